Context: an optimization exercise on an open-source flow, tuned for small area, a short achievable clock period and few clock cycles per item. The choices shown serve that exercise and are no tape-out recipe.
At most, simulation tests tie the RTL to the original design; equivalence was not proved.
Order is by start time. A run may have started before the one above it ended, and the first run may already hold edits.
Not every run is shown, and edits may drop behaviour that the tests do not exercise.
Only the layout flow was run in runs 2 to 8, 16, 18 to 20 and 26; the RTL was not checked for function there. The flow treats the clock pin as an ideal source, which a real chip does not have.

--- design/flow/config.mk ---
export PLATFORM = sky130hd
export DESIGN_NAME = rpa_pkt
export DESIGN_NICKNAME = rpa_pkt
export VERILOG_FILES = /design/flow/design.v
export SDC_FILE = /design/flow/constraint.sdc
export NUM_CORES = 4
export LEC_CHECK = 0
export CAP_MARGIN = 20
export CORE_MARGIN = 2
export CORE_UTILIZATION = 30
export SLEW_MARGIN = 20
export SYNTH_MEMORY_MAX_BITS = 8192
--- design/flow/run.sh ---
#!/bin/bash
# synth_recipe.tcl (not shown) runs the flow's synth.tcl, then flattens the netlist and writes it again
# the make line also repeats each setting of config.mk as NAME=value (left out here)
make -C /OpenROAD-flow-scripts/flow DESIGN_CONFIG=/design/flow/config.mk WORK_HOME=/design/flow/orfs CLKGATE_MAP_FILE= SYNTH_SCRIPT=/design/flow/synth_recipe.tcl finish
--- design/flow/constraint.sdc ---
create_clock -name core_clock -period 10.0 [get_ports {clk}]
set_input_delay 2.0000 -clock core_clock [delete_from_list [all_inputs] [get_ports {clk}]]
set_output_delay 2.0000 -clock core_clock [all_outputs]
set_load 0.01 [all_outputs]
--- design/flow/design.v ---
module rpa_ring #(
    parameter N  = 128,
    parameter IW = 7
) (
    input              clk,
    input              rst,
    input              clear,       
    input              push,
    input      [39:0]  push_rec,    
    input              pop,
    output     [39:0]  rd_rec,      
    output     [15:0]  free_slots,
    output             empty
);
    reg [IW-1:0] head;
    reg [IW-1:0] tail;
    reg [39:0]   slots [0:N-1];
    wire [IW-1:0] head_inc = (head == N - 1) ? {IW{1'b0}} : head + 1'b1;
    wire [IW-1:0] tail_inc = (tail == N - 1) ? {IW{1'b0}} : tail + 1'b1;
    wire [15:0] used = (head >= tail) ? (head - tail) : (head + N - tail);
    assign free_slots = (N - 1) - used;
    assign empty      = (head == tail);
    assign rd_rec     = slots[tail];
    always @(posedge clk) begin
        if (rst || clear) begin
            head <= {IW{1'b0}};
            tail <= {IW{1'b0}};
        end else begin
            if (push) head <= head_inc;
            if (pop)  tail <= tail_inc;
        end
    end
    always @(posedge clk) begin
        if (push) slots[head] <= push_rec;
    end
endmodule
module rpa_encoder (
    input      [1:0]  wc,       
    input      [31:0] value,
    input      [7:0]  ts,
    output reg [39:0] pkt,
    output reg [2:0]  plen
);
    always @(*) begin
        case (wc)
            2'b00: begin
                pkt  = {24'd0, ts, value[7:0]};
                plen = 3'd2;
            end
            2'b01: begin
                pkt  = {16'd0, ts, value[7:0], value[15:8]};
                plen = 3'd3;
            end
            default: begin
                pkt  = {ts, value[7:0], value[15:8], value[23:16], value[31:24]};
                plen = 3'd5;
            end
        endcase
    end
endmodule
module rpa_cmd_gate (
    input        taken,       
    input  [7:0] byte_in,
    output       cmd_start,   
    output       cmd_reset    
);
    assign cmd_start = taken && (byte_in == 8'h53);
    assign cmd_reset = taken && (byte_in == 8'h52);
endmodule
module rpa_pkt #(
    parameter N = 128,     
    parameter B = 5000     
) (
    input             clk,
    input             rst,
    input             p_req_valid,
    output            p_req_ready,
    input      [31:0] p_req_data,
    output reg        p_rsp_valid,
    output reg [2:0]  p_rsp_status,
    input             c_req_valid,
    output            c_req_ready,
    input      [31:0] c_req_data,
    output reg        c_rsp_valid,
    output reg [2:0]  c_rsp_status,
    output reg        tx_enable,
    input             tx_ready,
    output            tx_send,
    output     [7:0]  tx_data,
    input             tx_complete,
    input             rx_avail,
    output            rx_take,
    input      [7:0]  rx_data,
    input      [7:0]  ts_in
);
    localparam IW = (N <= 2) ? 1 : $clog2(N);
    localparam BW = (B <= 1) ? 1 : $clog2(B);
    localparam OPC_INIT   = 4'h1;
    localparam OPC_STORE  = 4'h2;
    localparam OPC_FLUSH1 = 4'h3;
    localparam OPC_FLUSHB = 4'h4;
    localparam ST_OK       = 3'd0;
    localparam ST_NOT_INIT = 3'd1;
    localparam ST_DISABLED = 3'd2;
    localparam ST_FULL     = 3'd3;
    localparam ST_EMPTY    = 3'd4;
    localparam ST_TIMEOUT  = 3'd5;
    localparam P_IDLE  = 3'd0;
    localparam P_POLL  = 3'd1;
    localparam P_ADMIT = 3'd2;
    localparam P_PUSH  = 3'd3;
    localparam P_DRAIN = 3'd4;
    localparam C_IDLE       = 3'd0;
    localparam C_POLL       = 3'd1;
    localparam C_ADMIT      = 3'd2;
    localparam C_LOOP_TOP   = 3'd3;
    localparam C_LOOP_POLL  = 3'd4;
    localparam C_LOOP_ADMIT = 3'd5;
    localparam C_SEND       = 3'd6;
    localparam C_COMPLETE   = 3'd7;
    reg        init;
    reg        gate;
    reg [1:0]  wc;
    reg [2:0]  p_state;
    reg [15:0] p_k;         
    reg [15:0] p_cnt;       
    reg [2:0]  p_status;    
    reg [2:0]  c_state;
    reg        c_mode_buf;  
    reg [39:0] pkt;
    reg [2:0]  plen;
    reg [2:0]  byte_idx;
    reg [BW-1:0] budget;
    wire        ring_empty;
    wire [15:0] ring_free;
    wire [39:0] ring_rd;
    wire        ring_push;
    wire        ring_pop;
    wire [39:0] ring_push_rec;
    wire [3:0] p_opc = p_req_data[3:0];
    wire [3:0] c_opc = c_req_data[3:0];
    wire p_req_fire = p_req_valid && p_req_ready;
    wire c_req_fire = c_req_valid && c_req_ready;
    wire p_init_req = (p_state == P_IDLE) && p_req_fire && (p_opc == OPC_INIT);
    wire c_init_req = (c_state == C_IDLE) && c_req_fire && (c_opc == OPC_INIT);
    wire do_init    = p_init_req || c_init_req;
    wire [1:0] init_wc = p_init_req ? p_req_data[5:4] : c_req_data[5:4];
    assign p_req_ready = (p_state == P_IDLE) || (p_state == P_PUSH) || (p_state == P_DRAIN);
    assign c_req_ready = (c_state == C_IDLE);
    wire p_poll = (p_state == P_POLL) && init;
    wire c_poll_want = ((c_state == C_POLL) && init) || (c_state == C_LOOP_POLL);
    wire c_poll = c_poll_want && !p_poll;
    assign rx_take = (p_poll || c_poll) && rx_avail;
    wire cmd_start;
    wire cmd_reset;
    rpa_cmd_gate u_gate (
        .taken     (rx_take),
        .byte_in   (rx_data),
        .cmd_start (cmd_start),
        .cmd_reset (cmd_reset)
    );
    reg [31:0] store_mask;
    always @(*) begin
        case (wc)
            2'b00:   store_mask = 32'h0000_00FF;
            2'b01:   store_mask = 32'h0000_FFFF;
            default: store_mask = 32'hFFFF_FFFF;
        endcase
    end
    assign ring_push     = (p_state == P_PUSH) && p_req_valid;
    assign ring_push_rec = {ts_in, p_req_data & store_mask};
    wire dequeue = ((c_state == C_ADMIT) && gate && !ring_empty && !c_mode_buf) ||
                   ((c_state == C_LOOP_ADMIT) && gate && !ring_empty);
    assign ring_pop = dequeue;
    wire [39:0] enc_pkt;
    wire [2:0]  enc_plen;
    rpa_encoder u_enc (
        .wc    (wc),
        .value (ring_rd[31:0]),
        .ts    (ring_rd[39:32]),
        .pkt   (enc_pkt),
        .plen  (enc_plen)
    );
    rpa_ring #(.N(N), .IW(IW)) u_ring (
        .clk        (clk),
        .rst        (rst),
        .clear      (do_init || cmd_reset),
        .push       (ring_push),
        .push_rec   (ring_push_rec),
        .pop        (ring_pop),
        .rd_rec     (ring_rd),
        .free_slots (ring_free),
        .empty      (ring_empty)
    );
    reg [7:0] cur_byte;
    always @(*) begin
        case (byte_idx)
            3'd0:    cur_byte = pkt[7:0];
            3'd1:    cur_byte = pkt[15:8];
            3'd2:    cur_byte = pkt[23:16];
            3'd3:    cur_byte = pkt[31:24];
            default: cur_byte = pkt[39:32];
        endcase
    end
    assign tx_send = (c_state == C_SEND) && tx_ready;
    assign tx_data = cur_byte;
    always @(posedge clk) begin
        if (rst) begin
            init      <= 1'b0;
            gate      <= 1'b0;
            wc        <= 2'b00;
            tx_enable <= 1'b0;
        end else begin
            tx_enable <= do_init;
            if (do_init) begin
                init <= 1'b1;
                wc   <= init_wc;
                gate <= 1'b0;
            end else if (cmd_reset) begin
                gate <= 1'b0;
            end else if (cmd_start) begin
                gate <= 1'b1;
            end
        end
    end
    always @(posedge clk) begin
        if (rst) begin
            p_state      <= P_IDLE;
            p_k          <= 16'd0;
            p_cnt        <= 16'd0;
            p_status     <= ST_OK;
            p_rsp_valid  <= 1'b0;
            p_rsp_status <= ST_OK;
        end else begin
            p_rsp_valid <= 1'b0;
            case (p_state)
                P_IDLE: begin
                    if (p_req_fire) begin
                        if (p_opc == OPC_INIT) begin
                            p_rsp_valid  <= 1'b1;
                            p_rsp_status <= ST_OK;
                        end else if (p_opc == OPC_STORE) begin
                            p_k     <= p_req_data[23:8];
                            p_cnt   <= 16'd0;
                            p_state <= P_POLL;
                        end
                    end
                end
                P_POLL: begin
                    if (!init) begin
                        if (p_k == 16'd0) begin
                            p_rsp_valid  <= 1'b1;
                            p_rsp_status <= ST_NOT_INIT;
                            p_state      <= P_IDLE;
                        end else begin
                            p_status <= ST_NOT_INIT;
                            p_state  <= P_DRAIN;
                        end
                    end else begin
                        p_state <= P_ADMIT;
                    end
                end
                P_ADMIT: begin
                    if (!gate || (p_k > ring_free)) begin
                        if (p_k == 16'd0) begin
                            p_rsp_valid  <= 1'b1;
                            p_rsp_status <= gate ? ST_FULL : ST_DISABLED;
                            p_state      <= P_IDLE;
                        end else begin
                            p_status <= gate ? ST_FULL : ST_DISABLED;
                            p_state  <= P_DRAIN;
                        end
                    end else if (p_k == 16'd0) begin
                        p_rsp_valid  <= 1'b1;
                        p_rsp_status <= ST_OK;
                        p_state      <= P_IDLE;
                    end else begin
                        p_state <= P_PUSH;
                    end
                end
                P_PUSH: begin
                    if (p_req_valid) begin
                        p_cnt <= p_cnt + 16'd1;
                        if (p_cnt == p_k - 16'd1) begin
                            p_rsp_valid  <= 1'b1;
                            p_rsp_status <= ST_OK;
                            p_state      <= P_IDLE;
                        end
                    end
                end
                P_DRAIN: begin
                    if (p_req_valid) begin
                        p_cnt <= p_cnt + 16'd1;
                        if (p_cnt == p_k - 16'd1) begin
                            p_rsp_valid  <= 1'b1;
                            p_rsp_status <= p_status;
                            p_state      <= P_IDLE;
                        end
                    end
                end
                default: p_state <= P_IDLE;
            endcase
        end
    end
    always @(posedge clk) begin
        if (rst) begin
            c_state      <= C_IDLE;
            c_mode_buf   <= 1'b0;
            pkt          <= 40'd0;
            plen         <= 3'd0;
            byte_idx     <= 3'd0;
            budget       <= {BW{1'b0}};
            c_rsp_valid  <= 1'b0;
            c_rsp_status <= ST_OK;
        end else begin
            c_rsp_valid <= 1'b0;
            if (dequeue) begin
                pkt      <= enc_pkt;
                plen     <= enc_plen;
                byte_idx <= 3'd0;
                budget   <= {BW{1'b0}};
            end
            case (c_state)
                C_IDLE: begin
                    if (c_req_fire) begin
                        if (c_opc == OPC_INIT) begin
                            c_rsp_valid  <= 1'b1;
                            c_rsp_status <= ST_OK;
                        end else if (c_opc == OPC_FLUSH1) begin
                            c_mode_buf <= 1'b0;
                            c_state    <= C_POLL;
                        end else if (c_opc == OPC_FLUSHB) begin
                            c_mode_buf <= 1'b1;
                            c_state    <= C_POLL;
                        end
                    end
                end
                C_POLL: begin
                    if (!init) begin
                        c_rsp_valid  <= 1'b1;
                        c_rsp_status <= ST_NOT_INIT;
                        c_state      <= C_IDLE;
                    end else if (c_poll) begin
                        c_state <= C_ADMIT;
                    end
                end
                C_ADMIT: begin
                    if (!gate) begin
                        c_rsp_valid  <= 1'b1;
                        c_rsp_status <= ST_DISABLED;
                        c_state      <= C_IDLE;
                    end else if (ring_empty) begin
                        c_rsp_valid  <= 1'b1;
                        c_rsp_status <= ST_EMPTY;
                        c_state      <= C_IDLE;
                    end else if (c_mode_buf) begin
                        c_state <= C_LOOP_TOP;
                    end else begin
                        c_state <= C_SEND;
                    end
                end
                C_LOOP_TOP: begin
                    if (ring_empty) begin
                        c_rsp_valid  <= 1'b1;
                        c_rsp_status <= ST_OK;
                        c_state      <= C_IDLE;
                    end else begin
                        c_state <= C_LOOP_POLL;
                    end
                end
                C_LOOP_POLL: begin
                    if (c_poll) c_state <= C_LOOP_ADMIT;
                end
                C_LOOP_ADMIT: begin
                    if (!gate) begin
                        c_rsp_valid  <= 1'b1;
                        c_rsp_status <= ST_DISABLED;
                        c_state      <= C_IDLE;
                    end else if (ring_empty) begin
                        c_rsp_valid  <= 1'b1;
                        c_rsp_status <= ST_OK;
                        c_state      <= C_IDLE;
                    end else begin
                        c_state <= C_SEND;
                    end
                end
                C_SEND: begin
                    if (tx_ready) begin
                        budget <= {BW{1'b0}};
                        if (byte_idx == plen - 3'd1) begin
                            byte_idx <= 3'd0;
                            c_state  <= C_COMPLETE;
                        end else begin
                            byte_idx <= byte_idx + 3'd1;
                        end
                    end else if (budget == B - 1) begin
                        c_rsp_valid  <= 1'b1;
                        c_rsp_status <= ST_TIMEOUT;
                        c_state      <= C_IDLE;
                    end else begin
                        budget <= budget + 1'b1;
                    end
                end
                C_COMPLETE: begin
                    if (tx_complete) begin
                        if (c_mode_buf) begin
                            c_state <= C_LOOP_TOP;
                        end else begin
                            c_rsp_valid  <= 1'b1;
                            c_rsp_status <= ST_OK;
                            c_state      <= C_IDLE;
                        end
                    end
                end
                default: c_state <= C_IDLE;
            endcase
        end
    end
endmodule
==> out/qor.yml, run 1 <==
run_status:
  outcome: "no timing/DRC/antenna violations"
run:
  drv_cap: 0
layout:
  area_growth_pct: 14.9
  drive_gt1_share_pct: 23.6
  instances_no_fill: 19600
  design_area_sq_um: 233000
  finalNetCount: 10300
sta:
  fin_skew_ns: 0.0602
  setup_viol: 0
  max_slew_margin_pct: 12.1
  worstMarginPinSlew_ns: 1.31
  fmax_ghz: 0.150
  setup_tns_ns: 0
  post-route-period-util_pct: 66.7
  layout_setup_ws_ns: 3.33
  drv_slew: 0
  finalHoldViolations: 0
  min_period_ns: 6.67
  rsz0062_at_grt: "false"
routing:
  drtAntennaViolNets: 0
  drtPass1Iterations: 6
  drt_iter0_markers: 13800
  wl_per_cell_um: 29.0
  drc: 0
  drt-total-wl_um: 568000
  vias_per_cell: 5.28
  vias: 103000
synthesis:
  syn_area_per_cell_sq_um: 20.8
  synth_flop_cell: "edfxtp_1"
  synth_edf_count: 5120
  ys_types: 82
  synth.most_common_cell: "edfxtp_1"
  yosys-top-cells-count: "5120 x edfxtp_1, 1116 x mux4_2, 439 x mux2i_1"
  synthTopCellsByArea: "edfxtp_1 76%, mux4_2 12%, mux2i_1 2.2%"
  muxShareOfSynthArea_pct: 15.0
  synth_top_area_cell: "edfxtp_1"
  syn_inst: 9773
  ys_seq_area_share_pct: 77.0
  synth_fa_ha_area_share_pct: 0.232
  synth_comb_area_leader: "multiplexers"
  synthXorXnorAreaFrac_pct: 0.235
  synth_compound_area_share_pct: 3.44
  synthesis.area_sq_um: 203000
  async_flop_share_pct: 0
  synth_nets: 9897
  synth.top_cell.area_share_pct: 75.7
  synth-simple-area-share_pct: 2.81
  ys_ff_latch: 5253
  yosys_warnings: 3
clocking:
  numCtsBuffers: 518
  post_cts_buffers: 0
  ctsResizeCount: 0
  root_buffer: "clkbuf_16"
  cts_tree: "built"
  htree_levels: 6
  hold_buffers: 0
  clock_path_buffers: 4
  path_clk_slew_ns: 0.06
  clk_latency_ns: 1.06
  cts_sinks: 5253
placement:
  dpl-instance-area_sq_um: 217000
  io_buffers: 80
  place_inst: 18600
  gp_congestion: 0.875
  place_ws_ns: 2.71
  hpwl_um: 339000
global_route:
  grt_pass1_wl_um: 789000
  grt_max_degree: 118
  antenna_found_initial: 47
  grt_pass1_vias: 100000
  overflow: 0
  groute.usage.overall_pct: 16.0
worst_setup_path:
  path_buf_inv: 2
  timing.rr.end: "u_ring.slots[15][32]"
  cp_slowest_cell: "a21oi_1"
  cp_data_required_time_ns: 8.00
  ff2ff_setup_slack_ns: 4.29
  cp_top_family: "compound AO/OA/AOI/OAI gates"
  path_max_fanout: 16
  critPathKind: "flop to output pin"
  cp-end-kind: "output pin"
  start_kind: "flop"
  critPathArrivalTime_ns: 4.67
  reg2reg_from: "p_state[1]"
  crit_chain: "inv_1 > ha_1 > nor3_1 > o21bai_1 > nor2_1 > a21oi_1 > clkdlybuf4s50_1"
  r2r_cells: 7
  crit_path_max_incr_delay_ns: 0.83
floorplan:
  dieArea_sq_um: 684000
  initial_core_util_pct: 30.1
  num_rows: 302
  coreArea_sq_um: 676000
  die_y_um: 827
  io_pins: 108
  chipWidth_um: 827
hold_path:
  hp-class: "flop to flop"
  hp-start: "c_rsp_status[2]"
  worst_hold_path.endpoint: "c_rsp_status[2]"
  hold_depth: 2
[area by class of cell]
class / instances / area, sq um
multi-input combinational: 3931 / 45400
timing repair buffer: 443 / 3810
sequential: 5253 / 156000
tap: 8968 / 11200
inverter: 42 / 169
clock buffer: 658 / 13800
fill: 62600 / 442000
clock inverter: 253 / 2470
antenna: 15 / 37.5
[worst max path at each step]
| stage | to | start | depth (start not counted) | slack (ns) |
|---|---|---|---|---|
| floorplan | u_ring.slots[127][0] | p_req_valid | 7 | 4.42 |
| global placement | u_ring.slots[15][36] | p_req_valid | 7 | 2.79 |
| detailed placement | u_ring.slots[15][36] | p_req_valid | 7 | 2.71 |
| CTS | tx_data[6] | byte_idx[0] | 7 | 3.34 |
| global route | tx_data[6] | byte_idx[0] | 7 | 3.06 |
| finish | tx_data[3] | byte_idx[0] | 7 | 3.33 |
[worst min-delay path: cells and delay by family (launching register included)]
| kind | cells | cell delay, ns |
|---|---|---|
| compound gates | 1 | 0.05 |
| flops | 1 | 0.31 |
| simple gates | 1 | 0.05 |
[flip-flops by register name (all words and copies together) (netlist names), 2 cells and up, named ones only]
signal	cells
u_ring.slots	5120
pkt	40
p_cnt	16
p_k	16
budget	13
u_ring.head	7
u_ring.tail	7
byte_idx	3
c_rsp_status	3
c_state	3
p_state	3
plen	3
p_rsp_status	2
p_status	2
wc	2
[layer usage]
metal  part of all wire (%)  track usage, %  wire length (um)  vias up
met5                 0.0046               0                26        -
met4                    2.5            3.90             14200        4
met3                     10            3.85             58300      756
met2                     45            24.3            256000     5100
met1                     42            23.3            240000    55700
li1                       -               -                 -    41800
[cells in the final DEF, fill, tap and decap left out, drive strengths merged, types with 13 or more instances in the layout]
cell / instances
nor2b: 84
clkinv: 186
edfxtp: 5120
inv: 64
nand3: 74
mux2i: 439
and3: 19
nand4: 31
a21oi: 177
mux4: 1116
xnor2: 27
buf: 380
clkdlybuf4s50: 63
a211oi: 86
and2: 35
o22ai: 229
a211o: 18
nand2: 304
o41ai: 30
xor2: 25
nand2b: 30
a22oi: 192
mux2: 82
dfxtp: 133
a221oi: 34
a2111oi: 36
a22o: 20
nand3b: 20
or3: 29
diode: 15
o21ai: 69
nor2: 367
nor4: 44
ha: 36
nor3: 85
a31oi: 13
bufinv: 36
clkbuf: 658
[per-stage QoR]
stage	hold slack (ns)	util (%)
after floorplan	0.432	-
after global placement	0.449	32.1
after detailed placement	0.449	32.1
after CTS	0.459	34.5
after global routing	0.494	34.5
final	0.460	34.5
[logic make-up after synthesis]
logic type	after synthesis
XOR/XNOR	53
adder cells (fa/ha/maj)	37
AO/OA/AOI/OAI	1017
other	1
flip-flops	5253
multiplexers	1637
AND/OR/NAND/NOR	1186
buffers and inverters	589
Testbench counts, summed over its fixed seeds: cycles 21,491, items 1,920.
Power of run 1 is not shown: the default activity estimate is doubtful for this run.
==> run 2: changes to the inputs <==
==> design/flow/design.v (replaced) <==
module rpa_ring #(
    parameter L  = 128,
    parameter SW = 128,
    parameter SR = 8
) (
    input              clk,
    input              rst,
    input              clear,       
    input              push,        
    input      [39:0]  push_rec,
    output             wr_ok,       
    input              fetch_req,   
    output             fetch,       
    output     [39:0]  rd_rec
);
    localparam PW  = $clog2(L);
    localparam NW  = L / SW;
    localparam NR  = L / SR;
    localparam LSW = $clog2(SW);
    localparam LSR = $clog2(SR);
    wire [40*L-1:0] slots;
    reg [PW-1:0]   hq;
    reg [PW-1:0]   fp;
    wire empty = (hq == fp);
    assign wr_ok = (hq[LSW-1:0] == 1);
    wire [PW-LSW-1:0] wtap = hq[PW-1:LSW];
    wire rd_ok = (fp[LSR-1:0] == 0);
    assign fetch = fetch_req && rd_ok && !empty && !clear;
    wire [PW-LSR-1:0] rtap = fp[PW-1:LSR];
    reg [39:0] rd;
    integer i;
    always @(*) begin
        rd = 40'd0;
        for (i = 0; i < NR; i = i + 1)
            if (rtap == i) rd = rd | slots[40*(i*SR) +: 40];
    end
    assign rd_rec = rd;
    genvar g;
    generate
        for (g = 0; g < L; g = g + 1) begin : sl
            reg [39:0] q;
            if ((g % SW) == 0) begin : wt
                wire wr = push && (wtap == (g / SW));
                always @(posedge clk)
                    q <= wr ? push_rec : slots[40*((g + 1) % L) +: 40];
            end else begin : nt
                always @(posedge clk)
                    q <= slots[40*((g + 1) % L) +: 40];
            end
            assign slots[40*g +: 40] = q;
        end
    endgenerate
    always @(posedge clk) begin
        if (rst || clear || (empty && !push)) begin
            hq <= 1;
            fp <= 1;
        end else begin
            hq <= hq - 1 + push;
            fp <= fp - 1 + fetch;
        end
    end
endmodule
module rpa_encoder (
    input      [31:0] value,
    input      [7:0]  ts,
    output     [39:0] rec
);
    assign rec = {ts, value[7:0], value[15:8], value[23:16], value[31:24]};
endmodule
module rpa_cmd_gate (
    input        taken,       
    input  [7:0] byte_in,
    output       cmd_start,   
    output       cmd_reset    
);
    assign cmd_start = taken && (byte_in == 8'h53);
    assign cmd_reset = taken && (byte_in == 8'h52);
endmodule
module rpa_pkt #(
    parameter N = 128,     
    parameter B = 5000     
) (
    input             clk,
    input             rst,
    input             p_req_valid,
    output            p_req_ready,
    input      [31:0] p_req_data,
    output reg        p_rsp_valid,
    output reg [2:0]  p_rsp_status,
    input             c_req_valid,
    output            c_req_ready,
    input      [31:0] c_req_data,
    output reg        c_rsp_valid,
    output reg [2:0]  c_rsp_status,
    output reg        tx_enable,
    input             tx_ready,
    output            tx_send,
    output     [7:0]  tx_data,
    input             tx_complete,
    input             rx_avail,
    output            rx_take,
    input      [7:0]  rx_data,
    input      [7:0]  ts_in
);
    localparam BW = (B <= 1) ? 1 : $clog2(B);
    localparam CW = $clog2(N);           
    localparam OPC_INIT   = 4'h1;
    localparam OPC_STORE  = 4'h2;
    localparam OPC_FLUSH1 = 4'h3;
    localparam OPC_FLUSHB = 4'h4;
    localparam ST_OK       = 3'd0;
    localparam ST_NOT_INIT = 3'd1;
    localparam ST_DISABLED = 3'd2;
    localparam ST_FULL     = 3'd3;
    localparam ST_EMPTY    = 3'd4;
    localparam ST_TIMEOUT  = 3'd5;
    localparam P_IDLE  = 2'd0;
    localparam P_POLL  = 2'd1;
    localparam P_PUSH  = 2'd2;
    localparam P_DRAIN = 2'd3;
    localparam C_IDLE  = 3'd0;
    localparam C_POLL1 = 3'd1;    
    localparam C_CHK   = 3'd2;    
    localparam C_LOOP  = 3'd3;    
    localparam C_SEND  = 3'd4;    
    localparam C_CMPL  = 3'd5;    
    reg          init;
    reg          gate;
    reg [1:0]    wc;
    reg [CW-1:0] used;            
    reg [1:0]    p_state;
    reg [15:0]   p_rem;           
    reg          p_kz;            
    reg          p_big;           
    reg [CW-1:0] p_k;             
    reg [2:0]    p_status;
    reg [2:0]    c_state;
    reg          c_mode_buf;      
    reg          c_first;         
    reg [2:0]    idx;             
    reg [BW-1:0] budget;
    reg [39:0]   e0, e1;
    reg          f0, f1;
    reg          cur;
    wire used_z  = (used == {CW{1'b0}});
    wire cur_full = cur ? f1 : f0;
    wire nxt_full = cur ? f0 : f1;
    wire [3:0] p_opc = p_req_data[3:0];
    wire [3:0] c_opc = c_req_data[3:0];
    wire ring_wr_ok;
    assign c_req_ready = (c_state == C_IDLE);
    assign p_req_ready = (p_state == P_IDLE) || (p_state == P_DRAIN) ||
                         ((p_state == P_PUSH) && ring_wr_ok);
    wire p_req_fire = p_req_valid && p_req_ready;
    wire c_req_fire = c_req_valid && c_req_ready;
    wire p_init_req = (p_state == P_IDLE) && p_req_fire && (p_opc == OPC_INIT);
    wire c_init_req = (c_state == C_IDLE) && c_req_fire && (c_opc == OPC_INIT);
    wire do_init    = p_init_req || c_init_req;
    wire [1:0] init_wc = p_init_req ? p_req_data[5:4] : c_req_data[5:4];
    wire loop_top = (c_state == C_LOOP) ||
                    ((c_state == C_CMPL) && tx_complete && c_mode_buf);
    wire c_poll1  = (c_state == C_POLL1) && init && (c_mode_buf || used_z || cur_full);
    wire c_poll   = c_poll1 || (loop_top && !used_z && cur_full);
    wire pop_now  = c_poll && !rx_avail && gate && !used_z &&
                    !((c_state == C_POLL1) && c_mode_buf);
    wire pop_chk  = (c_state == C_CHK) && gate && !used_z && !(c_first && c_mode_buf) && cur_full;
    wire pop      = pop_now || pop_chk;
    wire p_poll   = (p_state == P_POLL) && init && !c_poll;
    assign rx_take = c_poll || p_poll;
    wire taken = rx_take && rx_avail;
    wire cmd_start;
    wire cmd_reset;
    rpa_cmd_gate u_gate (
        .taken     (taken),
        .byte_in   (rx_data),
        .cmd_start (cmd_start),
        .cmd_reset (cmd_reset)
    );
    wire clear = do_init || cmd_reset;
    wire push = (p_state == P_PUSH) && p_req_valid && ring_wr_ok;
    wire [39:0] push_rec;
    rpa_encoder u_enc (
        .value (p_req_data),
        .ts    (ts_in),
        .rec   (push_rec)
    );
    wire        fetch_req = !cur_full || !nxt_full;
    wire        fetch;
    wire [39:0] rd_rec;
    rpa_ring #(.L(N)) u_ring (
        .clk       (clk),
        .rst       (rst),
        .clear     (clear),
        .push      (push),
        .push_rec  (push_rec),
        .wr_ok     (ring_wr_ok),
        .fetch_req (fetch_req),
        .fetch     (fetch),
        .rd_rec    (rd_rec)
    );
    wire sending = (c_state == C_SEND) || pop;
    assign tx_send = tx_ready && sending;
    wire [39:0] ecur = cur ? e1 : e0;
    wire [2:0] idx_tx = (c_state == C_SEND) ? idx : idx_start;
    assign tx_data = ecur[8*idx_tx +: 8];
    wire [2:0] idx_start = (wc == 2'b00) ? 3'd3 : (wc == 2'b01) ? 3'd2 : 3'd0;
    wire last_sent = tx_send && (c_state == C_SEND) && (idx == 3'd4);
    wire timeout   = (c_state == C_SEND) && !tx_ready && (budget == B - 1);
    wire release_cur = last_sent || timeout;
    wire fill_cur = !cur_full;                 
    wire fill1    = fill_cur ? cur : !cur;
    wire keep_cur = (c_state == C_SEND) || pop;
    always @(posedge clk) begin
        if (fetch && fill1 == 1'b0) e0 <= rd_rec;
        if (fetch && fill1 == 1'b1) e1 <= rd_rec;
    end
    always @(posedge clk) begin
        if (rst) begin
            f0  <= 1'b0;
            f1  <= 1'b0;
            cur <= 1'b0;
        end else begin
            if (clear) begin
                if (!(keep_cur && !release_cur && cur == 1'b0)) f0 <= 1'b0;
                if (!(keep_cur && !release_cur && cur == 1'b1)) f1 <= 1'b0;
            end else begin
                if ((release_cur && cur == 1'b0) || (fetch && fill1 == 1'b0))
                    f0 <= fetch && fill1 == 1'b0;
                if ((release_cur && cur == 1'b1) || (fetch && fill1 == 1'b1))
                    f1 <= fetch && fill1 == 1'b1;
            end
            if (release_cur) cur <= !cur;
        end
    end
    always @(posedge clk) begin
        if (rst) begin
            init      <= 1'b0;
            gate      <= 1'b0;
            wc        <= 2'b00;
            tx_enable <= 1'b0;
            used      <= {CW{1'b0}};
        end else begin
            tx_enable <= do_init;
            if (do_init) begin
                init <= 1'b1;
                wc   <= init_wc;
                gate <= 1'b0;
            end else if (cmd_reset) begin
                gate <= 1'b0;
            end else if (cmd_start) begin
                gate <= 1'b1;
            end
            if (clear)
                used <= {CW{1'b0}};
            else
                used <= used + push - pop;
        end
    end
    wire          p_gate_now = cmd_start || (gate && !cmd_reset);
    wire [CW-1:0] used_adm   = used - pop;
    wire [CW:0]   k_sum      = {1'b0, p_k} + {1'b0, used_adm};
    wire          p_fits     = !p_big && !k_sum[CW];
    wire          p_last     = (p_rem == 16'd1);
    always @(posedge clk) begin
        if (rst) begin
            p_state      <= P_IDLE;
            p_rem        <= 16'd0;
            p_kz         <= 1'b0;
            p_big        <= 1'b0;
            p_k          <= {CW{1'b0}};
            p_status     <= ST_OK;
            p_rsp_valid  <= 1'b0;
            p_rsp_status <= ST_OK;
        end else begin
            p_rsp_valid <= 1'b0;
            case (p_state)
                P_IDLE: begin
                    if (p_req_fire) begin
                        if (p_opc == OPC_INIT) begin
                            p_rsp_valid  <= 1'b1;
                            p_rsp_status <= ST_OK;
                        end else if (p_opc == OPC_STORE) begin
                            p_rem   <= p_req_data[23:8];
                            p_kz    <= (p_req_data[23:8] == 16'd0);
                            p_big   <= (p_req_data[23:8+CW] != 0);
                            p_k     <= p_req_data[8+CW-1:8];
                            p_state <= P_POLL;
                        end
                    end
                end
                P_POLL: begin
                    if (!init) begin
                        if (p_kz) begin
                            p_rsp_valid  <= 1'b1;
                            p_rsp_status <= ST_NOT_INIT;
                            p_state      <= P_IDLE;
                        end else begin
                            p_status <= ST_NOT_INIT;
                            p_state  <= P_DRAIN;
                        end
                    end else if (p_poll) begin
                        if (!p_gate_now || !p_fits) begin
                            if (p_kz) begin
                                p_rsp_valid  <= 1'b1;
                                p_rsp_status <= p_gate_now ? ST_FULL : ST_DISABLED;
                                p_state      <= P_IDLE;
                            end else begin
                                p_status <= p_gate_now ? ST_FULL : ST_DISABLED;
                                p_state  <= P_DRAIN;
                            end
                        end else if (p_kz) begin
                            p_rsp_valid  <= 1'b1;
                            p_rsp_status <= ST_OK;
                            p_state      <= P_IDLE;
                        end else begin
                            p_state <= P_PUSH;
                        end
                    end
                end
                P_PUSH: begin
                    if (push) begin
                        p_rem <= p_rem - 16'd1;
                        if (p_last) begin
                            p_rsp_valid  <= 1'b1;
                            p_rsp_status <= ST_OK;
                            p_state      <= P_IDLE;
                        end
                    end
                end
                default: begin  
                    if (p_req_valid) begin
                        p_rem <= p_rem - 16'd1;
                        if (p_last) begin
                            p_rsp_valid  <= 1'b1;
                            p_rsp_status <= p_status;
                            p_state      <= P_IDLE;
                        end
                    end
                end
            endcase
        end
    end
    always @(posedge clk) begin
        if (rst) begin
            c_state      <= C_IDLE;
            c_mode_buf   <= 1'b0;
            c_first      <= 1'b0;
            idx          <= 3'd0;
            budget       <= {BW{1'b0}};
            c_rsp_valid  <= 1'b0;
            c_rsp_status <= ST_OK;
        end else begin
            c_rsp_valid <= 1'b0;
            if (pop || tx_send)
                budget <= {BW{1'b0}};
            else if (c_state == C_SEND && !tx_ready)
                budget <= budget + 1'b1;
            if (tx_send)
                idx <= idx_tx + 3'd1;
            else if (pop)
                idx <= idx_start;
            case (c_state)
                C_IDLE: begin
                    if (c_req_fire) begin
                        if (c_opc == OPC_INIT) begin
                            c_rsp_valid  <= 1'b1;
                            c_rsp_status <= ST_OK;
                        end else if (c_opc == OPC_FLUSH1) begin
                            c_mode_buf <= 1'b0;
                            c_state    <= C_POLL1;
                        end else if (c_opc == OPC_FLUSHB) begin
                            c_mode_buf <= 1'b1;
                            c_state    <= C_POLL1;
                        end
                    end
                end
                C_POLL1: begin
                    if (!init) begin
                        c_rsp_valid  <= 1'b1;
                        c_rsp_status <= ST_NOT_INIT;
                        c_state      <= C_IDLE;
                    end else if (c_poll) begin
                        if (rx_avail) begin
                            c_first <= 1'b1;
                            c_state <= C_CHK;
                        end else if (!gate) begin
                            c_rsp_valid  <= 1'b1;
                            c_rsp_status <= ST_DISABLED;
                            c_state      <= C_IDLE;
                        end else if (used_z) begin
                            c_rsp_valid  <= 1'b1;
                            c_rsp_status <= ST_EMPTY;
                            c_state      <= C_IDLE;
                        end else if (c_mode_buf) begin
                            c_state <= C_LOOP;
                        end else begin
                            c_state <= C_SEND;
                        end
                    end
                end
                C_CHK: begin
                    if (!gate) begin
                        c_rsp_valid  <= 1'b1;
                        c_rsp_status <= ST_DISABLED;
                        c_state      <= C_IDLE;
                    end else if (used_z) begin
                        c_rsp_valid  <= 1'b1;
                        c_rsp_status <= c_first ? ST_EMPTY : ST_OK;
                        c_state      <= C_IDLE;
                    end else if (c_first && c_mode_buf) begin
                        c_state <= C_LOOP;
                    end else if (cur_full) begin
                        c_state <= C_SEND;
                    end
                end
                C_SEND: begin
                    if (last_sent) begin
                        c_state <= C_CMPL;
                    end else if (timeout) begin
                        c_rsp_valid  <= 1'b1;
                        c_rsp_status <= ST_TIMEOUT;
                        c_state      <= C_IDLE;
                    end
                end
                default: begin  
                    if (c_state == C_CMPL && tx_complete && !c_mode_buf) begin
                        c_rsp_valid  <= 1'b1;
                        c_rsp_status <= ST_OK;
                        c_state      <= C_IDLE;
                    end else if (loop_top) begin
                        if (used_z) begin
                            c_rsp_valid  <= 1'b1;
                            c_rsp_status <= ST_OK;
                            c_state      <= C_IDLE;
                        end else if (c_poll) begin
                            c_first <= 1'b0;
                            if (rx_avail) begin
                                c_state <= C_CHK;
                            end else if (!gate) begin
                                c_rsp_valid  <= 1'b1;
                                c_rsp_status <= ST_DISABLED;
                                c_state      <= C_IDLE;
                            end else begin
                                c_state <= C_SEND;
                            end
                        end else begin
                            c_state <= C_LOOP;
                        end
                    end
                end
            endcase
        end
    end
endmodule
--- a/design/flow/config.mk
+++ b/design/flow/config.mk
@@ -7,6 +7,6 @@
 export LEC_CHECK = 0
 export CAP_MARGIN = 20
 export CORE_MARGIN = 2
-export CORE_UTILIZATION = 30
+export CORE_UTILIZATION = 60
 export SLEW_MARGIN = 20
 export SYNTH_MEMORY_MAX_BITS = 8192
==> run 2 against run 1 <==
Sequential share of layout area rose by 13 points. Highest routed layer is now met4. Utilization grew 36 points. Register-to-register slack improved by 0.95 ns. Wire length down 68%. Area after synthesis down 44%. Via count fell by 56%. Still clean on timing, DRC and antenna. Die area shrank 72%. Hold slack lost 0.20 ns. Sequential cell count up 33.
==> out/qor.yml, run 2 <==
worst_setup_path:
  path_max_fanout: 25
  start_kind: "flop"
  critPathKind: "flop to output pin"
  critPathArrivalTime_ns: 4.70
  crit_path_max_incr_delay_ns: 0.68
  r2r_cells: 19
  cp_data_required_time_ns: 8.00
  cp_slowest_cell: "nor3b_2"
  crit_chain: "nor3b_2 > nand2_1 > o31a_1 > inv_2 > mux4_2 > a21oi_1 > o21ai_0 > clkdlybuf4s50_1"
  cp-end-kind: "output pin"
sta:
  setup_viol: 0
  finalHoldViolations: 0
  post-route-period-util_pct: 67.0
  fmax_ghz: 0.149
  min_period_ns: 6.70
  rsz0062_at_grt: "false"
  setup_tns_ns: 0
  max_slew_margin_pct: 38.5
  drv_slew: 0
  fin_skew_ns: 0.0637
  worstMarginPinSlew_ns: 0.923
clocking:
  hold_buffers: 0
  post_cts_buffers: 0
  htree_levels: 5
  numCtsBuffers: 463
  ctsResizeCount: 0
  path_clk_slew_ns: 0.06
  cts_tree: "built"
  clk_latency_ns: 0.98
  root_buffer: "clkbuf_16"
  clock_path_buffers: 4
  cts_sinks: 5286
synthesis:
  synthXorXnorAreaFrac_pct: 0.305
  ys_seq_area_share_pct: 92.9
  syn_area_per_cell_sq_um: 17.8
  synthTopCellsByArea: "dfxtp_1 91%, edfxtp_1 2.1%, a22oi_1 1.6%"
  synth_compound_area_share_pct: 3.75
  yosys-top-cells-count: "5206 x dfxtp_1, 242 x a22oi_1, 99 x nor2_1"
  synth_edf_count: 80
  synth_comb_area_leader: "compound AO/OA/AOI/OAI gates"
  synth.most_common_cell: "dfxtp_1"
  synth_flop_cell: "dfxtp_1"
  synth.top_cell.area_share_pct: 90.8
  synth_top_area_cell: "dfxtp_1"
  ys_types: 88
  yosys_warnings: 3
  synthesis.area_sq_um: 115000
  synth-simple-area-share_pct: 1.63
  syn_inst: 6464
  synth_fa_ha_area_share_pct: 0.377
  async_flop_share_pct: 0
  synth_nets: 6585
  muxShareOfSynthArea_pct: 0.493
  ys_ff_latch: 5286
floorplan:
  die_y_um: 441
  chipWidth_um: 441
  initial_core_util_pct: 60.3
  io_pins: 108
  coreArea_sq_um: 190000
  dieArea_sq_um: 195000
  num_rows: 160
global_route:
  grt_pass1_wl_um: 270000
  antenna_found_initial: 5
  grt_pass1_vias: 45100
  overflow: 0
  groute.usage.overall_pct: 18.5
  grt_max_degree: 54
layout:
  drive_gt1_share_pct: 11.4
  fillerInstances: 12200
  finalCoreUtilization_pct: 70.4
  largest_reg_flops: 5120
  regMostFlops: "u_ring.sl.q"
  final_cell_mix: "5204 x dfxtp_1, 468 x clkbuf_16, 242 x a22oi_1, 110 x clkbuf_8, 95 x clkbuf_1"
  finalNetCount: 7039
  layout_commonest_cell: "dfxtp_1"
  reg_top3: "u_ring.sl.q (5120), e0 (40), e1 (40)"
  design_area_sq_um: 134000
  area_growth_pct: 16.6
placement:
  gp_congestion: 0.793
  io_buffers: 62
  hpwl_um: 94600
  dpl-instance-area_sq_um: 119000
routing:
  drtPass1Iterations: 5
  vias_per_cell: 4.63
  drc: 0
  drtAntennaViolNets: 0
  drt_iter0_markers: 2425
  drt-total-wl_um: 180000
  vias: 45300
  wl_per_cell_um: 18.4
hold_path:
  hp-class: "flop to flop"
  hold_depth: 0
run:
  drv_cap: 0
run_status:
  outcome: "no timing/DRC/antenna violations"
[run 2: changes by cell type after synthesis, sizes merged, moves of 127 or more]
cell,before,now
dfxtp,133,5206
edfxtp,5120,80
mux4,1116,16
mux2i,439,19
buf,294,22
nor2,367,99
nand2,304,69
o22ai,229,0
clkbuf,253,92
a21oi,177,50
[run 2: per-stage QoR]
step	hold WS, ns	setup WS (ns)	std cells
global route	0.263	3.05	9786
detailed placement	0.312	3.38	8964
CTS	0.256	3.15	9786
finish	0.263	3.30	9788
global placement	0.309	3.40	8964
floorplan	0.310	4.84	6464
[run 2: final cells by class]
type / count / area, sq um / share of cell area, %
flip-flops and latches: 5286 / 107000 / 79.7
clock buffers: 673 / 13600 / 10.1
multi-input cells: 1021 / 7630 / 5.70
well taps: 2511 / 3140 / 2.35
clock inverters: 149 / 1730 / 1.29
repair buffers: 103 / 953 / 0.712
inverters: 43 / 161 / 0.121
diodes: 2 / 5.00 / 0.00374
[run 2: final timing paths]
check                                      endpoint                start  slack, ns
worst max-delay path                     tx_data[1]           c_state[2]       3.30
worst min register to register  u_ring.sl[77].q[19]  u_ring.sl[78].q[19]       0.26
worst max register to register      p_rsp_status[1]              used[4]       5.24
worst min-delay path            u_ring.sl[77].q[19]  u_ring.sl[78].q[19]       0.26
[run 2: critical path, delay by kind of cell, from the launching register on]
| family | cells | cell delay (ns) |
|---|---|---|
| AOI/OAI and AO/OA | 3 | 0.86 |
| buffers and inverters | 2 | 1.10 |
| DFF | 1 | 0.67 |
| and+or+nand+nor | 2 | 0.79 |
| muxes | 1 | 0.31 |
[run 2: metal layers]
metal	track usage (%)	up-vias	share of wire, %
met2	27.6	745	43
met1	27.4	22000	51
met3	3.35	341	3.6
met4	6.29	0	2.3
li1	-	22200	-
met5	0	-	0
[run 2: cells by family (layout without fill, tap and decap cells)]
logic type,after synthesis,in the layout
flops,5286,5286
compound gates,561,561
simple gates,349,349
buf+inv,157,968
xor+xnor,40,40
mux,36,36
fa+ha+maj,34,34
other cells,1,3
Power of run 2 is not shown: the default activity estimate is doubtful for this run.
==> run 3: changes to the inputs <==
--- a/design/flow/config.mk
+++ b/design/flow/config.mk
@@ -5,8 +5,10 @@
 export SDC_FILE = /design/flow/constraint.sdc
 export NUM_CORES = 4
 export LEC_CHECK = 0
+export ABC_CLOCK_PERIOD_IN_PS = 4000
 export CAP_MARGIN = 20
 export CORE_MARGIN = 2
 export CORE_UTILIZATION = 60
+export SETUP_SLACK_MARGIN = 5
 export SLEW_MARGIN = 20
 export SYNTH_MEMORY_MAX_BITS = 8192
==> run 3 against run 2 <==
Global-route usage rose by 0.081 points. Largest cell class unchanged. Clock skew is 0.019 ns higher. Via count is essentially flat. Critical endpoint is now tx_send. Sequential share of layout area shrank 0.37 points. Area after synthesis stayed put. Count of clock-buffer cells in the layout shrank 13. Non-clock buffer count increased by 25. Wire length rose by 0.24%. Final area is 0.48% higher.
==> out/qor.yml, run 3 <==
global_route:
  overflow: 0
  grt_pass1_vias: 45400
  groute.usage.overall_pct: 18.6
  grt_max_degree: 54
  antenna_found_initial: 4
  grt_pass1_wl_um: 271000
floorplan:
  num_rows: 160
  io_pins: 108
  coreArea_sq_um: 190000
  dieArea_sq_um: 195000
  die_y_um: 441
  initial_core_util_pct: 60.3
  chipWidth_um: 441
layout:
  regMostFlops: "u_ring.sl.q"
  largest_reg_flops: 5120
  finalNetCount: 7065
  layout_commonest_cell: "dfxtp_1"
  ff_latch_area_sq_um: 107000
  area_growth_pct: 17.2
  multi_input_area_sq_um: 7830
  fillerInstances: 12300
  drive_gt1_share_pct: 12.5
  reg_top3: "u_ring.sl.q (5120), e0 (40), e1 (40)"
  antenna_cells: 0
  final_cell_mix: "5201 x dfxtp_1, 472 x clkbuf_16, 242 x a22oi_1, 111 x clkbuf_8, 92 x clkinv_2"
worst_setup_path:
  endpoint: "tx_send"
  crit_chain: "buf_8 > and4b_2 > o21ai_4 > o21ai_4 > a31o_4 > o21ai_4 > inv_2 > buf_6"
  crit_path_max_incr_delay_ns: 0.24
  critPathMostFrequentCell: "o21ai_4"
  cp_data_required_time_ns: 8.00
  reg2reg_from: "used[3]"
  critPathKind: "input pin to output pin"
  critPathLaunch: "tx_complete"
  critPathArrivalTime_ns: 3.12
  start_kind: "input pin"
  cp-end-kind: "output pin"
  r2r_cells: 20
  ff2ff_setup_slack_ns: 5.56
  cp_slowest_cell: "a31o_4"
  path_max_fanout: 2
  timing.rr.end: "p_rsp_status[1]"
synthesis:
  synth.most_common_cell: "dfxtp_1"
  async_flop_share_pct: 0
  synthesis.area_sq_um: 115000
  ys_types: 88
  synthTopCellsByArea: "dfxtp_1 91%, edfxtp_1 2.1%, a22oi_1 1.6%"
  synth_flop_cell: "dfxtp_1"
  yosys-top-cells-count: "5206 x dfxtp_1, 242 x a22oi_1, 99 x nor2_1"
  synth_nets: 6585
  synth_edf_count: 80
  syn_area_per_cell_sq_um: 17.8
  synth.top_cell.area_share_pct: 90.8
  synth_top_area_cell: "dfxtp_1"
  ys_seq_area_share_pct: 92.9
  syn_inst: 6464
  ys_ff_latch: 5286
  yosys_warnings: 3
clocking:
  clock_path_buffers: 4
  numCtsBuffers: 462
  cts_sinks: 5286
  htree_levels: 5
  clk_latency_ns: 0.99
  cts_tree: "built"
  path_clk_slew_ns: 0.06
  root_buffer: "clkbuf_16"
placement:
  io_buffers: 62
  hpwl_um: 96000
  place_ws_ns: 3.55
  gp_congestion: 0.780
routing:
  wl_per_cell_um: 18.4
  drt_iter0_markers: 2270
  drtPass1Iterations: 5
  drtAntennaViolNets: 0
  drt-total-wl_um: 180000
  vias_per_cell: 4.62
  vias: 45300
  drc: 0
sta:
  fmax_ghz: 0.195
  post-route-period-util_pct: 51.2
  drv_slew: 0
  fin_skew_ns: 0.0824
  layout_setup_ws_ns: 4.88
  worstMarginPinSlew_ns: 1.02
  rsz0062_at_grt: "true"
  setup_viol: 0
  finalHoldViolations: 0
  max_slew_margin_pct: 31.9
  min_period_ns: 5.12
  setup_tns_ns: 0
run:
  drv_cap: 0
hold_path:
  hp-class: "flop to flop"
run_status:
  outcome: "no timing/DRC/antenna violations"
## run 3: cell counts after synthesis
Identical to the previous run, type by type.
## run 3: worst max-delay path, delay by kind of cell
family                 cells  cell delay, ns
and+or+nand+nor            1            0.23
buffers and inverters      3            0.29
AOI/OAI and AO/OA          4            0.60
## run 3: layout make-up
type                    count  area share (%)
well taps                2511            2.34
multi-input cells        1021            5.82
repair inverters            2          0.0149
flip-flops and latches   5286            79.3
clock buffers             660            10.1
repair buffers            128           0.827
clock inverters           161            1.42
inverters                  43           0.140
## run 3: metrics by stage
step	hold slack, ns	cells	area (sq um)	utilization [%]
after CTS	0.243	9811	134000	70.7
after floorplan	0.310	6464	115000	-
after global placement	0.310	8969	119000	62.3
final	0.250	9812	134000	70.7
after global routing	0.253	9812	134000	70.7
after detailed placement	0.312	8969	119000	62.3
## run 3: how the worst min path moves through the flow
stage | startpoint | depth (start not counted) | endpoint
after global placement | u_ring.sl[5].q[7] | 0 | u_ring.sl[4].q[7]
after global routing | u_ring.sl[78].q[20] | 0 | u_ring.sl[77].q[20]
after detailed placement | u_ring.sl[103].q[30] | 0 | u_ring.sl[102].q[30]
final | u_ring.sl[57].q[20] | 0 | u_ring.sl[56].q[20]
after floorplan | u_ring.sl[1].q[0] | 0 | u_ring.sl[0].q[0]
after CTS | u_ring.sl[78].q[20] | 0 | u_ring.sl[77].q[20]
## run 3: metal layers
layer,wire [um],GRT usage (%),vias to the layer above
li1,-,-,22200
met1,91100,27.5,22000
met2,77600,27.5,743
met3,6760,3.55,367
met4,4830,6.63,0
met5,0,0,-
## run 3: repair_timing
item                                    4_1_cts  5_1_grt
hold buffers                                  0        0
gates cloned                                  2        0
gates resized for setup                      94       37
hold endpoints to repair                      0        0
pin swaps                                    10       12
endpoints found under the setup margin       13       10
setup buffers                                19        1
## run 3: cell families (layout without fill, tap and decap cells)
kind of cell    Yosys count  count (layout)  synth area share [%]
buf+inv                 157             994                 0.545
xor+xnor                 40              40                 0.305
simple gates            349             349                  1.63
mux                      36              36                 0.493
compound gates          561             561                  3.75
other cells               1               1               0.00327
fa+ha+maj                34              34                 0.377
flops                  5286            5286                  92.9
Power of run 3 is not shown: the default activity estimate is doubtful for this run.
==> run 4: changes to the inputs <==
==> design/flow/design.v (replaced) <==
module rpa_ring #(
    parameter L  = 128,
    parameter SW = 128,
    parameter SR = 8
) (
    input              clk,
    input              rst,
    input              clear,       
    input              push,        
    input      [39:0]  push_rec,
    output reg         wr_ok,       
    input              fetch_req,   
    output             fetch,       
    output     [39:0]  rd_rec
);
    localparam PW  = $clog2(L);
    localparam NR  = L / SR;
    localparam LSR = $clog2(SR);
    wire [40*L-1:0] slots;
    reg [PW-1:0]    hq;
    reg [PW-1:0]    fp;
    reg             can_fetch;      
    wire empty = (hq == fp);
    assign fetch = fetch_req && can_fetch && !clear;
    wire [PW-LSR-1:0] rtap = fp[PW-1:LSR];
    reg [39:0] rd;
    integer i;
    always @(*) begin
        rd = 40'd0;
        for (i = 0; i < NR; i = i + 1)
            if (rtap == i) rd = rd | slots[40*(i*SR) +: 40];
    end
    assign rd_rec = rd;
    wire [PW-1:0] wpos = hq - 1'b1;
    genvar g;
    generate
        for (g = 0; g < L; g = g + 1) begin : sl
            reg [39:0] q;
            if ((g % SW) == 0) begin : wt
                wire wr = push && (SW == L || wpos == g);
                always @(posedge clk)
                    q <= wr ? push_rec : slots[40*((g + 1) % L) +: 40];
            end else begin : nt
                always @(posedge clk)
                    q <= slots[40*((g + 1) % L) +: 40];
            end
            assign slots[40*g +: 40] = q;
        end
    endgenerate
    reg [PW-1:0] hq_n, fp_n;
    always @(*) begin
        if (clear || (empty && !push)) begin
            hq_n = 1;
            fp_n = 1;
        end else begin
            hq_n = hq - 1 + push;
            fp_n = fp - 1 + fetch;
        end
    end
    always @(posedge clk) begin
        if (rst) begin
            hq        <= 1;
            fp        <= 1;
            wr_ok     <= 1'b1;
            can_fetch <= 1'b0;
        end else begin
            hq        <= hq_n;
            fp        <= fp_n;
            wr_ok     <= ((hq_n - 1'b1) % SW) == 0;
            can_fetch <= (hq_n != fp_n) && (fp_n[LSR-1:0] == 0);
        end
    end
endmodule
module rpa_encoder (
    input      [31:0] value,
    input      [7:0]  ts,
    output     [39:0] rec
);
    assign rec = {ts, value[7:0], value[15:8], value[23:16], value[31:24]};
endmodule
module rpa_cmd_gate (
    input        taken,       
    input  [7:0] byte_in,
    output       cmd_start,   
    output       cmd_reset    
);
    assign cmd_start = taken && (byte_in == 8'h53);
    assign cmd_reset = taken && (byte_in == 8'h52);
endmodule
module rpa_pkt #(
    parameter N = 128,     
    parameter B = 5000     
) (
    input             clk,
    input             rst,
    input             p_req_valid,
    output            p_req_ready,
    input      [31:0] p_req_data,
    output reg        p_rsp_valid,
    output reg [2:0]  p_rsp_status,
    input             c_req_valid,
    output reg        c_req_ready,
    input      [31:0] c_req_data,
    output reg        c_rsp_valid,
    output reg [2:0]  c_rsp_status,
    output reg        tx_enable,
    input             tx_ready,
    output            tx_send,
    output reg [7:0]  tx_data,
    input             tx_complete,
    input             rx_avail,
    output            rx_take,
    input      [7:0]  rx_data,
    input      [7:0]  ts_in
);
    localparam BW = (B <= 1) ? 1 : $clog2(B);
    localparam CW = $clog2(N);           
    localparam OPC_INIT   = 4'h1;
    localparam OPC_STORE  = 4'h2;
    localparam OPC_FLUSH1 = 4'h3;
    localparam OPC_FLUSHB = 4'h4;
    localparam ST_OK       = 3'd0;
    localparam ST_NOT_INIT = 3'd1;
    localparam ST_DISABLED = 3'd2;
    localparam ST_FULL     = 3'd3;
    localparam ST_EMPTY    = 3'd4;
    localparam ST_TIMEOUT  = 3'd5;
    localparam P_IDLE  = 2'd0;
    localparam P_POLL  = 2'd1;
    localparam P_PUSH  = 2'd2;
    localparam P_DRAIN = 2'd3;
    localparam C_IDLE  = 3'd0;
    localparam C_POLL1 = 3'd1;    
    localparam C_CHK   = 3'd2;    
    localparam C_LOOP  = 3'd3;    
    localparam C_SEND  = 3'd4;    
    localparam C_CMPL  = 3'd5;    
    reg          init;
    reg          gate;
    reg [1:0]    wc;
    reg [CW-1:0] used;            
    reg [1:0]    p_state;
    reg [15:0]   p_rem;           
    reg          p_kz;            
    reg          p_big;           
    reg [CW-1:0] p_k;             
    reg [2:0]    p_status;
    reg [2:0]    c_state;
    reg          c_mode_buf;      
    reg          c_first;         
    reg [2:0]    idx;             
    reg [BW-1:0] budget;
    reg [39:0]   e0, e1;
    reg          f0, f1;
    reg          cur;
    reg          fl_send;         
    reg          fl_cpoll_i;      
    reg          fl_cpoll_c;      
    reg          fl_cpop_i;       
    reg          fl_cpop_c;       
    reg          fl_chkpop;       
    reg          fl_ppoll;        
    reg          p_rdy;           
    reg          p_inpush;        
    wire c_poll  = fl_cpoll_i || (fl_cpoll_c && tx_complete);
    wire p_poll  = fl_ppoll && !c_poll;
    assign rx_take = c_poll || fl_ppoll;
    wire taken   = rx_take && rx_avail;
    wire pop_imm = (fl_cpop_i || (fl_cpop_c && tx_complete)) && !rx_avail;
    wire pop     = pop_imm || fl_chkpop;
    assign tx_send = tx_ready && (fl_send || pop);
    wire cmd_start;
    wire cmd_reset;
    rpa_cmd_gate u_gate (
        .taken     (taken),
        .byte_in   (rx_data),
        .cmd_start (cmd_start),
        .cmd_reset (cmd_reset)
    );
    wire [3:0] p_opc = p_req_data[3:0];
    wire [3:0] c_opc = c_req_data[3:0];
    wire p_req_fire = p_req_valid && p_req_ready;
    wire c_req_fire = c_req_valid && c_req_ready;
    wire p_init_req = (p_state == P_IDLE) && p_req_fire && (p_opc == OPC_INIT);
    wire c_init_req = (c_state == C_IDLE) && c_req_fire && (c_opc == OPC_INIT);
    wire do_init    = p_init_req || c_init_req;
    wire [1:0] init_wc = p_init_req ? p_req_data[5:4] : c_req_data[5:4];
    wire clear = do_init || cmd_reset;
    wire        ring_wr_ok;
    assign p_req_ready = p_rdy || (p_inpush && ring_wr_ok);
    wire        push = (p_state == P_PUSH) && p_req_fire;
    wire [39:0] push_rec;
    rpa_encoder u_enc (
        .value (p_req_data),
        .ts    (ts_in),
        .rec   (push_rec)
    );
    wire cur_full = cur ? f1 : f0;
    wire nxt_full = cur ? f0 : f1;
    wire        fetch_req = !cur_full || !nxt_full;
    wire        fill1     = cur_full ? !cur : cur;    
    wire        fetch;
    wire [39:0] rd_rec;
    rpa_ring #(.L(N)) u_ring (
        .clk       (clk),
        .rst       (rst),
        .clear     (clear),
        .push      (push),
        .push_rec  (push_rec),
        .wr_ok     (ring_wr_ok),
        .fetch_req (fetch_req),
        .fetch     (fetch),
        .rd_rec    (rd_rec)
    );
    wire [2:0] idx_start = (wc == 2'b00) ? 3'd3 : (wc == 2'b01) ? 3'd2 : 3'd0;
    wire last_sent   = tx_send && fl_send && (idx == 3'd4);
    wire timeout     = fl_send && !tx_ready && (budget == B - 1);
    wire release_cur = last_sent || timeout;
    wire keep_cur    = (fl_send || pop) && !release_cur;
    reg          init_n, gate_n;
    reg [1:0]    wc_n;
    reg [CW-1:0] used_n;
    reg          used_z_n;
    reg          f0_n, f1_n, cur_n;
    reg [39:0]   e0_n, e1_n;
    reg [2:0]    idx_n;
    reg [2:0]    c_state_n;
    reg          c_mode_buf_n, c_first_n;
    reg          c_rsp_valid_n;
    reg [2:0]    c_rsp_status_n;
    reg [1:0]    p_state_n;
    reg          p_rsp_valid_n;
    reg [2:0]    p_rsp_status_n;
    reg [2:0]    p_status_n;
    wire used_z = (used == {CW{1'b0}});
    wire used_o = (used == {{(CW-1){1'b0}}, 1'b1});
    wire          p_gate_now = cmd_start || (gate && !cmd_reset);
    wire [CW-1:0] used_adm   = used - fl_chkpop;
    wire [CW:0]   k_sum      = {1'b0, p_k} + {1'b0, used_adm};
    wire          p_fits     = !p_big && !k_sum[CW];
    wire          p_last     = (p_rem == 16'd1);
    always @(*) begin
        init_n = init;
        gate_n = gate;
        wc_n   = wc;
        if (do_init) begin
            init_n = 1'b1;
            wc_n   = init_wc;
            gate_n = 1'b0;
        end else if (cmd_reset) begin
            gate_n = 1'b0;
        end else if (cmd_start) begin
            gate_n = 1'b1;
        end
        if (clear) begin
            used_n   = {CW{1'b0}};
            used_z_n = 1'b1;
        end else begin
            used_n   = used + push - pop;
            used_z_n = (used_z && !push) || (used_o && pop && !push);
        end
        e0_n = e0;
        e1_n = e1;
        if (fetch && !fill1) e0_n = rd_rec;
        if (fetch &&  fill1) e1_n = rd_rec;
        f0_n = f0;
        f1_n = f1;
        if (release_cur && !cur) f0_n = 1'b0;
        if (release_cur &&  cur) f1_n = 1'b0;
        if (fetch && !fill1) f0_n = 1'b1;
        if (fetch &&  fill1) f1_n = 1'b1;
        if (clear) begin
            if (!(keep_cur && !cur)) f0_n = 1'b0;
            if (!(keep_cur &&  cur)) f1_n = 1'b0;
        end
        cur_n = release_cur ? !cur : cur;
        c_state_n      = c_state;
        c_mode_buf_n   = c_mode_buf;
        c_first_n      = c_first;
        c_rsp_valid_n  = 1'b0;
        c_rsp_status_n = c_rsp_status;
        idx_n          = idx;
        if (tx_send)
            idx_n = (fl_send ? idx : idx_start) + 3'd1;
        else if (pop)
            idx_n = idx_start;
        case (c_state)
            C_IDLE: begin
                if (c_req_fire) begin
                    if (c_opc == OPC_INIT) begin
                        c_rsp_valid_n  = 1'b1;
                        c_rsp_status_n = ST_OK;
                    end else if (c_opc == OPC_FLUSH1) begin
                        c_mode_buf_n = 1'b0;
                        c_state_n    = C_POLL1;
                    end else if (c_opc == OPC_FLUSHB) begin
                        c_mode_buf_n = 1'b1;
                        c_state_n    = C_POLL1;
                    end
                end
            end
            C_POLL1: begin
                if (!init) begin
                    c_rsp_valid_n  = 1'b1;
                    c_rsp_status_n = ST_NOT_INIT;
                    c_state_n      = C_IDLE;
                end else if (c_poll) begin
                    if (rx_avail) begin
                        c_first_n = 1'b1;
                        c_state_n = C_CHK;
                    end else if (!gate) begin
                        c_rsp_valid_n  = 1'b1;
                        c_rsp_status_n = ST_DISABLED;
                        c_state_n      = C_IDLE;
                    end else if (used_z) begin
                        c_rsp_valid_n  = 1'b1;
                        c_rsp_status_n = ST_EMPTY;
                        c_state_n      = C_IDLE;
                    end else if (c_mode_buf) begin
                        c_state_n = C_LOOP;
                    end else begin
                        c_state_n = C_SEND;
                    end
                end
            end
            C_CHK: begin
                if (!gate) begin
                    c_rsp_valid_n  = 1'b1;
                    c_rsp_status_n = ST_DISABLED;
                    c_state_n      = C_IDLE;
                end else if (used_z) begin
                    c_rsp_valid_n  = 1'b1;
                    c_rsp_status_n = c_first ? ST_EMPTY : ST_OK;
                    c_state_n      = C_IDLE;
                end else if (c_first && c_mode_buf) begin
                    c_state_n = C_LOOP;
                end else if (cur_full) begin
                    c_state_n = C_SEND;
                end
            end
            C_SEND: begin
                if (last_sent) begin
                    c_state_n = C_CMPL;
                end else if (timeout) begin
                    c_rsp_valid_n  = 1'b1;
                    c_rsp_status_n = ST_TIMEOUT;
                    c_state_n      = C_IDLE;
                end
            end
            default: begin  
                if (c_state == C_CMPL && !tx_complete) begin
                    c_state_n = C_CMPL;
                end else if (c_state == C_CMPL && !c_mode_buf) begin
                    c_rsp_valid_n  = 1'b1;
                    c_rsp_status_n = ST_OK;
                    c_state_n      = C_IDLE;
                end else if (used_z) begin
                    c_rsp_valid_n  = 1'b1;
                    c_rsp_status_n = ST_OK;
                    c_state_n      = C_IDLE;
                end else if (c_poll) begin
                    c_first_n = 1'b0;
                    if (rx_avail) begin
                        c_state_n = C_CHK;
                    end else if (!gate) begin
                        c_rsp_valid_n  = 1'b1;
                        c_rsp_status_n = ST_DISABLED;
                        c_state_n      = C_IDLE;
                    end else begin
                        c_state_n = C_SEND;
                    end
                end else begin
                    c_state_n = C_LOOP;
                end
            end
        endcase
        p_state_n      = p_state;
        p_rsp_valid_n  = 1'b0;
        p_rsp_status_n = p_rsp_status;
        p_status_n     = p_status;
        case (p_state)
            P_IDLE: begin
                if (p_req_fire) begin
                    if (p_opc == OPC_INIT) begin
                        p_rsp_valid_n  = 1'b1;
                        p_rsp_status_n = ST_OK;
                    end else if (p_opc == OPC_STORE) begin
                        p_state_n = P_POLL;
                    end
                end
            end
            P_POLL: begin
                if (!init) begin
                    if (p_kz) begin
                        p_rsp_valid_n  = 1'b1;
                        p_rsp_status_n = ST_NOT_INIT;
                        p_state_n      = P_IDLE;
                    end else begin
                        p_status_n = ST_NOT_INIT;
                        p_state_n  = P_DRAIN;
                    end
                end else if (p_poll) begin
                    if (!p_gate_now || !p_fits) begin
                        if (p_kz) begin
                            p_rsp_valid_n  = 1'b1;
                            p_rsp_status_n = p_gate_now ? ST_FULL : ST_DISABLED;
                            p_state_n      = P_IDLE;
                        end else begin
                            p_status_n = p_gate_now ? ST_FULL : ST_DISABLED;
                            p_state_n  = P_DRAIN;
                        end
                    end else if (p_kz) begin
                        p_rsp_valid_n  = 1'b1;
                        p_rsp_status_n = ST_OK;
                        p_state_n      = P_IDLE;
                    end else begin
                        p_state_n = P_PUSH;
                    end
                end
            end
            default: begin  
                if (p_req_fire && p_last) begin
                    p_rsp_valid_n  = 1'b1;
                    p_rsp_status_n = (p_state == P_PUSH) ? ST_OK : p_status;
                    p_state_n      = P_IDLE;
                end
            end
        endcase
    end
    wire cur_full_n = cur_n ? f1_n : f0_n;
    always @(posedge clk) begin
        e0 <= e0_n;
        e1 <= e1_n;
    end
    always @(posedge clk) begin
        if (rst) begin
            init         <= 1'b0;
            gate         <= 1'b0;
            wc           <= 2'b00;
            used         <= {CW{1'b0}};
            tx_enable    <= 1'b0;
            f0           <= 1'b0;
            f1           <= 1'b0;
            cur          <= 1'b0;
            idx          <= 3'd0;
            budget       <= {BW{1'b0}};
            c_state      <= C_IDLE;
            c_mode_buf   <= 1'b0;
            c_first      <= 1'b0;
            c_rsp_valid  <= 1'b0;
            c_rsp_status <= ST_OK;
            c_req_ready  <= 1'b1;
            p_state      <= P_IDLE;
            p_rem        <= 16'd0;
            p_kz         <= 1'b0;
            p_big        <= 1'b0;
            p_k          <= {CW{1'b0}};
            p_status     <= ST_OK;
            p_rsp_valid  <= 1'b0;
            p_rsp_status <= ST_OK;
            p_rdy        <= 1'b1;
            p_inpush     <= 1'b0;
            tx_data      <= 8'd0;
            fl_send      <= 1'b0;
            fl_cpoll_i   <= 1'b0;
            fl_cpoll_c   <= 1'b0;
            fl_cpop_i    <= 1'b0;
            fl_cpop_c    <= 1'b0;
            fl_chkpop    <= 1'b0;
            fl_ppoll     <= 1'b0;
        end else begin
            init         <= init_n;
            gate         <= gate_n;
            wc           <= wc_n;
            used         <= used_n;
            tx_enable    <= do_init;
            f0           <= f0_n;
            f1           <= f1_n;
            cur          <= cur_n;
            idx          <= idx_n;
            if (pop || tx_send)
                budget <= {BW{1'b0}};
            else if (fl_send && !tx_ready)
                budget <= budget + 1'b1;
            c_state      <= c_state_n;
            c_mode_buf   <= c_mode_buf_n;
            c_first      <= c_first_n;
            c_rsp_valid  <= c_rsp_valid_n;
            c_rsp_status <= c_rsp_status_n;
            c_req_ready  <= (c_state_n == C_IDLE);
            p_state      <= p_state_n;
            if (p_state == P_IDLE && p_req_fire) begin
                p_rem <= p_req_data[23:8];
                p_kz  <= (p_req_data[23:8] == 16'd0);
                p_big <= (p_req_data[23:8+CW] != 0);
                p_k   <= p_req_data[8+CW-1:8];
            end else if (p_state != P_IDLE && p_req_fire) begin
                p_rem <= p_rem - 16'd1;
            end
            p_status     <= p_status_n;
            p_rsp_valid  <= p_rsp_valid_n;
            p_rsp_status <= p_rsp_status_n;
            p_rdy        <= (p_state_n == P_IDLE) || (p_state_n == P_DRAIN);
            p_inpush     <= (p_state_n == P_PUSH);
            if (c_state_n == C_SEND)
                tx_data <= (cur_n ? e1_n : e0_n) >> (8 * idx_n);
            else
                tx_data <= (cur_n ? e1_n : e0_n) >> (8 * idx_start);
            fl_send    <= (c_state_n == C_SEND);
            fl_cpoll_c <= (c_state_n == C_CMPL) && c_mode_buf_n && !used_z_n && cur_full_n;
            fl_cpop_c  <= (c_state_n == C_CMPL) && c_mode_buf_n && !used_z_n && cur_full_n && gate_n;
            fl_cpoll_i <= ((c_state_n == C_POLL1) && init_n && (c_mode_buf_n || used_z_n || cur_full_n)) ||
                          ((c_state_n == C_LOOP) && !used_z_n && cur_full_n);
            fl_cpop_i  <= ((c_state_n == C_POLL1) && init_n && !c_mode_buf_n && !used_z_n && cur_full_n && gate_n) ||
                          ((c_state_n == C_LOOP) && !used_z_n && cur_full_n && gate_n);
            fl_chkpop  <= (c_state_n == C_CHK) && gate_n && !used_z_n && !(c_first_n && c_mode_buf_n) && cur_full_n;
            fl_ppoll   <= (p_state_n == P_POLL) && init_n;
        end
    end
endmodule
==> run 4 against run 3 <==
Still clean on timing, DRC and antenna. Cell count up 4.4%. Die area is 1.5% higher. Area after synthesis is 1.5% higher. Sequential share of layout area shrank 1.5 points.
==> out/qor.yml, run 4 <==
routing:
  drtPass1Iterations: 9
  drt-total-wl_um: 193000
  vias: 48200
  drtAntennaViolNets: 0
  drt_iter0_markers: 2615
  wl_per_cell_um: 18.9
  drc: 0
  vias_per_cell: 4.70
layout:
  regMostFlops: "u_ring.sl.q"
  design_area_sq_um: 136000
  area_growth_pct: 17.2
  layout_commonest_cell: "dfxtp_1"
  largest_reg_flops: 5120
  finalNetCount: 7459
  drive_gt1_share_pct: 12.7
  final_cell_mix: "5302 x dfxtp_1, 471 x clkbuf_16, 269 x a22oi_1, 191 x nor2_1, 148 x a21oi_1"
  reg_top3: "u_ring.sl.q (5120), e0 (40), e1 (40)"
hold_path:
  hp-class: "flop to flop"
global_route:
  groute.usage.overall_pct: 19.6
  antenna_found_initial: 10
  grt_max_degree: 106
  grt_pass1_vias: 48200
  grt_pass1_wl_um: 290000
  overflow: 0
synthesis:
  synth_top_area_cell: "dfxtp_1"
  syn_area_per_cell_sq_um: 16.9
  synth.top_cell.area_share_pct: 91.2
  synth_nets: 7008
  syn_inst: 6889
  async_flop_share_pct: 0
  synthesis.area_sq_um: 116000
  ys_seq_area_share_pct: 91.2
  yosys-top-cells-count: "5306 x dfxtp_1, 269 x a22oi_1, 194 x nor2_1"
  ys_ff_latch: 5306
  yosys_warnings: 2
  synthTopCellsByArea: "dfxtp_1 91%, a22oi_1 1.7%, mux2_2 0.65%"
  synth.most_common_cell: "dfxtp_1"
  ys_types: 97
  synth_edf_count: 0
  synth_flop_cell: "dfxtp_1"
worst_setup_path:
  cp-end-kind: "output pin"
  start_kind: "input pin"
  critPathArrivalTime_ns: 2.97
  path_max_fanout: 6
  cp_slowest_cell: "o21ai_4"
  cp_data_required_time_ns: 8.00
  critPathKind: "input pin to output pin"
  critPathMostFrequentCell: "buf_6"
  crit_path_max_incr_delay_ns: 0.16
  crit_chain: "buf_6 > a21oi_4 > nor2_2 > nor2_4 > inv_4 > o21ai_4 > clkinv_4 > buf_6"
clocking:
  hold_buffers: 0
  numCtsBuffers: 466
  root_buffer: "clkbuf_16"
  cts_sinks: 5306
  htree_levels: 5
  clock_path_buffers: 4
  path_clk_slew_ns: 0.07
  cts_tree: "built"
  clk_latency_ns: 0.97
run:
  drv_cap: 0
placement:
  gp_congestion: 0.814
  io_buffers: 80
  dpl-instance-area_sq_um: 120000
  hpwl_um: 108000
floorplan:
  dieArea_sq_um: 198000
  num_rows: 161
  io_pins: 108
  die_y_um: 445
  chipWidth_um: 445
  coreArea_sq_um: 193000
  initial_core_util_pct: 60.4
sta:
  rsz0062_at_grt: "true"
  hold_slack_ns: 0.296
  max_slew_margin_pct: 25.6
  fmax_ghz: 0.201
  min_period_ns: 4.97
  drv_slew: 0
  finalHoldViolations: 0
  fin_skew_ns: 0.0328
  worstMarginPinSlew_ns: 1.11
  setup_viol: 0
  setup_tns_ns: 0
  post-route-period-util_pct: 49.7
run_status:
  outcome: "no timing/DRC/antenna violations"
==> run 4: cell count changes after synthesis, sizes merged, moves of 45 or more <==
cell	previous run	this run
a22o	45	0
dfxtp	5206	5306
nand2	69	132
edfxtp	80	0
a21oi	50	150
nor2	99	195
mux2	1	67
==> run 4: worst max-delay path, delay by kind of cell <==
family | cells | cell delay [ns]
AND/OR/NAND/NOR | 2 | 0.20
buffers and inverters | 4 | 0.46
AO/OA/AOI/OAI | 2 | 0.28
==> run 4: logic make-up after synthesis <==
group,synth area share (%)
multiplexers,0.837
AND/OR/NAND/NOR,2.53
flip-flops,91.2
buffers and inverters,0.669
XOR/XNOR,0.346
adder cells (fa/ha/maj),0.350
other,0.00322
AO/OA/AOI/OAI,4.08
==> run 4: path summary, 6_finish.rpt <==
path	start	to	slack [ns]	depth (start not counted)
setup / recovery	tx_complete	tx_send	5.03	8
hold / removal	u_ring.sl[46].q[18]	u_ring.sl[45].q[18]	0.30	0
setup reg to reg	u_ring.fp[6]	tx_data[5]	5.41	11
hold reg to reg	u_ring.sl[46].q[18]	u_ring.sl[45].q[18]	0.30	0
==> run 4: per-layer routing <==
layer  GRT usage (%)  up-vias  wire [um]
li1                -    23600          -
met1            27.8    23300      94600
met2            29.9      852      85000
met3            3.75      438       7660
met4            7.48        2       6020
met5               0        -         13
==> run 4: repair_timing <==
action / 4_1_cts / 5_1_grt
setup endpoints to repair: 4 / 11
pin swaps: 3 / 3
resized for setup: 28 / 7
setup buffers: 3 / 0
==> run 4: area by class of cell <==
type,instances,area (sq um)
sequential,5306,106000
clock buffer,656,13700
timing repair buffer,134,1200
fill,12500,56300
clock inverter,185,2300
multi-input combinational,1396,9730
tap,2526,3160
inverter,36,145
antenna,3,7.51
==> run 4: through the flow <==
| step | instances | setup slack (ns) | util, % |
|---|---|---|---|
| 2_1_floorplan | 6889 | 5.07 | - |
| 3_3_place_gp | 9394 | 3.29 | 62.4 |
| 3_5_place_dp | 9394 | 3.30 | 62.4 |
| 4_1_cts | 10200 | 4.98 | 70.8 |
| 5_1_grt | 10200 | 4.96 | 70.8 |
| 6_report | 10200 | 5.03 | 70.8 |
Power of run 4 is not shown: the default activity estimate is doubtful for this run.
==> run 5: changes to the inputs <==
--- a/design/flow/config.mk
+++ b/design/flow/config.mk
@@ -9,6 +9,9 @@
 export CAP_MARGIN = 20
 export CORE_MARGIN = 2
 export CORE_UTILIZATION = 60
+export CTS_BUF_LIST = sky130_fd_sc_hd__clkbuf_16
+export CTS_CLUSTER_DIAMETER = 80
+export CTS_CLUSTER_SIZE = 30
 export SETUP_SLACK_MARGIN = 5
 export SLEW_MARGIN = 20
 export SYNTH_MEMORY_MAX_BITS = 8192
==> run 5 against run 4 <==
Highest routed layer is now met4. Sequential share of layout area grew 6.7 points. Synthesized cell count is the same. Fmax grew 0.45%. Hold slack gained 0.021 ns. Wire length shrank 4.4%.
==> out/qor.yml, run 5 <==
run_status:
  outcome: "no timing/DRC/antenna violations"
layout:
  multi_input_area_sq_um: 9720
  fillerInstances: 13600
  finalCoreUtilization_pct: 65.2
  final_cell_mix: "5302 x dfxtp_1, 269 x a22oi_1, 200 x clkbuf_16, 191 x nor2_1, 148 x a21oi_1"
  ff_latch_area_sq_um: 106000
  instances_no_fill: 9618
  regMostFlops: "u_ring.sl.q"
  largest_reg_flops: 5120
  drive_gt1_share_pct: 5.94
  reg_top3: "u_ring.sl.q (5120), e0 (40), e1 (40)"
  area_growth_pct: 7.86
  finalNetCount: 7192
  layout_commonest_cell: "dfxtp_1"
floorplan:
  die_y_um: 445
  initial_core_util_pct: 60.4
  chipWidth_um: 445
  num_rows: 161
  dieArea_sq_um: 198000
  io_pins: 108
  coreArea_sq_um: 193000
worst_setup_path:
  cp_top_family: "buffers and inverters"
  critPathKind: "input pin to output pin"
  critPathArrivalTime_ns: 2.95
  cp_data_required_time_ns: 8.00
  cp_slowest_cell: "a21oi_2"
  cp-end-kind: "output pin"
  crit_path_max_incr_delay_ns: 0.16
  crit_chain: "buf_6 > a21oi_2 > nor2_2 > nor2_4 > inv_4 > o21ai_4 > inv_4 > buf_6"
  path_buf_inv: 4
  path_max_fanout: 6
  start_kind: "input pin"
synthesis:
  yosys-top-cells-count: "5306 x dfxtp_1, 269 x a22oi_1, 194 x nor2_1"
  synthXorXnorAreaFrac_pct: 0.346
  ys_types: 97
  synth_comb_area_leader: "compound AO/OA/AOI/OAI gates"
  synthesis.area_sq_um: 116000
  synth_edf_count: 0
  synth_fa_ha_area_share_pct: 0.350
  yosys_warnings: 2
  ys_ff_latch: 5306
  synthTopCellsByArea: "dfxtp_1 91%, a22oi_1 1.7%, mux2_2 0.65%"
  syn_inst: 6889
  ys_seq_area_share_pct: 91.2
  synth-simple-area-share_pct: 2.53
  syn_area_per_cell_sq_um: 16.9
  synth_top_area_cell: "dfxtp_1"
  synth_nets: 7008
  muxShareOfSynthArea_pct: 0.837
  synth.top_cell.area_share_pct: 91.2
  synth.most_common_cell: "dfxtp_1"
  async_flop_share_pct: 0
  synth_flop_cell: "dfxtp_1"
  synth_compound_area_share_pct: 4.08
sta:
  min_period_ns: 4.95
  fin_skew_ns: 0.0320
  hold_slack_ns: 0.317
  post-route-period-util_pct: 49.5
  setup_viol: 0
  setup_tns_ns: 0
  fmax_ghz: 0.202
  max_slew_margin_pct: 29.0
  rsz0062_at_grt: "true"
  drv_slew: 0
  finalHoldViolations: 0
  worstMarginPinSlew_ns: 1.06
clocking:
  clock_path_buffers: 3
  hold_buffers: 0
  numCtsBuffers: 197
  htree_levels: 4
  clk_latency_ns: 0.86
  path_clk_slew_ns: 0.10
  cts_sinks: 5306
  cts_tree: "built"
  root_buffer: "clkbuf_16"
global_route:
  antenna_found_initial: 7
  groute.usage.overall_pct: 18.6
  overflow: 0
  grt_max_degree: 106
  grt_pass1_vias: 44700
  grt_pass1_wl_um: 275000
placement:
  place_inst: 9394
  gp_congestion: 0.814
  io_buffers: 80
  hpwl_um: 108000
routing:
  drt_iter0_markers: 2613
  vias: 46000
  drc: 0
  drtPass1Iterations: 17
  vias_per_cell: 4.78
  drtAntennaViolNets: 0
  drt-total-wl_um: 185000
  wl_per_cell_um: 19.2
run:
  drv_cap: 0
hold_path:
  hp-class: "flop to flop"
==> run 5: worst paths after layout <==
check,startpoint,end,slack [ns],depth (start not counted)
hold reg to reg,u_ring.sl[62].q[18],u_ring.sl[61].q[18],0.32,0
setup / recovery,tx_complete,tx_send,5.05,8
hold / removal,u_ring.sl[62].q[18],u_ring.sl[61].q[18],0.32,0
setup reg to reg,u_ring.fp[6],tx_data[4],5.41,12
==> run 5: cell families after synthesis <==
group,count (synthesis)
mux,89
other cells,1
fa+ha+maj,32
buf+inv,187
simple gates,568
flops,5306
xor+xnor,46
compound gates,660
==> run 5: routing by layer <==
metal,vias up,GRT usage (%),part of all wire (%)
met5,-,0,0
met4,0,5.23,2.6
met3,285,2.74,3.1
met2,605,28.6,44
met1,22400,27.7,51
li1,22700,-,-
==> run 5: repair_timing <==
item	CTS	global route
endpoints found under the setup margin	12	13
resized for setup	29	5
pin swaps	4	3
setup buffers	3	2
==> run 5: through the flow <==
| step | cell area (sq um) | worst slack (ns) |
|---|---|---|
| floorplan | 116000 | 5.07 |
| global placement | 120000 | 3.29 |
| detailed placement | 120000 | 3.30 |
| CTS | 126000 | 5.01 |
| global route | 126000 | 4.85 |
| finish | 126000 | 5.05 |
==> run 5: layout make-up <==
cell class,count,share of cell area [%]
Antenna cell,3,0.00597
Clock buffer,200,3.98
Clock inverter,15,0.126
Inverter,36,0.114
Multi-Input combinational cell,1396,7.74
Sequential cell,5306,84.5
Tap cell,2526,2.52
Timing Repair Buffer,136,0.973
Power of run 5 is not shown: the default activity estimate is doubtful for this run.
==> run 6: changes to the inputs <==
--- a/design/flow/config.mk
+++ b/design/flow/config.mk
@@ -9,9 +9,9 @@
 export CAP_MARGIN = 20
 export CORE_MARGIN = 2
 export CORE_UTILIZATION = 60
-export CTS_BUF_LIST = sky130_fd_sc_hd__clkbuf_16
-export CTS_CLUSTER_DIAMETER = 80
-export CTS_CLUSTER_SIZE = 30
+export CTS_BUF_LIST = sky130_fd_sc_hd__clkbuf_8
+export CTS_CLUSTER_DIAMETER = 40
+export CTS_CLUSTER_SIZE = 16
 export SETUP_SLACK_MARGIN = 5
 export SLEW_MARGIN = 20
 export SYNTH_MEMORY_MAX_BITS = 8192
==> run 6 against run 5 <==
Count of clock-buffer cells in the layout grew 317. Final area rose by 4.6%. Die area unchanged. Via count up 4.4%. Sequential share of layout area decreased by 3.7 points. Wire length up 3.0%. Synthesized cell count did not move. Setup slack got worse by 0.0050 ns. Register-to-register slack improved by 0.03 ns. Non-clock buffer count rose by 3. Hold slack lost 0.029 ns. First-iteration DRC count fell by 4.5%. Critical path type unchanged. Largest cell class unchanged.
==> out/qor.yml, run 6 <==
run_status:
  outcome: "no timing/DRC/antenna violations"
routing:
  drtPass1Iterations: 6
  vias: 48000
  vias_per_cell: 4.69
  drt_iter0_markers: 2496
  drt-total-wl_um: 190000
  drc: 0
  drtAntennaViolNets: 0
  wl_per_cell_um: 18.6
clocking:
  clock_path_buffers: 4
  path_clk_slew_ns: 0.09
  cts_sinks: 5306
  root_buffer: "clkbuf_8"
  numCtsBuffers: 478
  htree_levels: 5
  hold_buffers: 0
  cts_tree: "built"
  clk_latency_ns: 1.13
layout:
  largest_reg_flops: 5120
  reg_top3: "u_ring.sl.q (5120), e0 (40), e1 (40)"
  regMostFlops: "u_ring.sl.q"
  final_cell_mix: "5302 x dfxtp_1, 517 x clkbuf_8, 269 x a22oi_1, 191 x nor2_1, 148 x a21oi_1"
  layout_commonest_cell: "dfxtp_1"
  area_growth_pct: 12.8
  drive_gt1_share_pct: 13.1
  finalNetCount: 7476
sta:
  setup_viol: 0
  finalHoldViolations: 0
  post-route-period-util_pct: 49.5
  setup_tns_ns: 0
  fin_skew_ns: 0.0656
  rsz0062_at_grt: "false"
  max_slew_margin_pct: 26.1
  min_period_ns: 4.95
  fmax_ghz: 0.202
  worstMarginPinSlew_ns: 1.10
  drv_slew: 0
floorplan:
  coreArea_sq_um: 193000
  dieArea_sq_um: 198000
  die_y_um: 445
  io_pins: 108
  initial_core_util_pct: 60.4
  num_rows: 161
  chipWidth_um: 445
synthesis:
  synth_top_area_cell: "dfxtp_1"
  syn_inst: 6889
  yosys_warnings: 2
  ys_seq_area_share_pct: 91.2
  yosys-top-cells-count: "5306 x dfxtp_1, 269 x a22oi_1, 194 x nor2_1"
  synth.most_common_cell: "dfxtp_1"
  synth.top_cell.area_share_pct: 91.2
  ys_types: 97
  synthTopCellsByArea: "dfxtp_1 91%, a22oi_1 1.7%, mux2_2 0.65%"
  synthesis.area_sq_um: 116000
  async_flop_share_pct: 0
  synth_flop_cell: "dfxtp_1"
  synth_edf_count: 0
  synth_nets: 7008
  ys_ff_latch: 5306
  syn_area_per_cell_sq_um: 16.9
worst_setup_path:
  cp_top_family: "buffers and inverters"
  critPathMostFrequentCell: "nor2_4"
  path_max_fanout: 5
  cp_data_required_time_ns: 8.00
  cp_slowest_cell: "o21ai_4"
  cp-end-kind: "output pin"
  crit_chain: "buf_12 > a21oi_4 > nor2_4 > nor2_4 > inv_4 > o21ai_4 > clkinv_4 > buf_6"
  critPathKind: "input pin to output pin"
  start_kind: "input pin"
  critPathArrivalTime_ns: 2.95
  crit_path_max_incr_delay_ns: 0.16
  path_buf_inv: 4
placement:
  io_buffers: 80
  gp_congestion: 0.814
  hpwl_um: 108000
global_route:
  grt_pass1_vias: 47900
  grt_max_degree: 106
  grt_pass1_wl_um: 287000
  overflow: 0
  groute.usage.overall_pct: 19.3
  antenna_found_initial: 8
run:
  drv_cap: 0
hold_path:
  hp-class: "flop to flop"
[run 6: cell counts after synthesis]
No cell type changed its count.
[run 6: cell families (layout without fill, tap and decap cells)]
logic type                 count (synthesis)  in the layout  synth area share, %
and+or+nand+nor                          568            568                 2.53
other                                      1             13              0.00322
buffers and inverters                    187            999                0.669
xor gates and xnor gates                  46             46                0.346
DFF                                     5306           5306                 91.2
muxes                                     89             89                0.837
adders and majority gates                 32             32                0.350
AOI/OAI and AO/OA                        660            660                 4.08
[run 6: final timing paths]
kind,startpoint,to,slack (ns),depth (start not counted)
max,tx_complete,tx_send,5.05,8
min,u_ring.sl[79].q[15],u_ring.sl[78].q[15],0.29,0
max reg2reg,u_ring.fp[4],tx_data[5],5.44,10
min reg2reg,u_ring.sl[79].q[15],u_ring.sl[78].q[15],0.29,0
[run 6: final cells by class]
class	instances	area (sq um)
clock inverters	307	3750
diodes	12	30.0
inverters	36	143
flip-flops and latches	5306	106000
multi-input cells	1396	9730
well taps	2526	3160
clock buffers	517	7120
fillers	13100	61400
repair buffers	139	1250
[run 6: layer usage]
layer  track usage [%]  vias up  wire length (um)
met1              27.9    23200             94700
li1                  -    23600                 -
met2              29.1      794             83100
met5                 0        -                 0
met4              7.71        0              6020
met3              3.37      429              6640
[run 6: stage by stage]
stage	std cells	setup WS [ns]	utilization (%)	hold slack (ns)	instance area [sq um]
2_1_floorplan	6889	5.07	-	0.310	116000
4_1_cts	10200	4.98	68.1	0.290	131000
6_report	10200	5.05	68.2	0.288	131000
5_1_grt	10200	5.01	68.2	0.295	131000
3_5_place_dp	9394	3.30	62.4	0.312	120000
3_3_place_gp	9394	3.29	62.4	0.310	120000
[run 6: timing repair]
action / CTS / global route
gates resized for setup: 28 / 9
pin swaps: 3 / 5
setup buffers: 3 / 5
setup endpoints to repair: 2 / 3
Power of run 6 is not shown: the default activity estimate is doubtful for this run.
==> run 7: changes to the inputs <==
--- a/design/flow/design.v
+++ b/design/flow/design.v
@@ -1,6 +1,5 @@
 module rpa_ring #(
     parameter L  = 128,
-    parameter SW = 128,
     parameter SR = 8
 ) (
     input              clk,
@@ -19,8 +18,8 @@
     wire [40*L-1:0] slots;
     reg [PW-1:0]    hq;
     reg [PW-1:0]    fp;
+    reg [PW-1:0]    nf;
     reg             can_fetch;      
-    wire empty = (hq == fp);
     assign fetch = fetch_req && can_fetch && !clear;
     wire [PW-LSR-1:0] rtap = fp[PW-1:LSR];
     reg [39:0] rd;
@@ -31,15 +30,13 @@
             if (rtap == i) rd = rd | slots[40*(i*SR) +: 40];
     end
     assign rd_rec = rd;
-    wire [PW-1:0] wpos = hq - 1'b1;
     genvar g;
     generate
         for (g = 0; g < L; g = g + 1) begin : sl
             reg [39:0] q;
-            if ((g % SW) == 0) begin : wt
-                wire wr = push && (SW == L || wpos == g);
+            if (g == 0) begin : wt
                 always @(posedge clk)
-                    q <= wr ? push_rec : slots[40*((g + 1) % L) +: 40];
+                    q <= push ? push_rec : slots[40*((g + 1) % L) +: 40];
             end else begin : nt
                 always @(posedge clk)
                     q <= slots[40*((g + 1) % L) +: 40];
@@ -47,27 +44,29 @@
             assign slots[40*g +: 40] = q;
         end
     endgenerate
-    reg [PW-1:0] hq_n, fp_n;
-    always @(*) begin
-        if (clear || (empty && !push)) begin
-            hq_n = 1;
-            fp_n = 1;
-        end else begin
-            hq_n = hq - 1 + push;
-            fp_n = fp - 1 + fetch;
-        end
-    end
+    wire nf_z    = (nf == {PW{1'b0}});
+    wire nf_o    = (nf == {{(PW-1){1'b0}}, 1'b1});
+    wire realign = clear || (nf_z && !push);
+    wire nf_nz_n = push || (!nf_z && !(nf_o && fetch));
     always @(posedge clk) begin
         if (rst) begin
             hq        <= 1;
             fp        <= 1;
+            nf        <= {PW{1'b0}};
+            wr_ok     <= 1'b1;
+            can_fetch <= 1'b0;
+        end else if (realign) begin
+            hq        <= 1;
+            fp        <= 1;
+            nf        <= {PW{1'b0}};
             wr_ok     <= 1'b1;
             can_fetch <= 1'b0;
         end else begin
-            hq        <= hq_n;
-            fp        <= fp_n;
-            wr_ok     <= ((hq_n - 1'b1) % SW) == 0;
-            can_fetch <= (hq_n != fp_n) && (fp_n[LSR-1:0] == 0);
+            hq        <= hq - 1'b1 + push;
+            fp        <= fp - 1'b1 + fetch;
+            nf        <= nf + push - fetch;
+            wr_ok     <= push ? wr_ok : (hq == 2);
+            can_fetch <= nf_nz_n && (fetch ? (fp[LSR-1:0] == 0) : (fp[LSR-1:0] == 1));
         end
     end
 endmodule
@@ -154,6 +153,7 @@
     reg          f0, f1;
     reg          cur;
     reg          fl_send;         
+    reg          fl_sendc;        
     reg          fl_cpoll_i;      
     reg          fl_cpoll_c;      
     reg          fl_cpop_i;       
@@ -168,7 +168,7 @@
     wire taken   = rx_take && rx_avail;
     wire pop_imm = (fl_cpop_i || (fl_cpop_c && tx_complete)) && !rx_avail;
     wire pop     = pop_imm || fl_chkpop;
-    assign tx_send = tx_ready && (fl_send || pop);
+    assign tx_send = tx_ready && (fl_sendc || pop_imm);
     wire cmd_start;
     wire cmd_reset;
     rpa_cmd_gate u_gate (
@@ -183,8 +183,9 @@
     wire c_req_fire = c_req_valid && c_req_ready;
     wire p_init_req = (p_state == P_IDLE) && p_req_fire && (p_opc == OPC_INIT);
     wire c_init_req = (c_state == C_IDLE) && c_req_fire && (c_opc == OPC_INIT);
-    wire do_init    = p_init_req || c_init_req;
-    wire [1:0] init_wc = p_init_req ? p_req_data[5:4] : c_req_data[5:4];
+    wire init_req   = p_init_req || c_init_req;
+    reg       do_init;
+    reg [1:0] init_wc;
     wire clear = do_init || cmd_reset;
     wire        ring_wr_ok;
     assign p_req_ready = p_rdy || (p_inpush && ring_wr_ok);
@@ -201,7 +202,7 @@
     wire        fill1     = cur_full ? !cur : cur;    
     wire        fetch;
     wire [39:0] rd_rec;
-    rpa_ring #(.L(N)) u_ring (
+    rpa_ring #(.L(N), .SR(8)) u_ring (
         .clk       (clk),
         .rst       (rst),
         .clear     (clear),
@@ -439,6 +440,8 @@
             wc           <= 2'b00;
             used         <= {CW{1'b0}};
             tx_enable    <= 1'b0;
+            do_init      <= 1'b0;
+            init_wc      <= 2'b00;
             f0           <= 1'b0;
             f1           <= 1'b0;
             cur          <= 1'b0;
@@ -462,6 +465,7 @@
             p_inpush     <= 1'b0;
             tx_data      <= 8'd0;
             fl_send      <= 1'b0;
+            fl_sendc     <= 1'b0;
             fl_cpoll_i   <= 1'b0;
             fl_cpoll_c   <= 1'b0;
             fl_cpop_i    <= 1'b0;
@@ -473,7 +477,9 @@
             gate         <= gate_n;
             wc           <= wc_n;
             used         <= used_n;
-            tx_enable    <= do_init;
+            tx_enable    <= init_req;
+            do_init      <= init_req;
+            if (init_req) init_wc <= p_init_req ? p_req_data[5:4] : c_req_data[5:4];
             f0           <= f0_n;
             f1           <= f1_n;
             cur          <= cur_n;
@@ -507,6 +513,8 @@
             else
                 tx_data <= (cur_n ? e1_n : e0_n) >> (8 * idx_start);
             fl_send    <= (c_state_n == C_SEND);
+            fl_sendc   <= (c_state_n == C_SEND) ||
+                          ((c_state_n == C_CHK) && gate_n && !used_z_n && !(c_first_n && c_mode_buf_n) && cur_full_n);
             fl_cpoll_c <= (c_state_n == C_CMPL) && c_mode_buf_n && !used_z_n && cur_full_n;
             fl_cpop_c  <= (c_state_n == C_CMPL) && c_mode_buf_n && !used_z_n && cur_full_n && gate_n;
             fl_cpoll_i <= ((c_state_n == C_POLL1) && init_n && (c_mode_buf_n || used_z_n || cur_full_n)) ||
--- a/design/flow/config.mk
+++ b/design/flow/config.mk
@@ -9,9 +9,9 @@
 export CAP_MARGIN = 20
 export CORE_MARGIN = 2
 export CORE_UTILIZATION = 60
-export CTS_BUF_LIST = sky130_fd_sc_hd__clkbuf_8
-export CTS_CLUSTER_DIAMETER = 40
-export CTS_CLUSTER_SIZE = 16
+export CTS_BUF_LIST = sky130_fd_sc_hd__clkbuf_16
+export CTS_CLUSTER_DIAMETER = 80
+export CTS_CLUSTER_SIZE = 30
 export SETUP_SLACK_MARGIN = 5
 export SLEW_MARGIN = 20
 export SYNTH_MEMORY_MAX_BITS = 8192
==> run 7 against run 6 <==
Still clean. Register-to-register slack better by 0.08 ns. Cell count is 5.4% lower. Wire length is 4.1% lower. Sequential cell count is 10 higher. Utilization is 3.0 points lower. Final area is 4.3% lower. Critical path type unchanged.
==> out/qor.yml, run 7 <==
routing:
  drt-total-wl_um: 183000
  drtAntennaViolNets: 0
  wl_per_cell_um: 18.9
  drc: 0
  drt_iter0_markers: 2843
  vias_per_cell: 4.73
  drtPass1Iterations: 5
  vias: 45800
clocking:
  clk_latency_ns: 0.86
  htree_levels: 4
  path_clk_slew_ns: 0.10
  clock_path_buffers: 3
  cts_sinks: 5316
  numCtsBuffers: 198
  cts_tree: "built"
  hold_buffers: 0
  root_buffer: "clkbuf_16"
synthesis:
  synth_edf_count: 0
  synth_flop_cell: "dfxtp_1"
  synthesis.area_sq_um: 117000
  ys_ff_latch: 5316
  yosys_warnings: 2
  synth_top_area_cell: "dfxtp_1"
  synthTopCellsByArea: "dfxtp_1 91%, a22oi_1 1.5%, nor2_1 0.72%"
  ys_seq_area_share_pct: 91.3
  syn_area_per_cell_sq_um: 16.8
  synth.top_cell.area_share_pct: 91.3
  synth.most_common_cell: "dfxtp_1"
  ys_types: 78
  yosys-top-cells-count: "5316 x dfxtp_1, 237 x a22oi_1, 225 x nor2_1"
  async_flop_share_pct: 0
  syn_inst: 6950
  synth_nets: 7080
hold_path:
  hp-class: "flop to flop"
  worst_hold_path.endpoint: "u_ring.sl[74].q[13]"
  hp-start: "u_ring.sl[75].q[13]"
  hold_depth: 0
worst_setup_path:
  reg2reg_from: "u_ring.fp[6]"
  path_max_fanout: 7
  critPathArrivalTime_ns: 2.96
  cp_data_required_time_ns: 8.00
  r2r_cells: 10
  cp-end-kind: "output pin"
  crit_chain: "buf_2 > a211o_1 > nand3_4 > inv_2 > clkdlybuf4s15_2"
  timing.rr.end: "tx_data[1]"
  critPathLaunch: "tx_complete"
  start_kind: "input pin"
  ff2ff_setup_slack_ns: 5.52
  crit_path_max_incr_delay_ns: 0.34
  critPathKind: "input pin to output pin"
  cp_slowest_cell: "a211o_1"
sta:
  fmax_ghz: 0.202
  setup_tns_ns: 0
  max_slew_margin_pct: 18.9
  min_period_ns: 4.96
  setup_viol: 0
  fin_skew_ns: 0.0359
  rsz0062_at_grt: "true"
  post-route-period-util_pct: 49.6
  finalHoldViolations: 0
  worstMarginPinSlew_ns: 1.21
  drv_slew: 0
layout:
  final_cell_mix: "5313 x dfxtp_1, 237 x a22oi_1, 225 x nor2_1, 204 x clkbuf_16, 189 x nand2_1"
  regMostFlops: "u_ring.sl.q"
  largest_reg_flops: 5120
  drive_gt1_share_pct: 4.64
  area_growth_pct: 7.85
  instances_no_fill: 9681
  reg_top3: "u_ring.sl.q (5120), e0 (40), e1 (40)"
  finalNetCount: 7257
  layout_commonest_cell: "dfxtp_1"
floorplan:
  initial_core_util_pct: 60.5
  coreArea_sq_um: 193000
  dieArea_sq_um: 198000
  io_pins: 108
  num_rows: 161
  die_y_um: 445
  chipWidth_um: 445
placement:
  hpwl_um: 105000
  gp_congestion: 0.811
  place_inst: 9450
  io_buffers: 80
global_route:
  grt.met1_usage_pct: 27.3
  overflow: 0
  busiest_layer: "met2"
  grt_pass1_wl_um: 270000
  grt_max_degree: 98
  groute.usage.overall_pct: 18.3
  met3_usage_pct: 2.57
  antenna_found_initial: 9
  use_met2_pct: 27.9
  grt_pass1_vias: 44200
run_status:
  outcome: "no timing/DRC/antenna violations"
run:
  drv_cap: 0
## run 7: cell count changes in the layout (fill, tap and decap cells not counted), moves of 24 or more
cell,before,now
a22o_1,0,34
a22oi_1,269,237
bufinv_16,63,0
clkbuf_16,0,204
clkbuf_8,517,0
clkinv_2,56,0
clkinv_4,48,0
clkinvlp_4,63,0
inv_6,32,8
mux2_2,67,12
nand2_1,129,189
nor2_1,191,225
## run 7: what timing repair did
item / in CTS / in global routing
hold endpoints to repair: 0 / 0
cloned: 0 / 1
setup buffers: 0 / 2
pin swaps: 0 / 2
endpoints found under the setup margin: 12 / 2
resized for setup: 13 / 5
## run 7: cell families after synthesis
kind of cell	Yosys count	share of synthesized area, %
simple gates	639	2.65
buf+inv	200	0.703
other cells	1	0.00322
xor+xnor	35	0.263
flops	5316	91.3
fa+ha+maj	43	0.475
mux	59	0.525
compound gates	657	4.07
## run 7: critical path, delay by kind of cell
kind / cells / cell delay [ns]
compound gates: 1 / 0.34
buf+inv: 3 / 0.50
simple gates: 1 / 0.12
## run 7: through the flow
stage                     hold WS (ns)  util, %  setup WS, ns  area (sq um)
final                            0.305     65.2          5.04        126000
after global routing             0.310     65.2          4.99        126000
after CTS                        0.313     65.2          4.94        126000
after detailed placement         0.312     62.4          3.85        120000
after global placement           0.310     62.4          3.91        120000
after floorplan                  0.310        -          5.38        117000
## run 7: area by class of cell
cell class / count / area (sq um)
Clock inverter: 19 / 241
Multi-Input combinational cell: 1435 / 9440
Sequential cell: 5316 / 106000
Timing Repair Buffer: 125 / 1120
Tap cell: 2526 / 3160
Fill cell: 13700 / 67100
Inverter: 51 / 191
Antenna cell: 5 / 12.5
Clock buffer: 204 / 5100
## run 7: metal layers
metal  vias up  wire [um]
li1      22800          -
met1     22300      93300
met2       516      80000
met3       262       4980
met4         0       4360
met5         -          0
## run 7: worst max-delay path by stage
stage	slack [ns]	cells past startpoint	to
4_1_cts	4.94	5	tx_send
2_1_floorplan	5.38	3	tx_send
3_5_place_dp	3.85	11	tx_data[1]
3_3_place_gp	3.91	11	tx_data[1]
5_1_grt	4.99	16	used[6]
6_report	5.04	5	tx_send
Power of run 7 is not shown: the default activity estimate is doubtful for this run.
==> run 8: changes to the inputs <==
==> design/flow/flow/run.sh (new file) <==
#!/bin/bash
# Standard synthesis unchanged, then the standard layout with a larger
# setup slack margin for the timing repair after CTS and global routing.
set -euo pipefail
MARGIN=${MARGIN:-5.6}
bash standard.sh synth > synth.log 2>&1
sed "s/CLKGATE_MAP_FILE= /CLKGATE_MAP_FILE= SETUP_SLACK_MARGIN=$MARGIN /" standard.sh > standard_margin.sh
bash standard_margin.sh finish > layout.log 2>&1
==> design/flow/standard.sh (new file) <==
#!/bin/bash
# synth_recipe.tcl (not shown) runs the flow's synth.tcl, then flattens the netlist and writes it again
# the make line also repeats each setting of config.mk as NAME=value (left out here)
make -C /OpenROAD-flow-scripts/flow DESIGN_CONFIG=/design/flow/config.mk WORK_HOME=/design/flow/orfs CLKGATE_MAP_FILE= SYNTH_SCRIPT=/design/flow/synth_recipe.tcl "${@:-finish}"
--- a/design/flow/config.mk
+++ b/design/flow/config.mk
@@ -12,6 +12,5 @@
 export CTS_BUF_LIST = sky130_fd_sc_hd__clkbuf_16
 export CTS_CLUSTER_DIAMETER = 80
 export CTS_CLUSTER_SIZE = 30
-export SETUP_SLACK_MARGIN = 5
 export SLEW_MARGIN = 20
 export SYNTH_MEMORY_MAX_BITS = 8192
removed: design/flow/run.sh
==> run 8 against run 7 <==
Setup slack better by 0.32 ns. First-iteration DRC count is 3.6% higher. Register-to-register slack better by 0.28 ns. Synthesized cell count stayed put. Utilization is 0.15 points higher. Global-route usage is 0.17 points higher. Sequential share of layout area is 0.20 points lower. Area after synthesis stayed put. Critical endpoint unchanged.
==> out/qor.yml, run 8 <==
worst_setup_path:
  cp_num_cells: 5
  crit_chain: "buf_12 > a211o_1 > nand3_4 > inv_4 > buf_6"
  cp_top_family: "compound AO/OA/AOI/OAI gates"
  cp_data_required_time_ns: 8.00
  critPathArrivalTime_ns: 2.64
  crit_path_max_incr_delay_ns: 0.29
  path_buf_inv: 3
  cp-end-kind: "output pin"
  critPathKind: "input pin to output pin"
  cp_slowest_cell: "a211o_1"
  r2r_cells: 8
  path_max_fanout: 6
  start_kind: "input pin"
synthesis:
  async_flop_share_pct: 0
  ys_types: 78
  syn_area_per_cell_sq_um: 16.8
  syn_inst: 6950
  yosys_warnings: 2
  synth_top_area_cell: "dfxtp_1"
  synthTopCellsByArea: "dfxtp_1 91%, a22oi_1 1.5%, nor2_1 0.72%"
  synth_flop_cell: "dfxtp_1"
  synth_edf_count: 0
  synth.top_cell.area_share_pct: 91.3
  yosys-top-cells-count: "5316 x dfxtp_1, 237 x a22oi_1, 225 x nor2_1"
  synthesis.area_sq_um: 117000
  synth.most_common_cell: "dfxtp_1"
  ys_seq_area_share_pct: 91.3
  ys_ff_latch: 5316
  synth_nets: 7080
global_route:
  antenna_found_initial: 11
  grt_pass1_vias: 44600
  groute.usage.overall_pct: 18.4
  overflow: 0
  grt_pass1_wl_um: 273000
  grt_max_degree: 98
sta:
  fin_skew_ns: 0.0236
  fmax_ghz: 0.215
  hold_slack_ns: 0.323
  finalHoldViolations: 0
  min_period_ns: 4.64
  setup_viol: 0
  setup_tns_ns: 0
  post-route-period-util_pct: 46.4
  drv_slew: 0
  worstMarginPinSlew_ns: 1.16
  rsz0062_at_grt: "true"
  max_slew_margin_pct: 21.8
layout:
  largest_reg_flops: 5120
  finalNetCount: 7269
  regMostFlops: "u_ring.sl.q"
  layout_commonest_cell: "dfxtp_1"
  ff_latch_area_sq_um: 106000
  multi_input_area_sq_um: 9540
  drive_gt1_share_pct: 5.00
  reg_top3: "u_ring.sl.q (5120), e0 (40), e1 (40)"
  final_cell_mix: "5313 x dfxtp_1, 237 x a22oi_1, 223 x nor2_1, 205 x clkbuf_16, 189 x nand2_1"
  fillerInstances: 13700
  area_growth_pct: 8.10
hold_path:
  hold_depth: 0
  hp-class: "flop to flop"
floorplan:
  num_rows: 161
  coreArea_sq_um: 193000
  io_pins: 108
  dieArea_sq_um: 198000
  die_y_um: 445
  initial_core_util_pct: 60.5
  chipWidth_um: 445
routing:
  vias: 46000
  vias_per_cell: 4.75
  wl_per_cell_um: 19.0
  drt-total-wl_um: 184000
  drtAntennaViolNets: 0
  drtPass1Iterations: 5
  drt_iter0_markers: 2945
  drc: 0
placement:
  io_buffers: 80
  hpwl_um: 105000
  gp_congestion: 0.800
clocking:
  clk_latency_ns: 0.85
  htree_levels: 4
  path_clk_slew_ns: 0.10
  cts_sinks: 5316
  cts_tree: "built"
  root_buffer: "clkbuf_16"
  hold_buffers: 0
  clock_path_buffers: 3
  numCtsBuffers: 198
run_status:
  outcome: "no timing/DRC/antenna violations"
run:
  drv_cap: 0
-- run 8: changes by cell type in the layout (fill, tap and decap cells not counted), moves of 3 or more --
| cell | change |
|---|---|
| buf_6 | +4 |
| buf_4 | +7 |
| inv_16 | +3 |
| inv_2 | -3 |
| buf_12 | +4 |
-- run 8: routing by layer --
metal / track usage (%) / vias to the layer above / share of wire [%]
met3: 2.60 / 252 / 3.0
met1: 27.7 / 22400 / 51
met5: 0 / - / 0
met4: 4.92 / 0 / 2.3
li1: - / 22800 / -
met2: 28.2 / 610 / 43
-- run 8: kinds of logic (layout without fill, tap and decap cells) --
family,Yosys count,after routing,synth area share [%]
flip-flops,5316,5316,91.3
multiplexers,59,59,0.525
adder cells (fa/ha/maj),43,43,0.475
AND/OR/NAND/NOR,639,641,2.65
other,1,7,0.00322
AO/OA/AOI/OAI,657,657,4.07
XOR/XNOR,35,35,0.263
buffers and inverters,200,410,0.703
-- run 8: final timing paths --
check,slack [ns],to,startpoint
max,5.36,tx_send,tx_complete
min,0.32,u_ring.sl[50].q[4],u_ring.sl[51].q[4]
max reg2reg,5.80,tx_data[0],u_ring.fp[5]
min reg2reg,0.32,u_ring.sl[50].q[4],u_ring.sl[51].q[4]
-- run 8: metrics by stage --
step	std cells	area [sq um]	util (%)	setup slack, ns
after global routing	9689	126000	65.3	5.35
after detailed placement	9448	120000	62.4	3.56
after floorplan	6950	117000	-	5.55
after global placement	9448	120000	62.4	3.54
final	9694	126000	65.4	5.36
after CTS	9678	126000	65.3	5.32
-- run 8: layout make-up --
type	instances	share of cell area (%)
Antenna cell	6	0.0119
Inverter	51	0.177
Sequential cell	5316	84.5
Clock inverter	18	0.182
Clock buffer	205	4.07
Multi-Input combinational cell	1436	7.57
Timing Repair Buffer	136	1.01
Tap cell	2526	2.51
-- run 8: timing repair --
action	CTS	global route
setup endpoints to repair	51	12
setup buffers	7	8
gates cloned	0	2
pin swaps	2	12
gates resized for setup	38	12
Power of run 8 is not shown: the default activity estimate is doubtful for this run.
==> run 9: changes to the inputs <==
--- a/design/flow/design.v
+++ b/design/flow/design.v
@@ -153,6 +153,7 @@
     reg          f0, f1;
     reg          cur;
     reg          fl_send;         
+    reg          fl_last;         
     reg          fl_sendc;        
     reg          fl_cpoll_i;      
     reg          fl_cpoll_c;      
@@ -214,10 +215,12 @@
         .rd_rec    (rd_rec)
     );
     wire [2:0] idx_start = (wc == 2'b00) ? 3'd3 : (wc == 2'b01) ? 3'd2 : 3'd0;
-    wire last_sent   = tx_send && fl_send && (idx == 3'd4);
+    wire [2:0] idx_tx = fl_send ? idx : idx_start;
+    wire rel_early   = tx_send && (idx_tx == 3'd3);
+    wire last_sent   = tx_send && fl_last;
     wire timeout     = fl_send && !tx_ready && (budget == B - 1);
-    wire release_cur = last_sent || timeout;
-    wire keep_cur    = (fl_send || pop) && !release_cur;
+    wire release_cur = rel_early || (timeout && !fl_last);
+    wire keep_cur    = (fl_send || pop) && !release_cur && !fl_last;
     reg          init_n, gate_n;
     reg [1:0]    wc_n;
     reg [CW-1:0] used_n;
@@ -282,7 +285,7 @@
         c_rsp_status_n = c_rsp_status;
         idx_n          = idx;
         if (tx_send)
-            idx_n = (fl_send ? idx : idx_start) + 3'd1;
+            idx_n = idx_tx + 3'd1;
         else if (pop)
             idx_n = idx_start;
         case (c_state)
@@ -465,6 +468,7 @@
             p_inpush     <= 1'b0;
             tx_data      <= 8'd0;
             fl_send      <= 1'b0;
+            fl_last      <= 1'b0;
             fl_sendc     <= 1'b0;
             fl_cpoll_i   <= 1'b0;
             fl_cpoll_c   <= 1'b0;
@@ -508,7 +512,12 @@
             p_rsp_status <= p_rsp_status_n;
             p_rdy        <= (p_state_n == P_IDLE) || (p_state_n == P_DRAIN);
             p_inpush     <= (p_state_n == P_PUSH);
-            if (c_state_n == C_SEND)
+            fl_last <= rel_early || (fl_last && !tx_send && !timeout);
+            if (rel_early)
+                tx_data <= cur ? e1[39:32] : e0[39:32];
+            else if (fl_last && !tx_send)
+                tx_data <= tx_data;
+            else if (c_state_n == C_SEND)
                 tx_data <= (cur_n ? e1_n : e0_n) >> (8 * idx_n);
             else
                 tx_data <= (cur_n ? e1_n : e0_n) >> (8 * idx_start);
==> design/flow/run.sh (new file) <==
#!/bin/bash
# synth_recipe.tcl (not shown) runs the flow's synth.tcl, then flattens the netlist and writes it again
# the make line also repeats each setting of config.mk as NAME=value (left out here)
make -C /OpenROAD-flow-scripts/flow DESIGN_CONFIG=/design/flow/config.mk WORK_HOME=/design/flow/orfs CLKGATE_MAP_FILE= SYNTH_SCRIPT=/design/flow/synth_recipe.tcl finish
--- a/design/flow/config.mk
+++ b/design/flow/config.mk
@@ -12,5 +12,6 @@
 export CTS_BUF_LIST = sky130_fd_sc_hd__clkbuf_16
 export CTS_CLUSTER_DIAMETER = 80
 export CTS_CLUSTER_SIZE = 30
+export SETUP_SLACK_MARGIN = 5
 export SLEW_MARGIN = 20
 export SYNTH_MEMORY_MAX_BITS = 8192
removed: design/flow/flow/run.sh
removed: design/flow/standard.sh
==> run 9 against run 8 <==
Still clean on timing, DRC and antenna. Setup slack lost 0.33 ns. Hold slack lost 0.011 ns. Non-clock buffer count grew 1. Sequential cell count grew 1. Area after synthesis grew 1.0%. Via count grew 3.2%. Final area grew 0.99%. Critical path depth is the same. Sequential share of layout area shrank 0.81 points. Clock skew shrank 0.0019 ns. Utilization shrank 0.099 points. Largest cell class unchanged.
==> out/qor.yml, run 9 <==
clocking:
  numCtsBuffers: 199
  htree_levels: 4
  path_clk_slew_ns: 0.10
  clk_latency_ns: 0.86
  cts_sinks: 5317
  clock_path_buffers: 3
  root_buffer: "clkbuf_16"
  cts_tree: "built"
  hold_buffers: 0
placement:
  gp_congestion: 0.830
  hpwl_um: 117000
  io_buffers: 80
  dpl-instance-area_sq_um: 122000
synthesis:
  synth_flop_cell: "dfxtp_1"
  ys_seq_area_share_pct: 90.4
  synthesis.area_sq_um: 118000
  yosys-top-cells-count: "5317 x dfxtp_1, 258 x nand2_1, 201 x nor2_1"
  synthTopCellsByArea: "dfxtp_1 90%, a22oi_1 0.99%, mux2_2 0.85%"
  synth_nets: 7248
  yosys_warnings: 2
  synth_edf_count: 0
  synth.most_common_cell: "dfxtp_1"
  async_flop_share_pct: 0
  ys_ff_latch: 5317
  syn_area_per_cell_sq_um: 16.5
  syn_inst: 7117
  synth.top_cell.area_share_pct: 90.4
  ys_types: 93
  synth_top_area_cell: "dfxtp_1"
sta:
  fin_skew_ns: 0.0217
  worstMarginPinSlew_ns: 1.12
  drv_slew: 0
  min_period_ns: 4.97
  fmax_ghz: 0.201
  setup_viol: 0
  rsz0062_at_grt: "false"
  setup_tns_ns: 0
  finalHoldViolations: 0
  post-route-period-util_pct: 49.7
  max_slew_margin_pct: 25.0
layout:
  finalNetCount: 7436
  design_area_sq_um: 127000
  regMostFlops: "u_ring.sl.q"
  final_cell_mix: "5313 x dfxtp_1, 258 x nand2_1, 208 x clkbuf_16, 200 x nor2_1, 156 x a22oi_1"
  reg_top3: "u_ring.sl.q (5120), e0 (40), e1 (40)"
  area_growth_pct: 8.09
  largest_reg_flops: 5120
  drive_gt1_share_pct: 5.77
  layout_commonest_cell: "dfxtp_1"
floorplan:
  die_y_um: 447
  num_rows: 162
  io_pins: 108
  coreArea_sq_um: 195000
  dieArea_sq_um: 200000
  chipWidth_um: 447
  initial_core_util_pct: 60.4
worst_setup_path:
  start_kind: "input pin"
  path_max_fanout: 9
  critPathArrivalTime_ns: 2.97
  cp-end-kind: "output pin"
  cp_data_required_time_ns: 8.00
  critPathKind: "input pin to output pin"
global_route:
  overflow: 0
  grt_pass1_vias: 46200
  grt_pass1_wl_um: 287000
  groute.usage.overall_pct: 19.4
  antenna_found_initial: 11
  grt_max_degree: 91
hold_path:
  hp-class: "flop to flop"
routing:
  wl_per_cell_um: 19.5
  drtPass1Iterations: 5
  drt_iter0_markers: 3300
  dr_wl_met2_um: 84800
  routed.top_layer: "met5"
  vias: 47500
  drt-total-wl_um: 194000
  wl_met3_um: 7030
  vias_per_cell: 4.77
  wl_met1_um: 98300
  drc: 0
  drtAntennaViolNets: 0
run_status:
  outcome: "no timing/DRC/antenna violations"
run:
  drv_cap: 0
run 9: cell count changes in the layout (fill, tap and decap cells not counted), sizes merged, moves of 9 or more:
| cell | previous run | this run |
|---|---|---|
| a21oi | 140 | 104 |
| nand3 | 35 | 55 |
| nor2 | 225 | 203 |
| a22oi | 237 | 156 |
| a211o | 19 | 3 |
| a22o | 34 | 44 |
| nand4 | 38 | 28 |
| nand2 | 191 | 259 |
| and2 | 12 | 21 |
| a2bb2oi | 17 | 4 |
| mux2 | 17 | 94 |
| o21ai | 53 | 128 |
| a211oi | 24 | 15 |
run 9: layout make-up:
class | count | area, sq um
Sequential cell | 5317 | 106000
Fill cell | 14000 | 67700
Multi-Input combinational cell | 1589 | 10600
Clock buffer | 208 | 5200
Tap cell | 2624 | 3280
Timing Repair Buffer | 137 | 1220
Clock inverter | 18 | 265
Inverter | 61 | 233
Antenna cell | 7 | 17.5
run 9: what timing repair did:
item / CTS / global route
setup endpoints to repair: 10 / 8
setup buffers: 3 / 0
gates resized for setup: 17 / 3
pin swaps: 3 / 2
gates cloned: 1 / 1
run 9: final timing paths:
kind                        from             endpoint  slack (ns)  depth (start not counted)
max                  tx_complete              tx_send        5.03                          5
min          u_ring.sl[21].q[36]  u_ring.sl[20].q[36]        0.31                          0
max reg2reg         u_ring.fp[3]           tx_data[6]        5.20                         11
min reg2reg  u_ring.sl[21].q[36]  u_ring.sl[20].q[36]        0.31                          0
run 9: per-layer routing:
metal / global-route usage [%] / vias up
li1: - / 23400
met1: 29.1 / 23200
met2: 29.7 / 679
met3: 3.01 / 262
met4: 5.09 / 2
met5: 0 / -
run 9: logic make-up after synthesis:
logic type	Yosys count	share of synthesized area, %
AO/OA/AOI/OAI	640	3.80
XOR/XNOR	35	0.260
adder cells (fa/ha/maj)	44	0.480
buffers and inverters	213	0.770
flip-flops	5317	90.4
multiplexers	134	1.24
other	1	0.00319
AND/OR/NAND/NOR	733	3.03
run 9: critical path: stages:
cell and delay (ns):
buf_2 0.16, a211o_1 0.32, nand3_4 0.12, inv_4 0.07, dlygate4sd2_1 0.29
run 9: per-stage QoR:
| stage | util [%] | setup slack, ns | std cells | hold slack (ns) |
|---|---|---|---|---|
| after floorplan | - | 5.18 | 7117 | 0.310 |
| after global placement | 62.4 | 3.40 | 9723 | 0.310 |
| after detailed placement | 62.4 | 3.36 | 9723 | 0.312 |
| after CTS | 65.2 | 5.00 | 9953 | 0.315 |
| after global routing | 65.2 | 5.01 | 9956 | 0.314 |
| final | 65.3 | 5.03 | 9961 | 0.313 |
Testbench counts for the RTL of run 9, summed over its fixed seeds: cycles 13,806, items 1,920.
Power of run 9 is not shown: the default activity estimate is doubtful for this run.
==> run 10: changes to the inputs <==
==> design/flow/flow/run.sh (new file) <==
#!/bin/bash
# Standard synthesis unchanged, then the standard layout with a larger
# setup slack margin for the timing repair after CTS and global routing.
set -euo pipefail
MARGIN=${MARGIN:-6.2}
bash standard.sh synth > synth.log 2>&1
sed "s/CLKGATE_MAP_FILE= /CLKGATE_MAP_FILE= SETUP_SLACK_MARGIN=$MARGIN /" standard.sh > standard_margin.sh
bash standard_margin.sh finish > layout.log 2>&1
==> design/flow/standard.sh (new file) <==
#!/bin/bash
# synth_recipe.tcl (not shown) runs the flow's synth.tcl, then flattens the netlist and writes it again
# the make line also repeats each setting of config.mk as NAME=value (left out here)
make -C /OpenROAD-flow-scripts/flow DESIGN_CONFIG=/design/flow/config.mk WORK_HOME=/design/flow/orfs CLKGATE_MAP_FILE= SYNTH_SCRIPT=/design/flow/synth_recipe.tcl "${@:-finish}"
--- a/design/flow/config.mk
+++ b/design/flow/config.mk
@@ -12,6 +12,5 @@
 export CTS_BUF_LIST = sky130_fd_sc_hd__clkbuf_16
 export CTS_CLUSTER_DIAMETER = 80
 export CTS_CLUSTER_SIZE = 30
-export SETUP_SLACK_MARGIN = 5
 export SLEW_MARGIN = 20
 export SYNTH_MEMORY_MAX_BITS = 8192
removed: design/flow/run.sh
==> run 10 against run 9 <==
The layout now fails its checks (capacitance limit, slew limit). Via count rose by 0.77%. Area after synthesis unchanged. Setup slack improved by 0.28 ns. Count of clock-buffer cells in the layout decreased by 5. Final area is 1.2% higher. Register-to-register slack improved by 1.1 ns. Cell count is 0.82% higher. Die area did not move. Synthesized cell count is the same. Fmax grew 6.1%. First-iteration DRC count decreased by 6.4%. Critical path depth unchanged. Critical endpoint unchanged. Largest cell class unchanged.
==> out/qor.yml, run 10 <==
global_route:
  overflow: 0
  antenna_found_initial: 17
  grt_pass1_vias: 46300
  grt_pass1_wl_um: 292000
  grt_max_degree: 49
  groute.usage.overall_pct: 19.9
synthesis:
  ys_seq_area_share_pct: 90.4
  synthTopCellsByArea: "dfxtp_1 90%, a22oi_1 0.99%, mux2_2 0.85%"
  syn_inst: 7117
  syn_area_per_cell_sq_um: 16.5
  async_flop_share_pct: 0
  synth.most_common_cell: "dfxtp_1"
  synth_flop_cell: "dfxtp_1"
  ys_ff_latch: 5317
  synth_edf_count: 0
  yosys_warnings: 2
  synth_nets: 7248
  synth_top_area_cell: "dfxtp_1"
  synthesis.area_sq_um: 118000
  yosys-top-cells-count: "5317 x dfxtp_1, 258 x nand2_1, 201 x nor2_1"
  ys_types: 93
  synth.top_cell.area_share_pct: 90.4
run_status:
  outcome: "finished with violations"
  violatedChecks: "capacitance limit, slew limit"
floorplan:
  chipWidth_um: 447
  initial_core_util_pct: 60.4
  num_rows: 162
  dieArea_sq_um: 200000
  io_pins: 108
  die_y_um: 447
  coreArea_sq_um: 195000
routing:
  vias_per_cell: 4.76
  drtAntennaViolNets: 0
  drt-total-wl_um: 199000
  drt_iter0_markers: 3090
  vias: 47800
  wl_per_cell_um: 19.8
  drtPass1Iterations: 7
  drc: 0
worst_setup_path:
  start_kind: "input pin"
  critPathArrivalTime_ns: 2.68
  critPathLaunch: "tx_complete"
  reg2reg_from: "u_ring.fp[4]"
  cp_data_required_time_ns: 8.00
  path_max_fanout: 4
  endpoint: "tx_send"
  cp-end-kind: "output pin"
  r2r_cells: 10
  ff2ff_setup_slack_ns: 6.32
  critPathKind: "input pin to output pin"
  timing.rr.end: "tx_data[3]"
sta:
  setup_tns_ns: 0
  fmax_ghz: 0.213
  min_period_ns: 4.68
  finalHoldViolations: 0
  fin_skew_ns: 0.0301
  post-route-period-util_pct: 46.8
  setup_viol: 0
  drv_slew: 9
  rsz0062_at_grt: "true"
  worstMarginPinSlew_ns: 1.59
  max_slew_margin_pct: -6.28
layout:
  finalNetCount: 7523
  regMostFlops: "u_ring.sl.q"
  drive_gt1_share_pct: 8.40
  reg_top3: "u_ring.sl.q (5120), e0 (40), e1 (40)"
  layout_commonest_cell: "dfxtp_1"
  area_growth_pct: 9.40
  largest_reg_flops: 5120
  final_cell_mix: "5302 x dfxtp_1, 256 x nand2_1, 203 x clkbuf_16, 185 x nor2_1, 153 x a22oi_1"
placement:
  io_buffers: 80
  gp_congestion: 0.829
  hpwl_um: 118000
clocking:
  numCtsBuffers: 200
  htree_levels: 4
  cts_tree: "built"
  hold_buffers: 0
  cts_sinks: 5317
  path_clk_slew_ns: 0.10
  clock_path_buffers: 3
  clk_latency_ns: 0.87
  root_buffer: "clkbuf_16"
run:
  drv_cap: 1
hold_path:
  hp-class: "flop to flop"
run 10: cell counts after synthesis:
Identical to the previous run, type by type.
run 10: worst min-delay path by stage:
| stage | startpoint | slack (ns) | cells after the start | to |
|---|---|---|---|---|
| after floorplan | u_ring.sl[101].q[0] | 0.31 | 0 | u_ring.sl[100].q[0] |
| after global placement | u_ring.sl[7].q[32] | 0.31 | 0 | u_ring.sl[6].q[32] |
| after detailed placement | u_ring.sl[103].q[5] | 0.31 | 0 | u_ring.sl[102].q[5] |
| after CTS | u_ring.sl[30].q[26] | 0.31 | 0 | u_ring.sl[29].q[26] |
| after global routing | u_ring.sl[2].q[27] | 0.31 | 0 | u_ring.sl[1].q[27] |
| final | u_ring.sl[30].q[26] | 0.32 | 0 | u_ring.sl[29].q[26] |
run 10: cells by family (layout without fill, tap and decap cells):
group | Yosys count | in the layout | synth area share, %
multiplexers | 134 | 134 | 1.24
AND/OR/NAND/NOR | 733 | 743 | 3.03
XOR/XNOR | 35 | 35 | 0.260
AO/OA/AOI/OAI | 640 | 640 | 3.80
other | 1 | 3 | 0.00319
buffers and inverters | 213 | 503 | 0.770
flip-flops | 5317 | 5317 | 90.4
adder cells (fa/ha/maj) | 44 | 44 | 0.480
run 10: worst max-delay path: stages:
cell	delay [ns]
buf_12	0.11
a211o_1	0.30
nand3_4	0.09
inv_4	0.05
buf_6	0.12
run 10: what timing repair did:
| action | CTS | global route |
|---|---|---|
| hold endpoints to repair | 0 | 0 |
| gates resized for setup | 169 | 72 |
| pin swaps | 32 | 32 |
| endpoints found under the setup margin | 153 | 21 |
| gates cloned | 9 | 5 |
| setup buffers | 57 | 23 |
run 10: metrics by stage:
step                      cells  area, sq um  hold WS (ns)  setup slack [ns]  utilization [%]
after global routing      10000       129000         0.312              5.30             66.0
final                     10000       129000         0.316              5.32             66.0
after detailed placement   9720       122000         0.312              3.78             62.5
after global placement     9720       122000         0.310              3.79             62.5
after floorplan            7117       118000         0.310              5.43                -
after CTS                 10000       128000         0.309              5.26             65.8
run 10: metal layers:
metal	vias to the layer above	global-route usage, %	part of all wire (%)
met1	23200	29.5	50
met2	752	30.3	43
met3	321	3.07	3.8
met4	2	5.73	2.6
li1	23600	-	-
met5	-	0	0.0070
run 10: layout make-up:
cell class | count | area [sq um]
well taps | 2624 | 3280
clock inverters | 24 | 320
diodes | 2 | 5.00
repair buffers | 215 | 2100
fillers | 13900 | 66200
inverters | 61 | 270
clock buffers | 203 | 5080
flip-flops and latches | 5317 | 106000
multi-input cells | 1597 | 11200
Power of run 10 is not shown: the default activity estimate is doubtful for this run.
==> run 11: changes to the inputs <==
==> design/flow/flow/run.sh (replaced) <==
#!/bin/bash
# Standard synthesis unchanged, then the standard layout with a larger
# setup slack margin for the timing repair after CTS and global routing,
# and gate sizing not limited to the same cell footprint.
set -euo pipefail
MARGIN=${MARGIN:-5.8}
bash standard.sh synth > synth.log 2>&1
sed "s/CLKGATE_MAP_FILE= /CLKGATE_MAP_FILE= SETUP_SLACK_MARGIN=$MARGIN MATCH_CELL_FOOTPRINT=0 /" standard.sh > standard_margin.sh
bash standard_margin.sh finish > layout.log 2>&1
==> run 11 against run 10 <==
The run now finishes clean. Global-route usage down 0.28 points. Final area shrank 0.73%. Clock skew up 0.013 ns. First-iteration DRC count increased by 7.2%. Die area unchanged. Critical path depth unchanged. Count of clock-buffer cells in the layout grew 6. Non-clock buffer count decreased by 52. Hold slack lost 0.0032 ns. Cell count is 0.54% lower. Synthesized cell count unchanged. Critical path type unchanged. Largest cell class unchanged.
==> out/qor.yml, run 11 <==
worst_setup_path:
  cp-end-kind: "output pin"
  critPathArrivalTime_ns: 2.68
  cp_data_required_time_ns: 8.00
  start_kind: "input pin"
  path_max_fanout: 5
  critPathKind: "input pin to output pin"
floorplan:
  die_y_um: 447
  num_rows: 162
  dieArea_sq_um: 200000
  coreArea_sq_um: 195000
  chipWidth_um: 447
  initial_core_util_pct: 60.4
  io_pins: 108
layout:
  area_growth_pct: 8.60
  reg_top3: "u_ring.sl.q (5120), e0 (40), e1 (40)"
  fillerInstances: 13900
  regMostFlops: "u_ring.sl.q"
  layout_commonest_cell: "dfxtp_1"
  finalNetCount: 7461
  drive_gt1_share_pct: 6.68
  final_cell_mix: "5312 x dfxtp_1, 256 x nand2_1, 211 x clkbuf_16, 194 x nor2_1, 156 x a22oi_1"
  largest_reg_flops: 5120
routing:
  drtAntennaViolNets: 0
  wl_per_cell_um: 19.7
  wl_met1_um: 101000
  dr_wl_met2_um: 84800
  drtPass1Iterations: 6
  vias_per_cell: 4.75
  vias: 47500
  drc: 0
  routed.top_layer: "met5"
  wl_met3_um: 7010
  drt-total-wl_um: 197000
  drt_iter0_markers: 3313
sta:
  setup_viol: 0
  hold_slack_ns: 0.313
  worstMarginPinSlew_ns: 1.01
  setup_tns_ns: 0
  max_slew_margin_pct: 32.8
  fmax_ghz: 0.213
  post-route-period-util_pct: 46.8
  min_period_ns: 4.68
  fin_skew_ns: 0.0434
  finalHoldViolations: 0
  drv_slew: 0
  rsz0062_at_grt: "true"
synthesis:
  yosys-top-cells-count: "5317 x dfxtp_1, 258 x nand2_1, 201 x nor2_1"
  synth.top_cell.area_share_pct: 90.4
  synthTopCellsByArea: "dfxtp_1 90%, a22oi_1 0.99%, mux2_2 0.85%"
  syn_area_per_cell_sq_um: 16.5
  synthesis.area_sq_um: 118000
  yosys_warnings: 2
  async_flop_share_pct: 0
  ys_types: 93
  synth_flop_cell: "dfxtp_1"
  syn_inst: 7117
  synth_top_area_cell: "dfxtp_1"
  synth.most_common_cell: "dfxtp_1"
  ys_ff_latch: 5317
  ys_seq_area_share_pct: 90.4
  synth_nets: 7248
  synth_edf_count: 0
clocking:
  clock_path_buffers: 3
  cts_sinks: 5317
  htree_levels: 4
  numCtsBuffers: 199
  clk_latency_ns: 0.87
  cts_tree: "built"
  root_buffer: "clkbuf_16"
  path_clk_slew_ns: 0.11
hold_path:
  hp-class: "flop to flop"
global_route:
  grt_pass1_wl_um: 287000
  grt_max_degree: 91
  groute.usage.overall_pct: 19.6
  antenna_found_initial: 20
  overflow: 0
  grt_pass1_vias: 45800
placement:
  io_buffers: 80
  gp_congestion: 0.823
  hpwl_um: 117000
run:
  drv_cap: 0
run_status:
  outcome: "no timing/DRC/antenna violations"
-- run 11: cell types whose count changed in the layout (fill, tap and decap cells not counted), sizes merged, moves of 7 or more --
cell           before  now
dlygate4sd2        17    0
nand3              62   55
clkdlybuf4s50      43   70
inv                78   68
buf               137   86
diode               2   10
-- run 11: cells by family after synthesis --
| kind of cell | synth area share, % |
|---|---|
| buf+inv | 0.770 |
| other cells | 0.00319 |
| xor+xnor | 0.260 |
| compound gates | 3.80 |
| mux | 1.24 |
| fa+ha+maj | 0.480 |
| simple gates | 3.03 |
| flops | 90.4 |
-- run 11: layer usage --
metal | global-route usage [%] | vias up
met3 | 2.75 | 237
li1 | - | 23400
met4 | 4.88 | 2
met5 | 0 | -
met1 | 30.0 | 23100
met2 | 29.4 | 706
-- run 11: final cells by class --
| class | instances | area, sq um | share of cell area (%) |
|---|---|---|---|
| Multi-Input combinational cell | 1588 | 10800 | 8.42 |
| Sequential cell | 5317 | 106000 | 83.3 |
| Inverter | 61 | 235 | 0.184 |
| Tap cell | 2624 | 3280 | 2.57 |
| Antenna cell | 10 | 25.0 | 0.0196 |
| Timing Repair Buffer | 163 | 1650 | 1.29 |
| Clock inverter | 17 | 195 | 0.153 |
| Clock buffer | 209 | 5230 | 4.09 |
-- run 11: metrics by stage --
stage          setup slack (ns)  cells  area, sq um  utilization, %
3_5_place_dp               3.92   9717       122000            62.4
4_1_cts                    5.28   9965       128000            65.4
5_1_grt                    5.30   9982       128000            65.6
6_report                   5.32   9989       128000            65.6
3_3_place_gp               3.94   9717       122000            62.4
2_1_floorplan              5.43   7117       118000               -
-- run 11: worst paths after layout --
check	start	to	slack (ns)	cells past startpoint
worst min-delay path	u_ring.sl[113].q[11]	u_ring.sl[112].q[11]	0.31	0
worst max register to register	u_ring.fp[3]	tx_data[4]	5.79	11
worst max-delay path	tx_complete	tx_send	5.32	5
worst min register to register	u_ring.sl[113].q[11]	u_ring.sl[112].q[11]	0.31	0
-- run 11: repair_timing --
| action | CTS | global route |
|---|---|---|
| hold buffers | 0 | 0 |
| gates resized for setup | 62 | 32 |
| cloned | 1 | 2 |
| setup endpoints to repair | 74 | 12 |
| pin swaps | 8 | 17 |
| setup buffers | 21 | 12 |
-- run 11: critical path, cell delays in order --
cell and delay (ns):
buf_12 0.11, a211o_1 0.30, nand3_4 0.09, inv_4 0.05, buf_6 0.12
Power of run 11 is not shown: the default activity estimate is doubtful for this run.
==> run 12: changes to the inputs <==
--- a/design/flow/design.v
+++ b/design/flow/design.v
@@ -1,5 +1,5 @@
 module rpa_ring #(
-    parameter L  = 128,
+    parameter L  = 126,
     parameter SR = 8
 ) (
     input              clk,
@@ -13,7 +13,7 @@
     output     [39:0]  rd_rec
 );
     localparam PW  = $clog2(L);
-    localparam NR  = L / SR;
+    localparam NR  = (L + SR - 1) / SR;
     localparam LSR = $clog2(SR);
     wire [40*L-1:0] slots;
     reg [PW-1:0]    hq;
@@ -48,6 +48,9 @@
     wire nf_o    = (nf == {{(PW-1){1'b0}}, 1'b1});
     wire realign = clear || (nf_z && !push);
     wire nf_nz_n = push || (!nf_z && !(nf_o && fetch));
+    wire nf_full_n = ((nf == L - 2) && push && !fetch) || ((nf == L - 1) && !fetch);
+    wire [PW-1:0] hq_m1 = (hq == 0) ? L - 1 : hq - 1'b1;
+    wire [PW-1:0] fp_m1 = (fp == 0) ? L - 1 : fp - 1'b1;
     always @(posedge clk) begin
         if (rst) begin
             hq        <= 1;
@@ -62,10 +65,10 @@
             wr_ok     <= 1'b1;
             can_fetch <= 1'b0;
         end else begin
-            hq        <= hq - 1'b1 + push;
-            fp        <= fp - 1'b1 + fetch;
+            hq        <= push ? hq : hq_m1;
+            fp        <= fetch ? fp : fp_m1;
             nf        <= nf + push - fetch;
-            wr_ok     <= push ? wr_ok : (hq == 2);
+            wr_ok     <= (push ? (hq == 1) : (hq == 2)) && !nf_full_n;
             can_fetch <= nf_nz_n && (fetch ? (fp[LSR-1:0] == 0) : (fp[LSR-1:0] == 1));
         end
     end
@@ -203,7 +206,7 @@
     wire        fill1     = cur_full ? !cur : cur;    
     wire        fetch;
     wire [39:0] rd_rec;
-    rpa_ring #(.L(N), .SR(8)) u_ring (
+    rpa_ring #(.L(N - 2), .SR(8)) u_ring (
         .clk       (clk),
         .rst       (rst),
         .clear     (clear),
==> design/flow/run.sh (new file) <==
#!/bin/bash
# synth_recipe.tcl (not shown) runs the flow's synth.tcl, then flattens the netlist and writes it again
# the make line also repeats each setting of config.mk as NAME=value (left out here)
make -C /OpenROAD-flow-scripts/flow DESIGN_CONFIG=/design/flow/config.mk WORK_HOME=/design/flow/orfs CLKGATE_MAP_FILE= SYNTH_SCRIPT=/design/flow/synth_recipe.tcl finish
--- a/design/flow/config.mk
+++ b/design/flow/config.mk
@@ -10,7 +10,8 @@
 export CORE_MARGIN = 2
 export CORE_UTILIZATION = 60
 export CTS_BUF_LIST = sky130_fd_sc_hd__clkbuf_16
-export CTS_CLUSTER_DIAMETER = 80
-export CTS_CLUSTER_SIZE = 30
+export CTS_CLUSTER_DIAMETER = 90
+export CTS_CLUSTER_SIZE = 36
+export SETUP_SLACK_MARGIN = 5
 export SLEW_MARGIN = 20
 export SYNTH_MEMORY_MAX_BITS = 8192
removed: design/flow/flow/run.sh
removed: design/flow/standard.sh
==> run 12 against run 11 <==
Hold slack gained 0.0041 ns. Clock skew shrank 0.018 ns. Critical path depth stayed put. Fmax fell by 4.6%. Largest cell class unchanged. Highest routed layer unchanged.
==> out/qor.yml, run 12 <==
clocking:
  htree_levels: 4
  numCtsBuffers: 165
  root_buffer: "clkbuf_16"
  clock_path_buffers: 3
  hold_buffers: 0
  path_clk_slew_ns: 0.12
  cts_tree: "built"
  clk_latency_ns: 0.87
  cts_sinks: 5237
global_route:
  groute.usage.overall_pct: 18.6
  antenna_found_initial: 20
  grt_pass1_vias: 44500
  overflow: 0
  grt_pass1_wl_um: 273000
  grt_max_degree: 82
synthesis:
  syn_area_per_cell_sq_um: 16.5
  synth_top_area_cell: "dfxtp_1"
  synth.most_common_cell: "dfxtp_1"
  async_flop_share_pct: 0
  synthesis.area_sq_um: 116000
  synth_nets: 7131
  synth_edf_count: 0
  ys_seq_area_share_pct: 90.7
  yosys-top-cells-count: "5237 x dfxtp_1, 263 x nand2_1, 202 x nor2_1"
  synth.top_cell.area_share_pct: 90.7
  yosys_warnings: 2
  synthTopCellsByArea: "dfxtp_1 91%, a22oi_1 0.97%, nand2_1 0.85%"
  syn_inst: 6996
  ys_types: 90
  ys_ff_latch: 5237
  synth_flop_cell: "dfxtp_1"
hold_path:
  hp-start: "u_ring.sl[114].q[27]"
  hp-class: "flop to flop"
worst_setup_path:
  start_kind: "input pin"
  ff2ff_setup_slack_ns: 5.45
  timing.rr.end: "tx_data[4]"
  crit_chain: "buf_4 > a211o_1 > nand3_4 > inv_8 > dlygate4sd2_1"
  cp_data_required_time_ns: 8.00
  critPathLaunch: "tx_complete"
  critPathKind: "input pin to output pin"
  crit_path_max_incr_delay_ns: 0.31
  cp-end-kind: "output pin"
  reg2reg_from: "u_ring.fp[5]"
  cp_slowest_cell: "a211o_1"
  endpoint: "tx_send"
  critPathArrivalTime_ns: 2.91
  path_max_fanout: 9
  r2r_cells: 11
sta:
  finalHoldViolations: 0
  drv_slew: 0
  fin_skew_ns: 0.0251
  max_slew_margin_pct: 16.1
  setup_tns_ns: 0
  worstMarginPinSlew_ns: 1.25
  layout_setup_ws_ns: 5.09
  setup_viol: 0
  post-route-period-util_pct: 49.1
  fmax_ghz: 0.204
  min_period_ns: 4.91
  hold_slack_ns: 0.317
  rsz0062_at_grt: "false"
floorplan:
  num_rows: 161
  die_y_um: 443
  initial_core_util_pct: 60.2
  io_pins: 108
  dieArea_sq_um: 196000
  coreArea_sq_um: 192000
  chipWidth_um: 443
layout:
  instances_no_fill: 9700
  regMostFlops: "u_ring.sl.q"
  area_growth_pct: 7.30
  final_cell_mix: "5233 x dfxtp_1, 263 x nand2_1, 201 x nor2_1, 165 x clkbuf_16, 149 x a22oi_1"
  drive_gt1_share_pct: 4.69
  reg_top3: "u_ring.sl.q (5040), e0 (40), e1 (40)"
  layout_commonest_cell: "dfxtp_1"
  largest_reg_flops: 5040
  finalNetCount: 7282
routing:
  vias_per_cell: 4.76
  drtAntennaViolNets: 0
  vias: 46200
  wl_per_cell_um: 18.9
  drtPass1Iterations: 5
  drt-total-wl_um: 184000
  drt_iter0_markers: 3188
  drc: 0
run_status:
  outcome: "no timing/DRC/antenna violations"
placement:
  place_inst: 9502
  io_buffers: 80
  gp_congestion: 0.835
  place_ws_ns: 3.93
  hpwl_um: 108000
run:
  drv_cap: 0
-- run 12: changes by cell type in the layout (fill, tap and decap cells not counted), moves of 13 or more --
cell	delta
a221o_1	+17
a21oi_1	+26
a221oi_1	-17
mux2_2	-60
nand3_1	+31
and2_1	-14
buf_4	-13
dfxtp_1	-79
clkbuf_16	-46
a22o_1	-35
mux2i_1	+25
-- run 12: worst max-delay path: cells and delay by family --
kind	cells	cell delay [ns]
compound gates	1	0.31
simple gates	1	0.12
buf+inv	3	0.47
-- run 12: timing repair --
action	in CTS	in global routing
cloned	0	0
gates resized for setup	18	3
pin swaps	2	1
endpoints found under the hold margin	0	0
setup endpoints to repair	4	3
setup buffers	4	0
-- run 12: worst min-delay path by stage --
stage                                       to  cells past startpoint  slack, ns
after floorplan            u_ring.sl[100].q[0]                      0       0.31
after global placement     u_ring.sl[28].q[20]                      0       0.31
after detailed placement  u_ring.sl[120].q[33]                      0       0.31
after CTS                  u_ring.sl[49].q[27]                      0       0.32
after global routing       u_ring.sl[11].q[27]                      0       0.33
final                     u_ring.sl[113].q[27]                      0       0.32
-- run 12: cell families (layout without fill, tap and decap cells) --
group	after synthesis	after routing	share of synthesized area (%)
compound gates	637	637	3.80
xor+xnor	29	29	0.220
fa+ha+maj	48	48	0.533
buf+inv	199	371	0.711
flops	5237	5237	90.7
mux	95	95	0.865
other cells	1	7	0.00325
simple gates	750	750	3.13
-- run 12: metrics by stage --
stage / util, % / cell area, sq um
after floorplan: - / 116000
after global placement: 62.2 / 119000
after detailed placement: 62.2 / 119000
after CTS: 64.6 / 124000
after global routing: 64.6 / 124000
final: 64.6 / 124000
-- run 12: cell type report --
type | count | area [sq um]
diodes | 6 | 15.0
clock buffers | 165 | 4130
clock inverters | 23 | 342
fillers | 13900 | 68000
inverters | 53 | 209
multi-input cells | 1560 | 10100
flip-flops and latches | 5237 | 105000
well taps | 2526 | 3160
repair buffers | 130 | 1170
-- run 12: routing by layer --
layer | track usage, % | wire length [um] | part of all wire [%]
met2 | 27.6 | 77300 | 42
met5 | 0 | 40 | 0.022
met3 | 3.08 | 7530 | 4.1
met4 | 6.38 | 5950 | 3.2
met1 | 27.9 | 92900 | 51
Testbench counts for the RTL of run 12, summed over its fixed seeds: cycles 13,955, items 1,920.
Power of run 12 is not shown: the default activity estimate is doubtful for this run.
==> run 13: changes to the inputs <==
==> design/flow/flow/run.sh (new file) <==
#!/bin/bash
# Standard synthesis unchanged, then the standard layout with a larger
# setup slack margin for the timing repair after CTS and global routing
# and gate sizing not limited to the same cell footprint.
set -euo pipefail
MARGIN=${MARGIN:-5.6}
bash standard.sh synth > synth.log 2>&1
sed "s/CLKGATE_MAP_FILE= /CLKGATE_MAP_FILE= SETUP_SLACK_MARGIN=$MARGIN /" standard.sh > standard_margin.sh
bash standard_margin.sh finish > layout.log 2>&1
==> design/flow/standard.sh (new file) <==
#!/bin/bash
# synth_recipe.tcl (not shown) runs the flow's synth.tcl, then flattens the netlist and writes it again
# the make line also repeats each setting of config.mk as NAME=value (left out here)
make -C /OpenROAD-flow-scripts/flow DESIGN_CONFIG=/design/flow/config.mk WORK_HOME=/design/flow/orfs CLKGATE_MAP_FILE= SYNTH_SCRIPT=/design/flow/synth_recipe.tcl "${@:-finish}"
--- a/design/flow/config.mk
+++ b/design/flow/config.mk
@@ -10,8 +10,7 @@
 export CORE_MARGIN = 2
 export CORE_UTILIZATION = 60
 export CTS_BUF_LIST = sky130_fd_sc_hd__clkbuf_16
-export CTS_CLUSTER_DIAMETER = 90
-export CTS_CLUSTER_SIZE = 36
-export SETUP_SLACK_MARGIN = 5
+export CTS_CLUSTER_DIAMETER = 80
+export CTS_CLUSTER_SIZE = 30
 export SLEW_MARGIN = 20
 export SYNTH_MEMORY_MAX_BITS = 8192
removed: design/flow/run.sh
==> run 13 against run 12 <==
Still clean. Synthesized cell count stayed put. Sequential share of layout area is 0.83 points lower. Count of clock-buffer cells in the layout is 34 higher. Sequential cell count stayed put. Utilization is 0.64 points higher. Largest cell class unchanged.
==> out/qor.yml, run 13 <==
run_status:
  outcome: "no timing/DRC/antenna violations"
global_route:
  groute.usage.overall_pct: 18.9
  antenna_found_initial: 14
  grt_pass1_wl_um: 277000
  grt_pass1_vias: 45200
  overflow: 0
  grt_max_degree: 82
layout:
  area_growth_pct: 8.36
  finalNetCount: 7336
  finalCoreUtilization_pct: 65.2
  drive_gt1_share_pct: 5.84
  reg_top3: "u_ring.sl.q (5040), e0 (40), e1 (40)"
  layout_commonest_cell: "dfxtp_1"
  regMostFlops: "u_ring.sl.q"
  largest_reg_flops: 5040
  final_cell_mix: "5233 x dfxtp_1, 261 x nand2_1, 199 x clkbuf_16, 193 x nor2_1, 149 x a22oi_1"
clocking:
  root_buffer: "clkbuf_16"
  clk_latency_ns: 0.87
  numCtsBuffers: 195
  path_clk_slew_ns: 0.10
  hold_buffers: 0
  cts_sinks: 5237
  cts_tree: "built"
  htree_levels: 4
  clock_path_buffers: 3
synthesis:
  synth_comb_area_leader: "compound AO/OA/AOI/OAI gates"
  synthesis.area_sq_um: 116000
  synth_nets: 7131
  ys_seq_area_share_pct: 90.7
  synth_top_area_cell: "dfxtp_1"
  muxShareOfSynthArea_pct: 0.865
  yosys-top-cells-count: "5237 x dfxtp_1, 263 x nand2_1, 202 x nor2_1"
  ys_types: 90
  synth.top_cell.area_share_pct: 90.7
  syn_area_per_cell_sq_um: 16.5
  synth_edf_count: 0
  yosys_warnings: 2
  ys_ff_latch: 5237
  synth_compound_area_share_pct: 3.80
  syn_inst: 6996
  synth-simple-area-share_pct: 3.13
  synth_fa_ha_area_share_pct: 0.533
  synthXorXnorAreaFrac_pct: 0.220
  async_flop_share_pct: 0
  synth.most_common_cell: "dfxtp_1"
  synthTopCellsByArea: "dfxtp_1 91%, a22oi_1 0.97%, nand2_1 0.85%"
  synth_flop_cell: "dfxtp_1"
routing:
  drc: 0
  drtAntennaViolNets: 0
  drtPass1Iterations: 7
  drt_iter0_markers: 2892
  vias: 46500
  drt-total-wl_um: 186000
  wl_per_cell_um: 19.1
  vias_per_cell: 4.76
hold_path:
  hp-class: "flop to flop"
run:
  drv_cap: 0
sta:
  drv_slew: 0
  setup_viol: 0
  fmax_ghz: 0.214
  finalHoldViolations: 0
  worstMarginPinSlew_ns: 1.25
  fin_skew_ns: 0.0417
  rsz0062_at_grt: "true"
  hold_slack_ns: 0.317
  setup_tns_ns: 0
  max_slew_margin_pct: 16.1
  post-route-period-util_pct: 46.8
  min_period_ns: 4.68
placement:
  gp_congestion: 0.830
  io_buffers: 80
  hpwl_um: 108000
worst_setup_path:
  cp_data_required_time_ns: 8.00
  critPathArrivalTime_ns: 2.68
  path_max_fanout: 4
  start_kind: "input pin"
  critPathKind: "input pin to output pin"
  cp-end-kind: "output pin"
floorplan:
  num_rows: 161
  initial_core_util_pct: 60.2
  dieArea_sq_um: 196000
  chipWidth_um: 443
  die_y_um: 443
  coreArea_sq_um: 192000
  io_pins: 108
[run 13: final cells by class]
type                            count  area [sq um]
Tap cell                         2526          3160
Fill cell                       13700         66800
Antenna cell                        8          20.0
Timing Repair Buffer              153          1430
Sequential cell                  5237        105000
Multi-Input combinational cell   1561         10200
Clock inverter                     22           319
Clock buffer                      199          4980
Inverter                           53           209
[run 13: path summary, 6_finish.rpt]
path	start	endpoint	slack [ns]	cells past startpoint
max	tx_complete	tx_send	5.32	5
min reg2reg	u_ring.sl[109].q[10]	u_ring.sl[108].q[10]	0.32	0
max reg2reg	u_ring.fp[5]	tx_data[0]	5.74	12
min	u_ring.sl[109].q[10]	u_ring.sl[108].q[10]	0.32	0
[run 13: per-stage QoR]
step / cells / instance area [sq um] / worst slack (ns)
CTS: 9737 / 125000 / 5.28
global placement: 9503 / 119000 / 4.02
finish: 9759 / 125000 / 5.32
detailed placement: 9503 / 119000 / 4.05
global route: 9753 / 125000 / 5.31
floorplan: 6996 / 116000 / 5.11
[run 13: kinds of logic after synthesis]
group / Yosys count
flops: 5237
simple gates: 750
compound gates: 637
buf+inv: 199
mux: 95
fa+ha+maj: 48
xor+xnor: 29
other cells: 1
[run 13: layer usage]
layer	vias to the layer above	track usage (%)	part of all wire (%)
met5	-	0	0
met4	0	5.38	2.5
met3	260	2.74	3.7
met2	684	28.3	43
met1	22600	28.6	51
li1	23000	-	-
[run 13: critical path, stage by stage]
cell	delay [ns]
buf_12	0.11
a211o_1	0.30
nand3_4	0.11
inv_8	0.04
buf_6	0.11
[run 13: timing repair]
action                     4_1_cts  5_1_grt
cloned                           1        1
resized for setup               43       22
setup buffers                   12       13
setup endpoints to repair       22       12
pin swaps                        8       16
Power of run 13 is not shown: the default activity estimate is doubtful for this run.
==> run 14: changes to the inputs <==
--- a/design/flow/config.mk
+++ b/design/flow/config.mk
@@ -5,7 +5,7 @@
 export SDC_FILE = /design/flow/constraint.sdc
 export NUM_CORES = 4
 export LEC_CHECK = 0
-export ABC_CLOCK_PERIOD_IN_PS = 4000
+export ABC_CLOCK_PERIOD_IN_PS = 1000
 export CAP_MARGIN = 20
 export CORE_MARGIN = 2
 export CORE_UTILIZATION = 60
==> run 14 against run 13 <==
Via count unchanged. Area after synthesis is the same. Hold slack unchanged. First-iteration DRC count unchanged. Critical path depth unchanged. Synthesized cell count is the same. Cell count unchanged. Die area did not move. Fmax stayed put. Count of clock-buffer cells in the layout is the same.
==> out/qor.yml, run 14 <==
run_status:
  outcome: "no timing/DRC/antenna violations"
clocking:
  root_buffer: "clkbuf_16"
  hold_buffers: 0
  clk_latency_ns: 0.87
  numCtsBuffers: 195
  cts_sinks: 5237
  clock_path_buffers: 3
  cts_tree: "built"
  htree_levels: 4
  path_clk_slew_ns: 0.10
synthesis:
  yosys_warnings: 2
  ys_types: 90
  syn_area_per_cell_sq_um: 16.5
  ys_seq_area_share_pct: 90.7
  syn_inst: 6996
  async_flop_share_pct: 0
  synth_nets: 7131
  synth_edf_count: 0
  synth.top_cell.area_share_pct: 90.7
  synthTopCellsByArea: "dfxtp_1 91%, a22oi_1 0.97%, nand2_1 0.85%"
  synthesis.area_sq_um: 116000
  ys_ff_latch: 5237
  synth_flop_cell: "dfxtp_1"
  synth_top_area_cell: "dfxtp_1"
  synth.most_common_cell: "dfxtp_1"
  yosys-top-cells-count: "5237 x dfxtp_1, 263 x nand2_1, 202 x nor2_1"
floorplan:
  num_rows: 161
  die_y_um: 443
  io_pins: 108
  coreArea_sq_um: 192000
  dieArea_sq_um: 196000
  chipWidth_um: 443
  initial_core_util_pct: 60.2
placement:
  place_ws_ns: 4.05
  hpwl_um: 108000
  io_buffers: 80
  gp_congestion: 0.830
worst_setup_path:
  cp_data_required_time_ns: 8.00
  critPathArrivalTime_ns: 2.68
  critPathKind: "input pin to output pin"
  path_max_fanout: 4
  start_kind: "input pin"
  cp-end-kind: "output pin"
global_route:
  overflow: 0
  grt_pass1_wl_um: 277000
  grt_pass1_vias: 45200
  grt_max_degree: 82
  antenna_found_initial: 14
  groute.usage.overall_pct: 18.9
sta:
  worstMarginPinSlew_ns: 1.25
  drv_slew: 0
  min_period_ns: 4.68
  finalHoldViolations: 0
  setup_viol: 0
  fin_skew_ns: 0.0417
  post-route-period-util_pct: 46.8
  fmax_ghz: 0.214
  max_slew_margin_pct: 16.1
  layout_setup_ws_ns: 5.32
  setup_tns_ns: 0
  rsz0062_at_grt: "true"
layout:
  final_cell_mix: "5233 x dfxtp_1, 261 x nand2_1, 199 x clkbuf_16, 193 x nor2_1, 149 x a22oi_1"
  reg_top3: "u_ring.sl.q (5040), e0 (40), e1 (40)"
  finalNetCount: 7336
  area_growth_pct: 8.36
  regMostFlops: "u_ring.sl.q"
  finalCoreUtilization_pct: 65.2
  layout_commonest_cell: "dfxtp_1"
  largest_reg_flops: 5040
  drive_gt1_share_pct: 5.84
routing:
  wl_per_cell_um: 19.1
  drtAntennaViolNets: 0
  drtPass1Iterations: 7
  drt-total-wl_um: 186000
  vias: 46500
  drt_iter0_markers: 2892
  drc: 0
  vias_per_cell: 4.76
hold_path:
  hp-class: "flop to flop"
run:
  drv_cap: 0
-- run 14: cell counts after synthesis --
No cell type changed its count.
-- run 14: final cells by class --
type,instances,area [sq um]
flip-flops and latches,5237,105000
fillers,13700,66800
multi-input cells,1561,10200
clock buffers,199,4980
well taps,2526,3160
repair buffers,153,1430
clock inverters,22,319
inverters,53,209
diodes,8,20.0
-- run 14: worst paths after layout --
path,depth (start not counted),slack (ns),to,startpoint
worst max-delay path,5,5.32,tx_send,tx_complete
worst min-delay path,0,0.32,u_ring.sl[108].q[10],u_ring.sl[109].q[10]
worst max register to register,12,5.74,tx_data[0],u_ring.fp[5]
worst min register to register,0,0.32,u_ring.sl[108].q[10],u_ring.sl[109].q[10]
-- run 14: repair_timing --
| action | 4_1_cts | 5_1_grt |
|---|---|---|
| gates resized for setup | 43 | 22 |
| endpoints found under the setup margin | 22 | 12 |
| pin swaps | 8 | 16 |
| cloned | 1 | 1 |
| setup buffers | 12 | 13 |
-- run 14: kinds of logic after synthesis --
logic type / synth area share (%)
AND/OR/NAND/NOR: 3.13
flip-flops: 90.7
adder cells (fa/ha/maj): 0.533
buffers and inverters: 0.711
multiplexers: 0.865
AO/OA/AOI/OAI: 3.80
XOR/XNOR: 0.220
other: 0.00325
-- run 14: critical path, stage by stage --
cell     delay [ns]
buf_12         0.11
a211o_1        0.30
nand3_4        0.11
inv_8          0.04
buf_6          0.11
-- run 14: metrics by stage --
step / std cells / instance area (sq um) / hold WS (ns)
2_1_floorplan: 6996 / 116000 / 0.310
3_3_place_gp: 9503 / 119000 / 0.309
3_5_place_dp: 9503 / 119000 / 0.312
4_1_cts: 9737 / 125000 / 0.314
5_1_grt: 9753 / 125000 / 0.320
6_report: 9759 / 125000 / 0.317
-- run 14: routing by layer --
layer | part of all wire, % | track usage, %
met5 | 0 | 0
met2 | 43 | 28.3
met1 | 51 | 28.6
met4 | 2.5 | 5.38
met3 | 3.7 | 2.74
Power of run 14 is not shown: the default activity estimate is doubtful for this run.
==> run 15: changes to the inputs <==
==> design/flow/flow/run.sh (replaced) <==
#!/bin/bash
# Standard synthesis unchanged, then the standard layout with a larger
# setup slack margin for the timing repair after CTS and global routing.
set -euo pipefail
MARGIN=${MARGIN:-5.6}
bash standard.sh synth > synth.log 2>&1
sed "s/CLKGATE_MAP_FILE= /CLKGATE_MAP_FILE= SETUP_SLACK_MARGIN=$MARGIN /" standard.sh > standard_margin.sh
bash standard_margin.sh finish > layout.log 2>&1
--- a/design/flow/config.mk
+++ b/design/flow/config.mk
@@ -5,7 +5,7 @@
 export SDC_FILE = /design/flow/constraint.sdc
 export NUM_CORES = 4
 export LEC_CHECK = 0
-export ABC_CLOCK_PERIOD_IN_PS = 1000
+export ABC_CLOCK_PERIOD_IN_PS = 4000
 export CAP_MARGIN = 20
 export CORE_MARGIN = 2
 export CORE_UTILIZATION = 60
==> run 15 against run 14 <==
Still clean. Highest routed layer unchanged. Global-route usage did not move. Area after synthesis did not move. Critical path depth unchanged. Sequential share of layout area did not move. Sequential cell count did not move. Non-clock buffer count unchanged. Hold slack did not move. Wire length did not move. Utilization unchanged. Via count stayed put. Cell count did not move. Largest cell class unchanged.
==> out/qor.yml, run 15 <==
run_status:
  outcome: "no timing/DRC/antenna violations"
clocking:
  clock_path_buffers: 3
  numCtsBuffers: 195
  hold_buffers: 0
  cts_sinks: 5237
  cts_tree: "built"
  root_buffer: "clkbuf_16"
  htree_levels: 4
  path_clk_slew_ns: 0.10
  clk_latency_ns: 0.87
worst_setup_path:
  critPathArrivalTime_ns: 2.68
  start_kind: "input pin"
  path_max_fanout: 4
  cp-end-kind: "output pin"
  cp_data_required_time_ns: 8.00
  critPathKind: "input pin to output pin"
global_route:
  groute.usage.overall_pct: 18.9
  grt_max_degree: 82
  grt_pass1_vias: 45200
  antenna_found_initial: 14
  overflow: 0
  grt_pass1_wl_um: 277000
sta:
  setup_viol: 0
  fin_skew_ns: 0.0417
  fmax_ghz: 0.214
  setup_tns_ns: 0
  layout_setup_ws_ns: 5.32
  rsz0062_at_grt: "true"
  post-route-period-util_pct: 46.8
  min_period_ns: 4.68
  max_slew_margin_pct: 16.1
  drv_slew: 0
  finalHoldViolations: 0
  worstMarginPinSlew_ns: 1.25
synthesis:
  synthesis.area_sq_um: 116000
  synth.most_common_cell: "dfxtp_1"
  syn_area_per_cell_sq_um: 16.5
  async_flop_share_pct: 0
  synth_top_area_cell: "dfxtp_1"
  yosys-top-cells-count: "5237 x dfxtp_1, 263 x nand2_1, 202 x nor2_1"
  synthTopCellsByArea: "dfxtp_1 91%, a22oi_1 0.97%, nand2_1 0.85%"
  yosys_warnings: 2
  ys_types: 90
  synth.top_cell.area_share_pct: 90.7
  synth_nets: 7131
  synth_edf_count: 0
  ys_seq_area_share_pct: 90.7
  syn_inst: 6996
  ys_ff_latch: 5237
  synth_flop_cell: "dfxtp_1"
placement:
  place_inst: 9503
  place_ws_ns: 4.05
  hpwl_um: 108000
  io_buffers: 80
  dpl-instance-area_sq_um: 119000
  gp_congestion: 0.830
layout:
  layout_commonest_cell: "dfxtp_1"
  regMostFlops: "u_ring.sl.q"
  final_cell_mix: "5233 x dfxtp_1, 261 x nand2_1, 199 x clkbuf_16, 193 x nor2_1, 149 x a22oi_1"
  largest_reg_flops: 5040
  reg_top3: "u_ring.sl.q (5040), e0 (40), e1 (40)"
  instances_no_fill: 9759
  design_area_sq_um: 125000
  drive_gt1_share_pct: 5.84
  area_growth_pct: 8.36
  finalNetCount: 7336
routing:
  vias: 46500
  drt_iter0_markers: 2892
  wl_per_cell_um: 19.1
  drtAntennaViolNets: 0
  drc: 0
  drt-total-wl_um: 186000
  drtPass1Iterations: 7
  vias_per_cell: 4.76
floorplan:
  num_rows: 161
  initial_core_util_pct: 60.2
  die_y_um: 443
  coreArea_sq_um: 192000
  io_pins: 108
  dieArea_sq_um: 196000
  chipWidth_um: 443
hold_path:
  hp-class: "flop to flop"
run:
  drv_cap: 0
## run 15: cell counts after synthesis
No cell type changed its count.
## run 15: critical path, stage by stage
cell and delay (ns):
buf_12 0.11, a211o_1 0.30, nand3_4 0.11, inv_8 0.04
buf_6 0.11
## run 15: kinds of logic after synthesis
family                   share of synthesized area [%]
AO/OA/AOI/OAI                                     3.80
XOR/XNOR                                         0.220
adder cells (fa/ha/maj)                          0.533
buffers and inverters                            0.711
flip-flops                                        90.7
multiplexers                                     0.865
other                                          0.00325
AND/OR/NAND/NOR                                   3.13
## run 15: stage by stage
| stage | hold WS [ns] | utilization (%) |
|---|---|---|
| floorplan | 0.310 | - |
| global placement | 0.309 | 62.2 |
| detailed placement | 0.312 | 62.2 |
| CTS | 0.314 | 65.1 |
| global route | 0.320 | 65.2 |
| finish | 0.317 | 65.2 |
## run 15: path summary, 6_finish.rpt
path                        startpoint                   end  slack [ns]  depth (start not counted)
setup / recovery           tx_complete               tx_send        5.32                          5
hold / removal    u_ring.sl[109].q[10]  u_ring.sl[108].q[10]        0.32                          0
setup reg to reg          u_ring.fp[5]            tx_data[0]        5.74                         12
hold reg to reg   u_ring.sl[109].q[10]  u_ring.sl[108].q[10]        0.32                          0
## run 15: final cells by class
cell class,instances,area (sq um)
Multi-Input combinational cell,1561,10200
Clock buffer,199,4980
Clock inverter,22,319
Timing Repair Buffer,153,1430
Sequential cell,5237,105000
Inverter,53,209
Fill cell,13700,66800
Tap cell,2526,3160
Antenna cell,8,20.0
## run 15: timing repair
action                                  CTS  global route
pin swaps                                 8            16
setup buffers                            12            13
cloned                                    1             1
endpoints found under the setup margin   22            12
resized for setup                        43            22
## run 15: routing by layer
| layer | share of wire [%] | track usage (%) |
|---|---|---|
| met5 | 0 | 0 |
| met3 | 3.7 | 2.74 |
| met4 | 2.5 | 5.38 |
| met1 | 51 | 28.6 |
| met2 | 43 | 28.3 |
Power of run 15 is not shown: the default activity estimate is doubtful for this run.
==> run 16: changes to the inputs <==
--- a/design/flow/design.v
+++ b/design/flow/design.v
@@ -89,6 +89,22 @@
     assign cmd_start = taken && (byte_in == 8'h53);
     assign cmd_reset = taken && (byte_in == 8'h52);
 endmodule
+module rpa_txgate (
+    input  tx_ready,
+    input  tx_complete,
+    input  rx_avail,
+    input  fl_sendc,     
+    input  fl_cpop_i,    
+    input  fl_cpop_c,    
+    input  fl_cpoll_i,   
+    input  fl_cpoll_c,   
+    input  fl_ppoll,     
+    output tx_send,
+    output rx_take
+);
+    assign tx_send = tx_ready && (fl_sendc || (!rx_avail && (fl_cpop_i || (fl_cpop_c && tx_complete))));
+    assign rx_take = fl_ppoll || fl_cpoll_i || (fl_cpoll_c && tx_complete);
+endmodule
 module rpa_pkt #(
     parameter N = 128,     
     parameter B = 5000     
@@ -168,11 +184,24 @@
     reg          p_inpush;        
     wire c_poll  = fl_cpoll_i || (fl_cpoll_c && tx_complete);
     wire p_poll  = fl_ppoll && !c_poll;
-    assign rx_take = c_poll || fl_ppoll;
-    wire taken   = rx_take && rx_avail;
+    wire rx_take_i = c_poll || fl_ppoll;
+    wire taken   = rx_take_i && rx_avail;
     wire pop_imm = (fl_cpop_i || (fl_cpop_c && tx_complete)) && !rx_avail;
     wire pop     = pop_imm || fl_chkpop;
-    assign tx_send = tx_ready && (fl_sendc || pop_imm);
+    wire tx_send_i = tx_ready && (fl_sendc || pop_imm);
+    rpa_txgate u_txg (
+        .tx_ready    (tx_ready),
+        .tx_complete (tx_complete),
+        .rx_avail    (rx_avail),
+        .fl_sendc    (fl_sendc),
+        .fl_cpop_i   (fl_cpop_i),
+        .fl_cpop_c   (fl_cpop_c),
+        .fl_cpoll_i  (fl_cpoll_i),
+        .fl_cpoll_c  (fl_cpoll_c),
+        .fl_ppoll    (fl_ppoll),
+        .tx_send     (tx_send),
+        .rx_take     (rx_take)
+    );
     wire cmd_start;
     wire cmd_reset;
     rpa_cmd_gate u_gate (
@@ -219,8 +248,8 @@
     );
     wire [2:0] idx_start = (wc == 2'b00) ? 3'd3 : (wc == 2'b01) ? 3'd2 : 3'd0;
     wire [2:0] idx_tx = fl_send ? idx : idx_start;
-    wire rel_early   = tx_send && (idx_tx == 3'd3);
-    wire last_sent   = tx_send && fl_last;
+    wire rel_early   = tx_send_i && (idx_tx == 3'd3);
+    wire last_sent   = tx_send_i && fl_last;
     wire timeout     = fl_send && !tx_ready && (budget == B - 1);
     wire release_cur = rel_early || (timeout && !fl_last);
     wire keep_cur    = (fl_send || pop) && !release_cur && !fl_last;
@@ -287,7 +316,7 @@
         c_rsp_valid_n  = 1'b0;
         c_rsp_status_n = c_rsp_status;
         idx_n          = idx;
-        if (tx_send)
+        if (tx_send_i)
             idx_n = idx_tx + 3'd1;
         else if (pop)
             idx_n = idx_start;
@@ -491,7 +520,7 @@
             f1           <= f1_n;
             cur          <= cur_n;
             idx          <= idx_n;
-            if (pop || tx_send)
+            if (pop || tx_send_i)
                 budget <= {BW{1'b0}};
             else if (fl_send && !tx_ready)
                 budget <= budget + 1'b1;
@@ -515,10 +544,10 @@
             p_rsp_status <= p_rsp_status_n;
             p_rdy        <= (p_state_n == P_IDLE) || (p_state_n == P_DRAIN);
             p_inpush     <= (p_state_n == P_PUSH);
-            fl_last <= rel_early || (fl_last && !tx_send && !timeout);
+            fl_last <= rel_early || (fl_last && !tx_send_i && !timeout);
             if (rel_early)
                 tx_data <= cur ? e1[39:32] : e0[39:32];
-            else if (fl_last && !tx_send)
+            else if (fl_last && !tx_send_i)
                 tx_data <= tx_data;
             else if (c_state_n == C_SEND)
                 tx_data <= (cur_n ? e1_n : e0_n) >> (8 * idx_n);
--- a/design/flow/config.mk
+++ b/design/flow/config.mk
@@ -13,4 +13,6 @@
 export CTS_CLUSTER_DIAMETER = 80
 export CTS_CLUSTER_SIZE = 30
 export SLEW_MARGIN = 20
+export SYNTH_HIERARCHICAL = 1
 export SYNTH_MEMORY_MAX_BITS = 8192
+export SYNTH_MINIMUM_KEEP_SIZE = 0
==> run 16 against run 15 <==
Sequential cell count unchanged. Critical path depth decreased by 1. Area after synthesis increased by 0.72%. Count of clock-buffer cells in the layout increased by 4. Non-clock buffer count decreased by 29. Register-to-register slack got worse by 0.04 ns. Setup slack got worse by 0.037 ns. Die area increased by 0.71%. Cell count decreased by 2.3%. First-iteration DRC count decreased by 9.2%. Synthesized cell count decreased by 2.3%. Critical endpoint unchanged.
==> out/qor.yml, run 16 <==
run_status:
  outcome: "no timing/DRC/antenna violations"
synthesis:
  synth_nets: 6969
  yosys-top-cells-count: "5237 x dfxtp_1, 185 x nor2_1, 164 x a22oi_1"
  async_flop_share_pct: 0
  synth_flop_cell: "dfxtp_1"
  synth_comb_area_leader: "compound AO/OA/AOI/OAI gates"
  muxShareOfSynthArea_pct: 2.44
  syn_inst: 6835
  ys_ff_latch: 5237
  synth_compound_area_share_pct: 3.52
  synth.most_common_cell: "dfxtp_1"
  synth.top_cell.area_share_pct: 90.1
  synthesis.area_sq_um: 116000
  synth_fa_ha_area_share_pct: 0.518
  ys_types: 85
  synthXorXnorAreaFrac_pct: 0.218
  synth_top_area_cell: "dfxtp_1"
  syn_area_per_cell_sq_um: 17.0
  synth_edf_count: 0
  yosys_warnings: 8
  ys_seq_area_share_pct: 90.1
  synthTopCellsByArea: "dfxtp_1 90%, mux2_2 1.2%, a22oi_1 1.1%"
  synth-simple-area-share_pct: 2.15
worst_setup_path:
  path_max_fanout: 4
  endpoint: "tx_send"
  cp_num_cells: 4
  timing.rr.end: "tx_data[3]"
  ff2ff_setup_slack_ns: 5.70
  cp_top_family: "buffers and inverters"
  r2r_cells: 9
  cp_data_required_time_ns: 8.00
  path_buf_inv: 2
  crit_path_max_incr_delay_ns: 0.25
  cp_slowest_cell: "a211o_1"
  cp-end-kind: "output pin"
  critPathLaunch: "tx_complete"
  critPathKind: "input pin to output pin"
  crit_chain: "buf_12 > a211o_1 > and3_4 > buf_6"
  start_kind: "input pin"
  reg2reg_from: "u_ring.fp[4]"
  critPathArrivalTime_ns: 2.71
sta:
  worstMarginPinSlew_ns: 1.05
  fmax_ghz: 0.212
  setup_viol: 0
  setup_tns_ns: 0
  finalHoldViolations: 0
  drv_slew: 0
  rsz0062_at_grt: "true"
  layout_setup_ws_ns: 5.29
  max_slew_margin_pct: 30.2
  fin_skew_ns: 0.0271
  min_period_ns: 4.71
  post-route-period-util_pct: 47.1
global_route:
  grt_pass1_wl_um: 266000
  overflow: 0
  antenna_found_initial: 24
  grt_max_degree: 65
  groute.usage.overall_pct: 17.9
  grt_pass1_vias: 44200
floorplan:
  coreArea_sq_um: 193000
  dieArea_sq_um: 198000
  num_rows: 161
  io_pins: 108
  initial_core_util_pct: 60.4
  chipWidth_um: 444
  die_y_um: 444
routing:
  drt_iter0_markers: 2626
  wl_per_cell_um: 18.6
  drt-total-wl_um: 177000
  drtAntennaViolNets: 0
  wl_met3_um: 6360
  vias: 45100
  vias_per_cell: 4.73
  drtPass1Iterations: 5
  drc: 0
  dr_wl_met2_um: 75500
  wl_met1_um: 89000
  routed.top_layer: "met5"
clocking:
  cts_sinks: 5237
  htree_levels: 4
  numCtsBuffers: 197
  clock_path_buffers: 3
  clk_latency_ns: 0.86
  hold_buffers: 0
  root_buffer: "clkbuf_16"
  path_clk_slew_ns: 0.10
  cts_tree: "built"
layout:
  regMostFlops: "u_ring.sl.q"
  instances_no_fill: 9537
  largest_reg_flops: 5040
  area_growth_pct: 7.77
  reg_top3: "u_ring.sl.q (5040), e0 (40), e1 (40)"
  final_cell_mix: "5233 x dfxtp_1, 203 x clkbuf_16, 182 x nor2_1, 164 x a22oi_1, 114 x mux2_2"
  finalNetCount: 7110
  drive_gt1_share_pct: 7.10
  layout_commonest_cell: "dfxtp_1"
  finalCoreUtilization_pct: 65.1
placement:
  gp_congestion: 0.804
  hpwl_um: 103000
  place_inst: 9290
  io_buffers: 80
  place_ws_ns: 3.43
run:
  drv_cap: 0
hold_path:
  hp-class: "flop to flop"
run 16: cell types whose count changed in the layout (fill, tap and decap cells not counted), sizes merged, moves of 23 or more:
cell,change
a222oi,-36
nand3,-70
buf,-29
nand2,-160
o21ai,-66
a311oi,+34
or3,+34
nor3,-28
o21bai,+23
mux2,+96
o22ai,+39
mux4,+37
a21oi,-60
run 16: worst min-delay path by stage:
stage	slack, ns	cells past startpoint	startpoint	end
floorplan	0.31	0	u_ring.sl[101].q[0]	u_ring.sl[100].q[0]
global placement	0.31	0	u_ring.sl[73].q[23]	u_ring.sl[72].q[23]
detailed placement	0.31	0	u_ring.sl[113].q[10]	u_ring.sl[112].q[10]
CTS	0.31	0	u_ring.sl[77].q[6]	u_ring.sl[76].q[6]
global route	0.32	0	u_ring.sl[77].q[6]	u_ring.sl[76].q[6]
finish	0.31	0	u_ring.sl[77].q[6]	u_ring.sl[76].q[6]
run 16: Yosys stat by module, one instance, submodules excluded, excerpt:
module,cells,flops+latches,copies in the design
rpa_encoder,40,0,1
rpa_txgate,4,0,1
rpa_cmd_gate,5,0,1
rpa_pkt,956,174,1
run 16: cell type report:
cell class	count	area, sq um
timing repair buffer	124	1210
fill	13600	67200
clock inverter	23	323
tap	2526	3160
antenna	8	20.0
sequential	5237	105000
multi-input combinational	1365	10600
clock buffer	203	5080
inverter	51	199
run 16: cells by family after synthesis:
| group | Yosys count |
|---|---|
| AO/OA/AOI/OAI | 570 |
| buffers and inverters | 234 |
| XOR/XNOR | 29 |
| adder cells (fa/ha/maj) | 47 |
| other | 1 |
| flip-flops | 5237 |
| AND/OR/NAND/NOR | 497 |
| multiplexers | 220 |
run 16: what timing repair did:
item                                   in CTS  in global routing
gates resized for setup                    50                 14
pin swaps                                   4                  6
endpoints found under the hold margin       0                  0
setup endpoints to repair                 144                 16
setup buffers                               7                  3
cloned                                      2                  1
run 16: metrics by stage:
stage / hold WS (ns) / instance area (sq um)
2_1_floorplan: 0.310 / 117000
3_3_place_gp: 0.310 / 120000
3_5_place_dp: 0.312 / 120000
4_1_cts: 0.314 / 125000
5_1_grt: 0.315 / 125000
6_report: 0.312 / 125000
run 16: metal layers:
| layer | global-route usage [%] | vias up |
|---|---|---|
| met2 | 26.9 | 595 |
| met3 | 2.96 | 308 |
| met5 | 0 | - |
| met4 | 6.60 | 4 |
| li1 | - | 22400 |
| met1 | 26.3 | 21800 |
Power of run 16 is not shown: the default activity estimate is doubtful for this run.
==> run 17: changes to the inputs <==
==> design/flow/design.v: back to that of run 12 <==
--- a/design/flow/config.mk
+++ b/design/flow/config.mk
@@ -8,11 +8,9 @@
 export ABC_CLOCK_PERIOD_IN_PS = 4000
 export CAP_MARGIN = 20
 export CORE_MARGIN = 2
-export CORE_UTILIZATION = 60
+export CORE_UTILIZATION = 70
 export CTS_BUF_LIST = sky130_fd_sc_hd__clkbuf_16
 export CTS_CLUSTER_DIAMETER = 80
 export CTS_CLUSTER_SIZE = 30
 export SLEW_MARGIN = 20
-export SYNTH_HIERARCHICAL = 1
 export SYNTH_MEMORY_MAX_BITS = 8192
-export SYNTH_MINIMUM_KEEP_SIZE = 0
==> run 17 against run 16 <==
Still clean. Sequential share of layout area is 0.54 points higher. Hold slack lost 0.0059 ns. Largest cell class unchanged. Cell count shrank 1.2%. Wire length grew 7.5%. Critical endpoint unchanged. Final area down 0.65%. Global-route usage up 4.6 points. Clock skew rose by 0.0089 ns. Setup slack gained 0.031 ns. Via count up 3.5%. Register-to-register slack about the same.
==> out/qor.yml, run 17 <==
clocking:
  clock_path_buffers: 3
  path_clk_slew_ns: 0.10
  cts_tree: "built"
  numCtsBuffers: 195
  root_buffer: "clkbuf_16"
  htree_levels: 4
  clk_latency_ns: 0.86
  cts_sinks: 5237
  hold_buffers: 0
global_route:
  grt_pass1_wl_um: 281000
  overflow: 0
  groute.usage.overall_pct: 22.5
  antenna_found_initial: 19
  grt_pass1_vias: 45700
  grt_max_degree: 82
worst_setup_path:
  critPathArrivalTime_ns: 2.68
  path_max_fanout: 4
  start_kind: "input pin"
  timing.rr.end: "tx_data[7]"
  cp_slowest_cell: "a211o_1"
  ff2ff_setup_slack_ns: 5.70
  cp-end-kind: "output pin"
  reg2reg_from: "u_ring.fp[3]"
  cp_data_required_time_ns: 8.00
  r2r_cells: 10
  crit_path_max_incr_delay_ns: 0.29
  crit_chain: "buf_12 > a211o_1 > nand3_4 > inv_8 > buf_8"
  critPathKind: "input pin to output pin"
routing:
  vias: 46700
  vias_per_cell: 4.96
  drt-total-wl_um: 190000
  drtPass1Iterations: 5
  drt_iter0_markers: 3315
  drc: 0
  drtAntennaViolNets: 0
  wl_per_cell_um: 20.2
layout:
  finalNetCount: 7336
  multi_input_area_sq_um: 10200
  ff_latch_area_sq_um: 105000
  reg_top3: "u_ring.sl.q (5040), e0 (40), e1 (40)"
  area_growth_pct: 7.84
  fillerInstances: 9722
  largest_reg_flops: 5040
  final_cell_mix: "5233 x dfxtp_1, 261 x nand2_1, 197 x nor2_1, 197 x clkbuf_16, 149 x a22oi_1"
  regMostFlops: "u_ring.sl.q"
  drive_gt1_share_pct: 5.65
  instances_no_fill: 9418
  layout_commonest_cell: "dfxtp_1"
synthesis:
  synthesis.area_sq_um: 116000
  synth_edf_count: 0
  yosys_warnings: 2
  synth_nets: 7131
  yosys-top-cells-count: "5237 x dfxtp_1, 263 x nand2_1, 202 x nor2_1"
  synth_top_area_cell: "dfxtp_1"
  syn_area_per_cell_sq_um: 16.5
  ys_seq_area_share_pct: 90.7
  synth.top_cell.area_share_pct: 90.7
  synth.most_common_cell: "dfxtp_1"
  synthTopCellsByArea: "dfxtp_1 91%, a22oi_1 0.97%, nand2_1 0.85%"
  synth_flop_cell: "dfxtp_1"
  ys_types: 90
  syn_inst: 6996
  ys_ff_latch: 5237
  async_flop_share_pct: 0
placement:
  hpwl_um: 111000
  io_buffers: 80
  gp_congestion: 0.834
  place_inst: 9167
sta:
  min_period_ns: 4.68
  setup_tns_ns: 0
  rsz0062_at_grt: "true"
  max_slew_margin_pct: 28.0
  post-route-period-util_pct: 46.8
  drv_slew: 0
  worstMarginPinSlew_ns: 1.08
  fmax_ghz: 0.213
  fin_skew_ns: 0.0360
  finalHoldViolations: 0
  setup_viol: 0
run:
  drv_cap: 0
hold_path:
  worst_hold_path.endpoint: "u_ring.sl[108].q[4]"
  hold_depth: 0
  hp-start: "u_ring.sl[109].q[4]"
  hp-class: "flop to flop"
floorplan:
  num_rows: 149
  initial_core_util_pct: 70.3
  dieArea_sq_um: 168000
  chipWidth_um: 410
  coreArea_sq_um: 164000
  die_y_um: 410
  io_pins: 108
run_status:
  outcome: "no timing/DRC/antenna violations"
==> run 17: routing by layer <==
| layer | wire length (um) | global-route usage [%] | share of wire (%) | up-vias |
|---|---|---|---|---|
| met3 | 8300 | 3.53 | 4.4 | 241 |
| li1 | - | - | - | 23000 |
| met1 | 93700 | 33.8 | 49 | 22700 |
| met5 | 16 | 0 | 0.0084 | - |
| met2 | 84400 | 34.6 | 44 | 827 |
| met4 | 3910 | 5.81 | 2.1 | 2 |
==> run 17: layout make-up <==
type | instances | area share [%]
Clock buffer | 197 | 3.96
Inverter | 53 | 0.169
Clock inverter | 20 | 0.193
Multi-Input combinational cell | 1560 | 8.19
Tap cell | 2189 | 2.20
Timing Repair Buffer | 154 | 1.13
Sequential cell | 5237 | 84.1
Antenna cell | 8 | 0.0161
==> run 17: critical path, delay by kind of cell <==
family / cells / cell delay [ns]
AOI/OAI and AO/OA: 1 / 0.29
buffers and inverters: 3 / 0.28
and+or+nand+nor: 1 / 0.11
==> run 17: kinds of logic (layout without fill, tap and decap cells) <==
kind of cell    count (synthesis)  count (layout)  share of synthesized area (%)
fa+ha+maj                      48              48                          0.533
other cells                     1               9                        0.00325
buf+inv                       199             424                          0.711
simple gates                  750             750                           3.13
compound gates                637             637                           3.80
flops                        5237            5237                           90.7
mux                            95              95                          0.865
xor+xnor                       29              29                          0.220
==> run 17: stage by stage <==
stage / setup WS [ns] / util, % / hold slack [ns] / instance area [sq um]
finish: 5.32 / 75.8 / 0.306 / 125000
CTS: 5.25 / 75.7 / 0.307 / 124000
floorplan: 5.11 / - / 0.310 / 116000
global route: 5.29 / 75.8 / 0.311 / 125000
global placement: 3.94 / 72.4 / 0.310 / 119000
detailed placement: 3.91 / 72.4 / 0.312 / 119000
==> run 17: what timing repair did <==
item | in CTS | in global routing
setup buffers | 16 | 10
endpoints found under the hold margin | 0 | 0
setup endpoints to repair | 23 | 12
resized for setup | 50 | 20
pin swaps | 15 | 14
==> run 17: how the worst max path moves through the flow <==
stage / from / to / slack, ns / cells after the start
2_1_floorplan: rx_data[2] / u_ring.nf[6] / 5.11 / 16
3_3_place_gp: tx_complete / tx_send / 3.94 / 5
6_report: tx_complete / tx_send / 5.32 / 5
5_1_grt: tx_complete / tx_send / 5.29 / 5
4_1_cts: tx_complete / tx_send / 5.25 / 5
3_5_place_dp: tx_complete / tx_send / 3.91 / 5
Testbench counts for the RTL of run 17, summed over its fixed seeds: cycles 13,955, items 1,920.
Power of run 17 is not shown: the default activity estimate is doubtful for this run.
==> run 18: changes to the inputs <==
--- a/design/flow/design.v
+++ b/design/flow/design.v
@@ -158,6 +158,8 @@
     reg          fl_send;         
     reg          fl_last;         
     reg          fl_sendc;        
+    reg          fl_ts;           
+    reg          fl_tu;           
     reg          fl_cpoll_i;      
     reg          fl_cpoll_c;      
     reg          fl_cpop_i;       
@@ -172,7 +174,7 @@
     wire taken   = rx_take && rx_avail;
     wire pop_imm = (fl_cpop_i || (fl_cpop_c && tx_complete)) && !rx_avail;
     wire pop     = pop_imm || fl_chkpop;
-    assign tx_send = tx_ready && (fl_sendc || pop_imm);
+    assign tx_send = tx_ready && (fl_ts || (fl_cpop_c && tx_complete)) && !(rx_avail && fl_tu);
     wire cmd_start;
     wire cmd_reset;
     rpa_cmd_gate u_gate (
@@ -435,6 +437,11 @@
         endcase
     end
     wire cur_full_n = cur_n ? f1_n : f0_n;
+    wire fl_sendc_n  = (c_state_n == C_SEND) ||
+                       ((c_state_n == C_CHK) && gate_n && !used_z_n && !(c_first_n && c_mode_buf_n) && cur_full_n);
+    wire fl_cpop_c_n = (c_state_n == C_CMPL) && c_mode_buf_n && !used_z_n && cur_full_n && gate_n;
+    wire fl_cpop_i_n = ((c_state_n == C_POLL1) && init_n && !c_mode_buf_n && !used_z_n && cur_full_n && gate_n) ||
+                       ((c_state_n == C_LOOP) && !used_z_n && cur_full_n && gate_n);
     always @(posedge clk) begin
         e0 <= e0_n;
         e1 <= e1_n;
@@ -473,6 +480,8 @@
             fl_send      <= 1'b0;
             fl_last      <= 1'b0;
             fl_sendc     <= 1'b0;
+            fl_ts        <= 1'b0;
+            fl_tu        <= 1'b0;
             fl_cpoll_i   <= 1'b0;
             fl_cpoll_c   <= 1'b0;
             fl_cpop_i    <= 1'b0;
@@ -525,14 +534,14 @@
             else
                 tx_data <= (cur_n ? e1_n : e0_n) >> (8 * idx_start);
             fl_send    <= (c_state_n == C_SEND);
-            fl_sendc   <= (c_state_n == C_SEND) ||
-                          ((c_state_n == C_CHK) && gate_n && !used_z_n && !(c_first_n && c_mode_buf_n) && cur_full_n);
+            fl_sendc   <= fl_sendc_n;
             fl_cpoll_c <= (c_state_n == C_CMPL) && c_mode_buf_n && !used_z_n && cur_full_n;
-            fl_cpop_c  <= (c_state_n == C_CMPL) && c_mode_buf_n && !used_z_n && cur_full_n && gate_n;
+            fl_cpop_c  <= fl_cpop_c_n;
             fl_cpoll_i <= ((c_state_n == C_POLL1) && init_n && (c_mode_buf_n || used_z_n || cur_full_n)) ||
                           ((c_state_n == C_LOOP) && !used_z_n && cur_full_n);
-            fl_cpop_i  <= ((c_state_n == C_POLL1) && init_n && !c_mode_buf_n && !used_z_n && cur_full_n && gate_n) ||
-                          ((c_state_n == C_LOOP) && !used_z_n && cur_full_n && gate_n);
+            fl_cpop_i  <= fl_cpop_i_n;
+            fl_ts      <= fl_sendc_n || fl_cpop_i_n;
+            fl_tu      <= fl_cpop_i_n || fl_cpop_c_n;
             fl_chkpop  <= (c_state_n == C_CHK) && gate_n && !used_z_n && !(c_first_n && c_mode_buf_n) && cur_full_n;
             fl_ppoll   <= (p_state_n == P_POLL) && init_n;
         end
--- a/design/flow/config.mk
+++ b/design/flow/config.mk
@@ -8,7 +8,7 @@
 export ABC_CLOCK_PERIOD_IN_PS = 4000
 export CAP_MARGIN = 20
 export CORE_MARGIN = 2
-export CORE_UTILIZATION = 70
+export CORE_UTILIZATION = 60
 export CTS_BUF_LIST = sky130_fd_sc_hd__clkbuf_16
 export CTS_CLUSTER_DIAMETER = 80
 export CTS_CLUSTER_SIZE = 30
==> run 18 against run 17 <==
Register-to-register slack better by 0.04 ns. Die area is 17% higher. Utilization is 10 points lower. Non-clock buffer count is 3 higher. Setup slack better by 0.055 ns. Hold slack better by 0.010 ns. Still clean. Highest routed layer unchanged. Synthesized cell count is 0.69% higher. Global-route usage is 3.1 points lower. Sequential share of layout area is 0.91 points lower. Cell count is 4.1% higher.
==> out/qor.yml, run 18 <==
synthesis:
  synth.most_common_cell: "dfxtp_1"
  synth_nets: 7179
  ys_seq_area_share_pct: 90.3
  ys_types: 94
  async_flop_share_pct: 0
  synth_edf_count: 0
  synth_flop_cell: "dfxtp_1"
  syn_area_per_cell_sq_um: 16.5
  syn_inst: 7044
  synth_top_area_cell: "dfxtp_1"
  synthesis.area_sq_um: 116000
  yosys_warnings: 2
  synth.top_cell.area_share_pct: 90.3
  yosys-top-cells-count: "5238 x dfxtp_1, 292 x nand2_1, 189 x nor2_1"
  ys_ff_latch: 5238
  synthTopCellsByArea: "dfxtp_1 90%, a22oi_1 1.1%, nand2_1 0.94%"
layout:
  largest_reg_flops: 5040
  drive_gt1_share_pct: 6.25
  finalNetCount: 7377
  design_area_sq_um: 126000
  regMostFlops: "u_ring.sl.q"
  layout_commonest_cell: "dfxtp_1"
  fillerInstances: 13700
  area_growth_pct: 8.47
  final_cell_mix: "5234 x dfxtp_1, 289 x nand2_1, 203 x clkbuf_16, 186 x nor2_1, 165 x a22oi_1"
  reg_top3: "u_ring.sl.q (5040), e0 (40), e1 (40)"
global_route:
  busiest_layer: "met1"
  grt_pass1_wl_um: 285000
  grt_pass1_vias: 45800
  overflow: 0
  grt.met1_usage_pct: 30.2
  use_met2_pct: 28.4
  groute.usage.overall_pct: 19.4
  antenna_found_initial: 9
  met3_usage_pct: 3.16
  grt_max_degree: 80
hold_path:
  worst_hold_path.endpoint: "u_ring.sl[96].q[11]"
  hold_depth: 0
  hp-start: "u_ring.sl[97].q[11]"
  hp-class: "flop to flop"
sta:
  worstMarginPinSlew_ns: 1.08
  finalHoldViolations: 0
  max_slew_margin_pct: 27.8
  rsz0062_at_grt: "true"
  drv_slew: 0
  fin_skew_ns: 0.0391
  fmax_ghz: 0.216
  setup_viol: 0
  setup_tns_ns: 0
  min_period_ns: 4.63
  post-route-period-util_pct: 46.3
  hold_slack_ns: 0.316
worst_setup_path:
  crit_path_max_incr_delay_ns: 0.19
  critPathMostFrequentCell: "buf_6"
  critPathLaunch: "rx_avail"
  cp-end-kind: "output pin"
  ff2ff_setup_slack_ns: 5.74
  r2r_cells: 11
  crit_chain: "buf_6 > a21boi_4 > nand2_4 > inv_6 > buf_6"
  start_kind: "input pin"
  critPathKind: "input pin to output pin"
  critPathArrivalTime_ns: 2.63
  cp_slowest_cell: "a21boi_4"
  path_buf_inv: 3
  cp_data_required_time_ns: 8.00
  timing.rr.end: "tx_data[5]"
  cp_top_family: "buffers and inverters"
  path_max_fanout: 7
  reg2reg_from: "u_ring.fp[5]"
floorplan:
  die_y_um: 444
  io_pins: 108
  initial_core_util_pct: 60.4
  dieArea_sq_um: 197000
  coreArea_sq_um: 192000
  num_rows: 161
  chipWidth_um: 444
routing:
  drc: 0
  drt_iter0_markers: 3168
  vias_per_cell: 4.82
  drtAntennaViolNets: 0
  drt-total-wl_um: 192000
  drtPass1Iterations: 7
  wl_per_cell_um: 19.6
  vias: 47200
placement:
  hpwl_um: 114000
  io_buffers: 80
  dpl-instance-area_sq_um: 120000
  gp_congestion: 0.816
clocking:
  clk_latency_ns: 0.87
  cts_tree: "built"
  numCtsBuffers: 197
  clock_path_buffers: 3
  cts_sinks: 5238
  hold_buffers: 0
  htree_levels: 4
  root_buffer: "clkbuf_16"
  path_clk_slew_ns: 0.10
run_status:
  outcome: "no timing/DRC/antenna violations"
run:
  drv_cap: 0
run 18: cell count changes in the layout (fill, tap and decap cells not counted), sizes merged, moves of 15 or more:
| cell | change |
|---|---|
| a21oi | -42 |
| nand3 | -40 |
| o22ai | +32 |
| mux2 | +29 |
| nand2 | +29 |
| a22o | +20 |
| a22oi | +17 |
| nor2 | -16 |
| a31oi | -15 |
run 18: layer usage:
metal  up-vias  part of all wire, %
li1      23200                    -
met2       837                   42
met4         2                  2.1
met5         -               0.0068
met3       278                  4.6
met1     22900                   52
run 18: cells by family (layout without fill, tap and decap cells):
family	count (synthesis)	after routing	synth area share (%)
AO/OA/AOI/OAI	663	663	4.09
XOR/XNOR	29	29	0.219
adder cells (fa/ha/maj)	49	49	0.540
buffers and inverters	209	433	0.732
flip-flops	5238	5238	90.3
multiplexers	127	127	1.19
other	1	7	0.00323
AND/OR/NAND/NOR	728	729	2.96
run 18: worst max path at each step:
stage          slack [ns]            to  cells past startpoint
2_1_floorplan        5.49  u_ring.nf[6]                     17
3_3_place_gp         3.98       tx_send                      5
3_5_place_dp         3.93    fl_cpoll_i                     10
4_1_cts              5.32       tx_send                      5
5_1_grt              5.35       tx_send                      5
6_report             5.37       tx_send                      5
run 18: layout make-up:
cell class	count	area [sq um]	share of cell area [%]
timing repair buffer	157	1460	1.16
clock buffer	203	5080	4.03
antenna	6	15.0	0.0119
tap	2526	3160	2.51
clock inverter	23	313	0.248
inverter	50	205	0.163
sequential	5238	105000	83.2
multi-input combinational	1598	10900	8.65
run 18: timing repair:
| item | in CTS | in global routing |
|---|---|---|
| setup buffers | 13 | 13 |
| resized for setup | 59 | 18 |
| endpoints found under the setup margin | 49 | 19 |
| pin swaps | 11 | 9 |
| cloned | 0 | 1 |
run 18: stage by stage:
| stage | setup WS, ns | utilization, % | instances |
|---|---|---|---|
| 2_1_floorplan | 5.49 | - | 7044 |
| 3_3_place_gp | 3.98 | 62.5 | 9542 |
| 3_5_place_dp | 3.93 | 62.5 | 9542 |
| 4_1_cts | 5.32 | 65.4 | 9781 |
| 5_1_grt | 5.35 | 65.5 | 9797 |
| 6_report | 5.37 | 65.5 | 9801 |
Power of run 18 is not shown: the default activity estimate is doubtful for this run.
==> run 19: changes to the inputs <==
--- a/design/flow/design.v
+++ b/design/flow/design.v
@@ -89,6 +89,22 @@
     assign cmd_start = taken && (byte_in == 8'h53);
     assign cmd_reset = taken && (byte_in == 8'h52);
 endmodule
+module rpa_txgate (
+    input  tx_ready,
+    input  tx_complete,
+    input  rx_avail,
+    input  fl_ts,        
+    input  fl_cpop_c,    
+    input  fl_tu,        
+    input  fl_cpoll_i,   
+    input  fl_cpoll_c,   
+    input  fl_ppoll,     
+    output tx_send,
+    output rx_take
+);
+    assign tx_send = tx_ready && (fl_ts || (fl_cpop_c && tx_complete)) && !(rx_avail && fl_tu);
+    assign rx_take = fl_ppoll || fl_cpoll_i || (fl_cpoll_c && tx_complete);
+endmodule
 module rpa_pkt #(
     parameter N = 128,     
     parameter B = 5000     
@@ -170,11 +186,24 @@
     reg          p_inpush;        
     wire c_poll  = fl_cpoll_i || (fl_cpoll_c && tx_complete);
     wire p_poll  = fl_ppoll && !c_poll;
-    assign rx_take = c_poll || fl_ppoll;
-    wire taken   = rx_take && rx_avail;
+    wire rx_take_i = c_poll || fl_ppoll;
+    wire taken   = rx_take_i && rx_avail;
     wire pop_imm = (fl_cpop_i || (fl_cpop_c && tx_complete)) && !rx_avail;
     wire pop     = pop_imm || fl_chkpop;
-    assign tx_send = tx_ready && (fl_ts || (fl_cpop_c && tx_complete)) && !(rx_avail && fl_tu);
+    wire tx_send_i = tx_ready && (fl_sendc || pop_imm);
+    rpa_txgate u_txg (
+        .tx_ready    (tx_ready),
+        .tx_complete (tx_complete),
+        .rx_avail    (rx_avail),
+        .fl_ts       (fl_ts),
+        .fl_cpop_c   (fl_cpop_c),
+        .fl_tu       (fl_tu),
+        .fl_cpoll_i  (fl_cpoll_i),
+        .fl_cpoll_c  (fl_cpoll_c),
+        .fl_ppoll    (fl_ppoll),
+        .tx_send     (tx_send),
+        .rx_take     (rx_take)
+    );
     wire cmd_start;
     wire cmd_reset;
     rpa_cmd_gate u_gate (
@@ -221,8 +250,8 @@
     );
     wire [2:0] idx_start = (wc == 2'b00) ? 3'd3 : (wc == 2'b01) ? 3'd2 : 3'd0;
     wire [2:0] idx_tx = fl_send ? idx : idx_start;
-    wire rel_early   = tx_send && (idx_tx == 3'd3);
-    wire last_sent   = tx_send && fl_last;
+    wire rel_early   = tx_send_i && (idx_tx == 3'd3);
+    wire last_sent   = tx_send_i && fl_last;
     wire timeout     = fl_send && !tx_ready && (budget == B - 1);
     wire release_cur = rel_early || (timeout && !fl_last);
     wire keep_cur    = (fl_send || pop) && !release_cur && !fl_last;
@@ -289,7 +318,7 @@
         c_rsp_valid_n  = 1'b0;
         c_rsp_status_n = c_rsp_status;
         idx_n          = idx;
-        if (tx_send)
+        if (tx_send_i)
             idx_n = idx_tx + 3'd1;
         else if (pop)
             idx_n = idx_start;
@@ -500,7 +529,7 @@
             f1           <= f1_n;
             cur          <= cur_n;
             idx          <= idx_n;
-            if (pop || tx_send)
+            if (pop || tx_send_i)
                 budget <= {BW{1'b0}};
             else if (fl_send && !tx_ready)
                 budget <= budget + 1'b1;
@@ -524,10 +553,10 @@
             p_rsp_status <= p_rsp_status_n;
             p_rdy        <= (p_state_n == P_IDLE) || (p_state_n == P_DRAIN);
             p_inpush     <= (p_state_n == P_PUSH);
-            fl_last <= rel_early || (fl_last && !tx_send && !timeout);
+            fl_last <= rel_early || (fl_last && !tx_send_i && !timeout);
             if (rel_early)
                 tx_data <= cur ? e1[39:32] : e0[39:32];
-            else if (fl_last && !tx_send)
+            else if (fl_last && !tx_send_i)
                 tx_data <= tx_data;
             else if (c_state_n == C_SEND)
                 tx_data <= (cur_n ? e1_n : e0_n) >> (8 * idx_n);
==> design/flow/flow/run.sh (replaced) <==
#!/bin/bash
# Standard synthesis unchanged, then the standard layout with a larger
# setup slack margin for the timing repair after CTS and global routing, and
# the smallest buffer as the port buffer (timing repair sizes it up where needed).
set -euo pipefail
MARGIN=${MARGIN:-5.6}
bash standard.sh synth > synth.log 2>&1
sed "s/CLKGATE_MAP_FILE= /CLKGATE_MAP_FILE= SETUP_SLACK_MARGIN=$MARGIN 'BUFFER_PORTS_ARGS=-buffer_cell sky130_fd_sc_hd__buf_1' /" standard.sh > standard_margin.sh
bash standard_margin.sh finish > layout.log 2>&1
--- a/design/flow/config.mk
+++ b/design/flow/config.mk
@@ -13,4 +13,6 @@
 export CTS_CLUSTER_DIAMETER = 80
 export CTS_CLUSTER_SIZE = 30
 export SLEW_MARGIN = 20
+export SYNTH_HIERARCHICAL = 1
 export SYNTH_MEMORY_MAX_BITS = 8192
+export SYNTH_MINIMUM_KEEP_SIZE = 0
==> run 19 against run 18 <==
Synthesized cell count shrank 2.4%. Via count shrank 2.6%. Sequential cell count grew 1. Register-to-register slack lost 0.23 ns. Final area shrank 0.27%. Setup slack lost 0.015 ns. Cell count shrank 2.0%. Fmax shrank 0.32%. Global-route usage shrank 0.69 points. Count of clock-buffer cells in the layout shrank 8. Sequential share of layout area grew 0.24 points. Critical path type unchanged.
==> out/qor.yml, run 19 <==
run_status:
  outcome: "no timing/DRC/antenna violations"
layout:
  final_cell_mix: "5235 x dfxtp_1, 199 x nor2_1, 195 x clkbuf_16, 163 x a22oi_1, 104 x mux2_2"
  design_area_sq_um: 126000
  fillerInstances: 13800
  reg_top3: "u_ring.sl.q (5040), e0 (40), e1 (40)"
  regMostFlops: "u_ring.sl.q"
  finalNetCount: 7174
  area_growth_pct: 7.41
  largest_reg_flops: 5040
  layout_commonest_cell: "dfxtp_1"
  drive_gt1_share_pct: 7.72
sta:
  drv_slew: 0
  fmax_ghz: 0.215
  setup_tns_ns: 0
  rsz0062_at_grt: "true"
  worstMarginPinSlew_ns: 0.932
  layout_setup_ws_ns: 5.36
  max_slew_margin_pct: 37.4
  min_period_ns: 4.64
  post-route-period-util_pct: 46.4
  finalHoldViolations: 0
  fin_skew_ns: 0.0358
  setup_viol: 0
routing:
  drt_iter0_markers: 2904
  drc: 0
  drt-total-wl_um: 186000
  vias_per_cell: 4.79
  drtAntennaViolNets: 0
  drtPass1Iterations: 5
  wl_per_cell_um: 19.4
  vias: 46000
synthesis:
  synth_flop_cell: "dfxtp_1"
  synthTopCellsByArea: "dfxtp_1 90%, mux4_2 1.2%, a22oi_1 1.0%"
  synth_nets: 7007
  synth.top_cell.area_share_pct: 89.6
  yosys_warnings: 8
  synth_top_area_cell: "dfxtp_1"
  synth_edf_count: 0
  ys_ff_latch: 5239
  ys_seq_area_share_pct: 89.6
  ys_types: 90
  yosys-top-cells-count: "5239 x dfxtp_1, 202 x nor2_1, 163 x a22oi_1"
  syn_inst: 6873
  synth.most_common_cell: "dfxtp_1"
  syn_area_per_cell_sq_um: 17.0
  async_flop_share_pct: 0
  synthesis.area_sq_um: 117000
worst_setup_path:
  cp_data_required_time_ns: 8.00
  crit_path_max_incr_delay_ns: 0.28
  crit_chain: "buf_12 > a21oi_4 > a211oi_4 > buf_2"
  start_kind: "input pin"
  critPathKind: "input pin to output pin"
  cp-end-kind: "output pin"
  critPathArrivalTime_ns: 2.64
  path_max_fanout: 6
  cp_slowest_cell: "a211oi_4"
run:
  drv_cap: 0
global_route:
  grt_pass1_vias: 44700
  grt_max_degree: 64
  grt_pass1_wl_um: 277000
  groute.usage.overall_pct: 18.7
  antenna_found_initial: 11
  overflow: 0
floorplan:
  dieArea_sq_um: 199000
  coreArea_sq_um: 194000
  initial_core_util_pct: 60.2
  die_y_um: 446
  num_rows: 162
  io_pins: 108
  chipWidth_um: 446
clocking:
  path_clk_slew_ns: 0.10
  cts_sinks: 5239
  clock_path_buffers: 3
  hold_buffers: 0
  clk_latency_ns: 0.87
  cts_tree: "built"
  root_buffer: "clkbuf_16"
  htree_levels: 4
  numCtsBuffers: 195
placement:
  place_ws_ns: 2.83
  gp_congestion: 0.813
  io_buffers: 80
  hpwl_um: 110000
  dpl-instance-area_sq_um: 120000
hold_path:
  hp-class: "flop to flop"
## run 19: cell count changes after synthesis, moves of 27 or more
cell      before  now
nand2_1      292  102
o21ai_0      119   54
mux4_2         3   61
mux2_2        55  106
clkbuf_1     105   59
a221o_1        5   46
buf_4          2   43
or3_1         11   52
a311oi_1       4   39
a22o_1        29    1
a222oi_1      27    0
## run 19: cell type report
| class | instances | area [sq um] | area share (%) |
|---|---|---|---|
| flip-flops and latches | 5239 | 105000 | 83.5 |
| multi-input cells | 1400 | 11100 | 8.87 |
| clock buffers | 195 | 4880 | 3.88 |
| well taps | 2542 | 3180 | 2.53 |
| repair buffers | 150 | 992 | 0.790 |
| clock inverters | 26 | 353 | 0.281 |
| inverters | 54 | 216 | 0.172 |
| diodes | 3 | 7.51 | 0.00597 |
## run 19: what timing repair did
action,in CTS,in global routing
pin swaps,5,15
resized for setup,53,14
setup endpoints to repair,112,18
setup buffers,20,11
cloned,3,1
## run 19: critical path: cells and delay by family
family          cells  cell delay (ns)
compound gates      2             0.34
buf+inv             2             0.30
## run 19: logic make-up (layout without fill, tap and decap cells)
kind of cell    Yosys count  in the layout  synth area share (%)
other cells               1              4               0.00321
flops                  5239           5239                  89.6
mux                     243            243                  2.88
xor+xnor                 29             29                 0.217
fa+ha+maj                47             47                 0.515
simple gates            527            530                  2.24
buf+inv                 237            425                  1.08
compound gates          550            550                  3.42
## run 19: stage by stage
| stage | instances | hold slack (ns) | utilization (%) |
|---|---|---|---|
| 2_1_floorplan | 6873 | 0.310 | - |
| 3_3_place_gp | 9350 | 0.309 | 61.6 |
| 3_5_place_dp | 9350 | 0.312 | 61.7 |
| 4_1_cts | 9594 | 0.300 | 64.6 |
| 5_1_grt | 9607 | 0.301 | 64.6 |
| 6_report | 9609 | 0.301 | 64.6 |
## run 19: final timing paths
kind / startpoint / end / slack, ns / cells after the start
setup / recovery: tx_complete / tx_send / 5.36 / 4
hold / removal: u_ring.sl[86].q[32] / u_ring.sl[85].q[32] / 0.30 / 0
setup reg to reg: u_ring.fp[6] / tx_data[7] / 5.51 / 11
hold reg to reg: u_ring.sl[86].q[32] / u_ring.sl[85].q[32] / 0.30 / 0
## run 19: metal layers
metal	wire length, um	vias to the layer above	global-route usage (%)
met3	6120	275	2.83
met1	93000	22500	27.5
met5	7	-	0
met4	5850	2	6.42
met2	81000	605	28.5
li1	-	22600	-
## run 19: per-module statistics from Yosys (local to each module, per instance), a selection
| module | flops+latches | times used | cells inside | cell area [sq um] |
|---|---|---|---|---|
| rpa_cmd_gate | 0 | 1 | 5 | 36.3 |
| rpa_encoder | 0 | 1 | 40 | 300 |
| rpa_pkt | 176 | 1 | 994 | 9250 |
| rpa_txgate | 0 | 1 | 4 | 30.0 |
Power of run 19 is not shown: the default activity estimate is doubtful for this run.
==> run 20: changes to the inputs <==
==> design/flow/flow/run.sh (replaced) <==
#!/bin/bash
# Standard synthesis unchanged, then the standard layout with a larger
# setup slack margin for the timing repair after CTS and global routing.
set -euo pipefail
MARGIN=${MARGIN:-5.6}
bash standard.sh synth > synth.log 2>&1
sed "s/CLKGATE_MAP_FILE= /CLKGATE_MAP_FILE= SETUP_SLACK_MARGIN=$MARGIN /" standard.sh > standard_margin.sh
bash standard_margin.sh finish > layout.log 2>&1
==> run 20 against run 19 <==
Still clean on timing, DRC and antenna. Global-route usage hardly changed. Synthesized cell count stayed put. Utilization is 0.26 points higher. Register-to-register slack better by 0.05 ns. First-iteration DRC count is 14% lower. Critical endpoint unchanged. Highest routed layer unchanged.
==> out/qor.yml, run 20 <==
run_status:
  outcome: "no timing/DRC/antenna violations"
sta:
  fmax_ghz: 0.215
  setup_tns_ns: 0
  drv_slew: 0
  max_slew_margin_pct: 32.9
  rsz0062_at_grt: "true"
  fin_skew_ns: 0.0327
  min_period_ns: 4.64
  post-route-period-util_pct: 46.4
  finalHoldViolations: 0
  setup_viol: 0
  worstMarginPinSlew_ns: 1.00
synthesis:
  yosys-top-cells-count: "5239 x dfxtp_1, 202 x nor2_1, 163 x a22oi_1"
  synth_top_area_cell: "dfxtp_1"
  syn_inst: 6873
  synth_nets: 7007
  async_flop_share_pct: 0
  synthTopCellsByArea: "dfxtp_1 90%, mux4_2 1.2%, a22oi_1 1.0%"
  ys_seq_area_share_pct: 89.6
  synth.top_cell.area_share_pct: 89.6
  ys_ff_latch: 5239
  ys_types: 90
  synth.most_common_cell: "dfxtp_1"
  synth_edf_count: 0
  syn_area_per_cell_sq_um: 17.0
  synth_flop_cell: "dfxtp_1"
  synthesis.area_sq_um: 117000
  yosys_warnings: 8
hold_path:
  hp-start: "u_ring.sl[76].q[15]"
  worst_hold_path.endpoint: "u_ring.sl[75].q[15]"
  hold_depth: 0
  hp-class: "flop to flop"
placement:
  hpwl_um: 109000
  io_buffers: 80
  gp_congestion: 0.820
global_route:
  grt_pass1_vias: 45000
  overflow: 0
  groute.usage.overall_pct: 18.7
  antenna_found_initial: 9
  grt_max_degree: 64
  grt_pass1_wl_um: 277000
floorplan:
  dieArea_sq_um: 199000
  die_y_um: 446
  coreArea_sq_um: 194000
  io_pins: 108
  chipWidth_um: 446
  initial_core_util_pct: 60.2
  num_rows: 162
clocking:
  cts_sinks: 5239
  cts_tree: "built"
  clk_latency_ns: 0.87
  numCtsBuffers: 196
  path_clk_slew_ns: 0.10
  htree_levels: 4
  root_buffer: "clkbuf_16"
  hold_buffers: 0
  clock_path_buffers: 3
layout:
  reg_top3: "u_ring.sl.q (5040), e0 (40), e1 (40)"
  final_cell_mix: "5235 x dfxtp_1, 203 x clkbuf_16, 199 x nor2_1, 163 x a22oi_1, 106 x mux2_2"
  area_growth_pct: 7.84
  finalNetCount: 7161
  largest_reg_flops: 5040
  layout_commonest_cell: "dfxtp_1"
  regMostFlops: "u_ring.sl.q"
  drive_gt1_share_pct: 7.55
  fillerInstances: 13700
worst_setup_path:
  cp-end-kind: "output pin"
  critPathKind: "input pin to output pin"
  crit_path_max_incr_delay_ns: 0.32
  cp_data_required_time_ns: 8.00
  critPathLaunch: "rx_avail"
  ff2ff_setup_slack_ns: 5.56
  path_max_fanout: 9
  cp_top_family: "buffers and inverters"
  critPathArrivalTime_ns: 2.64
  start_kind: "input pin"
  timing.rr.end: "tx_data[7]"
  path_buf_inv: 2
  reg2reg_from: "u_ring.fp[3]"
  r2r_cells: 12
  cp_slowest_cell: "a211oi_4"
  crit_chain: "buf_12 > a211oi_4 > buf_2"
run:
  drv_cap: 0
routing:
  drtAntennaViolNets: 0
  drc: 0
  drt-total-wl_um: 185000
  drtPass1Iterations: 5
  vias_per_cell: 4.78
  vias: 45900
  wl_per_cell_um: 19.3
  drt_iter0_markers: 2500
## run 20: layout make-up
| class | instances | area [sq um] | area share, % |
|---|---|---|---|
| multi-input cells | 1401 | 11200 | 8.86 |
| repair buffers | 135 | 1320 | 1.05 |
| inverters | 54 | 209 | 0.166 |
| clock inverters | 17 | 288 | 0.228 |
| well taps | 2542 | 3180 | 2.52 |
| clock buffers | 203 | 5080 | 4.03 |
| diodes | 6 | 15.0 | 0.0119 |
| flip-flops and latches | 5239 | 105000 | 83.1 |
## run 20: how the worst max path moves through the flow
stage / to / slack [ns] / cells past startpoint
finish: tx_send / 5.36 / 3
global placement: tx_data[7] / 2.56 / 15
CTS: tx_send / 5.32 / 4
detailed placement: tx_data[7] / 2.47 / 15
floorplan: tx_data[1] / 5.11 / 15
global route: tx_data[7] / 5.34 / 17
## run 20: cell families (layout without fill, tap and decap cells)
group	Yosys count	count (layout)	synth area share, %
flip-flops	5239	5239	89.6
AO/OA/AOI/OAI	550	550	3.42
AND/OR/NAND/NOR	527	531	2.24
multiplexers	243	243	2.88
buffers and inverters	237	409	1.08
adder cells (fa/ha/maj)	47	47	0.515
XOR/XNOR	29	29	0.217
other	1	7	0.00321
## run 20: stage by stage
stage                     cell area (sq um)  utilization (%)  hold slack [ns]  std cells  setup WS (ns)
after floorplan                      117000                -            0.310       6873           5.11
after global placement               120000             61.9            0.310       9348           2.56
after detailed placement             120000             61.9            0.312       9348           2.47
after CTS                            126000             64.8            0.316       9583           5.32
after global routing                 126000             64.9            0.317       9592           5.34
final                                126000             64.9            0.310       9597           5.36
## run 20: worst register-to-register path, cell delays in order (launching register included)
cell and delay, ns:
dfxtp_4 0.50, buf_6 0.33, buf_12 0.30, and2b_4 0.39
buf_4 0.31, a22oi_1 0.25, a311oi_1 0.20, or3_1 0.57
mux2_2 0.34, mux4_2 0.52, a221o_1 0.32, a211oi_2 0.18
a31oi_1 0.11
## run 20: metal layers
metal / up-vias / GRT usage, % / wire (um)
li1: 22600 / - / -
met1: 22400 / 27.7 / 93600
met2: 595 / 28.6 / 81000
met3: 300 / 2.73 / 5600
met4: 2 / 5.75 / 5010
met5: - / 0 / 13
## run 20: modules after synthesis (local to each module, per instance), excerpt
module | area [sq um] | times used
rpa_cmd_gate | 36.3 | 1
rpa_encoder | 300 | 1
rpa_txgate | 30.0 | 1
rpa_pkt | 9250 | 1
## run 20: what timing repair did
action | 4_1_cts | 5_1_grt
endpoints found under the setup margin | 157 | 18
resized for setup | 69 | 15
pin swaps | 9 | 7
hold endpoints to repair | 0 | 0
setup buffers | 12 | 6
cloned | 3 | 2
Power of run 20 is not shown: the default activity estimate is doubtful for this run.
==> run 21: changes to the inputs <==
--- a/design/flow/design.v
+++ b/design/flow/design.v
@@ -89,22 +89,6 @@
     assign cmd_start = taken && (byte_in == 8'h53);
     assign cmd_reset = taken && (byte_in == 8'h52);
 endmodule
-module rpa_txgate (
-    input  tx_ready,
-    input  tx_complete,
-    input  rx_avail,
-    input  fl_ts,        
-    input  fl_cpop_c,    
-    input  fl_tu,        
-    input  fl_cpoll_i,   
-    input  fl_cpoll_c,   
-    input  fl_ppoll,     
-    output tx_send,
-    output rx_take
-);
-    assign tx_send = tx_ready && (fl_ts || (fl_cpop_c && tx_complete)) && !(rx_avail && fl_tu);
-    assign rx_take = fl_ppoll || fl_cpoll_i || (fl_cpoll_c && tx_complete);
-endmodule
 module rpa_pkt #(
     parameter N = 128,     
     parameter B = 5000     
@@ -159,9 +143,6 @@
     reg [CW-1:0] used;            
     reg [1:0]    p_state;
     reg [15:0]   p_rem;           
-    reg          p_kz;            
-    reg          p_big;           
-    reg [CW-1:0] p_k;             
     reg [2:0]    p_status;
     reg [2:0]    c_state;
     reg          c_mode_buf;      
@@ -186,24 +167,11 @@
     reg          p_inpush;        
     wire c_poll  = fl_cpoll_i || (fl_cpoll_c && tx_complete);
     wire p_poll  = fl_ppoll && !c_poll;
-    wire rx_take_i = c_poll || fl_ppoll;
-    wire taken   = rx_take_i && rx_avail;
+    assign rx_take = c_poll || fl_ppoll;
+    wire taken   = rx_take && rx_avail;
     wire pop_imm = (fl_cpop_i || (fl_cpop_c && tx_complete)) && !rx_avail;
     wire pop     = pop_imm || fl_chkpop;
-    wire tx_send_i = tx_ready && (fl_sendc || pop_imm);
-    rpa_txgate u_txg (
-        .tx_ready    (tx_ready),
-        .tx_complete (tx_complete),
-        .rx_avail    (rx_avail),
-        .fl_ts       (fl_ts),
-        .fl_cpop_c   (fl_cpop_c),
-        .fl_tu       (fl_tu),
-        .fl_cpoll_i  (fl_cpoll_i),
-        .fl_cpoll_c  (fl_cpoll_c),
-        .fl_ppoll    (fl_ppoll),
-        .tx_send     (tx_send),
-        .rx_take     (rx_take)
-    );
+    assign tx_send = tx_ready && (fl_ts || (fl_cpop_c && tx_complete)) && !(rx_avail && fl_tu);
     wire cmd_start;
     wire cmd_reset;
     rpa_cmd_gate u_gate (
@@ -250,8 +218,8 @@
     );
     wire [2:0] idx_start = (wc == 2'b00) ? 3'd3 : (wc == 2'b01) ? 3'd2 : 3'd0;
     wire [2:0] idx_tx = fl_send ? idx : idx_start;
-    wire rel_early   = tx_send_i && (idx_tx == 3'd3);
-    wire last_sent   = tx_send_i && fl_last;
+    wire rel_early   = tx_send && (idx_tx == 3'd3);
+    wire last_sent   = tx_send && fl_last;
     wire timeout     = fl_send && !tx_ready && (budget == B - 1);
     wire release_cur = rel_early || (timeout && !fl_last);
     wire keep_cur    = (fl_send || pop) && !release_cur && !fl_last;
@@ -274,7 +242,9 @@
     wire used_o = (used == {{(CW-1){1'b0}}, 1'b1});
     wire          p_gate_now = cmd_start || (gate && !cmd_reset);
     wire [CW-1:0] used_adm   = used - fl_chkpop;
-    wire [CW:0]   k_sum      = {1'b0, p_k} + {1'b0, used_adm};
+    wire          p_kz       = (p_rem == 16'd0);
+    wire          p_big      = (p_rem[15:CW] != 0);
+    wire [CW:0]   k_sum      = {1'b0, p_rem[CW-1:0]} + {1'b0, used_adm};
     wire          p_fits     = !p_big && !k_sum[CW];
     wire          p_last     = (p_rem == 16'd1);
     always @(*) begin
@@ -318,7 +288,7 @@
         c_rsp_valid_n  = 1'b0;
         c_rsp_status_n = c_rsp_status;
         idx_n          = idx;
-        if (tx_send_i)
+        if (tx_send)
             idx_n = idx_tx + 3'd1;
         else if (pop)
             idx_n = idx_start;
@@ -497,9 +467,6 @@
             c_req_ready  <= 1'b1;
             p_state      <= P_IDLE;
             p_rem        <= 16'd0;
-            p_kz         <= 1'b0;
-            p_big        <= 1'b0;
-            p_k          <= {CW{1'b0}};
             p_status     <= ST_OK;
             p_rsp_valid  <= 1'b0;
             p_rsp_status <= ST_OK;
@@ -529,7 +496,7 @@
             f1           <= f1_n;
             cur          <= cur_n;
             idx          <= idx_n;
-            if (pop || tx_send_i)
+            if (pop || tx_send)
                 budget <= {BW{1'b0}};
             else if (fl_send && !tx_ready)
                 budget <= budget + 1'b1;
@@ -542,9 +509,6 @@
             p_state      <= p_state_n;
             if (p_state == P_IDLE && p_req_fire) begin
                 p_rem <= p_req_data[23:8];
-                p_kz  <= (p_req_data[23:8] == 16'd0);
-                p_big <= (p_req_data[23:8+CW] != 0);
-                p_k   <= p_req_data[8+CW-1:8];
             end else if (p_state != P_IDLE && p_req_fire) begin
                 p_rem <= p_rem - 16'd1;
             end
@@ -553,10 +517,10 @@
             p_rsp_status <= p_rsp_status_n;
             p_rdy        <= (p_state_n == P_IDLE) || (p_state_n == P_DRAIN);
             p_inpush     <= (p_state_n == P_PUSH);
-            fl_last <= rel_early || (fl_last && !tx_send_i && !timeout);
+            fl_last <= rel_early || (fl_last && !tx_send && !timeout);
             if (rel_early)
                 tx_data <= cur ? e1[39:32] : e0[39:32];
-            else if (fl_last && !tx_send_i)
+            else if (fl_last && !tx_send)
                 tx_data <= tx_data;
             else if (c_state_n == C_SEND)
                 tx_data <= (cur_n ? e1_n : e0_n) >> (8 * idx_n);
==> design/flow/flow/run.sh (replaced) <==
#!/bin/bash
# Standard synthesis unchanged, then the standard layout with a larger
# setup slack margin for the timing repair after CTS and global routing, and
# the smallest buffer as the port buffer (timing repair sizes it up where needed).
set -euo pipefail
MARGIN=${MARGIN:-5.6}
bash standard.sh synth > synth.log 2>&1
sed "s/CLKGATE_MAP_FILE= /CLKGATE_MAP_FILE= SETUP_SLACK_MARGIN=$MARGIN 'BUFFER_PORTS_ARGS=-buffer_cell sky130_fd_sc_hd__buf_1' /" standard.sh > standard_margin.sh
bash standard_margin.sh finish > layout.log 2>&1
--- a/design/flow/config.mk
+++ b/design/flow/config.mk
@@ -10,9 +10,7 @@
 export CORE_MARGIN = 2
 export CORE_UTILIZATION = 60
 export CTS_BUF_LIST = sky130_fd_sc_hd__clkbuf_16
-export CTS_CLUSTER_DIAMETER = 80
-export CTS_CLUSTER_SIZE = 30
+export CTS_CLUSTER_DIAMETER = 84
+export CTS_CLUSTER_SIZE = 32
 export SLEW_MARGIN = 20
-export SYNTH_HIERARCHICAL = 1
 export SYNTH_MEMORY_MAX_BITS = 8192
-export SYNTH_MINIMUM_KEEP_SIZE = 0
==> run 21 against run 20 <==
Still clean. Via count is 0.39% lower. Synthesized cell count is 0.51% higher. Clock skew is 0.00087 ns higher. Hold slack worse by 0.0037 ns. Final area is 1.6% lower. Wire length is 2.5% higher.
==> out/qor.yml, run 21 <==
sta:
  min_period_ns: 4.61
  post-route-period-util_pct: 46.1
  rsz0062_at_grt: "true"
  worstMarginPinSlew_ns: 0.980
  fin_skew_ns: 0.0336
  finalHoldViolations: 0
  setup_tns_ns: 0
  setup_viol: 0
  drv_slew: 0
  layout_setup_ws_ns: 5.39
  fmax_ghz: 0.217
  max_slew_margin_pct: 34.4
routing:
  drc: 0
  vias: 45700
  drtPass1Iterations: 7
  drt-total-wl_um: 190000
  drt_iter0_markers: 2764
  drtAntennaViolNets: 0
  wl_per_cell_um: 19.7
  vias_per_cell: 4.74
clocking:
  cts_tree: "built"
  clock_path_buffers: 3
  clk_latency_ns: 0.86
  root_buffer: "clkbuf_16"
  cts_sinks: 5229
  htree_levels: 4
  path_clk_slew_ns: 0.11
  hold_buffers: 0
  numCtsBuffers: 183
layout:
  reg_top3: "u_ring.sl.q (5040), e0 (40), e1 (40)"
  finalCoreUtilization_pct: 64.7
  final_cell_mix: "5225 x dfxtp_1, 240 x nand2_1, 189 x clkbuf_16, 155 x nor2_1, 126 x a22oi_1"
  finalNetCount: 7235
  fillerInstances: 13700
  layout_commonest_cell: "dfxtp_1"
  design_area_sq_um: 124000
  area_growth_pct: 7.50
  drive_gt1_share_pct: 5.74
  regMostFlops: "u_ring.sl.q"
  largest_reg_flops: 5040
global_route:
  antenna_found_initial: 12
  grt_pass1_vias: 44800
  groute.usage.overall_pct: 19.3
  grt_max_degree: 68
  grt_pass1_wl_um: 281000
  overflow: 0
floorplan:
  num_rows: 161
  io_pins: 108
  chipWidth_um: 443
  dieArea_sq_um: 196000
  die_y_um: 443
  initial_core_util_pct: 60.2
  coreArea_sq_um: 192000
synthesis:
  syn_inst: 6908
  synthesis.area_sq_um: 115000
  ys_seq_area_share_pct: 90.6
  async_flop_share_pct: 0
  yosys-top-cells-count: "5229 x dfxtp_1, 243 x nand2_1, 158 x nor2_1"
  synthTopCellsByArea: "dfxtp_1 91%, mux2i_1 1.1%, a22oi_1 0.82%"
  synth.most_common_cell: "dfxtp_1"
  ys_ff_latch: 5229
  yosys_warnings: 2
  synth_top_area_cell: "dfxtp_1"
  synth_edf_count: 0
  ys_types: 88
  synth.top_cell.area_share_pct: 90.6
  syn_area_per_cell_sq_um: 16.7
  synth_nets: 7043
  synth_flop_cell: "dfxtp_1"
run_status:
  outcome: "no timing/DRC/antenna violations"
placement:
  dpl-instance-area_sq_um: 119000
  io_buffers: 80
  place_ws_ns: 4.10
  gp_congestion: 0.798
  hpwl_um: 114000
worst_setup_path:
  critPathKind: "input pin to output pin"
  cp_data_required_time_ns: 8.00
  path_max_fanout: 4
  cp-end-kind: "output pin"
  reg2reg_from: "u_ring.fp[4]"
  timing.rr.end: "tx_data[2]"
  start_kind: "input pin"
  ff2ff_setup_slack_ns: 5.73
  r2r_cells: 9
  critPathArrivalTime_ns: 2.61
hold_path:
  hold_depth: 0
  hp-class: "flop to flop"
  worst_hold_path.endpoint: "u_ring.sl[2].q[33]"
  hp-start: "u_ring.sl[3].q[33]"
run:
  drv_cap: 0
## run 21: worst max path at each step
stage,start,end,slack [ns],depth (start not counted)
3_5_place_dp,p_req_valid,u_ring.nf[6],4.10,15
3_3_place_gp,p_req_valid,u_ring.nf[6],4.10,15
2_1_floorplan,rx_avail,tx_send,5.45,5
4_1_cts,tx_complete,tx_send,5.38,5
6_report,tx_complete,tx_send,5.39,5
5_1_grt,tx_complete,tx_send,5.38,5
## run 21: per-layer routing
layer  vias up  part of all wire, %  global-route usage (%)
met3       266                  3.0                    2.81
met5         -                0.022                       0
li1      22600                    -                       -
met1     22200                   49                    27.8
met4         6                  2.8                    5.90
met2       565                   45                    30.6
## run 21: repair_timing
item,CTS,global route
setup buffers,5,13
pin swaps,4,5
cloned,3,0
resized for setup,24,5
endpoints found under the setup margin,27,10
## run 21: stage by stage
step	hold WS, ns	std cells
floorplan	0.310	6908
global placement	0.310	9420
detailed placement	0.312	9420
CTS	0.314	9636
global route	0.315	9650
finish	0.306	9654
## run 21: cell families after synthesis
logic type	after synthesis	synth area share, %
flops	5229	90.6
simple gates	660	2.73
compound gates	556	3.39
buf+inv	204	0.750
mux	180	1.72
fa+ha+maj	48	0.533
xor+xnor	30	0.228
other cells	1	0.00325
## run 21: area by class of cell
cell class	instances	area, sq um	area share [%]
tap	2526	3160	2.55
clock inverter	19	203	0.163
clock buffer	189	4730	3.81
multi-input combinational	1478	10200	8.22
timing repair buffer	148	907	0.731
antenna	5	12.5	0.0101
inverter	60	234	0.188
sequential	5229	105000	84.3
## run 21: worst max-delay path, stage by stage
cell and delay, ns:
buf_12 0.11, a21o_1 0.18, nand3_4 0.12, inv_8 0.06, buf_8 0.13
Testbench counts for the RTL of run 21, summed over its fixed seeds: cycles 13,955, items 1,920.
Power of run 21 is not shown: the default activity estimate is doubtful for this run.
==> run 22: changes to the inputs <==
==> design/flow/flow/run.sh (replaced) <==
#!/bin/bash
# Standard synthesis unchanged, then the standard layout with a larger
# setup slack margin for the timing repair after CTS and global routing, and
# the smallest buffer as the port buffer (timing repair sizes it up where needed).
set -euo pipefail
MARGIN=${MARGIN:-5.75}
bash standard.sh synth > synth.log 2>&1
sed "s/CLKGATE_MAP_FILE= /CLKGATE_MAP_FILE= SETUP_SLACK_MARGIN=$MARGIN 'BUFFER_PORTS_ARGS=-buffer_cell sky130_fd_sc_hd__buf_1' /" standard.sh > standard_margin.sh
bash standard_margin.sh finish > layout.log 2>&1
==> run 22 against run 21 <==
Still clean. Critical path depth did not move. Non-clock buffer count fell by 2. Hold slack got worse by 0.0024 ns. Fmax up 0.25%. Final area rose by 0.32%. Sequential cell count did not move. Setup slack gained 0.011 ns. Critical path type unchanged.
==> out/qor.yml, run 22 <==
clocking:
  root_buffer: "clkbuf_16"
  clock_path_buffers: 3
  hold_buffers: 0
  cts_tree: "built"
  cts_sinks: 5229
  htree_levels: 4
  path_clk_slew_ns: 0.10
  numCtsBuffers: 186
  clk_latency_ns: 0.87
routing:
  drt_iter0_markers: 2854
  vias_per_cell: 4.76
  drc: 0
  drt-total-wl_um: 193000
  vias: 46000
  drtAntennaViolNets: 0
  wl_per_cell_um: 19.9
  drtPass1Iterations: 6
synthesis:
  ys_seq_area_share_pct: 90.6
  ys_types: 88
  syn_area_per_cell_sq_um: 16.7
  yosys-top-cells-count: "5229 x dfxtp_1, 243 x nand2_1, 158 x nor2_1"
  synth_nets: 7043
  yosys_warnings: 2
  synth_top_area_cell: "dfxtp_1"
  syn_inst: 6908
  synthesis.area_sq_um: 115000
  async_flop_share_pct: 0
  synth.most_common_cell: "dfxtp_1"
  ys_ff_latch: 5229
  synth_flop_cell: "dfxtp_1"
  synth_edf_count: 0
  synthTopCellsByArea: "dfxtp_1 91%, mux2i_1 1.1%, a22oi_1 0.82%"
  synth.top_cell.area_share_pct: 90.6
worst_setup_path:
  cp_data_required_time_ns: 8.00
  critPathKind: "input pin to output pin"
  r2r_cells: 9
  path_max_fanout: 4
  crit_chain: "buf_12 > a21o_1 > nand3_4 > inv_8 > buf_8"
  crit_path_max_incr_delay_ns: 0.18
  cp_slowest_cell: "a21o_1"
  critPathArrivalTime_ns: 2.60
  start_kind: "input pin"
  cp-end-kind: "output pin"
sta:
  worstMarginPinSlew_ns: 0.933
  post-route-period-util_pct: 46.0
  fmax_ghz: 0.217
  drv_slew: 0
  rsz0062_at_grt: "true"
  max_slew_margin_pct: 37.5
  setup_viol: 0
  fin_skew_ns: 0.0275
  setup_tns_ns: 0
  min_period_ns: 4.60
  finalHoldViolations: 0
hold_path:
  hold_depth: 0
  hp-class: "flop to flop"
floorplan:
  num_rows: 161
  coreArea_sq_um: 192000
  initial_core_util_pct: 60.2
  chipWidth_um: 443
  io_pins: 108
  die_y_um: 443
  dieArea_sq_um: 196000
layout:
  layout_commonest_cell: "dfxtp_1"
  instances_no_fill: 9656
  drive_gt1_share_pct: 5.99
  final_cell_mix: "5225 x dfxtp_1, 239 x nand2_1, 190 x clkbuf_16, 155 x nor2_1, 126 x a22oi_1"
  reg_top3: "u_ring.sl.q (5040), e0 (40), e1 (40)"
  finalNetCount: 7237
  fillerInstances: 13800
  regMostFlops: "u_ring.sl.q"
  largest_reg_flops: 5040
  area_growth_pct: 7.84
run:
  drv_cap: 0
placement:
  gp_congestion: 0.825
  io_buffers: 80
  place_inst: 9411
  hpwl_um: 113000
global_route:
  grt_max_degree: 59
  antenna_found_initial: 16
  overflow: 0
  groute.usage.overall_pct: 19.4
  grt_pass1_vias: 44900
  grt_pass1_wl_um: 282000
run_status:
  outcome: "no timing/DRC/antenna violations"
==> run 22: cell types whose count changed in the layout (fill, tap and decap cells not counted), sizes merged, moves of 2 or more <==
cell,delta
buf,-5
diode,-3
clkbuf,+2
clkinv,+5
==> run 22: path summary, 6_finish.rpt <==
| path | from | endpoint | slack [ns] |
|---|---|---|---|
| hold / removal | u_ring.sl[108].q[31] | u_ring.sl[107].q[31] | 0.30 |
| hold reg to reg | u_ring.sl[108].q[31] | u_ring.sl[107].q[31] | 0.30 |
| setup reg to reg | u_ring.fp[5] | tx_data[4] | 5.87 |
| setup / recovery | tx_complete | tx_send | 5.40 |
==> run 22: area by class of cell <==
class	count	area (sq um)	share of cell area [%]
diodes	2	5.00	0.00402
clock buffers	188	4700	3.78
clock inverters	26	419	0.337
inverters	60	253	0.203
multi-input cells	1479	10300	8.31
flip-flops and latches	5229	105000	84.1
well taps	2526	3160	2.54
repair buffers	146	965	0.775
==> run 22: metal layers <==
layer / part of all wire (%) / global-route usage, % / up-vias / wire length [um]
li1: - / - / 22600 / -
met1: 48 / 27.8 / 22400 / 93300
met2: 45 / 31.0 / 634 / 86900
met3: 3.5 / 2.73 / 281 / 6760
met4: 2.9 / 6.09 / 2 / 5580
met5: 0.0068 / 0 / - / 13
==> run 22: cells by family (layout without fill, tap and decap cells) <==
family | Yosys count | after routing | synth area share, %
flops | 5229 | 5229 | 90.6
mux | 180 | 180 | 1.72
xor+xnor | 30 | 30 | 0.228
buf+inv | 204 | 420 | 0.750
other cells | 1 | 3 | 0.00325
fa+ha+maj | 48 | 48 | 0.533
simple gates | 660 | 664 | 2.73
compound gates | 556 | 556 | 3.39
==> run 22: per-stage QoR <==
step | cell area, sq um | setup slack (ns) | hold WS, ns | utilization [%]
final | 125000 | 5.40 | 0.304 | 64.9
after global routing | 125000 | 5.39 | 0.316 | 64.9
after CTS | 124000 | 5.40 | 0.303 | 64.8
after detailed placement | 119000 | 3.74 | 0.312 | 61.9
after global placement | 119000 | 3.68 | 0.310 | 61.9
after floorplan | 116000 | 5.45 | 0.310 | -
==> run 22: critical path: cells and delay by family <==
kind / cells / cell delay, ns
compound gates: 1 / 0.18
buf+inv: 3 / 0.29
simple gates: 1 / 0.12
==> run 22: timing repair <==
| action | CTS | global route |
|---|---|---|
| setup buffers | 9 | 15 |
| endpoints found under the setup margin | 59 | 12 |
| cloned | 2 | 3 |
| gates resized for setup | 52 | 14 |
| pin swaps | 6 | 18 |
Power of run 22 is not shown: the default activity estimate is doubtful for this run.
==> run 23: changes to the inputs <==
==> design/flow/flow/run.sh (replaced) <==
#!/bin/bash
# Standard synthesis unchanged, then the standard layout with a larger
# setup slack margin for the timing repair after CTS and global routing, and
# the smallest buffer as the port buffer (timing repair sizes it up where needed).
set -euo pipefail
MARGIN=${MARGIN:-5.6}
bash standard.sh synth > synth.log 2>&1
sed "s/CLKGATE_MAP_FILE= /CLKGATE_MAP_FILE= SETUP_SLACK_MARGIN=$MARGIN 'BUFFER_PORTS_ARGS=-buffer_cell sky130_fd_sc_hd__buf_1' /" standard.sh > standard_margin.sh
bash standard_margin.sh finish > layout.log 2>&1
--- a/design/flow/config.mk
+++ b/design/flow/config.mk
@@ -8,9 +8,9 @@
 export ABC_CLOCK_PERIOD_IN_PS = 4000
 export CAP_MARGIN = 20
 export CORE_MARGIN = 2
-export CORE_UTILIZATION = 60
+export CORE_UTILIZATION = 66
 export CTS_BUF_LIST = sky130_fd_sc_hd__clkbuf_16
 export CTS_CLUSTER_DIAMETER = 84
-export CTS_CLUSTER_SIZE = 32
+export CTS_CLUSTER_SIZE = 34
 export SLEW_MARGIN = 20
 export SYNTH_MEMORY_MAX_BITS = 8192
==> run 23 against run 22 <==
Die area is 9.0% lower. First-iteration DRC count is 0.35% higher. Global-route usage is 1.4 points higher. Hold slack better by 0.022 ns. Wire length is 3.3% lower. Utilization is 6.3 points higher. Clock skew is 0.0025 ns lower. Critical path type unchanged. Largest cell class unchanged. Via count is 0.76% lower. Register-to-register slack worse by 0.16 ns. Critical path depth stayed put. Synthesized cell count stayed put.
==> out/qor.yml, run 23 <==
clocking:
  cts_sinks: 5229
  numCtsBuffers: 174
  path_clk_slew_ns: 0.11
  clk_latency_ns: 0.84
  hold_buffers: 0
  cts_tree: "built"
  htree_levels: 4
  root_buffer: "clkbuf_16"
  clock_path_buffers: 3
routing:
  drt_iter0_markers: 2864
  vias_per_cell: 4.83
  drtAntennaViolNets: 0
  drc: 0
  drt-total-wl_um: 186000
  drtPass1Iterations: 5
  wl_per_cell_um: 19.7
  vias: 45600
sta:
  max_slew_margin_pct: 28.9
  setup_tns_ns: 0
  drv_slew: 0
  worstMarginPinSlew_ns: 1.06
  rsz0062_at_grt: "true"
  layout_setup_ws_ns: 5.41
  min_period_ns: 4.59
  fin_skew_ns: 0.0250
  fmax_ghz: 0.218
  finalHoldViolations: 0
  setup_viol: 0
  post-route-period-util_pct: 45.9
floorplan:
  chipWidth_um: 422
  coreArea_sq_um: 174000
  io_pins: 108
  dieArea_sq_um: 178000
  num_rows: 153
  initial_core_util_pct: 66.4
  die_y_um: 422
worst_setup_path:
  critPathArrivalTime_ns: 2.59
  start_kind: "input pin"
  r2r_cells: 10
  path_max_fanout: 4
  critPathLaunch: "tx_complete"
  endpoint: "tx_send"
  critPathKind: "input pin to output pin"
  timing.rr.end: "tx_data[4]"
  crit_chain: "buf_12 > a21o_1 > nand3_4 > inv_8 > buf_8"
  path_buf_inv: 3
  cp_slowest_cell: "a21o_1"
  cp_data_required_time_ns: 8.00
  crit_path_max_incr_delay_ns: 0.17
  reg2reg_from: "u_ring.fp[6]"
  cp_num_cells: 5
  cp_top_family: "buffers and inverters"
  ff2ff_setup_slack_ns: 5.71
  cp-end-kind: "output pin"
global_route:
  met3_usage_pct: 2.90
  grt_pass1_vias: 44900
  use_met2_pct: 33.1
  busiest_layer: "met2"
  grt_pass1_wl_um: 277000
  groute.usage.overall_pct: 20.9
  overflow: 0
  antenna_found_initial: 6
  grt_max_degree: 59
  grt.met1_usage_pct: 30.1
synthesis:
  synth.top_cell.area_share_pct: 90.6
  synth_fa_ha_area_share_pct: 0.533
  yosys_warnings: 2
  synth-simple-area-share_pct: 2.73
  yosys-top-cells-count: "5229 x dfxtp_1, 243 x nand2_1, 158 x nor2_1"
  synth_comb_area_leader: "compound AO/OA/AOI/OAI gates"
  muxShareOfSynthArea_pct: 1.72
  synth.most_common_cell: "dfxtp_1"
  ys_ff_latch: 5229
  synthXorXnorAreaFrac_pct: 0.228
  synthesis.area_sq_um: 115000
  ys_types: 88
  ys_seq_area_share_pct: 90.6
  synth_flop_cell: "dfxtp_1"
  async_flop_share_pct: 0
  syn_area_per_cell_sq_um: 16.7
  synth_nets: 7043
  syn_inst: 6908
  synth_edf_count: 0
  synth_compound_area_share_pct: 3.39
  synthTopCellsByArea: "dfxtp_1 91%, mux2i_1 1.1%, a22oi_1 0.82%"
  synth_top_area_cell: "dfxtp_1"
layout:
  final_cell_mix: "5225 x dfxtp_1, 238 x nand2_1, 176 x clkbuf_16, 157 x nor2_1, 126 x a22oi_1"
  instances_no_fill: 9438
  reg_top3: "u_ring.sl.q (5040), e0 (40), e1 (40)"
  layout_commonest_cell: "dfxtp_1"
  ff_latch_area_sq_um: 105000
  finalNetCount: 7219
  area_growth_pct: 7.06
  fillerInstances: 11500
  drive_gt1_share_pct: 5.57
  largest_reg_flops: 5040
  regMostFlops: "u_ring.sl.q"
  multi_input_area_sq_um: 10200
placement:
  io_buffers: 80
  hpwl_um: 112000
  place_inst: 9215
  place_ws_ns: 4.35
  gp_congestion: 0.834
hold_path:
  hp-class: "flop to flop"
  hold_depth: 0
run:
  drv_cap: 0
run_status:
  outcome: "no timing/DRC/antenna violations"
[run 23: cell count changes in the layout (fill, tap and decap cells not counted), sizes merged]
cell and change:
clkinv -7, inv +6, clkbuf -16, or3 -1
and4bb -2, diode +3
[run 23: kinds of logic (layout without fill, tap and decap cells)]
logic type	after synthesis	in the layout
flip-flops	5229	5229
AND/OR/NAND/NOR	660	661
AO/OA/AOI/OAI	556	556
buffers and inverters	204	403
multiplexers	180	180
adder cells (fa/ha/maj)	48	48
XOR/XNOR	30	30
other	1	6
[run 23: metal layers]
layer | wire (um) | share of wire, % | up-vias
met5 | 0 | 0 | -
met4 | 5540 | 3.0 | 0
met3 | 5680 | 3.0 | 251
met2 | 84000 | 45 | 603
met1 | 91000 | 49 | 22100
li1 | - | - | 22600
[run 23: worst min path at each step]
stage	startpoint	endpoint	slack, ns
2_1_floorplan	u_ring.sl[101].q[0]	u_ring.sl[100].q[0]	0.31
3_3_place_gp	u_ring.sl[71].q[20]	u_ring.sl[70].q[20]	0.31
3_5_place_dp	u_ring.sl[101].q[31]	u_ring.sl[100].q[31]	0.31
4_1_cts	u_ring.sl[87].q[11]	u_ring.sl[86].q[11]	0.32
5_1_grt	u_ring.sl[106].q[9]	u_ring.sl[105].q[9]	0.32
6_report	u_ring.sl[61].q[9]	u_ring.sl[60].q[9]	0.33
[run 23: final cells by class]
type	instances	share of cell area (%)
clock inverters	24	0.236
repair inverters	1	0.00405
multi-input cells	1476	8.25
flip-flops and latches	5229	84.7
well taps	2325	2.35
inverters	60	0.194
diodes	5	0.0101
repair buffers	142	0.713
clock buffers	176	3.56
[run 23: worst reg2reg max path, cell delays in order (launching register included)]
cell	delay (ns)
dfxtp_4	0.75
buf_6	0.48
nor2b_4	0.08
buf_4	0.29
nand2_2	0.40
o22ai_1	0.15
or4_1	0.75
mux2_2	0.39
mux4_2	0.47
and2_1	0.17
o31a_1	0.23
[run 23: repair_timing]
item,in CTS,in global routing
setup buffers,9,6
hold endpoints to repair,0,0
gates resized for setup,28,22
pin swaps,3,6
cloned,1,1
setup endpoints to repair,22,14
[run 23: through the flow]
stage | utilization [%] | area, sq um | hold WS, ns
after floorplan | - | 116000 | 0.310
after global placement | 68.2 | 119000 | 0.310
after detailed placement | 68.2 | 119000 | 0.312
after CTS | 71.1 | 124000 | 0.315
after global routing | 71.1 | 124000 | 0.325
final | 71.1 | 124000 | 0.326
Power of run 23 is not shown: the default activity estimate is doubtful for this run.
==> run 24: changes to the inputs <==
==> design/flow/config.mk (replaced) <==
export PLATFORM = sky130hd
export DESIGN_NAME = rpa_pkt
export DESIGN_NICKNAME = rpa_pkt
export VERILOG_FILES = /design/flow/design.v
export SDC_FILE = /design/flow/constraint.sdc
export NUM_CORES = 4
export LEC_CHECK = 0
export ABC_CLOCK_PERIOD_IN_PS = 4000
export CAP_MARGIN = 5
export CORE_MARGIN = 2
export CORE_UTILIZATION = 60
export CTS_BUF_LIST = sky130_fd_sc_hd__clkbuf_16
export CTS_CLUSTER_DIAMETER = 84
export CTS_CLUSTER_SIZE = 32
export SLEW_MARGIN = 5
export SYNTH_MEMORY_MAX_BITS = 8192
==> run 24 against run 23 <==
Global-route usage shrank 1.6 points. Utilization shrank 6.5 points. Critical path type unchanged. Register-to-register slack gained 0.02 ns. Non-clock buffer count grew 6. Via count grew 0.23%. Final area grew 0.41%. Setup slack lost 0.019 ns. Area after synthesis is the same. Critical endpoint unchanged. Cell count grew 2.3%. Largest cell class unchanged. Synthesized cell count is the same. First-iteration DRC count shrank 3.5%. Clock skew grew 0.0085 ns.
==> out/qor.yml, run 24 <==
sta:
  fmax_ghz: 0.217
  worstMarginPinSlew_ns: 1.18
  layout_setup_ws_ns: 5.39
  fin_skew_ns: 0.0335
  setup_tns_ns: 0
  max_slew_margin_pct: 21.1
  post-route-period-util_pct: 46.1
  drv_slew: 0
  rsz0062_at_grt: "true"
  setup_viol: 0
  min_period_ns: 4.61
  finalHoldViolations: 0
placement:
  place_ws_ns: 4.10
  io_buffers: 80
  gp_congestion: 0.798
  hpwl_um: 114000
synthesis:
  syn_area_per_cell_sq_um: 16.7
  ys_seq_area_share_pct: 90.6
  synth_nets: 7043
  synthTopCellsByArea: "dfxtp_1 91%, mux2i_1 1.1%, a22oi_1 0.82%"
  async_flop_share_pct: 0
  synth_edf_count: 0
  synth_top_area_cell: "dfxtp_1"
  yosys_warnings: 2
  ys_ff_latch: 5229
  synth.most_common_cell: "dfxtp_1"
  synthesis.area_sq_um: 115000
  syn_inst: 6908
  yosys-top-cells-count: "5229 x dfxtp_1, 243 x nand2_1, 158 x nor2_1"
  synth_flop_cell: "dfxtp_1"
  synth.top_cell.area_share_pct: 90.6
  ys_types: 88
routing:
  drtAntennaViolNets: 0
  vias: 45700
  wl_per_cell_um: 19.7
  drtPass1Iterations: 7
  vias_per_cell: 4.73
  drt_iter0_markers: 2764
  drc: 0
  drt-total-wl_um: 190000
floorplan:
  die_y_um: 443
  initial_core_util_pct: 60.2
  io_pins: 108
  coreArea_sq_um: 192000
  chipWidth_um: 443
  dieArea_sq_um: 196000
  num_rows: 161
global_route:
  grt_pass1_vias: 44800
  grt_max_degree: 68
  groute.usage.overall_pct: 19.3
  busiest_layer: "met2"
  overflow: 0
  antenna_found_initial: 12
  grt.met1_usage_pct: 27.8
  grt_pass1_wl_um: 281000
  use_met2_pct: 30.6
  met3_usage_pct: 2.81
worst_setup_path:
  cp_top_family: "buffers and inverters"
  crit_path_max_incr_delay_ns: 0.18
  start_kind: "input pin"
  cp_data_required_time_ns: 8.00
  critPathArrivalTime_ns: 2.61
  cp_slowest_cell: "a21o_1"
  cp-end-kind: "output pin"
  crit_chain: "buf_12 > a21o_1 > nand3_4 > inv_8 > buf_8"
  path_max_fanout: 4
  path_buf_inv: 3
  critPathKind: "input pin to output pin"
layout:
  layout_commonest_cell: "dfxtp_1"
  drive_gt1_share_pct: 5.73
  final_cell_mix: "5225 x dfxtp_1, 240 x nand2_1, 189 x clkbuf_16, 156 x nor2_1, 126 x a22oi_1"
  reg_top3: "u_ring.sl.q (5040), e0 (40), e1 (40)"
  finalNetCount: 7235
  regMostFlops: "u_ring.sl.q"
  largest_reg_flops: 5040
  area_growth_pct: 7.50
clocking:
  cts_sinks: 5229
  htree_levels: 4
  path_clk_slew_ns: 0.11
  root_buffer: "clkbuf_16"
  clk_latency_ns: 0.86
  hold_buffers: 0
  cts_tree: "built"
  numCtsBuffers: 183
  clock_path_buffers: 3
run:
  drv_cap: 0
hold_path:
  hp-class: "flop to flop"
run_status:
  outcome: "no timing/DRC/antenna violations"
run 24: changes by cell type in the layout (fill, tap and decap cells not counted), sizes merged:
cell and delta:
buf +5, and3 -1, clkinv +2, inv -7, nand2b +1, clkbuf +14
clkinvlp -1, and4bb +2
run 24: area by class of cell:
class / instances / area (sq um)
diodes: 5 / 12.5
repair buffers: 148 / 907
flip-flops and latches: 5229 / 105000
well taps: 2526 / 3160
clock inverters: 19 / 203
fillers: 13700 / 67800
clock buffers: 189 / 4730
multi-input cells: 1478 / 10200
inverters: 60 / 234
run 24: cells by family after synthesis:
family                     count (synthesis)  share of synthesized area, %
buffers and inverters                    204                         0.750
muxes                                    180                          1.72
and+or+nand+nor                          660                          2.73
other                                      1                       0.00325
DFF                                     5229                          90.6
xor gates and xnor gates                  30                         0.228
AOI/OAI and AO/OA                        556                          3.39
adders and majority gates                 48                         0.533
run 24: stage by stage:
| stage | utilization [%] | instances | hold slack, ns | instance area [sq um] |
|---|---|---|---|---|
| floorplan | - | 6908 | 0.310 | 116000 |
| global route | 64.7 | 9650 | 0.315 | 124000 |
| detailed placement | 61.9 | 9420 | 0.312 | 119000 |
| CTS | 64.6 | 9636 | 0.314 | 124000 |
| finish | 64.7 | 9654 | 0.306 | 124000 |
| global placement | 61.9 | 9420 | 0.310 | 119000 |
run 24: per-layer routing:
metal  part of all wire (%)  routed length, um
met1                     49              93300
met3                    3.0               5650
met5                  0.022                 41
met4                    2.8               5350
met2                     45              85500
run 24: final timing paths:
path | startpoint | endpoint | slack (ns) | cells after the start
setup / recovery | tx_complete | tx_send | 5.39 | 5
setup reg to reg | u_ring.fp[4] | tx_data[2] | 5.73 | 9
hold reg to reg | u_ring.sl[3].q[33] | u_ring.sl[2].q[33] | 0.31 | 0
hold / removal | u_ring.sl[3].q[33] | u_ring.sl[2].q[33] | 0.31 | 0
run 24: timing repair:
action | 4_1_cts | 5_1_grt
setup buffers | 5 | 13
cloned | 3 | 0
setup endpoints to repair | 27 | 10
resized for setup | 24 | 5
pin swaps | 4 | 5
run 24: worst register-to-register path: stages (launching register included):
cell and delay [ns]:
dfxtp_4 0.69, nor2_1 0.18, nand2_2 0.52, buf_4 0.50, o22ai_1 0.22, or4_1 0.77
mux2_2 0.40, mux4_2 0.48, and2_1 0.18, o31a_1 0.23
Power of run 24 is not shown: the default activity estimate is doubtful for this run.
==> run 25: changes to the inputs <==
--- a/design/flow/design.v
+++ b/design/flow/design.v
@@ -169,9 +169,10 @@
     wire p_poll  = fl_ppoll && !c_poll;
     assign rx_take = c_poll || fl_ppoll;
     wire taken   = rx_take && rx_avail;
-    wire pop_imm = (fl_cpop_i || (fl_cpop_c && tx_complete)) && !rx_avail;
+    wire rx_cmd  = rx_avail && !rx_data[7] && rx_data[6];
+    wire pop_imm = (fl_cpop_i || (fl_cpop_c && tx_complete)) && !rx_cmd;
     wire pop     = pop_imm || fl_chkpop;
-    assign tx_send = tx_ready && (fl_ts || (fl_cpop_c && tx_complete)) && !(rx_avail && fl_tu);
+    assign tx_send = tx_ready && (fl_ts || (fl_cpop_c && tx_complete)) && !(rx_cmd && fl_tu);
     wire cmd_start;
     wire cmd_reset;
     rpa_cmd_gate u_gate (
@@ -313,7 +314,7 @@
                     c_rsp_status_n = ST_NOT_INIT;
                     c_state_n      = C_IDLE;
                 end else if (c_poll) begin
-                    if (rx_avail) begin
+                    if (rx_cmd) begin
                         c_first_n = 1'b1;
                         c_state_n = C_CHK;
                     end else if (!gate) begin
@@ -368,7 +369,7 @@
                     c_state_n      = C_IDLE;
                 end else if (c_poll) begin
                     c_first_n = 1'b0;
-                    if (rx_avail) begin
+                    if (rx_cmd) begin
                         c_state_n = C_CHK;
                     end else if (!gate) begin
                         c_rsp_valid_n  = 1'b1;
--- a/design/flow/config.mk
+++ b/design/flow/config.mk
@@ -6,11 +6,11 @@
 export NUM_CORES = 4
 export LEC_CHECK = 0
 export ABC_CLOCK_PERIOD_IN_PS = 4000
-export CAP_MARGIN = 5
+export CAP_MARGIN = 20
 export CORE_MARGIN = 2
 export CORE_UTILIZATION = 60
 export CTS_BUF_LIST = sky130_fd_sc_hd__clkbuf_16
 export CTS_CLUSTER_DIAMETER = 84
 export CTS_CLUSTER_SIZE = 32
-export SLEW_MARGIN = 5
+export SLEW_MARGIN = 20
 export SYNTH_MEMORY_MAX_BITS = 8192
==> run 25 against run 24 <==
Global-route usage decreased by 0.35 points. Sequential cell count unchanged. Wire length decreased by 2.6%. Hold slack got worse by 0.0063 ns. Die area is 0.60% lower. Via count shrank 1.2%. Critical path depth grew 1. Register-to-register slack worse by 0.12 ns. Clock skew up 0.0066 ns. Cell count shrank 1.3%. Sequential share of layout area is 0.33 points higher.
==> out/qor.yml, run 25 <==
synthesis:
  synthTopCellsByArea: "dfxtp_1 91%, a22oi_1 1.1%, nand2_1 0.69%"
  yosys-top-cells-count: "5229 x dfxtp_1, 211 x nand2_1, 165 x a22oi_1"
  synth.top_cell.area_share_pct: 91.2
  synth_top_area_cell: "dfxtp_1"
  synth-simple-area-share_pct: 2.60
  synth_flop_cell: "dfxtp_1"
  syn_inst: 6790
  synthXorXnorAreaFrac_pct: 0.229
  async_flop_share_pct: 0
  synth_compound_area_share_pct: 3.72
  synth.most_common_cell: "dfxtp_1"
  muxShareOfSynthArea_pct: 1.00
  synthesis.area_sq_um: 115000
  syn_area_per_cell_sq_um: 16.9
  synth_edf_count: 0
  yosys_warnings: 2
  synth_nets: 6925
  ys_seq_area_share_pct: 91.2
  ys_types: 82
  synth_fa_ha_area_share_pct: 0.536
  ys_ff_latch: 5229
  synth_comb_area_leader: "compound AO/OA/AOI/OAI gates"
layout:
  final_cell_mix: "5227 x dfxtp_1, 211 x nand2_1, 186 x clkbuf_16, 165 x a22oi_1, 139 x nor2_1"
  ff_latch_area_sq_um: 105000
  fillerInstances: 13500
  reg_top3: "u_ring.sl.q (5040), e0 (40), e1 (40)"
  instances_no_fill: 9525
  multi_input_area_sq_um: 9590
  finalNetCount: 7119
  area_growth_pct: 7.72
  regMostFlops: "u_ring.sl.q"
  largest_reg_flops: 5040
  layout_commonest_cell: "dfxtp_1"
  drive_gt1_share_pct: 5.65
hold_path:
  hp-start: "u_ring.sl[34].q[6]"
  hp-class: "flop to flop"
  worst_hold_path.endpoint: "u_ring.sl[33].q[6]"
  hold_depth: 0
clocking:
  root_buffer: "clkbuf_16"
  clk_latency_ns: 0.88
  cts_tree: "built"
  cts_sinks: 5229
  htree_levels: 4
  clock_path_buffers: 3
  numCtsBuffers: 185
  path_clk_slew_ns: 0.11
routing:
  vias_per_cell: 4.74
  drc: 0
  drt_iter0_markers: 2777
  drtAntennaViolNets: 0
  vias: 45200
  wl_per_cell_um: 19.4
  drt-total-wl_um: 185000
  drtPass1Iterations: 5
worst_setup_path:
  reg2reg_from: "u_ring.fp[4]"
  critPathKind: "input pin to output pin"
  start_kind: "input pin"
  critPathArrivalTime_ns: 2.90
  crit_path_max_incr_delay_ns: 0.23
  cp_slowest_cell: "nand3b_1"
  ff2ff_setup_slack_ns: 5.61
  crit_chain: "buf_1 > nand3b_1 > o211ai_4 > buf_8 > clkinvlp_4 > buf_6"
  cp_data_required_time_ns: 8.00
  timing.rr.end: "tx_data[3]"
  path_max_fanout: 2
  r2r_cells: 10
  cp-end-kind: "output pin"
sta:
  fin_skew_ns: 0.0401
  post-route-period-util_pct: 49.0
  worstMarginPinSlew_ns: 1.16
  setup_viol: 0
  finalHoldViolations: 0
  rsz0062_at_grt: "true"
  max_slew_margin_pct: 22.1
  drv_slew: 0
  setup_tns_ns: 0
  fmax_ghz: 0.204
  min_period_ns: 4.90
global_route:
  groute.usage.overall_pct: 19.0
  grt_pass1_vias: 43500
  overflow: 0
  grt_max_degree: 74
  antenna_found_initial: 9
  grt_pass1_wl_um: 272000
placement:
  io_buffers: 80
  place_inst: 9289
  hpwl_um: 106000
  gp_congestion: 0.796
run_status:
  outcome: "no timing/DRC/antenna violations"
floorplan:
  num_rows: 160
  initial_core_util_pct: 60.4
  io_pins: 108
  chipWidth_um: 441
  die_y_um: 441
  dieArea_sq_um: 195000
  coreArea_sq_um: 190000
run:
  drv_cap: 0
## run 25: area by class of cell
cell class,count,share of cell area [%]
Antenna cell,3,0.00607
Clock buffer,186,3.76
Clock inverter,28,0.306
Inverter,62,0.192
Multi-Input combinational cell,1352,7.76
Sequential cell,5229,84.7
Tap cell,2511,2.54
Timing Repair Buffer,154,0.779
## run 25: worst max-delay path by stage
| stage | start | to | slack (ns) | cells after the start |
|---|---|---|---|---|
| after floorplan | rx_data[7] | tx_data[6] | 5.20 | 11 |
| after global placement | rx_data[7] | tx_data[0] | 3.89 | 10 |
| after detailed placement | rx_data[7] | tx_data[2] | 3.88 | 10 |
| after CTS | rx_data[7] | tx_send | 5.05 | 6 |
| after global routing | rx_data[7] | tx_send | 5.03 | 6 |
| final | rx_data[7] | tx_send | 5.10 | 6 |
## run 25: cell families (layout without fill, tap and decap cells)
family,count (synthesis),after routing
fa+ha+maj,48,48
buf+inv,210,430
compound gates,593,593
other cells,1,4
flops,5229,5229
mux,72,72
simple gates,607,608
xor+xnor,30,30
## run 25: layer usage
metal	vias up	routed length [um]	GRT usage [%]
li1	22300	-	-
met1	22100	93400	28.4
met5	-	0	0
met4	0	4000	4.92
met3	236	5520	2.67
met2	568	81900	29.2
## run 25: through the flow
step | hold slack, ns | setup slack, ns | instance area (sq um) | utilization (%)
finish | 0.300 | 5.10 | 124000 | 65.0
global route | 0.306 | 5.03 | 124000 | 65.0
CTS | 0.300 | 5.05 | 124000 | 65.0
detailed placement | 0.312 | 3.88 | 118000 | 62.2
global placement | 0.310 | 3.89 | 118000 | 62.2
floorplan | 0.310 | 5.20 | 115000 | -
## run 25: timing repair
item / CTS / global route
hold endpoints to repair: 0 / 0
resized for setup: 16 / 14
hold buffers: 0 / 0
cloned: 2 / 0
pin swaps: 3 / 4
setup buffers: 11 / 6
setup endpoints to repair: 10 / 10
## run 25: critical path: cells and delay by family
family	cells	cell delay [ns]
buf+inv	4	0.44
simple gates	1	0.23
compound gates	1	0.23
Testbench counts for the RTL of run 25, summed over its fixed seeds: cycles 13,730, items 1,920.
Power of run 25 is not shown: the default activity estimate is doubtful for this run.
==> run 26: changes to the inputs <==
--- a/design/flow/design.v
+++ b/design/flow/design.v
@@ -169,7 +169,7 @@
     wire p_poll  = fl_ppoll && !c_poll;
     assign rx_take = c_poll || fl_ppoll;
     wire taken   = rx_take && rx_avail;
-    wire rx_cmd  = rx_avail && !rx_data[7] && rx_data[6];
+    wire rx_cmd  = rx_avail && !rx_data[7] && rx_data[6] && !rx_data[5] && rx_data[4];
     wire pop_imm = (fl_cpop_i || (fl_cpop_c && tx_complete)) && !rx_cmd;
     wire pop     = pop_imm || fl_chkpop;
     assign tx_send = tx_ready && (fl_ts || (fl_cpop_c && tx_complete)) && !(rx_cmd && fl_tu);
==> run 26 against run 25 <==
Non-clock buffer count grew 1. Die area grew 0.47%. Critical endpoint unchanged. First-iteration DRC count grew 11%. Hold slack gained 0.015 ns. Area after synthesis grew 0.47%. Global-route usage shrank 0.10 points. Critical path depth is the same. Critical path type unchanged. Final area grew 0.24%. Utilization is essentially flat. Cell count grew 1.0%. Via count grew 1.6%.
==> out/qor.yml, run 26 <==
sta:
  setup_tns_ns: 0
  fin_skew_ns: 0.0320
  min_period_ns: 4.91
  rsz0062_at_grt: "true"
  drv_slew: 0
  max_slew_margin_pct: 29.2
  fmax_ghz: 0.204
  worstMarginPinSlew_ns: 1.05
  post-route-period-util_pct: 49.1
  finalHoldViolations: 0
  setup_viol: 0
routing:
  vias_per_cell: 4.77
  drt-total-wl_um: 187000
  drt_iter0_markers: 3077
  wl_per_cell_um: 19.5
  drtAntennaViolNets: 0
  vias: 45900
  drtPass1Iterations: 7
  drc: 0
clocking:
  cts_tree: "built"
  clock_path_buffers: 3
  hold_buffers: 0
  path_clk_slew_ns: 0.11
  htree_levels: 4
  cts_sinks: 5229
  numCtsBuffers: 183
  root_buffer: "clkbuf_16"
  clk_latency_ns: 0.86
placement:
  gp_congestion: 0.793
  hpwl_um: 109000
  io_buffers: 80
global_route:
  grt_max_degree: 69
  grt.met1_usage_pct: 28.3
  grt_pass1_wl_um: 275000
  overflow: 0
  grt_pass1_vias: 44000
  groute.usage.overall_pct: 18.9
  busiest_layer: "met2"
  met3_usage_pct: 2.38
  antenna_found_initial: 15
  use_met2_pct: 28.8
synthesis:
  synth_top_area_cell: "dfxtp_1"
  synthTopCellsByArea: "dfxtp_1 91%, a22oi_1 1.2%, nand2_1 0.84%"
  synthesis.area_sq_um: 115000
  ys_seq_area_share_pct: 90.8
  syn_inst: 6890
  syn_area_per_cell_sq_um: 16.7
  synth.top_cell.area_share_pct: 90.8
  synth.most_common_cell: "dfxtp_1"
  synth_flop_cell: "dfxtp_1"
  ys_types: 92
  async_flop_share_pct: 0
  yosys_warnings: 2
  synth_nets: 7025
  synth_edf_count: 0
  yosys-top-cells-count: "5229 x dfxtp_1, 257 x nand2_1, 188 x a22oi_1"
  ys_ff_latch: 5229
layout:
  multi_input_area_sq_um: 10100
  drive_gt1_share_pct: 5.46
  layout_commonest_cell: "dfxtp_1"
  finalNetCount: 7226
  reg_top3: "u_ring.sl.q (5040), e0 (40), e1 (40)"
  regMostFlops: "u_ring.sl.q"
  largest_reg_flops: 5040
  area_growth_pct: 7.47
  fillerInstances: 13700
  ff_latch_area_sq_um: 105000
  final_cell_mix: "5226 x dfxtp_1, 256 x nand2_1, 188 x a22oi_1, 186 x clkbuf_16, 144 x nor2_1"
worst_setup_path:
  critPathArrivalTime_ns: 2.91
  cp_data_required_time_ns: 8.00
  r2r_cells: 11
  start_kind: "input pin"
  cp-end-kind: "output pin"
  critPathKind: "input pin to output pin"
  path_max_fanout: 2
run:
  drv_cap: 0
floorplan:
  die_y_um: 442
  num_rows: 160
  io_pins: 108
  coreArea_sq_um: 191000
  initial_core_util_pct: 60.5
  dieArea_sq_um: 196000
  chipWidth_um: 442
run_status:
  outcome: "no timing/DRC/antenna violations"
hold_path:
  hp-class: "flop to flop"
  hold_depth: 0
run 26: path summary, 6_finish.rpt:
check,from,endpoint,slack (ns)
setup / recovery,rx_data[7],tx_send,5.09
hold / removal,u_ring.sl[101].q[32],u_ring.sl[100].q[32],0.32
setup reg to reg,u_ring.fp[5],tx_data[6],5.70
hold reg to reg,u_ring.sl[101].q[32],u_ring.sl[100].q[32],0.32
run 26: area by class of cell:
cell class / instances / area share (%)
antenna: 6 / 0.0121
clock inverter: 15 / 0.118
clock buffer: 186 / 3.75
tap: 2511 / 2.53
inverter: 77 / 0.240
sequential: 5229 / 84.5
timing repair buffer: 155 / 0.774
multi-input combinational: 1445 / 8.11
run 26: worst max-delay path, stage by stage:
cell and delay [ns]:
buf_6 0.09, nand4bb_4 0.24, o211ai_1 0.27, buf_6 0.17, inv_8 0.03, buf_6 0.11
run 26: cells by family (layout without fill, tap and decap cells):
kind of cell | count (synthesis) | after routing | synth area share (%)
AO/OA/AOI/OAI | 613 | 613 | 3.89
XOR/XNOR | 30 | 30 | 0.228
adder cells (fa/ha/maj) | 48 | 48 | 0.534
buffers and inverters | 219 | 433 | 0.799
flip-flops | 5229 | 5229 | 90.8
multiplexers | 94 | 94 | 1.07
other | 1 | 7 | 0.00325
AND/OR/NAND/NOR | 656 | 659 | 2.73
run 26: per-layer routing:
layer | vias up | wire [um]
li1 | 22600 | -
met3 | 303 | 5670
met1 | 22300 | 94700
met4 | 0 | 5230
met2 | 638 | 81800
met5 | - | 0
run 26: what timing repair did:
action                                  4_1_cts  5_1_grt
cloned                                        2        2
setup buffers                                11       14
pin swaps                                     4       11
gates resized for setup                      30       12
endpoints found under the setup margin       13       11
run 26: through the flow:
stage | hold WS (ns) | instances | util, % | worst slack (ns) | area [sq um]
after floorplan | 0.310 | 6890 | - | 5.21 | 115000
after global placement | 0.310 | 9388 | 62.3 | 4.03 | 119000
after detailed placement | 0.312 | 9388 | 62.3 | 4.02 | 119000
after CTS | 0.309 | 9602 | 64.9 | 5.08 | 124000
after global routing | 0.321 | 9620 | 65.0 | 5.07 | 124000
final | 0.315 | 9624 | 65.0 | 5.09 | 124000
Power of run 26 is not shown: the default activity estimate is doubtful for this run.

[afterwards: timing with drivers on the ports]
Ports are ideal in the flow. The routed layouts listed here were re-timed in OpenROAD.
Step 1 sets driving cells, clkbuf_16 on the clock port and buf_2 on the other inputs (assumed; they add their load-dependent delay and slew).
Step 2 times the ports against the registers' clock, not the clock port: input delays grow and output delays shrink by t, the midpoint of the rising clock arrivals with the driver on.
a / b / c = ideal ports / drivers / drivers and shift; a / b = the first two.
run | t, ns | setup slack, ns | clock arrival spread, ns | cell pins on the clock port's net
run 1 | 1.158 | 3.331 / 3.204 / 2.454 | 0.067 / 0.067 | 1
run 2 | 1.034 | 3.304 / 3.215 / 3.304 | 0.072 / 0.072 | 1
run 3 | 1.030 | 4.879 / 4.841 / 4.492 | 0.086 / 0.086 | 1
run 4 | 1.035 | 5.032 / 4.936 / 4.073 | 0.042 / 0.042 | 1
run 5 | 0.925 | 5.054 / 4.925 / 4.120 | 0.037 / 0.037 | 1
run 6 | 1.172 | 5.049 / 4.966 / 3.861 | 0.069 / 0.069 | 1
run 7 | 0.919 | 5.040 / 5.013 / 4.292 | 0.040 / 0.039 | 1
run 8 | 0.926 | 5.356 / 5.306 / 4.773 | 0.028 / 0.028 | 1
run 9 | 0.931 | 5.031 / 4.951 / 4.184 | 0.034 / 0.033 | 1
run 10 | 0.940 | 5.316 / 5.238 / 5.123 | 0.040 / 0.039 | 1
run 11 | 0.930 | 5.316 / 5.187 / 4.725 | 0.045 / 0.045 | 1
run 12 | 0.933 | 5.091 / 5.062 / 4.320 | 0.039 / 0.039 | 1
run 13 | 0.927 | 5.322 / 5.259 / 4.744 | 0.042 / 0.043 | 1
run 14 | 0.927 | 5.322 / 5.259 / 4.744 | 0.042 / 0.043 | 1
run 15 | 0.927 | 5.322 / 5.259 / 4.744 | 0.042 / 0.043 | 1
run 16 | 0.930 | 5.285 / 5.120 / 4.741 | 0.034 / 0.033 | 1
run 17 | 0.920 | 5.316 / 5.243 / 4.804 | 0.038 / 0.038 | 1
run 18 | 0.935 | 5.370 / 5.309 / 4.798 | 0.044 / 0.044 | 1
run 19 | 0.934 | 5.356 / 5.219 / 4.475 | 0.043 / 0.043 | 1
run 20 | 0.925 | 5.359 / 5.209 / 4.494 | 0.045 / 0.044 | 1
run 21 | 0.922 | 5.390 / 5.341 / 4.764 | 0.040 / 0.041 | 1
run 22 | 0.938 | 5.402 / 5.276 / 4.753 | 0.046 / 0.045 | 1
run 23 | 0.909 | 5.409 / 5.329 / 4.735 | 0.035 / 0.035 | 1
run 24 | 0.922 | 5.390 / 5.341 / 4.764 | 0.041 / 0.041 | 1
run 25 | 0.942 | 5.099 / 5.079 / 4.810 | 0.047 / 0.046 | 1
run 26 | 0.920 | 5.087 / 5.048 / 4.724 | 0.034 / 0.035 | 1
For run 6, which loses most, drivers alone change the setup slack by -0.083 ns; drivers and shift together by -1.188 ns.
